What follows belongs to an exercise in optimizing a design on an open flow for small area; a production flow would make more cautious choices.
RTL that was checked went through simulation tests only; none was proved equivalent to the original.
Runs are listed by start time; runs that overlapped did not see each other's results, and the first one shown may already differ from the original design.
The series may have gaps, and a smaller design here may also do less where the tests do not look.
The RTL of runs 3 to 6 was laid out without a check of its function.
No activity file was given, so power comes from the tool's default toggle rates.

==> design/flow/design.v <==
module wii_xport (
    input  wire         clk,
    input  wire         rst,
    input  wire         start,       
    input  wire         wr,          
    input  wire [7:0]   reg_addr,
    input  wire [7:0]   wr_val,
    input  wire [4:0]   rd_len,      
    input  wire [9:0]   ep_addr,
    input  wire         ep_width10,
    input  wire         ep_ack_pol,
    output reg          done,        
    output reg          err,         
    output wire [159:0] rx_flat,     
    output wire         ev_req,
    output reg  [3:0]   ev_op,
    output reg  [31:0]  ev_arg,
    input  wire         ev_done,
    input  wire [1:0]   ev_res,
    input  wire [7:0]   ev_rdata
);
    localparam [3:0] EV_NONE     = 4'd0,
                     EV_START    = 4'd1,
                     EV_RESTART  = 4'd2,
                     EV_STOP     = 4'd3,
                     EV_TX       = 4'd4,
                     EV_RX       = 4'd5,
                     EV_CONFIG   = 4'd6,
                     EV_TM_INIT  = 4'd7,
                     EV_DELAY_US = 4'd8,
                     EV_DELAY_MS = 4'd9;
    localparam [1:0] RES_OK       = 2'd0,    
                     RES_FAIL     = 2'd1,    
                     RES_NACK     = 2'd1,    
                     RES_BUFFULL  = 2'd2,    
                     RES_OVERFLOW = 2'd1;    
    localparam [31:0] P_T_AFTER_TX       = 32'd150,
                      P_T_AFTER_RX       = 32'd120,
                      P_T_BETWEEN        = 32'd250,
                      P_T_CONFIG_SETTLE  = 32'd1000,
                      P_T_CONNECT_SETTLE = 32'd20000,
                      P_T_RETRY_MS       = 32'd500;
    localparam [4:0] X_IDLE   = 5'd0,
                     X_START  = 5'd1,    
                     X_HDR1   = 5'd2,    
                     X_HDR2   = 5'd3,    
                     X_REG    = 5'd4,    
                     X_VAL    = 5'd5,    
                     X_TDLY   = 5'd6,    
                     X_TSTOP  = 5'd7,    
                     X_BDLY   = 5'd8,    
                     X_RSTART = 5'd9,    
                     X_RHDR1  = 5'd10,   
                     X_RHDR2  = 5'd11,
                     X_RX     = 5'd12,   
                     X_RDLY   = 5'd13,   
                     X_RSTOP  = 5'd14,   
                     X_FIN    = 5'd15;
    reg [4:0] st;
    reg       r_wr;
    reg [7:0] r_reg;
    reg [7:0] r_val;
    reg [4:0] r_len;
    reg [4:0] idx;
    reg       fail;
    reg [7:0] rx [0:19];
    genvar g;
    generate
        for (g = 0; g < 20; g = g + 1) begin : g_rx
            assign rx_flat[8*g +: 8] = rx[g];
        end
    endgenerate
    wire [7:0] hdr7_w   = {ep_addr[6:0], 1'b0};
    wire [7:0] hdr7_r   = {ep_addr[6:0], 1'b1};
    wire [7:0] hdr10a_w = {5'b11110, ep_addr[9:8], 1'b0};
    wire [7:0] hdr10a_r = {5'b11110, ep_addr[9:8], 1'b1};
    wire [7:0] hdr10b   = ep_addr[7:0];
    wire       rx_ack   = (ep_ack_pol == 1'b0);    
    assign ev_req = (st != X_IDLE) && (st != X_FIN);
    always @(*) begin
        ev_op  = EV_NONE;
        ev_arg = 32'd0;
        case (st)
            X_START, X_RSTART: ev_op = EV_START;
            X_TSTOP, X_RSTOP:  ev_op = EV_STOP;
            X_HDR1: begin
                ev_op  = EV_TX;
                ev_arg = {24'd0, ep_width10 ? hdr10a_w : hdr7_w};
            end
            X_HDR2, X_RHDR2: begin
                ev_op  = EV_TX;
                ev_arg = {24'd0, hdr10b};
            end
            X_RHDR1: begin
                ev_op  = EV_TX;
                ev_arg = {24'd0, ep_width10 ? hdr10a_r : hdr7_r};
            end
            X_REG: begin
                ev_op  = EV_TX;
                ev_arg = {24'd0, r_reg};
            end
            X_VAL: begin
                ev_op  = EV_TX;
                ev_arg = {24'd0, r_val};
            end
            X_RX: begin
                ev_op  = EV_RX;
                ev_arg = {31'd0, rx_ack};
            end
            X_TDLY: begin
                ev_op  = EV_DELAY_US;
                ev_arg = P_T_AFTER_TX;
            end
            X_BDLY: begin
                ev_op  = EV_DELAY_US;
                ev_arg = P_T_BETWEEN;
            end
            X_RDLY: begin
                ev_op  = EV_DELAY_US;
                ev_arg = P_T_AFTER_RX;
            end
            default: ;
        endcase
    end
    wire tx_bad = (ev_res == RES_BUFFULL) || (ev_res == RES_NACK);
    always @(posedge clk) begin
        if (rst) begin
            st   <= X_IDLE;
            done <= 1'b0;
            err  <= 1'b0;
            r_wr <= 1'b0;
            r_reg <= 8'd0;
            r_val <= 8'd0;
            r_len <= 5'd0;
            idx  <= 5'd0;
            fail <= 1'b0;
        end else begin
            done <= 1'b0;
            case (st)
                X_IDLE: begin
                    if (start) begin
                        r_wr  <= wr;
                        r_reg <= reg_addr;
                        r_val <= wr_val;
                        r_len <= rd_len;
                        fail  <= 1'b0;
                        st    <= X_START;
                    end
                end
                X_START: if (ev_done) begin
                    if (ev_res == RES_FAIL) begin
                        fail <= 1'b1;          
                        st   <= X_FIN;
                    end else begin
                        st <= X_HDR1;
                    end
                end
                X_HDR1: if (ev_done) begin
                    if (tx_bad) begin
                        fail <= 1'b1;
                        st   <= X_TDLY;
                    end else begin
                        st <= ep_width10 ? X_HDR2 : X_REG;
                    end
                end
                X_HDR2: if (ev_done) begin
                    if (tx_bad) begin
                        fail <= 1'b1;
                        st   <= X_TDLY;
                    end else begin
                        st <= X_REG;
                    end
                end
                X_REG: if (ev_done) begin
                    if (tx_bad) begin
                        fail <= 1'b1;
                        st   <= X_TDLY;
                    end else begin
                        st <= r_wr ? X_VAL : X_TDLY;
                    end
                end
                X_VAL: if (ev_done) begin
                    if (tx_bad)
                        fail <= 1'b1;
                    st <= X_TDLY;
                end
                X_TDLY: if (ev_done) st <= X_TSTOP;
                X_TSTOP: if (ev_done) begin
                    if (fail || r_wr)
                        st <= X_FIN;
                    else
                        st <= X_BDLY;
                end
                X_BDLY: if (ev_done) st <= X_RSTART;
                X_RSTART: if (ev_done) begin
                    if (ev_res == RES_FAIL) begin
                        fail <= 1'b1;
                        st   <= X_FIN;
                    end else begin
                        st <= X_RHDR1;
                    end
                end
                X_RHDR1: if (ev_done) begin
                    if (tx_bad) begin
                        fail <= 1'b1;
                        st   <= X_RDLY;
                    end else begin
                        idx <= 5'd0;
                        st  <= ep_width10 ? X_RHDR2 : X_RX;
                    end
                end
                X_RHDR2: if (ev_done) begin
                    if (tx_bad) begin
                        fail <= 1'b1;
                        st   <= X_RDLY;
                    end else begin
                        idx <= 5'd0;
                        st  <= X_RX;
                    end
                end
                X_RX: if (ev_done) begin
                    if (ev_res == RES_OVERFLOW) begin
                        fail <= 1'b1;
                        st   <= X_RDLY;
                    end else begin
                        rx[idx] <= ev_rdata;
                        idx     <= idx + 5'd1;
                        if (idx + 5'd1 == r_len)
                            st <= X_RDLY;
                    end
                end
                X_RDLY: if (ev_done) st <= X_RSTOP;
                X_RSTOP: if (ev_done) st <= X_FIN;
                X_FIN: begin
                    done <= 1'b1;
                    err  <= fail;
                    st   <= X_IDLE;
                end
                default: st <= X_IDLE;
            endcase
        end
    end
endmodule
module wii_core (
    input  wire        clk,
    input  wire        rst,
    input  wire        cmd_valid,
    output wire        cmd_ready,
    input  wire [63:0] cmd_word,
    output reg         rsp_valid,
    output reg  [3:0]  rsp_code,
    output reg  [31:0] rsp_data,
    output wire        ev_req,
    output wire [3:0]  ev_op,
    output wire [31:0] ev_arg,
    output wire [7:0]  ev_aux,
    input  wire        ev_done,
    input  wire [1:0]  ev_res,
    input  wire [7:0]  ev_rdata
);
    localparam [3:0] EV_NONE     = 4'd0,
                     EV_START    = 4'd1,
                     EV_RESTART  = 4'd2,
                     EV_STOP     = 4'd3,
                     EV_TX       = 4'd4,
                     EV_RX       = 4'd5,
                     EV_CONFIG   = 4'd6,
                     EV_TM_INIT  = 4'd7,
                     EV_DELAY_US = 4'd8,
                     EV_DELAY_MS = 4'd9;
    localparam [1:0] RES_OK       = 2'd0,    
                     RES_FAIL     = 2'd1,    
                     RES_NACK     = 2'd1,    
                     RES_BUFFULL  = 2'd2,    
                     RES_OVERFLOW = 2'd1;    
    localparam [31:0] P_T_AFTER_TX       = 32'd150,
                      P_T_AFTER_RX       = 32'd120,
                      P_T_BETWEEN        = 32'd250,
                      P_T_CONFIG_SETTLE  = 32'd1000,
                      P_T_CONNECT_SETTLE = 32'd20000,
                      P_T_RETRY_MS       = 32'd500;
    localparam [7:0]  P_REG_STATUS = 8'h00,
                      P_REG_RAW    = 8'h20,
                      P_REG_ID     = 8'hFA;
    localparam [9:0]  P_WII_ADDR   = 10'h052;
    localparam        P_WIDTH10    = 1'b0;
    localparam        P_ACK_POL    = 1'b0;
    localparam [1:0]  P_RATE_CLASS = 2'd1;
    localparam [47:0] ID_NUNCHUK = 48'h0000A4200000,
                      ID_CLASSIC = 48'h0000A4200101,
                      ID_MPLUS   = 48'h0000A4200405,
                      ID_MP_NUN  = 48'h0000A4200505,
                      ID_MP_CLA  = 48'h0000A4200705;
    localparam [3:0] C_SUCCESS   = 4'h0,
                     C_UNSUPP    = 4'h1,
                     C_NOTINIT   = 4'h2,
                     C_I2C       = 4'h3,
                     C_IDMISM    = 4'h4,
                     C_UNKPARAM  = 4'h5,
                     C_INVALID   = 4'h6,
                     C_DISABLED  = 4'h8,
                     C_RELDIS    = 4'h9,
                     C_ILLEGAL   = 4'hF;
    localparam [2:0] K_UNKNOWN = 3'd0, K_UNSUPP = 3'd1, K_NUNCHUK = 3'd2,
                     K_CLASSIC = 3'd3, K_MPLUS = 3'd4, K_MP_NUN = 3'd5,
                     K_MP_CLA = 3'd6;
    localparam [1:0] S_NOTINIT = 2'd0, S_CONFIG = 2'd1, S_ACTIVE = 2'd2,
                     S_DISABLED = 2'd3;
    localparam [7:0] OP_INIT = 8'h01, OP_POLL = 8'h02, OP_QUERY = 8'h03,
                     OP_MAINT = 8'h04, OP_SETHOME = 8'h05, OP_RELEN = 8'h06,
                     OP_RELDIS = 8'h07, OP_RD = 8'h08;
    reg [3:0]   ep_bus;
    reg [31:0]  ep_clock_hz;
    reg [9:0]   ep_addr;
    reg         ep_width10;
    reg         ep_ack_pol;
    reg [1:0]   ep_rate_class;
    reg [2:0]   kind_req;
    reg [2:0]   kind;
    reg         encrypted;
    reg         rel_en;
    reg [7:0]   buf_q [0:19];
    reg [15:0]  cur  [0:12];    
    reg [15:0]  home [0:12];
    reg [15:0]  rel  [0:12];
    reg [7:0]   fail_cnt;
    reg [1:0]   status;
    reg         valid;
    reg         in_maint;
    reg         tm_init;
    localparam [5:0]
        M_IDLE      = 6'd0,
        M_RESP      = 6'd1,    
        M_INIT_TM   = 6'd2,    
        M_INIT_BT   = 6'd3,    
        M_MAINT     = 6'd4,    
        M_MCONN     = 6'd5,    
        M_MRETRY    = 6'd6,    
        M_MCONN_RES = 6'd7,    
        M_MEND      = 6'd8,    
        M_CFG       = 6'd9,    
        M_CFG_W1    = 6'd10,   
        M_CFG_DLY   = 6'd11,   
        M_CFG_W2    = 6'd12,   
        M_CFG_RET   = 6'd13,   
        M_QC        = 6'd14,   
        M_QC_READ   = 6'd15,   
        M_QC_WAIT   = 6'd16,   
        M_QC_UPD    = 6'd17,   
        M_QC_RET    = 6'd18,   
        M_CONN_DLY  = 6'd19;   
    localparam [1:0] RC_MAINT = 2'd0, RC_CONN = 2'd1, RC_QC = 2'd2;
    localparam [1:0] RQ_TOP = 2'd0, RQ_CONN_ID = 2'd1, RQ_CONN_HOME = 2'd2;
    localparam       RM_CMD = 1'b0, RM_QTOP = 1'b1;
    reg [5:0]  ms;
    reg [7:0]  c_op;           
    reg [7:0]  q_param;        
    reg [1:0]  ret_c;
    reg [1:0]  ret_q;
    reg        ret_m;
    reg [3:0]  c_res;          
    reg [3:0]  q_res;          
    reg [3:0]  top_res;        
    reg [3:0]  m_res;          
    reg [3:0]  conn_res;       
    reg [2:0]  attempt;
    reg [3:0]  r_code;         
    reg [31:0] r_data;
    reg        xp_start;
    reg        xp_wr;
    reg [7:0]  xp_reg;
    reg [7:0]  xp_val;
    reg [4:0]  xp_len;
    wire       xp_done;
    wire       xp_err;
    wire [159:0] xp_rx;
    wire       xp_ev_req;
    wire [3:0] xp_ev_op;
    wire [31:0] xp_ev_arg;
    wii_xport u_xport (
        .clk        (clk),
        .rst        (rst),
        .start      (xp_start),
        .wr         (xp_wr),
        .reg_addr   (xp_reg),
        .wr_val     (xp_val),
        .rd_len     (xp_len),
        .ep_addr    (ep_addr),
        .ep_width10 (ep_width10),
        .ep_ack_pol (ep_ack_pol),
        .done       (xp_done),
        .err        (xp_err),
        .rx_flat    (xp_rx),
        .ev_req     (xp_ev_req),
        .ev_op      (xp_ev_op),
        .ev_arg     (xp_ev_arg),
        .ev_done    (ev_done),
        .ev_res     (ev_res),
        .ev_rdata   (ev_rdata)
    );
    reg        m_ev_req;
    reg [3:0]  m_ev_op;
    reg [31:0] m_ev_arg;
    reg [7:0]  m_ev_aux;
    always @(*) begin
        m_ev_req = 1'b0;
        m_ev_op  = EV_NONE;
        m_ev_arg = 32'd0;
        m_ev_aux = 8'd0;
        case (ms)
            M_INIT_TM: begin
                m_ev_req = 1'b1;
                m_ev_op  = EV_TM_INIT;
                m_ev_arg = ep_clock_hz;
            end
            M_INIT_BT: begin
                m_ev_req = 1'b1;
                m_ev_op  = EV_CONFIG;
                m_ev_arg = ep_clock_hz;
                m_ev_aux = {ep_rate_class, 2'b00, ep_bus};
            end
            M_MRETRY: begin
                m_ev_req = 1'b1;
                m_ev_op  = EV_DELAY_MS;
                m_ev_arg = P_T_RETRY_MS;
            end
            M_CFG_DLY: begin
                m_ev_req = 1'b1;
                m_ev_op  = EV_DELAY_US;
                m_ev_arg = P_T_CONFIG_SETTLE;
            end
            M_CONN_DLY: begin
                m_ev_req = 1'b1;
                m_ev_op  = EV_DELAY_US;
                m_ev_arg = P_T_CONNECT_SETTLE;
            end
            default: ;
        endcase
    end
    assign ev_req = m_ev_req | xp_ev_req;
    assign ev_op  = m_ev_req ? m_ev_op  : xp_ev_op;
    assign ev_arg = m_ev_req ? m_ev_arg : xp_ev_arg;
    assign ev_aux = m_ev_aux;
    assign cmd_ready = (ms == M_IDLE);
    wire [7:0] cw_op = cmd_word[7:0];
    reg        cw_legal;
    always @(*) begin
        case (cw_op)
            OP_INIT:                 cw_legal = (cmd_word[31:16] == 16'd0);
            OP_QUERY, OP_RD:         cw_legal = (cmd_word[63:16] == 48'd0);
            OP_POLL, OP_MAINT, OP_SETHOME, OP_RELEN, OP_RELDIS:
                                     cw_legal = (cmd_word[63:8] == 56'd0);
            default:                 cw_legal = 1'b0;
        endcase
    end
    reg [31:0] rd_val;
    reg        rd_ok;
    wire [7:0] rd_idx = cmd_word[15:8];
    always @(*) begin
        rd_ok  = 1'b1;
        rd_val = 32'd0;
        if (rd_idx == 8'h00)      rd_val = {30'd0, status};
        else if (rd_idx == 8'h01) rd_val = {24'd0, fail_cnt};
        else if (rd_idx == 8'h02) rd_val = {29'd0, kind};
        else if (rd_idx == 8'h03) rd_val = {29'd0, kind_req};
        else if (rd_idx == 8'h04) rd_val = {29'd0, valid, rel_en, encrypted};
        else if (rd_idx == 8'h05) rd_val = {12'd0, ep_bus, 2'b00, ep_rate_class,
                                            ep_ack_pol, ep_width10, ep_addr};
        else if (rd_idx == 8'h06) rd_val = ep_clock_hz;
        else if (rd_idx >= 8'h10 && rd_idx <= 8'h23)
            rd_val = {24'd0, buf_q[rd_idx - 8'h10]};
        else if (rd_idx == 8'h40) rd_val = {16'd0, cur[0]};
        else if (rd_idx >= 8'h41 && rd_idx <= 8'h4C)
            rd_val = {{16{cur[rd_idx - 8'h40][15]}}, cur[rd_idx - 8'h40]};
        else if (rd_idx == 8'h60) rd_val = {16'd0, home[0]};
        else if (rd_idx >= 8'h61 && rd_idx <= 8'h6C)
            rd_val = {{16{home[rd_idx - 8'h60][15]}}, home[rd_idx - 8'h60]};
        else if (rd_idx == 8'h80) rd_val = {16'd0, rel[0]};
        else if (rd_idx >= 8'h81 && rd_idx <= 8'h8C)
            rd_val = {{16{rel[rd_idx - 8'h80][15]}}, rel[rd_idx - 8'h80]};
        else rd_ok = 1'b0;
    end
    reg [4:0] q_len;
    reg [7:0] q_regn;
    always @(*) begin
        case (q_param)
            8'd1:    begin q_regn = P_REG_RAW;    q_len = 5'd20; end
            8'd2:    begin q_regn = P_REG_ID;     q_len = 5'd6;  end
            default: begin q_regn = P_REG_STATUS; q_len = 5'd6;  end
        endcase
    end
    reg all_ff;
    integer k;
    always @(*) begin
        all_ff = 1'b1;
        for (k = 0; k < 20; k = k + 1)
            if (k < q_len && xp_rx[8*k +: 8] != 8'hFF)
                all_ff = 1'b0;
    end
    reg [7:0] rx_deobf [0:19];
    always @(*) begin
        for (k = 0; k < 20; k = k + 1)
            rx_deobf[k] = (xp_rx[8*k +: 8] ^ 8'h17) + 8'h17;
    end
    wire [47:0] id6 = {buf_q[0], buf_q[1], buf_q[2], buf_q[3], buf_q[4], buf_q[5]};
    reg  [2:0]  found;
    always @(*) begin
        if      (id6 == ID_NUNCHUK) found = K_NUNCHUK;
        else if (id6 == ID_CLASSIC) found = K_CLASSIC;
        else if (id6 == ID_MPLUS)   found = K_MPLUS;
        else if (id6 == ID_MP_NUN)  found = K_MP_NUN;
        else if (id6 == ID_MP_CLA)  found = K_MP_CLA;
        else                        found = K_UNSUPP;
    end
    reg [15:0] dec [0:12];
    reg        dec_ok;
    reg        pt;
    reg [7:0]  p0, p1, p2, p3, p4, p5;
    reg [5:0]  lx, ly;
    reg        up, left;
    always @(*) begin
        p0 = buf_q[0]; p1 = buf_q[1]; p2 = buf_q[2];
        p3 = buf_q[3]; p4 = buf_q[4]; p5 = buf_q[5];
        for (k = 0; k < 13; k = k + 1)
            dec[k] = 16'd0;
        dec_ok = 1'b1;
        pt     = 1'b0;
        lx = 6'd0; ly = 6'd0; up = 1'b0; left = 1'b0;
        case (kind)
            K_NUNCHUK, K_MP_NUN: begin
                pt = (kind == K_MP_NUN);
                if (!pt) begin
                    dec[3]    = {8'd0, p0};
                    dec[4]    = {8'd0, p1};
                    dec[7]    = {6'd0, p2, p5[3:2]};
                    dec[8]    = {6'd0, p3, p5[5:4]};
                    dec[9]    = {6'd0, p4, p5[7:6]};
                    dec[0][5] = ~p5[0];    
                    dec[0][6] = ~p5[0];
                    dec[0][4] = ~p5[1];    
                end else begin
                    dec[3]    = {8'd0, p0[7:1], 1'b0};
                    dec[4]    = {8'd0, p1[7:1], 1'b0};
                    dec[7]    = {6'd0, p2, p5[4], 1'b0};
                    dec[8]    = {6'd0, p3, p5[5], 1'b0};
                    dec[9]    = {6'd0, p4[7:1], p5[7], p5[6], 1'b0};
                    dec[0][5] = p5[2];
                    dec[0][6] = p5[2];
                    dec[0][4] = p5[3];
                end
                dec[5] = dec[3];
                dec[6] = dec[4];
            end
            K_CLASSIC, K_MP_CLA: begin
                pt = (kind == K_MP_CLA);
                if (!pt) begin
                    lx = p0[5:0]; ly = p1[5:0]; up = p5[0]; left = p5[1];
                end else begin
                    lx = {p0[5:1], 1'b0}; ly = {p1[5:1], 1'b0};
                    up = p0[0]; left = p1[0];
                end
                dec[3] = {10'd0, lx};
                dec[4] = {10'd0, ly};
                dec[5] = {11'd0, p0[7:6], p1[7:6], p2[7]};
                dec[6] = {11'd0, p2[4:0]};
                dec[1] = {11'd0, p2[6:5], p3[7:5]};
                dec[2] = {11'd0, p3[4:0]};
                dec[0][15] = pt ? p4[7] : ~p4[7];    
                dec[0][13] = pt ? p4[6] : ~p4[6];    
                dec[0][7]  = pt ? p4[5] : ~p4[5];    
                dec[0][10] = pt ? p4[4] : ~p4[4];    
                dec[0][11] = pt ? p4[3] : ~p4[3];    
                dec[0][9]  = pt ? p4[2] : ~p4[2];    
                dec[0][8]  = pt ? p4[1] : ~p4[1];    
                dec[0][5]  = pt ? p5[7] : ~p5[7];    
                dec[0][1]  = pt ? p5[6] : ~p5[6];    
                dec[0][3]  = pt ? p5[5] : ~p5[5];    
                dec[0][0]  = pt ? p5[4] : ~p5[4];    
                dec[0][2]  = pt ? p5[3] : ~p5[3];    
                dec[0][6]  = pt ? p5[2] : ~p5[2];    
                dec[0][14] = pt ? left  : ~left;     
                dec[0][12] = pt ? up    : ~up;       
            end
            default: dec_ok = 1'b0;
        endcase
    end
    always @(posedge clk) begin
        if (rst) begin
            ms          <= M_IDLE;
            rsp_valid   <= 1'b0;
            rsp_code    <= 4'd0;
            rsp_data    <= 32'd0;
            ep_bus      <= 4'd0;
            ep_clock_hz <= 32'd0;
            ep_addr     <= 10'd0;
            ep_width10  <= 1'b0;
            ep_ack_pol  <= 1'b0;
            ep_rate_class <= 2'd0;
            kind_req    <= K_UNKNOWN;
            kind        <= K_UNKNOWN;
            encrypted   <= 1'b0;
            rel_en      <= 1'b0;
            for (k = 0; k < 20; k = k + 1)
                buf_q[k] <= 8'd0;
            for (k = 0; k < 13; k = k + 1) begin
                cur[k]  <= 16'd0;
                home[k] <= 16'd0;
                rel[k]  <= 16'd0;
            end
            fail_cnt    <= 8'd0;
            status      <= S_NOTINIT;
            valid       <= 1'b0;
            in_maint    <= 1'b0;
            tm_init     <= 1'b0;
            c_op        <= 8'd0;
            q_param     <= 8'd0;
            ret_c       <= RC_MAINT;
            ret_q       <= RQ_TOP;
            ret_m       <= RM_CMD;
            c_res       <= 4'd0;
            q_res       <= 4'd0;
            top_res     <= 4'd0;
            m_res       <= 4'd0;
            conn_res    <= 4'd0;
            attempt     <= 3'd0;
            r_code      <= 4'd0;
            r_data      <= 32'd0;
            xp_start    <= 1'b0;
            xp_wr       <= 1'b0;
            xp_reg      <= 8'd0;
            xp_val      <= 8'd0;
            xp_len      <= 5'd0;
        end else begin
            rsp_valid <= 1'b0;
            xp_start  <= 1'b0;
            case (ms)
            M_IDLE: if (cmd_valid) begin
                c_op   <= cw_op;
                r_data <= 32'd0;
                if (!cw_legal) begin
                    r_code <= C_ILLEGAL;
                    ms     <= M_RESP;
                end else begin
                    case (cw_op)
                    OP_INIT: begin
                        if (cmd_word[14:12] == K_UNSUPP || cmd_word[14:12] == 3'd7) begin
                            r_code <= C_UNSUPP;
                            ms     <= M_RESP;
                        end else begin
                            for (k = 0; k < 20; k = k + 1)
                                buf_q[k] <= 8'd0;
                            for (k = 0; k < 13; k = k + 1) begin
                                cur[k]  <= 16'd0;
                                home[k] <= 16'd0;
                                rel[k]  <= 16'd0;
                            end
                            fail_cnt      <= 8'd0;
                            status        <= S_NOTINIT;
                            rel_en        <= 1'b0;
                            ep_bus        <= cmd_word[11:8];
                            ep_clock_hz   <= cmd_word[63:32];
                            ep_addr       <= P_WII_ADDR;
                            ep_width10    <= P_WIDTH10;
                            ep_ack_pol    <= P_ACK_POL;
                            ep_rate_class <= P_RATE_CLASS;
                            kind_req      <= cmd_word[14:12];
                            kind          <= cmd_word[14:12];
                            encrypted     <= ~cmd_word[15];
                            valid         <= 1'b1;
                            ms            <= M_INIT_TM;
                        end
                    end
                    OP_POLL, OP_QUERY: begin
                        if (!valid) begin
                            r_code <= C_NOTINIT;
                            ms     <= M_RESP;
                        end else begin
                            q_param <= (cw_op == OP_POLL) ? 8'd0 : cmd_word[15:8];
                            ret_q   <= RQ_TOP;
                            ms      <= M_QC;
                        end
                    end
                    OP_MAINT: begin
                        if (!valid) begin
                            r_code <= C_NOTINIT;
                            ms     <= M_RESP;
                        end else begin
                            ret_m <= RM_CMD;
                            ms    <= M_MAINT;
                        end
                    end
                    OP_SETHOME: begin
                        if (!valid) begin
                            r_code <= C_NOTINIT;
                            ms     <= M_RESP;
                        end else if (!rel_en) begin
                            r_code <= C_RELDIS;
                            ms     <= M_RESP;
                        end else begin
                            q_param <= 8'd0;
                            ret_q   <= RQ_TOP;
                            ms      <= M_QC;
                        end
                    end
                    OP_RELEN, OP_RELDIS: begin
                        if (!valid) begin
                            r_code <= C_NOTINIT;
                        end else begin
                            rel_en <= (cw_op == OP_RELEN);
                            r_code <= C_SUCCESS;
                        end
                        ms <= M_RESP;
                    end
                    default: begin  
                        if (rd_ok) begin
                            r_code <= C_SUCCESS;
                            r_data <= rd_val;
                        end else begin
                            r_code <= C_ILLEGAL;
                        end
                        ms <= M_RESP;
                    end
                    endcase
                end
            end
            M_RESP: begin
                rsp_valid <= 1'b1;
                rsp_code  <= r_code;
                rsp_data  <= r_data;
                ms        <= M_IDLE;
            end
            M_INIT_TM: if (ev_done) begin
                tm_init <= 1'b1;
                ms      <= M_INIT_BT;
            end
            M_INIT_BT: if (ev_done) begin
                ret_m <= RM_CMD;
                ms    <= M_MAINT;
            end
            M_MAINT: begin
                in_maint <= 1'b1;
                if (status == S_DISABLED) begin
                    m_res <= C_DISABLED;
                    ms    <= M_MEND;
                end else if (fail_cnt > 8'd20) begin
                    status <= S_DISABLED;
                    m_res  <= C_DISABLED;
                    ms     <= M_MEND;
                end else if (fail_cnt > 8'd3) begin
                    status <= S_CONFIG;
                    ret_c  <= RC_MAINT;
                    ms     <= M_CFG;
                end else if (status == S_NOTINIT) begin
                    attempt <= 3'd1;
                    ms      <= M_MCONN;
                end else begin
                    status <= S_ACTIVE;
                    m_res  <= C_SUCCESS;
                    ms     <= M_MEND;
                end
            end
            M_MCONN: begin
                if (attempt > 3'd1) begin
                    ms <= M_MRETRY;
                end else begin
                    ret_c <= RC_CONN;
                    ms    <= M_CFG;
                end
            end
            M_MRETRY: if (ev_done) begin
                ret_c <= RC_CONN;
                ms    <= M_CFG;
            end
            M_MCONN_RES: begin
                if (conn_res == C_SUCCESS || conn_res == C_IDMISM) begin
                    status <= S_ACTIVE;
                    m_res  <= conn_res;
                    ms     <= M_MEND;
                end else if (attempt == 3'd5) begin
                    m_res <= C_NOTINIT;
                    ms    <= M_MEND;
                end else begin
                    attempt <= attempt + 3'd1;
                    ms      <= M_MCONN;
                end
            end
            M_MEND: begin
                in_maint <= 1'b0;
                if (ret_m == RM_CMD)
                    r_code <= m_res;
                else
                    r_code <= top_res;
                ms <= M_RESP;
            end
            M_CFG: begin
                xp_start <= 1'b1;
                xp_wr    <= 1'b1;
                if (encrypted) begin
                    xp_reg <= 8'h40;
                    xp_val <= 8'h00;
                end else begin
                    xp_reg <= 8'hF0;
                    xp_val <= 8'h55;
                end
                ms <= M_CFG_W1;
            end
            M_CFG_W1: if (xp_done) begin
                if (xp_err) begin
                    c_res <= C_I2C;
                    ms    <= M_CFG_RET;
                end else if (encrypted) begin
                    c_res <= C_SUCCESS;
                    ms    <= M_CFG_RET;
                end else begin
                    ms <= M_CFG_DLY;
                end
            end
            M_CFG_DLY: if (ev_done) begin
                xp_start <= 1'b1;
                xp_wr    <= 1'b1;
                xp_reg   <= 8'hFB;
                xp_val   <= 8'h00;
                ms       <= M_CFG_W2;
            end
            M_CFG_W2: if (xp_done) begin
                c_res <= xp_err ? C_I2C : C_SUCCESS;
                ms    <= M_CFG_RET;
            end
            M_CFG_RET: begin
                case (ret_c)
                    RC_MAINT: begin
                        m_res <= c_res;
                        ms    <= M_MEND;
                    end
                    RC_CONN: begin
                        if (c_res != C_SUCCESS) begin
                            conn_res <= C_I2C;
                            ms       <= M_MCONN_RES;
                        end else begin
                            q_param <= 8'd2;
                            ret_q   <= RQ_CONN_ID;
                            ms      <= M_QC;
                        end
                    end
                    default: ms <= M_QC_READ;    
                endcase
            end
            M_QC: begin
                if (status == S_DISABLED) begin
                    q_res <= C_DISABLED;
                    ms    <= M_QC_RET;
                end else if (q_param > 8'd2) begin
                    q_res <= C_UNKPARAM;
                    ms    <= M_QC_RET;
                end else if (q_param == 8'd0 && (kind == K_CLASSIC || kind == K_MP_CLA)) begin
                    ret_c <= RC_QC;
                    ms    <= M_CFG;
                end else begin
                    ms <= M_QC_READ;
                end
            end
            M_QC_READ: begin
                xp_start <= 1'b1;
                xp_wr    <= 1'b0;
                xp_reg   <= q_regn;
                xp_len   <= q_len;
                ms       <= M_QC_WAIT;
            end
            M_QC_WAIT: if (xp_done) begin
                if (xp_err) begin
                    if (fail_cnt != 8'd255)
                        fail_cnt <= fail_cnt + 8'd1;
                    q_res <= C_I2C;
                    ms    <= M_QC_RET;
                end else if (all_ff) begin
                    for (k = 0; k < 20; k = k + 1)
                        buf_q[k] <= 8'd0;
                    if (fail_cnt != 8'd255)
                        fail_cnt <= fail_cnt + 8'd1;
                    q_res <= C_INVALID;
                    ms    <= M_QC_RET;
                end else begin
                    for (k = 0; k < 20; k = k + 1)
                        if (k < q_len)
                            buf_q[k] <= encrypted ? rx_deobf[k] : xp_rx[8*k +: 8];
                    fail_cnt <= 8'd0;
                    if (q_param == 8'd0) begin
                        ms <= M_QC_UPD;
                    end else begin
                        q_res <= C_SUCCESS;
                        ms    <= M_QC_RET;
                    end
                end
            end
            M_QC_UPD: begin
                if (!dec_ok) begin
                    q_res <= C_UNSUPP;
                end else begin
                    for (k = 0; k < 13; k = k + 1)
                        cur[k] <= dec[k];
                    if (rel_en)
                        for (k = 1; k < 13; k = k + 1)
                            rel[k] <= dec[k] - home[k];
                    q_res <= C_SUCCESS;
                end
                ms <= M_QC_RET;
            end
            M_QC_RET: begin
                case (ret_q)
                    RQ_TOP: begin
                        if (q_res == C_I2C || q_res == C_INVALID) begin
                            top_res <= q_res;
                            ret_m   <= RM_QTOP;
                            ms      <= M_MAINT;
                        end else begin
                            if (c_op == OP_SETHOME && q_res == C_SUCCESS) begin
                                for (k = 0; k < 13; k = k + 1)
                                    home[k] <= cur[k];
                                if (rel_en)
                                    for (k = 1; k < 13; k = k + 1)
                                        rel[k] <= 16'd0;
                            end
                            r_code <= q_res;
                            ms     <= M_RESP;
                        end
                    end
                    RQ_CONN_ID: begin
                        if (q_res != C_SUCCESS) begin
                            conn_res <= q_res;
                            ms       <= M_MCONN_RES;
                        end else begin
                            kind <= found;
                            if (kind_req != K_UNKNOWN && found != kind_req) begin
                                conn_res <= C_IDMISM;
                                ms       <= M_MCONN_RES;
                            end else begin
                                ms <= M_CONN_DLY;
                            end
                        end
                    end
                    default: begin  
                        if (q_res == C_SUCCESS) begin
                            for (k = 0; k < 13; k = k + 1)
                                home[k] <= cur[k];
                            if (rel_en)
                                for (k = 1; k < 13; k = k + 1)
                                    rel[k] <= 16'd0;
                        end
                        conn_res <= C_SUCCESS;
                        ms       <= M_MCONN_RES;
                    end
                endcase
            end
            M_CONN_DLY: if (ev_done) begin
                q_param <= 8'd0;
                ret_q   <= RQ_CONN_HOME;
                ms      <= M_QC;
            end
            default: ms <= M_IDLE;
            endcase
        end
    end
endmodule
==> design/flow/run.sh <==
#!/bin/bash
# synth_recipe.tcl (not shown) runs the flow's synth.tcl, then flattens the netlist and writes it again
# the make line also repeats each setting of config.mk as NAME=value (left out here)
make -C /OpenROAD-flow-scripts/flow DESIGN_CONFIG=/design/flow/config.mk WORK_HOME=/design/flow/orfs CLKGATE_MAP_FILE= SYNTH_SCRIPT=/design/flow/synth_recipe.tcl finish
==> design/flow/config.mk <==
export PLATFORM = sky130hd
export DESIGN_NAME = wii_core
export DESIGN_NICKNAME = wii_core
export VERILOG_FILES = /design/flow/design.v
export SDC_FILE = /design/flow/constraint.sdc
export NUM_CORES = 4
export LEC_CHECK = 0
export CAP_MARGIN = 20
export CORE_MARGIN = 2
export CORE_UTILIZATION = 40
export PLACE_DENSITY = 0.6
export SLEW_MARGIN = 20
==> design/flow/constraint.sdc <==
create_clock -name core_clock -period 10.0 [get_ports {clk}]
set_input_delay 2.0000 -clock core_clock [delete_from_list [all_inputs] [get_ports {clk}]]
set_output_delay 2.0000 -clock core_clock [all_outputs]
set_load 0.01 [all_outputs]
==> results of run 1 <==
[cell usage in the layout, fill, tap and decap left out, types with 41 or more instances in the layout]
cell type	n
nor2b_1	81
dfxtp_1	660
nand2b_1	43
a22oi_1	255
nand3_1	199
clkbuf_16	89
xnor2_1	109
nor3_1	82
and2_1	74
ha_1	115
o21ai_0	158
xor2_1	70
a21o_1	41
clkdlybuf4s50_1	147
nor4_1	55
buf_4	85
nand4_1	67
nor2_1	482
nand2_1	621
a22o_1	89
edfxtp_1	160
mux2i_1	72
inv_1	137
a31oi_1	47
a21oi_1	443
[metrics by stage]
| stage | hold WS [ns] | setup WS (ns) |
|---|---|---|
| 3_3_place_gp | 0.434 | 4.09 |
| 2_1_floorplan | 0.425 | 5.77 |
| 5_1_grt | 0.466 | 3.97 |
| 4_1_cts | 0.451 | 4.22 |
| 3_5_place_dp | 0.440 | 4.03 |
| 6_report | 0.451 | 4.14 |
[metal layers]
metal	up-vias	wire length, um	track usage [%]
met2	2046	70800	44.4
li1	17500	-	-
met1	18600	70500	41.6
met4	8	8570	14.3
met3	450	16300	6.33
met5	-	85	0
[cells by family after synthesis]
logic type,Yosys count
other,1
muxes,84
and+or+nand+nor,1857
buffers and inverters,487
xor gates and xnor gates,179
adders and majority gates,130
AOI/OAI and AO/OA,1322
DFF,821
[critical path: stages, from the launching register on]
cell             delay [ns]
dfxtp_1                0.82
nor2b_1                0.64
o211a_1                0.25
o21a_1                 0.28
nor2_1                 0.11
and2_1                 0.25
a221o_1                0.32
clkdlybuf4s50_1        0.49
[layout make-up]
cell class	instances	area, um^2
multi-input cells	3575	21900
diodes	3	7.51
clock buffers	120	2500
well taps	1380	1730
inverters	140	526
fillers	10100	56000
flip-flops and latches	821	18000
repair buffers	242	2200
clock inverters	41	514
[power groups by stage]
| stage | Clock [uW] | Combinational (uW) | Sequential, uW |
|---|---|---|---|
| 2_1_floorplan | 0 | 554 | 3490 |
| 3_3_place_gp | 0 | 941 | 3520 |
| 3_5_place_dp | 0 | 938 | 3520 |
| 4_1_cts | 3480 | 940 | 3450 |
| 5_1_grt | 3620 | 1010 | 3450 |
| 6_report | 3460 | 980 | 3450 |
[worst max path at each step]
stage                            start         to  cells past startpoint
after CTS                        ms[3]  ev_arg[7]                      7
after floorplan            cmd_word[9]  r_data[0]                     11
final                            ms[3]  ev_arg[6]                      7
after global placement    cmd_word[10]  r_data[0]                      9
after global routing             ms[3]  ev_arg[2]                      7
after detailed placement  cmd_word[10]  r_data[0]                      9
==> qor.csv, run 1 <==
stage,metric,value,unit
outcome,status,no timing/DRC/antenna violations,
timing,finalSetupTns,0,ns
synthesis,dominantRegCellSynth,dfxtp_1,
layout,area_growth_syn_to_layout,13.8,%
clock_tree,cts_setup_buffers,0,
clock_tree,htree_levels,3,
synthesis,async_flop_share,0,%
power_and_ir_drop,p_switching,2310,uW
clock_tree,cts_tree,built,
worst_setup_path,r2r_setup_slack,4.81,ns
power_and_ir_drop,pwr-share-seq,43.7,%
worst_hold_path,holdCritPathClass,flop to flop,
timing,period_share,58.6,%
global_routing,grt_pass1_wl,242,mm
worst_setup_path,arrival,3.86,ns
timing,finalClockSkew,0.0442,ns
worst_hold_path,hp-start,r_code[3],
clock_tree,post_cts_resized,0,
worst_setup_path,end_kind,output pin,
floorplanning,die_x,327,um
power_and_ir_drop,p_int,5580,uW
synthesis,synth_simple_gate_area_share,20.9,%
power_and_ir_drop,leakagePower,0.0163,uW
layout,nets,5077,
synthesis,synth_compound_area_share,21.0,%
worst_setup_path,r2r-start,kind[0],
worst_setup_path,critPathMaxFanout,20,
synthesis,netlist_instances,4881,
layout,fin_cells,6322,
global_routing,grt_max_degree,205,
place,port_buffers,157,
place,dp_hpwl,118,mm
floorplanning,die_area,0.107,mm^2
power_and_ir_drop,p_total,7890,uW
floorplanning,rows,118,
synthesis,synth_area_leader_cell,dfxtp_1,
run,cap_violations,0,
floorplanning,start_util,40.3,%
synthesis,synth_comb_area_leader,compound AO/OA/AOI/OAI gates,
worst_hold_path,hold_depth,2,
synthesis,synth.most_common_cell,dfxtp_1,
place,placed_area,0.0444,mm^2
power_and_ir_drop,vdd_drop_max,0.171,mV
timing,period_minus_slack,5.86,ns
drt,drc,0,
timing,max_freq,171,MHz
drt,ant_nets,0,
layout,fin_util,45.8,%
synthesis,ys_ff_latch,821,
clock_tree,cts.sinks,821,
synthesis,synth_xor_area_share,3.76,%
floorplanning,die_h,327,um
global_routing,overflow,0,
power_and_ir_drop,swShare,29.2,%
drt,vias,38700,
drt,drt-wirelength-per-cell,26.3,um
worst_setup_path,ff2ff_path_depth,16,
synthesis,yosys-top-cells-area,"dfxtp_1 (32%), edfxtp_1 (12%), nand2_1 (5.6%), a21oi_1 (5.3%), a22oi_1 (4.6%)",
worst_setup_path,critPathLaunchType,flop,
global_routing,grt_pass1_vias,35600,
clock_tree,clk_pin_slew,0.06,ns
timing,drv_slew,0,
drt,first_pass_iters,8,
synthesis,ys_seq_area_share,43.3,%
worst_hold_path,hold_end,rsp_code[3],
worst_setup_path,r2r_end,rel[6][7],
drt,totalWireLength,166,mm
global_routing,grt_util_all_layers,30.0,%
place,placed_cells,6158,
global_routing,antenna_found_initial,6,
timing,setup_viol,0,
clock_tree,cts_buffer_depth,3,
synthesis,synth_enable_flop_cells,160,
clock_tree,cts_root_buf,clkbuf_16,
drt,first_iter_violations,5023,
timing,rsz0062_at_grt,false,
floorplanning,core,0.103,mm^2
timing,slew_headroom,15.8,%
synthesis,synth_adder_area_share,4.18,%
timing,tightest_slew,1.23,ns
synthesis,syn-mean-instance-area,8.53,um^2
timing,final_hold_viol_count,0,
worst_setup_path,worstSetupPathType,flop to output pin,
clock_tree,clock_latency,0.69,ns
synthesis,yosys_warnings,8,
synthesis,synth_mux_area_share,2.11,%
clock_tree,cts_made_buffers,89,
place,gp_congestion,1.01,
power_and_ir_drop,clockPowerShare,43.9,%
synthesis,synth_top_area_share,31.8,%
layout,post_route_cells_drive_above_1_share,6.90,%
clock_tree,cts_hold_buf,0,
power_and_ir_drop,power_density,167,mW/mm^2
layout,top_regs,"buf_q x160, u_xport.rx x160, rel x126",
layout,fin_area,0.0474,mm^2
synthesis,synth_area,0.0416,mm^2
floorplanning,ioPinCount,161,
worst_setup_path,critical_path_required,8.00,ns
synthesis,ys_types,92,
synthesis,synth_common_cells,"dfxtp_1 (661), nand2_1 (622), nor2_1 (490), a21oi_1 (444), clkbuf_1 (263)",
drt,viasPerCell,6.12,
power_and_ir_drop,combinationalPowerShare,12.4,%
==> run 2, diff against run 1 <==
==> design/flow/design.v (replaced) <==
module wii_xport #(
    parameter W = 8,
    parameter D = 20
) (
    input  wire         clk,
    input  wire         wr,
    input  wire [W-1:0] d,
    output wire [W-1:0] q
);
    reg [W*D-1:0] r;
    assign q = r[W*D-1 -: W];
    always @(posedge clk)
        r <= {r[W*(D-1)-1:0], wr ? d : q};
endmodule
module wii_core (
    input  wire        clk,
    input  wire        rst,
    input  wire        cmd_valid,
    output wire        cmd_ready,
    input  wire [63:0] cmd_word,
    output wire        rsp_valid,
    output wire [3:0]  rsp_code,
    output reg  [31:0] rsp_data,
    output wire        ev_req,
    output reg  [3:0]  ev_op,
    output reg  [31:0] ev_arg,
    output wire [7:0]  ev_aux,
    input  wire        ev_done,
    input  wire [1:0]  ev_res,
    input  wire [7:0]  ev_rdata
);
    localparam [3:0] EV_NONE     = 4'd0,
                     EV_START    = 4'd1,
                     EV_STOP     = 4'd3,
                     EV_TX       = 4'd4,
                     EV_RX       = 4'd5,
                     EV_CONFIG   = 4'd6,
                     EV_TM_INIT  = 4'd7,
                     EV_DELAY_US = 4'd8,
                     EV_DELAY_MS = 4'd9;
    localparam [3:0] C_SUCCESS   = 4'h0,
                     C_UNSUPP    = 4'h1,
                     C_NOTINIT   = 4'h2,
                     C_I2C       = 4'h3,
                     C_IDMISM    = 4'h4,
                     C_UNKPARAM  = 4'h5,
                     C_INVALID   = 4'h6,
                     C_DISABLED  = 4'h8,
                     C_RELDIS    = 4'h9,
                     C_ILLEGAL   = 4'hF;
    localparam [2:0] K_UNKNOWN = 3'd0, K_UNSUPP = 3'd1, K_NUNCHUK = 3'd2,
                     K_CLASSIC = 3'd3, K_MPLUS = 3'd4, K_MP_NUN = 3'd5,
                     K_MP_CLA = 3'd6;
    localparam [1:0] S_NOTINIT = 2'd0, S_CONFIG = 2'd1, S_ACTIVE = 2'd2,
                     S_DISABLED = 2'd3;
    localparam [2:0] XO_W1E = 3'd0,    
                     XO_W1P = 3'd1,    
                     XO_W2  = 3'd2,    
                     XO_RST = 3'd4,    
                     XO_RRAW= 3'd5,    
                     XO_RID = 3'd6;    
    localparam [1:0] RC_MAINT = 2'd0, RC_CONN = 2'd1, RC_QC = 2'd2;
    localparam [1:0] RQ_TOP = 2'd0, RQ_CONN_ID = 2'd1, RQ_CONN_HOME = 2'd2;
    localparam [5:0]
        M_IDLE     = 6'd0,
        M_RESP     = 6'd1,
        M_CLRI0    = 6'd2,
        M_CLRI1    = 6'd3,
        M_INIT_TM  = 6'd4,
        M_INIT_BT  = 6'd5,
        M_MAINT    = 6'd6,
        M_MCONN    = 6'd7,
        M_MRETRY   = 6'd8,
        M_MCONN_RES= 6'd9,
        M_CFG      = 6'd10,
        M_CFG_DLY  = 6'd11,
        M_CFG_RET  = 6'd12,
        M_QC       = 6'd13,
        M_READ     = 6'd14,
        M_CLRF0    = 6'd15,
        M_CLRF1    = 6'd16,
        M_CMT0     = 6'd17,
        M_CMT1     = 6'd18,
        M_UPD      = 6'd19,
        M_UA       = 6'd20,
        M_UB       = 6'd21,
        M_QC_RET   = 6'd22,
        M_CONN_DLY = 6'd23,
        M_ZERO0    = 6'd24,
        M_ZERO1    = 6'd25,
        X_START    = 6'd32,
        X_HDR      = 6'd33,
        X_REG      = 6'd34,
        X_VAL      = 6'd35,
        X_TDLY     = 6'd36,
        X_TSTOP    = 6'd37,
        X_BDLY     = 6'd38,
        X_RSTART   = 6'd39,
        X_RHDR     = 6'd40,
        X_RX       = 6'd41,
        X_RXW      = 6'd42,
        X_RDLY     = 6'd43,
        X_RSTOP    = 6'd44,
        X_END      = 6'd45;
    reg [5:0]  ms;
    reg        valid;
    reg [1:0]  status;
    reg [4:0]  fail_cnt;
    reg [2:0]  kind, kind_req;
    reg        encrypted, rel_en;
    reg [3:0]  ep_bus;
    reg [31:0] ep_clock_hz;
    reg [3:0]  r_code;
    reg [7:0]  c_idx;
    reg        sethome;
    reg [1:0]  q_param;       
    reg [1:0]  ret_c, ret_q;
    reg        ret_m;         
    reg [3:0]  q_res;
    reg [2:0]  attempt;
    reg [2:0]  xop;
    reg        xfail;
    reg        flag;          
    reg [4:0]  idx;           
    reg [7:0]  hold;
    reg [4:0]  ptr;           
    reg [3:0]  rptr;          
    reg [7:0]  c_raw [0:5];
    reg        c_cls, c_pt, c_zero;
    reg [7:0]  h_raw [0:5];
    reg        h_cls, h_pt, h_zero;
    reg [9:0]  tmp;
    integer k;
    wire [7:0]  buf_q, stg_q;
    wire [10:0] rel_q;
    reg         buf_wr, stg_wr, rel_wr;
    reg  [7:0]  buf_d;
    reg  [10:0] rel_d;
    wii_xport #(.W(8), .D(20)) u_buf (.clk(clk), .wr(buf_wr), .d(buf_d), .q(buf_q));
    wii_xport #(.W(8), .D(20)) u_stg (.clk(clk), .wr(stg_wr), .d(hold), .q(stg_q));
    wii_xport #(.W(11), .D(9)) u_rel (.clk(clk), .wr(rel_wr), .d(rel_d), .q(rel_q));
    wire [4:0] xlen = (xop == XO_RRAW) ? 5'd20 : 5'd6;
    wire       xwrite = ~xop[2];
    wire       dec_ok = (kind == K_NUNCHUK) || (kind == K_CLASSIC) ||
                        (kind == K_MP_NUN)  || (kind == K_MP_CLA);
    reg        d_sel;         
    reg [3:0]  fsel;
    reg [7:0]  p0, p1, p2, p3, p4, p5;
    reg        cls, pt, zr;
    reg [15:0] fv;
    reg [5:0]  lx, ly;
    reg        up, left;
    reg [15:0] b;
    always @(*) begin
        p0 = d_sel ? h_raw[0] : c_raw[0];
        p1 = d_sel ? h_raw[1] : c_raw[1];
        p2 = d_sel ? h_raw[2] : c_raw[2];
        p3 = d_sel ? h_raw[3] : c_raw[3];
        p4 = d_sel ? h_raw[4] : c_raw[4];
        p5 = d_sel ? h_raw[5] : c_raw[5];
        cls = d_sel ? h_cls : c_cls;
        pt  = d_sel ? h_pt  : c_pt;
        zr  = d_sel ? h_zero : c_zero;
        fv  = 16'd0;
        b   = 16'd0;
        if (!pt) begin
            lx = p0[5:0]; ly = p1[5:0]; up = p5[0]; left = p5[1];
        end else begin
            lx = {p0[5:1], 1'b0}; ly = {p1[5:1], 1'b0};
            up = p0[0]; left = p1[0];
        end
        if (!cls) begin
            if (!pt) begin
                b[5] = ~p5[0]; b[6] = ~p5[0]; b[4] = ~p5[1];
            end else begin
                b[5] = p5[2]; b[6] = p5[2]; b[4] = p5[3];
            end
            case (fsel)
                4'd0: fv = b;
                4'd3, 4'd5: fv = pt ? {8'd0, p0[7:1], 1'b0} : {8'd0, p0};
                4'd4, 4'd6: fv = pt ? {8'd0, p1[7:1], 1'b0} : {8'd0, p1};
                4'd7: fv = pt ? {6'd0, p2, p5[4], 1'b0} : {6'd0, p2, p5[3:2]};
                4'd8: fv = pt ? {6'd0, p3, p5[5], 1'b0} : {6'd0, p3, p5[5:4]};
                4'd9: fv = pt ? {6'd0, p4[7:1], p5[7], p5[6], 1'b0} : {6'd0, p4, p5[7:6]};
                default: fv = 16'd0;
            endcase
        end else begin
            b[15] = pt ^ ~p4[7];
            b[13] = pt ^ ~p4[6];
            b[7]  = pt ^ ~p4[5];
            b[10] = pt ^ ~p4[4];
            b[11] = pt ^ ~p4[3];
            b[9]  = pt ^ ~p4[2];
            b[8]  = pt ^ ~p4[1];
            b[5]  = pt ^ ~p5[7];
            b[1]  = pt ^ ~p5[6];
            b[3]  = pt ^ ~p5[5];
            b[0]  = pt ^ ~p5[4];
            b[2]  = pt ^ ~p5[3];
            b[6]  = pt ^ ~p5[2];
            b[14] = pt ^ ~left;
            b[12] = pt ^ ~up;
            case (fsel)
                4'd0: fv = b;
                4'd1: fv = {11'd0, p2[6:5], p3[7:5]};
                4'd2: fv = {11'd0, p3[4:0]};
                4'd3: fv = {10'd0, lx};
                4'd4: fv = {10'd0, ly};
                4'd5: fv = {11'd0, p0[7:6], p1[7:6], p2[7]};
                4'd6: fv = {11'd0, p2[4:0]};
                default: fv = 16'd0;
            endcase
        end
        if (zr) fv = 16'd0;
    end
    wire c_buf = (c_idx >= 8'h10) && (c_idx <= 8'h23);
    wire c_rel = (c_idx >= 8'h81) && (c_idx <= 8'h89);
    wire [4:0] c_bidx = c_idx[4:0] - 5'h10;
    wire [3:0] c_ridx = c_idx[3:0] - 4'd1;
    wire       rd_align = (!c_buf || ptr == c_bidx) && (!c_rel || rptr == c_ridx);
    always @(*) begin
        case (c_idx)
            8'h00: rsp_data = {30'd0, status};
            8'h01: rsp_data = {27'd0, fail_cnt};
            8'h02: rsp_data = {29'd0, kind};
            8'h03: rsp_data = {29'd0, kind_req};
            8'h04: rsp_data = {29'd0, 1'b1, rel_en, encrypted};
            8'h05: rsp_data = {12'd0, ep_bus, 2'b00, 2'd1, 1'b0, 1'b0, 10'h052};
            8'h06: rsp_data = ep_clock_hz;
            default: begin
                if (c_buf)
                    rsp_data = {24'd0, buf_q};
                else if (c_rel)
                    rsp_data = {{21{rel_q[10]}}, rel_q};
                else if (c_idx[7:6] == 2'b01 && c_idx[4] == 1'b0)
                    rsp_data = {16'd0, fv};
                else
                    rsp_data = 32'd0;
            end
        endcase
    end
    wire [7:0] cw_op = cmd_word[7:0];
    wire [7:0] cw_idx = cmd_word[15:8];
    reg        cw_legal;
    always @(*) begin
        case (cw_op)
            8'h01:        cw_legal = (cmd_word[31:16] == 16'd0);
            8'h03, 8'h08: cw_legal = (cmd_word[63:16] == 48'd0);
            8'h02, 8'h04, 8'h05, 8'h06, 8'h07:
                          cw_legal = (cmd_word[63:8] == 56'd0);
            default:      cw_legal = 1'b0;
        endcase
    end
    wire rd_ok = (cw_idx <= 8'h06) ||
                 (cw_idx >= 8'h10 && cw_idx <= 8'h23) ||
                 (cw_idx >= 8'h40 && cw_idx <= 8'h4C) ||
                 (cw_idx >= 8'h60 && cw_idx <= 8'h6C) ||
                 (cw_idx >= 8'h80 && cw_idx <= 8'h8C);
    assign ev_req = ms == M_INIT_TM || ms == M_INIT_BT || ms == M_MRETRY ||
                    ms == M_CFG_DLY || ms == M_CONN_DLY ||
                    (ms[5] && ms != X_RXW && ms != X_END);
    assign ev_aux = (ms == M_INIT_BT) ? {2'd1, 2'b00, ep_bus} : 8'd0;
    always @(*) begin
        ev_op  = EV_NONE;
        ev_arg = 32'd0;
        case (ms)
            M_INIT_TM:  begin ev_op = EV_TM_INIT;  ev_arg = ep_clock_hz; end
            M_INIT_BT:  begin ev_op = EV_CONFIG;   ev_arg = ep_clock_hz; end
            M_MRETRY:   begin ev_op = EV_DELAY_MS; ev_arg = 32'd500; end
            M_CFG_DLY:  begin ev_op = EV_DELAY_US; ev_arg = 32'd1000; end
            M_CONN_DLY: begin ev_op = EV_DELAY_US; ev_arg = 32'd20000; end
            X_START, X_RSTART: ev_op = EV_START;
            X_TSTOP, X_RSTOP:  ev_op = EV_STOP;
            X_HDR:      begin ev_op = EV_TX; ev_arg = 32'hA4; end
            X_RHDR:     begin ev_op = EV_TX; ev_arg = 32'hA5; end
            X_REG: begin
                ev_op = EV_TX;
                case (xop)
                    XO_W1E:  ev_arg = 32'h40;
                    XO_W1P:  ev_arg = 32'hF0;
                    XO_W2:   ev_arg = 32'hFB;
                    XO_RRAW: ev_arg = 32'h20;
                    XO_RID:  ev_arg = 32'hFA;
                    default: ev_arg = 32'h00;
                endcase
            end
            X_VAL: begin ev_op = EV_TX; ev_arg = (xop == XO_W1P) ? 32'h55 : 32'h00; end
            X_RX:       begin ev_op = EV_RX; ev_arg = 32'd1; end
            X_TDLY:     begin ev_op = EV_DELAY_US; ev_arg = 32'd150; end
            X_BDLY:     begin ev_op = EV_DELAY_US; ev_arg = 32'd250; end
            X_RDLY:     begin ev_op = EV_DELAY_US; ev_arg = 32'd120; end
            default: ;
        endcase
    end
    assign cmd_ready = (ms == M_IDLE);
    assign rsp_valid = (ms == M_RESP) && rd_align;
    assign rsp_code  = r_code;
    wire tx_bad = (ev_res == 2'd2) || (ev_res == 2'd1);
    wire [7:0] deobf = (ev_rdata ^ 8'h17) + 8'h17;
    wire [9:0]  sub_a = fv[9:0];
    wire [10:0] diff = {1'b0, sub_a} - {1'b0, tmp};
    always @(*) begin
        buf_wr = 1'b0;
        buf_d  = 8'd0;
        stg_wr = (ms == X_RXW) && (ptr == idx);
        rel_wr = 1'b0;
        rel_d  = 11'd0;
        d_sel  = c_idx[5];
        fsel   = c_idx[3:0];
        case (ms)
            M_CLRI0, M_CLRI1: begin
                buf_wr = 1'b1;
                rel_wr = 1'b1;
            end
            M_CLRF1: buf_wr = 1'b1;
            M_CMT1: begin
                buf_wr = (ptr < xlen);
                buf_d  = stg_q;
            end
            M_UA: begin
                d_sel = 1'b1;
                fsel  = idx[3:0] + 4'd1;
            end
            M_UB: begin
                d_sel  = 1'b0;
                fsel   = idx[3:0] + 4'd1;
                rel_wr = (rptr == idx[3:0]);
                rel_d  = diff;
            end
            M_ZERO0, M_ZERO1: rel_wr = 1'b1;
            default: ;
        endcase
    end
    always @(posedge clk) begin
        ptr  <= (ptr == 5'd19) ? 5'd0 : ptr + 5'd1;
        rptr <= (rptr == 4'd8) ? 4'd0 : rptr + 4'd1;
        if (rst) begin
            ms    <= M_IDLE;
            valid <= 1'b0;
            ptr   <= 5'd0;
            rptr  <= 4'd0;
        end else begin
            case (ms)
            M_IDLE: if (cmd_valid) begin
                c_idx   <= 8'hFF;
                sethome <= (cw_op == 8'h05);
                ret_m   <= 1'b0;
                ms      <= M_RESP;
                if (!cw_legal) begin
                    r_code <= C_ILLEGAL;
                end else begin
                    case (cw_op)
                    8'h01: begin
                        if (cmd_word[14:12] == K_UNSUPP || cmd_word[14:12] == 3'd7) begin
                            r_code <= C_UNSUPP;
                        end else begin
                            fail_cnt    <= 5'd0;
                            status      <= S_NOTINIT;
                            rel_en      <= 1'b0;
                            ep_bus      <= cmd_word[11:8];
                            ep_clock_hz <= cmd_word[63:32];
                            kind_req    <= cmd_word[14:12];
                            kind        <= cmd_word[14:12];
                            encrypted   <= ~cmd_word[15];
                            valid       <= 1'b1;
                            c_zero      <= 1'b1;
                            h_zero      <= 1'b1;
                            ms          <= M_CLRI0;
                        end
                    end
                    8'h02, 8'h03: begin
                        q_param <= (cw_op == 8'h02) ? 2'd0 :
                                   (cw_idx > 8'd2) ? 2'd3 : cw_idx[1:0];
                        ret_q   <= RQ_TOP;
                        if (!valid) r_code <= C_NOTINIT;
                        else        ms     <= M_QC;
                    end
                    8'h04: begin
                        if (!valid) r_code <= C_NOTINIT;
                        else        ms     <= M_MAINT;
                    end
                    8'h05: begin
                        q_param <= 2'd0;
                        ret_q   <= RQ_TOP;
                        if (!valid)       r_code <= C_NOTINIT;
                        else if (!rel_en) r_code <= C_RELDIS;
                        else              ms     <= M_QC;
                    end
                    8'h06, 8'h07: begin
                        if (!valid) begin
                            r_code <= C_NOTINIT;
                        end else begin
                            rel_en <= (cw_op == 8'h06);
                            r_code <= C_SUCCESS;
                        end
                    end
                    default: begin  
                        r_code <= rd_ok ? C_SUCCESS : C_ILLEGAL;
                        if (rd_ok && valid)
                            c_idx <= cw_idx;
                    end
                    endcase
                end
            end
            M_RESP: if (rd_align) ms <= M_IDLE;
            M_CLRI0: if (ptr == 5'd19) ms <= M_CLRI1;
            M_CLRI1: if (ptr == 5'd19) ms <= M_INIT_TM;
            M_INIT_TM: if (ev_done) ms <= M_INIT_BT;
            M_INIT_BT: if (ev_done) ms <= M_MAINT;
            M_MAINT: begin
                if (status == S_DISABLED) begin
                    if (!ret_m) r_code <= C_DISABLED;
                    ms <= M_RESP;
                end else if (fail_cnt > 5'd20) begin
                    status <= S_DISABLED;
                    if (!ret_m) r_code <= C_DISABLED;
                    ms <= M_RESP;
                end else if (fail_cnt > 5'd3) begin
                    status <= S_CONFIG;
                    ret_c  <= RC_MAINT;
                    ms     <= M_CFG;
                end else if (status == S_NOTINIT) begin
                    attempt <= 3'd1;
                    ret_c   <= RC_CONN;
                    ms      <= M_CFG;
                end else begin
                    status <= S_ACTIVE;
                    if (!ret_m) r_code <= C_SUCCESS;
                    ms <= M_RESP;
                end
            end
            M_MRETRY: if (ev_done) begin
                ret_c <= RC_CONN;
                ms    <= M_CFG;
            end
            M_MCONN_RES: begin
                if (q_res == C_SUCCESS || q_res == C_IDMISM) begin
                    status <= S_ACTIVE;
                    if (!ret_m) r_code <= q_res;
                    ms <= M_RESP;
                end else if (attempt == 3'd5) begin
                    if (!ret_m) r_code <= C_NOTINIT;
                    ms <= M_RESP;
                end else begin
                    attempt <= attempt + 3'd1;
                    ms      <= M_MRETRY;
                end
            end
            M_CFG: begin
                xop <= encrypted ? XO_W1E : XO_W1P;
                ms  <= X_START;
            end
            M_CFG_DLY: if (ev_done) begin
                xop <= XO_W2;
                ms  <= X_START;
            end
            M_CFG_RET: begin
                case (ret_c)
                    RC_MAINT: begin
                        if (!ret_m) r_code <= xfail ? C_I2C : C_SUCCESS;
                        ms <= M_RESP;
                    end
                    RC_CONN: begin
                        if (xfail) begin
                            q_res <= C_I2C;
                            ms    <= M_MCONN_RES;
                        end else begin
                            q_param <= 2'd2;
                            ret_q   <= RQ_CONN_ID;
                            ms      <= M_QC;
                        end
                    end
                    default: ms <= M_READ;
                endcase
            end
            M_QC: begin
                if (status == S_DISABLED) begin
                    q_res <= C_DISABLED;
                    ms    <= M_QC_RET;
                end else if (q_param == 2'd3) begin
                    q_res <= C_UNKPARAM;
                    ms    <= M_QC_RET;
                end else if (q_param == 2'd0 && (kind == K_CLASSIC || kind == K_MP_CLA)) begin
                    ret_c <= RC_QC;
                    ms    <= M_CFG;
                end else begin
                    ms <= M_READ;
                end
            end
            M_READ: begin
                xop <= (q_param == 2'd1) ? XO_RRAW : (q_param == 2'd2) ? XO_RID : XO_RST;
                ms  <= X_START;
            end
            M_CLRF0: if (ptr == 5'd19) ms <= M_CLRF1;
            M_CLRF1: if (ptr == 5'd19) begin
                fail_cnt <= fail_cnt + 5'd1;
                q_res    <= C_INVALID;
                ms       <= M_QC_RET;
            end
            M_CMT0: if (ptr == 5'd19) ms <= M_CMT1;
            M_CMT1: begin
                if (xop == XO_RST && dec_ok) begin
                    for (k = 0; k < 6; k = k + 1)
                        if (ptr == k) c_raw[k] <= stg_q;
                    c_cls  <= (kind == K_CLASSIC) || (kind == K_MP_CLA);
                    c_pt   <= (kind == K_MP_NUN) || (kind == K_MP_CLA);
                    c_zero <= 1'b0;
                end
                if (xop == XO_RID && ret_q == RQ_CONN_ID) begin
                    case (ptr)
                        5'd0: flag <= (stg_q == 8'h00);
                        5'd1: flag <= flag & (stg_q == 8'h00);
                        5'd2: flag <= flag & (stg_q == 8'hA4);
                        5'd3: flag <= flag & (stg_q == 8'h20);
                        5'd4: begin
                            if (!flag)                 kind <= K_UNSUPP;
                            else if (stg_q == 8'h00)   kind <= K_NUNCHUK;
                            else if (stg_q == 8'h01)   kind <= K_CLASSIC;
                            else if (stg_q == 8'h04)   kind <= K_MPLUS;
                            else if (stg_q == 8'h05)   kind <= K_MP_NUN;
                            else if (stg_q == 8'h07)   kind <= K_MP_CLA;
                            else                       kind <= K_UNSUPP;
                        end
                        5'd5: begin
                            if ((kind == K_NUNCHUK && stg_q != 8'h00) ||
                                (kind == K_CLASSIC && stg_q != 8'h01) ||
                                ((kind == K_MPLUS || kind == K_MP_NUN || kind == K_MP_CLA) &&
                                 stg_q != 8'h05))
                                kind <= K_UNSUPP;
                        end
                        default: ;
                    endcase
                end
                if (ptr == 5'd19) begin
                    fail_cnt <= 5'd0;
                    if (xop == XO_RST) begin
                        ms <= M_UPD;
                    end else begin
                        q_res <= C_SUCCESS;
                        ms    <= M_QC_RET;
                    end
                end
            end
            M_UPD: begin
                idx <= 5'd0;
                if (!dec_ok) begin
                    q_res <= C_UNSUPP;
                    ms    <= M_QC_RET;
                end else begin
                    q_res <= C_SUCCESS;
                    ms    <= rel_en ? M_UA : M_QC_RET;
                end
            end
            M_UA: begin
                tmp <= fv[9:0];
                ms  <= M_UB;
            end
            M_UB: if (rptr == idx[3:0]) begin
                idx <= idx + 5'd1;
                ms  <= (idx == 5'd8) ? M_QC_RET : M_UA;
            end
            M_QC_RET: begin
                case (ret_q)
                    RQ_TOP: begin
                        if (q_res == C_I2C || q_res == C_INVALID) begin
                            r_code <= q_res;
                            ret_m  <= 1'b1;
                            ms     <= M_MAINT;
                        end else begin
                            r_code <= q_res;
                            ms     <= M_RESP;
                            if (sethome && q_res == C_SUCCESS) begin
                                for (k = 0; k < 6; k = k + 1)
                                    h_raw[k] <= c_raw[k];
                                h_cls  <= c_cls;
                                h_pt   <= c_pt;
                                h_zero <= c_zero;
                                if (rel_en) ms <= M_ZERO0;
                            end
                        end
                    end
                    RQ_CONN_ID: begin
                        if (q_res != C_SUCCESS) begin
                            ms <= M_MCONN_RES;
                        end else if (kind_req != K_UNKNOWN && kind != kind_req) begin
                            q_res <= C_IDMISM;
                            ms    <= M_MCONN_RES;
                        end else begin
                            ms <= M_CONN_DLY;
                        end
                    end
                    default: begin  
                        ms <= M_MCONN_RES;
                        if (q_res == C_SUCCESS) begin
                            for (k = 0; k < 6; k = k + 1)
                                h_raw[k] <= c_raw[k];
                            h_cls  <= c_cls;
                            h_pt   <= c_pt;
                            h_zero <= c_zero;
                            if (rel_en) ms <= M_ZERO0;
                        end
                        q_res <= C_SUCCESS;
                    end
                endcase
            end
            M_ZERO0: if (rptr == 4'd8) ms <= M_ZERO1;
            M_ZERO1: if (rptr == 4'd8) ms <= (ret_q == RQ_TOP) ? M_RESP : M_MCONN_RES;
            M_CONN_DLY: if (ev_done) begin
                q_param <= 2'd0;
                ret_q   <= RQ_CONN_HOME;
                ms      <= M_QC;
            end
            X_START: if (ev_done) begin
                xfail <= (ev_res == 2'd1);
                ms    <= (ev_res == 2'd1) ? X_END : X_HDR;
            end
            X_HDR: if (ev_done) begin
                if (tx_bad) begin
                    xfail <= 1'b1;
                    ms    <= X_TDLY;
                end else begin
                    ms <= X_REG;
                end
            end
            X_REG: if (ev_done) begin
                if (tx_bad) begin
                    xfail <= 1'b1;
                    ms    <= X_TDLY;
                end else begin
                    ms <= xwrite ? X_VAL : X_TDLY;
                end
            end
            X_VAL: if (ev_done) begin
                if (tx_bad) xfail <= 1'b1;
                ms <= X_TDLY;
            end
            X_TDLY: if (ev_done) ms <= X_TSTOP;
            X_TSTOP: if (ev_done) ms <= (xfail || xwrite) ? X_END : X_BDLY;
            X_BDLY: if (ev_done) ms <= X_RSTART;
            X_RSTART: if (ev_done) begin
                if (ev_res == 2'd1) begin
                    xfail <= 1'b1;
                    ms    <= X_END;
                end else begin
                    ms <= X_RHDR;
                end
            end
            X_RHDR: if (ev_done) begin
                idx  <= 5'd0;
                flag <= 1'b1;
                if (tx_bad) begin
                    xfail <= 1'b1;
                    ms    <= X_RDLY;
                end else begin
                    ms <= X_RX;
                end
            end
            X_RX: if (ev_done) begin
                if (ev_res == 2'd1) begin
                    xfail <= 1'b1;
                    ms    <= X_RDLY;
                end else begin
                    hold <= encrypted ? deobf : ev_rdata;
                    flag <= flag & (ev_rdata == 8'hFF);
                    ms   <= X_RXW;
                end
            end
            X_RXW: if (ptr == idx) begin
                idx <= idx + 5'd1;
                ms  <= (idx + 5'd1 == xlen) ? X_RDLY : X_RX;
            end
            X_RDLY: if (ev_done) ms <= X_RSTOP;
            X_RSTOP: if (ev_done) ms <= X_END;
            X_END: begin
                case (xop)
                    XO_W1E, XO_W2: ms <= M_CFG_RET;
                    XO_W1P: ms <= xfail ? M_CFG_RET : M_CFG_DLY;
                    default: begin
                        if (xfail) begin
                            fail_cnt <= fail_cnt + 5'd1;
                            q_res    <= C_I2C;
                            ms       <= M_QC_RET;
                        end else if (flag) begin
                            ms <= M_CLRF0;
                        end else begin
                            ms <= M_CMT0;
                        end
                    end
                endcase
            end
            default: ms <= M_IDLE;
            endcase
        end
    end
endmodule
==> run 2 against run 1 <==
Area after synthesis is 44% lower. Count of clock-buffer cells in the layout is 23 lower. Still clean on timing, DRC and antenna. Synthesized cell count is 59% lower. Critical endpoint is now rsp_data[1]. Clock power is 28% lower. Utilization is 2.6 points higher. Cell count is 53% lower. Wire length is 57% lower.
==> qor.csv, run 2 <==
stage,metric,value,unit
outcome,status,no timing/DRC/antenna violations,
synthesis,dominantRegCellSynth,dfxtp_1,
worst_setup_path,ff2ff_path_depth,19,
power_and_ir_drop,p_switching,2000,uW
timing,finalSetupTns,0,ns
drt,first_iter_violations,1615,
worst_setup_path,critPathMaxFanout,33,
timing,slew_headroom,29.3,%
synthesis,yosys_warnings,5,
clock_tree,cts.sinks,643,
timing,final_hold_viol_count,0,
drt,totalWireLength,71.0,mm
clock_tree,clock_latency,0.63,ns
timing,rsz0062_at_grt,false,
place,gp_congestion,0.951,
worst_setup_path,critical_path_required,8.00,ns
place,port_buffers,157,
drt,drt-wirelength-per-cell,23.9,um
synthesis,ys_seq_area_share,63.6,%
place,dp_hpwl,52.7,mm
floorplanning,die_h,246,um
drt,top_layer,met5,
synthesis,async_flop_share,0,%
synthesis,synth_common_cells,"dfxtp_1 (435), edfxtp_1 (208), nand2_1 (111), nor2_1 (105), a21oi_1 (85)",
clock_tree,clk_pin_slew,0.06,ns
power_and_ir_drop,leakagePower,0.0106,uW
layout,mostFrequentLayoutCells,"dfxtp_1 (435), edfxtp_1 (208), clkdlybuf4s50_1 (156)",
clock_tree,cts_setup_buffers,0,
layout,area_growth_syn_to_layout,19.4,%
drt,viasPerCell,5.60,
worst_setup_path,worstSetupPathType,flop to output pin,
synthesis,synth_area_leader_cell,dfxtp_1,
floorplanning,rows,88,
worst_setup_path,r2r-start,ms[4],
timing,tightest_slew,1.05,ns
floorplanning,die_x,246,um
clock_tree,htree_levels,3,
worst_setup_path,r2r_setup_slack,3.92,ns
worst_setup_path,critPathLaunchType,flop,
floorplanning,die_area,0.0607,mm^2
synthesis,syn-mean-instance-area,11.8,um^2
drt,drc,0,
worst_setup_path,arrival,5.36,ns
layout,layout_commonest_cell,dfxtp_1,
drt,ant_nets,0,
timing,setup_viol,0,
worst_hold_path,hold_depth,0,
global_routing,grt_pass1_wl,105,mm
power_and_ir_drop,swShare,28.9,%
drt,dr_wl_met2,31.5,mm
floorplanning,start_util,40.6,%
global_routing,antenna_found_initial,2,
clock_tree,cts_tree,built,
global_routing,grt_max_degree,51,
synthesis,netlist_instances,1992,
timing,drv_slew,0,
layout,nets,2255,
run,cap_violations,0,
timing,period_minus_slack,7.36,ns
synthesis,synth_area,0.0235,mm^2
timing,finalClockSkew,0.0336,ns
clock_tree,cts_buffer_depth,3,
power_and_ir_drop,clockPowerShare,36.0,%
floorplanning,core,0.0579,mm^2
synthesis,ys_types,100,
layout,fin_util,48.5,%
clock_tree,cts_root_buf,clkbuf_16,
worst_setup_path,endpoint,rsp_data[1],
global_routing,overflow,0,
drt,vias,16600,
power_and_ir_drop,combinationalPowerShare,17.6,%
timing,max_freq,136,MHz
synthesis,synth_enable_flop_cells,208,
drt,first_pass_iters,6,
drt,wl_met1,32.9,mm
clock_tree,cts_made_buffers,68,
layout,top_regs,"u_buf.r x160, u_stg.r x160, u_rel.r x99",
worst_setup_path,r2r_end,u_rel.r[9],
layout,post_route_cells_drive_above_1_share,8.68,%
power_and_ir_drop,p_int,4920,uW
worst_setup_path,cp-startpoint,ms[4],
power_and_ir_drop,power_density,247,mW/mm^2
synthesis,synth.most_common_cell,dfxtp_1,
drt,wl_met3,4.44,mm
synthesis,yosys-top-cells-area,"dfxtp_1 (37%), edfxtp_1 (27%), mux2i_1 (1.9%), a21oi_1 (1.8%), nand2_1 (1.8%)",
worst_hold_path,holdCritPathClass,flop to flop,
power_and_ir_drop,vdd_drop_max,0.188,mV
synthesis,ys_ff_latch,643,
clock_tree,cts_hold_buf,0,
timing,period_share,73.6,%
global_routing,grt_pass1_vias,16000,
floorplanning,ioPinCount,161,
layout,n_antenna_cell,0,
synthesis,synth_top_area_share,37.1,%
global_routing,grt_util_all_layers,23.2,%
worst_setup_path,end_kind,output pin,
power_and_ir_drop,pwr-share-seq,46.4,%
clock_tree,post_cts_resized,0,
==> run 2: changes by cell type after synthesis, moves of 84 or more <==
cell and delta:
dfxtp_1 -226, nand2_1 -511, ha_1 -84, nand3_1 -130
nor2_1 -385, a21oi_1 -359, clkbuf_1 -200, a22oi_1 -246
==> run 2: worst max-delay path: stages, from the launching register on <==
cell             delay (ns)
dfxtp_1                0.39
buf_4                  0.38
nand2b_1               0.32
o21ai_2                0.52
nand2_2                0.57
buf_4                  0.51
mux2i_1                0.29
o22ai_1                0.11
or4_1                  0.53
o21ai_1                0.34
o211ai_1               0.23
clkdlybuf4s50_1        0.55
==> run 2: worst min-delay path by stage <==
stage,from,end,slack [ns]
after floorplan,u_buf.r[92],u_buf.r[100],0.31
after CTS,u_buf.r[6],u_buf.r[14],0.31
after detailed placement,u_buf.r[63],u_buf.r[71],0.31
after global routing,u_stg.r[120],u_stg.r[128],0.31
after global placement,u_stg.r[36],u_stg.r[44],0.31
final,u_buf.r[17],u_buf.r[25],0.32
==> run 2: cell type report <==
class                           instances  area [um^2]
Timing Repair Buffer                  185         1780
Fill cell                            5238        29800
Sequential cell                       643        15000
Inverter                               62          233
Multi-Input combinational cell       1185         7880
Clock inverter                         28          349
Tap cell                              765          957
Clock buffer                           97         1920
==> run 2: stage by stage <==
stage          hold slack (ns)  worst slack, ns  total power [uW]  cell area, um^2  cells
3_5_place_dp             0.312             3.31              4460            25800   2840
5_1_grt                  0.307             2.30              7200            28100   2965
3_3_place_gp             0.310             3.46              4450            25800   2840
2_1_floorplan            0.310             3.69              3920            23500   1994
4_1_cts                  0.311             2.64              6970            28100   2965
6_report                 0.318             2.64              6920            28100   2965
==> run 2: power by group through the flow <==
stage | logic [uW] | clock network (uW) | registers (uW)
5_1_grt | 1290 | 2660 | 3250
3_5_place_dp | 1190 | 0 | 3260
6_report | 1220 | 2490 | 3210
3_3_place_gp | 1190 | 0 | 3260
4_1_cts | 1200 | 2550 | 3220
2_1_floorplan | 730 | 0 | 3190
==> run 2: routing by layer <==
metal	track usage (%)	vias to the layer above
met5	0	-
met4	7.28	2
met3	3.68	119
met2	35.6	646
met1	33.6	8192
li1	-	7635
==> run 2: logic make-up after synthesis <==
logic type               after synthesis  share of synthesized area (%)
other                                  1                         0.0160
adder cells (fa/ha/maj)               32                           1.74
flip-flops                           643                           63.6
multiplexers                          60                           2.88
AO/OA/AOI/OAI                        440                           13.0
AND/OR/NAND/NOR                      592                           13.5
XOR/XNOR                              58                           2.16
buffers and inverters                166                           3.02
==> run 3, diff against run 2 <==
--- a/design/flow/design.v
+++ b/design/flow/design.v
@@ -4,8 +4,8 @@
 ) (
-    input  wire         clk,
-    input  wire         wr,
-    input  wire [W-1:0] d,
-    output wire [W-1:0] q
+    input  wire           clk,
+    input  wire           wr,
+    input  wire [W-1:0]   d,
+    output wire [W-1:0]   q,
+    output reg  [W*D-1:0] r
 );
-    reg [W*D-1:0] r;
     assign q = r[W*D-1 -: W];
@@ -90,2 +90,5 @@
         M_ZERO1    = 6'd25,
+        M_UC       = 6'd26,
+        M_HC0      = 6'd27,
+        M_HC1      = 6'd28,
         X_START    = 6'd32,
@@ -113,3 +116,3 @@
     reg [3:0]  r_code;
-    reg [7:0]  c_idx;
+    reg        is_rd;         
     reg        sethome;
@@ -124,10 +127,8 @@
     reg [4:0]  idx;           
-    reg [7:0]  hold;
+    reg [10:0] scr;           
     reg [4:0]  ptr;           
     reg [3:0]  rptr;          
-    reg [7:0]  c_raw [0:5];
+    reg [3:0]  ph;            
     reg        c_cls, c_pt, c_zero;
-    reg [7:0]  h_raw [0:5];
     reg        h_cls, h_pt, h_zero;
-    reg [9:0]  tmp;
     integer k;
@@ -135,8 +136,13 @@
     wire [10:0] rel_q;
-    reg         buf_wr, stg_wr, rel_wr;
-    reg  [7:0]  buf_d;
+    wire [7:0]  snp_q;
+    wire [159:0] buf_r, stg_r;
+    wire [98:0] rel_r;
+    wire [95:0] snp_r;
+    reg         buf_wr, stg_wr, rel_wr, snp_wr;
+    reg  [7:0]  buf_d, snp_d;
     reg  [10:0] rel_d;
-    wii_xport #(.W(8), .D(20)) u_buf (.clk(clk), .wr(buf_wr), .d(buf_d), .q(buf_q));
-    wii_xport #(.W(8), .D(20)) u_stg (.clk(clk), .wr(stg_wr), .d(hold), .q(stg_q));
-    wii_xport #(.W(11), .D(9)) u_rel (.clk(clk), .wr(rel_wr), .d(rel_d), .q(rel_q));
+    wii_xport #(.W(8), .D(20)) u_buf (.clk(clk), .wr(buf_wr), .d(buf_d), .q(buf_q), .r(buf_r));
+    wii_xport #(.W(8), .D(20)) u_stg (.clk(clk), .wr(stg_wr), .d(scr[7:0]), .q(stg_q), .r(stg_r));
+    wii_xport #(.W(11), .D(9)) u_rel (.clk(clk), .wr(rel_wr), .d(rel_d), .q(rel_q), .r(rel_r));
+    wii_xport #(.W(8), .D(12)) u_snp (.clk(clk), .wr(snp_wr), .d(snp_d), .q(snp_q), .r(snp_r));
     wire [4:0] xlen = (xop == XO_RRAW) ? 5'd20 : 5'd6;
@@ -154,8 +160,8 @@
     always @(*) begin
-        p0 = d_sel ? h_raw[0] : c_raw[0];
-        p1 = d_sel ? h_raw[1] : c_raw[1];
-        p2 = d_sel ? h_raw[2] : c_raw[2];
-        p3 = d_sel ? h_raw[3] : c_raw[3];
-        p4 = d_sel ? h_raw[4] : c_raw[4];
-        p5 = d_sel ? h_raw[5] : c_raw[5];
+        p0 = snp_r[88 +: 8];
+        p1 = snp_r[80 +: 8];
+        p2 = snp_r[72 +: 8];
+        p3 = snp_r[64 +: 8];
+        p4 = snp_r[56 +: 8];
+        p5 = snp_r[48 +: 8];
         cls = d_sel ? h_cls : c_cls;
@@ -215,9 +221,13 @@
     end
-    wire c_buf = (c_idx >= 8'h10) && (c_idx <= 8'h23);
-    wire c_rel = (c_idx >= 8'h81) && (c_idx <= 8'h89);
+    wire [7:0] c_idx = scr[7:0];
+    wire c_buf = is_rd && (c_idx >= 8'h10) && (c_idx <= 8'h23);
+    wire c_rel = is_rd && (c_idx >= 8'h81) && (c_idx <= 8'h89);
+    wire c_snp = is_rd && (c_idx[7:6] == 2'b01) && (c_idx[4] == 1'b0);
     wire [4:0] c_bidx = c_idx[4:0] - 5'h10;
     wire [3:0] c_ridx = c_idx[3:0] - 4'd1;
-    wire       rd_align = (!c_buf || ptr == c_bidx) && (!c_rel || rptr == c_ridx);
+    wire       rd_align = (!c_buf || ptr == c_bidx) && (!c_rel || rptr == c_ridx) &&
+                          (!c_snp || ph == {1'b0, c_idx[5], c_idx[5], 1'b0});
     always @(*) begin
-        case (c_idx)
+        if (!is_rd) rsp_data = 32'd0;
+        else case (c_idx)
             8'h00: rsp_data = {30'd0, status};
@@ -234,3 +244,3 @@
                     rsp_data = {{21{rel_q[10]}}, rel_q};
-                else if (c_idx[7:6] == 2'b01 && c_idx[4] == 1'b0)
+                else if (c_snp)
                     rsp_data = {16'd0, fv};
@@ -299,4 +309,3 @@
     wire [7:0] deobf = (ev_rdata ^ 8'h17) + 8'h17;
-    wire [9:0]  sub_a = fv[9:0];
-    wire [10:0] diff = {1'b0, sub_a} - {1'b0, tmp};
+    wire [10:0] diff = {1'b0, fv[9:0]} - scr;
     always @(*) begin
@@ -306,3 +315,5 @@
         rel_wr = 1'b0;
-        rel_d  = 11'd0;
+        rel_d  = scr;
+        snp_wr = 1'b0;
+        snp_d  = stg_q;
         d_sel  = c_idx[5];
@@ -313,2 +324,3 @@
                 rel_wr = 1'b1;
+                rel_d  = 11'd0;
             end
@@ -318,2 +330,3 @@
                 buf_d  = stg_q;
+                snp_wr = (xop == XO_RST) && dec_ok && (ptr == {1'b0, ph}) && (ptr < 5'd6);
             end
@@ -326,6 +339,12 @@
                 fsel   = idx[3:0] + 4'd1;
-                rel_wr = (rptr == idx[3:0]);
-                rel_d  = diff;
             end
-            M_ZERO0, M_ZERO1: rel_wr = 1'b1;
+            M_UC: rel_wr = (rptr == idx[3:0]);
+            M_HC1: begin
+                snp_wr = (ph >= 4'd6);
+                snp_d  = snp_r[40 +: 8];
+            end
+            M_ZERO0, M_ZERO1: begin
+                rel_wr = 1'b1;
+                rel_d  = 11'd0;
+            end
             default: ;
@@ -336,2 +355,3 @@
         rptr <= (rptr == 4'd8) ? 4'd0 : rptr + 4'd1;
+        ph   <= (ph == 4'd11) ? 4'd0 : ph + 4'd1;
         if (rst) begin
@@ -341,2 +361,3 @@
             rptr  <= 4'd0;
+            ph    <= 4'd0;
         end else begin
@@ -344,3 +365,3 @@
             M_IDLE: if (cmd_valid) begin
-                c_idx   <= 8'hFF;
+                is_rd   <= 1'b0;
                 sethome <= (cw_op == 8'h05);
@@ -398,4 +419,4 @@
                         r_code <= rd_ok ? C_SUCCESS : C_ILLEGAL;
-                        if (rd_ok && valid)
-                            c_idx <= cw_idx;
+                        is_rd <= rd_ok && valid;
+                        scr   <= {3'd0, cw_idx};
                     end
@@ -499,7 +520,8 @@
             end
-            M_CMT0: if (ptr == 5'd19) ms <= M_CMT1;
+            M_CMT0: if (ptr == 5'd19) begin
+                idx <= 5'd0;
+                ms  <= M_CMT1;
+            end
             M_CMT1: begin
                 if (xop == XO_RST && dec_ok) begin
-                    for (k = 0; k < 6; k = k + 1)
-                        if (ptr == k) c_raw[k] <= stg_q;
                     c_cls  <= (kind == K_CLASSIC) || (kind == K_MP_CLA);
@@ -533,3 +555,4 @@
                 end
-                if (ptr == 5'd19) begin
+                if (ptr == 5'd19) idx <= idx + 5'd1;
+                if (ptr == 5'd19 && idx == 5'd2) begin
                     fail_cnt <= 5'd0;
@@ -553,7 +576,11 @@
             end
-            M_UA: begin
-                tmp <= fv[9:0];
+            M_UA: if (ph == 4'd6) begin
+                scr <= {1'b0, fv[9:0]};
                 ms  <= M_UB;
             end
-            M_UB: if (rptr == idx[3:0]) begin
+            M_UB: if (ph == 4'd0) begin
+                scr <= diff;
+                ms  <= M_UC;
+            end
+            M_UC: if (rptr == idx[3:0]) begin
                 idx <= idx + 5'd1;
@@ -572,4 +599,2 @@
                             if (sethome && q_res == C_SUCCESS) begin
-                                for (k = 0; k < 6; k = k + 1)
-                                    h_raw[k] <= c_raw[k];
                                 h_cls  <= c_cls;
@@ -577,3 +602,3 @@
                                 h_zero <= c_zero;
-                                if (rel_en) ms <= M_ZERO0;
+                                ms     <= M_HC0;
                             end
@@ -594,4 +619,2 @@
                         if (q_res == C_SUCCESS) begin
-                            for (k = 0; k < 6; k = k + 1)
-                                h_raw[k] <= c_raw[k];
                             h_cls  <= c_cls;
@@ -599,3 +622,3 @@
                             h_zero <= c_zero;
-                            if (rel_en) ms <= M_ZERO0;
+                            ms     <= M_HC0;
                         end
@@ -605,2 +628,8 @@
             end
+            M_HC0: if (ph == 4'd5) ms <= M_HC1;
+            M_HC1: if (ph == 4'd11) begin
+                if (rel_en)                ms <= M_ZERO0;
+                else if (ret_q == RQ_TOP)  ms <= M_RESP;
+                else                       ms <= M_MCONN_RES;
+            end
             M_ZERO0: if (rptr == 4'd8) ms <= M_ZERO1;
@@ -662,3 +691,3 @@
                 end else begin
-                    hold <= encrypted ? deobf : ev_rdata;
+                    scr  <= {3'd0, encrypted ? deobf : ev_rdata};
                     flag <= flag & (ev_rdata == 8'hFF);
--- a/design/flow/config.mk
+++ b/design/flow/config.mk
@@ -7,6 +7,9 @@
 export LEC_CHECK = 0
+export ABC_AREA = 1
 export CAP_MARGIN = 20
 export CORE_MARGIN = 2
-export CORE_UTILIZATION = 40
-export PLACE_DENSITY = 0.6
+export CORE_UTILIZATION = 55
+export CTS_BUF_LIST = sky130_fd_sc_hd__clkbuf_2 sky130_fd_sc_hd__clkbuf_4
+export CTS_CLUSTER_SIZE = 20
+export PLACE_DENSITY = 0.7
 export SLEW_MARGIN = 20
==> run 3 against run 2 <==
Still clean on timing, DRC and antenna. Critical path depth is 2 lower. Wire length is 4.3% higher. Clock power is 14% lower. Flip-flop and latch count is 10 lower. Sequential power is 2% lower. Sequential share of layout area is 1.2 points lower. Largest cell class unchanged. Worst setup slack better by 0.70 ns. Global-route usage is 13 points higher. Register-to-register slack better by 1.4 ns. Highest routed layer unchanged. Cell area is 6.6% lower. Area after synthesis is 5.6% lower. Non-clock buffer count is 16 lower.
==> qor.csv, run 3 <==
stage,metric,value,unit
outcome,status,no timing/DRC/antenna violations,
clock_tree,cts_buffer_depth,3,
synthesis,synth_common_cells,"dfxtp_1 (535), nand2_1 (394), inv_1 (263), nor2_1 (245), nand3_1 (141)",
global_routing,overflow,0,
drt,first_iter_violations,2050,
power_and_ir_drop,leakagePower,0.0113,uW
global_routing,grt_pass1_wl,112,mm
synthesis,async_flop_share,0,%
worst_hold_path,holdCritPathClass,flop to flop,
global_routing,grt_max_degree,42,
power_and_ir_drop,p_total,6110,uW
drt,viasPerCell,5.66,
drt,drt-wirelength-per-cell,22.8,um
worst_setup_path,crit_family,buffers and inverters,
synthesis,yosys_warnings,4,
worst_setup_path,cp_common_cell,nand2_1,
clock_tree,cts_tree,built,
clock_tree,cts_setup_buffers,0,
timing,slew_headroom,27.5,%
timing,tightest_slew,1.08,ns
global_routing,grt_util_all_layers,35.9,%
clock_tree,cts_hold_buf,0,
worst_setup_path,cp_slowest_cell,inv_2,
timing,period_minus_slack,6.66,ns
synthesis,synth_enable_flop_cells,98,
layout,top_regs,"u_buf.r x160, u_stg.r x160, u_rel.r x99",
power_and_ir_drop,vdd_drop_max,0.102,mV
clock_tree,cts_root_buf,clkbuf_4,
place,port_buffers,157,
worst_setup_path,critPathLaunchType,flop,
drt,vias,18300,
timing,rsz0062_at_grt,false,
drt,drc,0,
synthesis,synth_top_area_share,48.3,%
synthesis,ys_types,63,
timing,finalSetupTns,0,ns
drt,first_pass_iters,8,
worst_setup_path,r2r-start,ms[4],
layout,n_fill_cell,3102,
power_and_ir_drop,p_int,4310,uW
floorplanning,start_util,55.7,%
worst_setup_path,crit_chain,"inv_1, ha_1, o311ai_0, nand2_1, inv_2, o21ai_2, nand2_1, nor2_1, clkdlybuf4s50_1",
synthesis,synth_area_leader_cell,dfxtp_1,
floorplanning,core,0.0398,mm^2
worst_setup_path,critPathMaxFanout,28,
worst_setup_path,critical_path_required,8.00,ns
worst_setup_path,critPathMaxStageDelay,0.56,ns
worst_setup_path,path_buf_inv,3,
floorplanning,ioPinCount,161,
worst_hold_path,hp-start,u_rel.r[73],
worst_setup_path,worstSetupPathType,flop to output pin,
power_and_ir_drop,clockPowerShare,35.0,%
synthesis,ys_ff_latch,633,
synthesis,netlist_instances,2332,
layout,mostFrequentLayoutCells,"dfxtp_1 (535), nand2_1 (394), inv_1 (263)",
timing,period_share,66.6,%
worst_setup_path,r2r_setup_slack,5.32,ns
timing,final_hold_viol_count,0,
clock_tree,clk_pin_slew,0.07,ns
timing,setup_viol,0,
power_and_ir_drop,power_density,233,mW/mm^2
synthesis,dominantRegCellSynth,dfxtp_1,
worst_hold_path,hold_end,u_rel.r[84],
clock_tree,post_cts_resized,0,
global_routing,antenna_found_initial,1,
clock_tree,cts.sinks,633,
floorplanning,rows,73,
place,gp_congestion,1.05,
layout,nets,2721,
worst_setup_path,ff2ff_path_depth,23,
timing,max_freq,150,MHz
place,dp_hpwl,53.4,mm
floorplanning,die_x,205,um
power_and_ir_drop,p_switching,1800,uW
synthesis,synth.most_common_cell,dfxtp_1,
layout,area_growth_syn_to_layout,18.1,%
worst_setup_path,arrival,4.66,ns
floorplanning,die_h,205,um
synthesis,yosys-top-cells-area,"dfxtp_1 (48%), edfxtp_1 (13%), nand2_1 (6.7%), inv_1 (4.4%), nor2_1 (4.1%)",
worst_setup_path,end_kind,output pin,
floorplanning,die_area,0.0420,mm^2
clock_tree,cts_made_buffers,150,
layout,layout_commonest_cell,dfxtp_1,
power_and_ir_drop,swShare,29.4,%
layout,post_route_cells_drive_above_1_share,12.6,%
timing,drv_slew,0,
synthesis,ys_seq_area_share,61.5,%
power_and_ir_drop,pwr-share-seq,51.4,%
worst_setup_path,r2r_end,scr[8],
drt,ant_nets,0,
power_and_ir_drop,combinationalPowerShare,13.6,%
synthesis,syn-mean-instance-area,9.52,um^2
global_routing,grt_pass1_vias,18700,
clock_tree,clock_latency,0.94,ns
worst_hold_path,hold_depth,0,
run,cap_violations,0,
drt,totalWireLength,74.0,mm
layout,fin_util,65.8,%
synthesis,synth_area,0.0222,mm^2
timing,finalClockSkew,0.0800,ns
clock_tree,htree_levels,4,
## run 3: kinds of logic (layout without fill, tap and decap cells)
group	count (synthesis)	count (layout)	share of synthesized area (%)
compound gates	315	315	8.36
xor+xnor	38	38	1.50
fa+ha+maj	36	36	2.06
buf+inv	320	701	5.69
flops	633	633	61.5
mux	4	4	0.180
other cells	1	4	0.0169
simple gates	985	985	20.7
## run 3: power groups by stage
stage | logic, uW | clock network, uW | registers (uW)
2_1_floorplan | 479 | 0 | 3080
3_3_place_gp | 795 | 0 | 3140
3_5_place_dp | 801 | 0 | 3170
4_1_cts | 809 | 2180 | 3140
5_1_grt | 887 | 2300 | 3160
6_report | 829 | 2140 | 3140
## run 3: worst max-delay path by stage
stage                start           end  cells after the start
2_1_floorplan  cmd_word[3]     encrypted                      7
3_3_place_gp         ms[2]     ev_arg[8]                     10
3_5_place_dp        scr[1]  rsp_data[19]                      9
4_1_cts             scr[1]  rsp_data[18]                      9
5_1_grt             scr[1]  rsp_data[17]                      9
6_report            scr[0]  rsp_data[28]                      9
## run 3: final cells by class
cell class	instances	area (um^2)	share of cell area [%]
Clock inverter	45	303	1.15
Clock buffer	215	1610	6.16
Timing Repair Buffer	169	1660	6.34
Antenna cell	1	2.50	0.00954
Multi-Input combinational cell	1381	7310	27.9
Tap cell	525	657	2.51
Inverter	272	1020	3.89
Sequential cell	633	13700	52.1
## run 3: through the flow
step,instances,hold WS (ns),area [um^2],setup WS (ns)
after detailed placement,2980,0.312,24300,4.38
after CTS,3240,0.283,26200,3.36
after global placement,2980,0.309,24300,4.51
after global routing,3240,0.296,26200,3.08
after floorplan,2334,0.310,22200,3.81
final,3241,0.268,26200,3.34
## run 3: per-layer routing
| metal | vias up | GRT usage [%] | wire [um] | part of all wire (%) |
|---|---|---|---|---|
| met1 | 8670 | 46.7 | 29900 | 40 |
| met2 | 1107 | 56.4 | 33700 | 46 |
| li1 | 8326 | - | - | - |
| met3 | 236 | 8.42 | 6860 | 9.3 |
| met5 | - | 0 | 15 | 0.020 |
| met4 | 2 | 17.3 | 3520 | 4.8 |
## run 3: worst register-to-register path: stages (launching register included)
cell and delay, ns:
dfxtp_1 0.46, inv_2 0.10, nor2_8 0.21, nand3_4 0.38, nand2_8 0.23, nand3b_1 0.10, nand2_2 0.25, nand2_1 0.25
nand2_1 0.13, nor2_1 0.07, a21oi_1 0.13, nand3_1 0.20, nand2_1 0.14, nor2_2 0.07, ha_1 0.42, nand2_1 0.11
o21ai_0 0.31, a21oi_1 0.10, or2_2 0.30, a21oi_1 0.11, or2_2 0.13, a21oi_1 0.05, o21ai_0 0.09, nand2_1 0.07
==> run 4, diff against run 3 <==
--- a/design/flow/config.mk
+++ b/design/flow/config.mk
@@ -10,6 +10,5 @@
 export CORE_MARGIN = 2
-export CORE_UTILIZATION = 55
-export CTS_BUF_LIST = sky130_fd_sc_hd__clkbuf_2 sky130_fd_sc_hd__clkbuf_4
-export CTS_CLUSTER_SIZE = 20
-export PLACE_DENSITY = 0.7
+export CORE_UTILIZATION = 40
+export CTS_BUF_LIST = sky130_fd_sc_hd__clkbuf_4 sky130_fd_sc_hd__clkbuf_8
+export PLACE_DENSITY = 0.6
 export SLEW_MARGIN = 20
==> run 4 against run 3 <==
Register-to-register slack better by 0.18 ns. Sequential power shrank 1%. Critical path depth unchanged. First-iteration DRC count shrank 22%. Cell count increased by 4.0%. Area after synthesis unchanged. Via count shrank 5.6%. Power is 2.6% higher. Clock power rose by about 10%. Die area rose by 37%.
==> qor.csv, run 4 <==
stage,metric,value,unit
floorplanning,rows,86,
synthesis,yosys_warnings,4,
synthesis,ys_ff_latch,633,
worst_setup_path,path_buf_inv,3,
timing,final_hold_viol_count,0,
synthesis,synth_area,0.0222,mm^2
worst_hold_path,holdCritPathClass,flop to flop,
floorplanning,ioPinCount,161,
timing,finalClockSkew,0.0389,ns
drt,drt-wirelength-per-cell,20.8,um
drt,drc,0,
synthesis,synth_area_leader_cell,dfxtp_1,
worst_setup_path,critPathMaxStageDelay,0.57,ns
synthesis,ys_seq_area_share,61.5,%
layout,top_regs,"u_buf.r x160, u_stg.r x160, u_rel.r x99",
worst_setup_path,cp_slowest_cell,inv_2,
power_and_ir_drop,power_density,234,mW/mm^2
clock_tree,cts_buffer_depth,3,
place,dp_hpwl,53.2,mm
place,placed_area,0.0246,mm^2
run,cap_violations,0,
global_routing,grt_util_all_layers,24.4,%
drt,first_pass_iters,9,
place,port_buffers,157,
timing,finalSetupTns,0,ns
timing,setup_ws,3.55,ns
clock_tree,clock_latency,0.71,ns
worst_setup_path,arrival,4.45,ns
global_routing,grt_max_degree,42,
synthesis,synth_enable_flop_cells,98,
power_and_ir_drop,vdd_drop_max,0.111,mV
clock_tree,cts_hold_buf,0,
drt,first_iter_violations,1607,
timing,tightest_slew,1.04,ns
clock_tree,cts_made_buffers,95,
layout,mostFrequentLayoutCells,"dfxtp_1 (535), nand2_1 (394), inv_1 (263)",
timing,setup_viol,0,
global_routing,overflow,0,
outcome,status,no timing/DRC/antenna violations,
place,gp_congestion,0.984,
synthesis,yosys-top-cells-area,"dfxtp_1 (48%), edfxtp_1 (13%), nand2_1 (6.7%), inv_1 (4.4%), nor2_1 (4.1%)",
timing,period_share,64.5,%
worst_setup_path,end_kind,output pin,
layout,n_antenna_cell,0,
worst_setup_path,crit_family,buffers and inverters,
global_routing,grt_pass1_wl,105,mm
floorplanning,die_area,0.0574,mm^2
worst_setup_path,critPathLaunchType,flop,
clock_tree,clk_pin_slew,0.06,ns
synthesis,synth_common_cells,"dfxtp_1 (535), nand2_1 (394), inv_1 (263), nor2_1 (245), nand3_1 (141)",
clock_tree,cts_setup_buffers,0,
clock_tree,cts_root_buf,clkbuf_8,
floorplanning,start_util,40.4,%
clock_tree,htree_levels,3,
synthesis,ys_types,63,
place,preCtsSetupSlack,4.29,ns
drt,totalWireLength,70.0,mm
floorplanning,core,0.0550,mm^2
global_routing,grt_pass1_vias,17200,
synthesis,async_flop_share,0,%
drt,ant_nets,0,
worst_setup_path,crit_chain,"inv_1, ha_1, o311ai_0, nand2_1, inv_2, o21ai_2, nand2_1, nor2_1, clkdlybuf4s50_1",
layout,fin_area,0.0267,mm^2
timing,period_minus_slack,6.45,ns
synthesis,netlist_instances,2332,
clock_tree,cts_tree,built,
drt,viasPerCell,5.14,
worst_setup_path,worstSetupPathType,flop to output pin,
synthesis,synth_top_area_share,48.3,%
layout,nets,2664,
layout,post_route_cells_drive_above_1_share,10.4,%
global_routing,antenna_found_initial,0,
synthesis,synth.most_common_cell,dfxtp_1,
synthesis,dominantRegCellSynth,dfxtp_1,
synthesis,syn-mean-instance-area,9.52,um^2
layout,area_growth_syn_to_layout,20.5,%
worst_setup_path,cp_common_cell,nand2_1,
worst_setup_path,critPathMaxFanout,28,
timing,slew_headroom,29.8,%
floorplanning,die_h,240,um
clock_tree,cts.sinks,633,
layout,layout_commonest_cell,dfxtp_1,
clock_tree,post_cts_resized,0,
timing,rsz0062_at_grt,false,
floorplanning,die_x,240,um
timing,drv_slew,0,
drt,vias,17300,
power_and_ir_drop,leakagePower,0.0113,uW
timing,max_freq,155,MHz
worst_setup_path,critical_path_required,8.00,ns
-- run 4: routing by layer --
layer | vias up | track usage (%) | routed length (um)
met4 | 0 | 9.77 | 2560
met2 | 762 | 39.0 | 31800
met5 | - | 0 | 0
met3 | 155 | 4.92 | 5010
li1 | 8154 | - | -
met1 | 8243 | 32.5 | 30600
-- run 4: cell type report --
cell class,instances,area (um^2)
timing repair buffer,167,1650
clock inverter,27,420
multi-input combinational,1381,7300
sequential,633,13700
fill,5155,28200
inverter,272,1020
tap,748,936
clock buffer,142,1770
-- run 4: cells by family (layout without fill, tap and decap cells) --
family	count (synthesis)	count (layout)	share of synthesized area, %
compound gates	315	315	8.36
xor+xnor	38	38	1.50
flops	633	633	61.5
other cells	1	3	0.0169
simple gates	985	985	20.7
buf+inv	320	608	5.69
mux	4	4	0.180
fa+ha+maj	36	36	2.06
-- run 4: final timing paths --
path / slack (ns) / startpoint / endpoint / depth (start not counted)
max: 3.55 / scr[0] / rsp_data[17] / 9
min: 0.31 / u_buf.r[137] / u_buf.r[145] / 0
max reg2reg: 5.50 / ms[0] / scr[8] / 23
min reg2reg: 0.31 / u_buf.r[137] / u_buf.r[145] / 0
-- run 4: worst register-to-register path, stage by stage (launching register included) --
cell	delay [ns]
dfxtp_1	0.46
inv_2	0.06
nor2_1	0.22
nand3_4	0.37
nand2_8	0.24
nand3b_1	0.10
nand2_2	0.26
nand2_1	0.24
nand2_1	0.12
nor2_1	0.04
a21oi_1	0.16
nand3_1	0.16
nand2_1	0.11
nor2_2	0.05
ha_1	0.38
nand2_1	0.08
nor3_1	0.26
a21oi_1	0.14
or2_2	0.31
a21oi_1	0.15
or2_2	0.13
a21oi_1	0.05
o21ai_0	0.09
nand2_1	0.08
-- run 4: report_power, final --
| part | switching [uW] | internal [uW] | total (uW) |
|---|---|---|---|
| clock | 983 | 1370 | 2360 |
| combinational | 534 | 275 | 808 |
| sequential | 140 | 2960 | 3100 |
| total | 1660 | 4610 | 6260 |
-- run 4: per-stage QoR --
step | power, uW | hold slack, ns | cells | utilization, %
finish | 6260 | 0.311 | 3370 | 48.6
global route | 6550 | 0.302 | 3370 | 48.6
CTS | 6330 | 0.311 | 3370 | 48.6
detailed placement | 3950 | 0.312 | 3201 | 44.7
global placement | 3940 | 0.310 | 3201 | 44.6
floorplan | 3560 | 0.310 | 2334 | -
==> run 5, diff against run 4 <==
==> design/flow/flow/run.sh (new file) <==
#!/bin/bash
# Layout flow: the standard synthesis, then the combinational logic of
# its netlist mapped again by ABC for area (registers left exactly as the
# standard synthesis made them), then the standard ORFS layout with the
# ports buffered by the smallest buffer. Each tool writes its own log here.
set -euo pipefail
R=orfs/results/sky130hd/wii_core/base
LIB=$FLOW_HOME/platforms/sky130hd/lib/sky130_fd_sc_hd__tt_025C_1v80.lib

bash standard.sh synth > synth.log 2>&1

# dont_use cells exactly as the standard synthesis passed them to ABC
DU=$(grep -h "^abc -script" orfs/logs/sky130hd/wii_core/base/1_2_yosys.log | head -1 | grep -o -- "-dont_use [^ ]*" | tr '\n' ' ')
cp $R/1_2_yosys.v reabc_in.v
sed -e "s|@LIB@|$LIB|g" -e "s|@DU@|$DU|g" flow/reabc.ys > reabc.ys
yosys -s reabc.ys > reabc.log 2>&1
cp reabc_out.v $R/1_2_yosys.v
rm -f $R/1_synth.odb $R/1_synth.sdc

export BUFFER_PORTS_ARGS="-buffer_cell sky130_fd_sc_hd__buf_1"
bash standard.sh finish > layout.log 2>&1
==> design/flow/flow/reabc.ys (new file) <==
# Map the combinational cells of the standard netlist again for area.
# Flip-flop cells are black boxes, so every register keeps its name and cell.
read_liberty -ignore_miss_func @LIB@
blackbox sky130_fd_sc_hd__dfxtp_1 sky130_fd_sc_hd__edfxtp_1 sky130_fd_sc_hd__dfrtp_1 sky130_fd_sc_hd__dfstp_1 sky130_fd_sc_hd__dfbbp_1 sky130_fd_sc_hd__dfxbp_1 sky130_fd_sc_hd__sdfxtp_1
read_verilog reabc_in.v
hierarchy -top wii_core
flatten
opt -purge
abc -liberty @LIB@ @DU@ -D 10000
opt_clean -purge
hilomap -singleton -hicell sky130_fd_sc_hd__conb_1 HI -locell sky130_fd_sc_hd__conb_1 LO
splitnets
opt_clean -purge
stat -liberty @LIB@
write_verilog -noattr -noexpr -nohex -nodec reabc_out.v
==> design/flow/standard.sh (new file) <==
#!/bin/bash
# synth_recipe.tcl (not shown) runs the flow's synth.tcl, then flattens the netlist and writes it again
# the make line also repeats each setting of config.mk as NAME=value (left out here)
make -C /OpenROAD-flow-scripts/flow DESIGN_CONFIG=/design/flow/config.mk WORK_HOME=/design/flow/orfs CLKGATE_MAP_FILE= SYNTH_SCRIPT=/design/flow/synth_recipe.tcl "${@:-finish}"
--- a/design/flow/config.mk
+++ b/design/flow/config.mk
@@ -10,5 +10,6 @@
 export CORE_MARGIN = 2
-export CORE_UTILIZATION = 40
-export CTS_BUF_LIST = sky130_fd_sc_hd__clkbuf_4 sky130_fd_sc_hd__clkbuf_8
-export PLACE_DENSITY = 0.6
+export CORE_UTILIZATION = 55
+export CTS_BUF_LIST = sky130_fd_sc_hd__clkbuf_2 sky130_fd_sc_hd__clkbuf_4
+export CTS_CLUSTER_SIZE = 20
+export PLACE_DENSITY = 0.7
 export SLEW_MARGIN = 20
removed: design/flow/run.sh
==> run 5 against run 4 <==
Worst setup slack lost 0.97 ns. Count of clock-buffer cells in the layout increased by 69. Critical path depth unchanged. Non-clock buffer count grew 17. Flip-flop and latch count is the same. Synthesized cell count is 25% lower. Wire length decreased by 3.3%. Utilization rose by 16 points. Critical endpoint is now rsp_data[3]. Via count decreased by 6.2%. Highest routed layer is now met5. Clock skew increased by 0.034 ns.
==> qor.csv, run 5 <==
stage,metric,value,unit
outcome,status,no timing/DRC/antenna violations,
layout,multiInputGateArea,0.00646,mm^2
place,placed_area,0.0216,mm^2
timing,max_freq,135,MHz
worst_setup_path,critPathMaxFanout,13,
worst_setup_path,cp-startpoint,ms[2],
worst_setup_path,crit_chain,"nand4bb_1, o21ai_0, o21ai_0, nor4_4, a222oi_1, a211oi_1, nand2_1, o21ai_0, buf_1",
place,dp_hpwl,48.3,mm
layout,n_fill_cell,2804,
layout,area_growth_syn_to_layout,16.5,%
layout,mostFrequentLayoutCells,"dfxtp_1 (535), clkbuf_4 (211), buf_1 (157)",
drt,viasPerCell,6.11,
synthesis,synth_area,0.0201,mm^2
global_routing,antenna_found_initial,3,
worst_setup_path,critPathMaxStageDelay,1.00,ns
floorplanning,die_area,0.0381,mm^2
synthesis,netlist_instances,1750,
floorplanning,die_h,195,um
power_and_ir_drop,leakagePower,0.00879,uW
floorplanning,start_util,55.3,%
layout,post_route_cells_drive_above_1_share,12.2,%
synthesis,yosys_warnings,4,
worst_hold_path,holdCritPathClass,flop to flop,
worst_hold_path,hp-start,u_rel.r[87],
power_and_ir_drop,vdd_drop_max,0.215,mV
drt,drt-wirelength-per-cell,25.4,um
timing,drv_slew,0,
place,port_buffers,157,
drt,first_pass_iters,21,
drt,first_iter_violations,2019,
drt,drc,0,
layout,fin_area,0.0234,mm^2
clock_tree,cts.sinks,633,
clock_tree,cts_hold_buf,0,
worst_setup_path,r2r-start,ms[2],
worst_setup_path,end_kind,output pin,
timing,slew_headroom,22.2,%
timing,period_minus_slack,7.41,ns
clock_tree,cts_buffer_depth,3,
layout,top_regs,"u_buf.r x160, u_stg.r x160, u_rel.r x99",
layout,nets,2163,
worst_setup_path,cp_common_cell,o21ai_0,
timing,rsz0062_at_grt,false,
worst_setup_path,critical_path_required,8.00,ns
run,cap_violations,0,
timing,tightest_slew,1.16,ns
timing,setup_viol,0,
worst_setup_path,cp_slowest_cell,a211oi_1,
clock_tree,htree_levels,4,
layout,seq_area,0.0137,mm^2
synthesis,syn-mean-instance-area,11.5,um^2
timing,finalClockSkew,0.0728,ns
worst_setup_path,worstSetupPathType,flop to output pin,
place,placed_cells,2404,
clock_tree,cts_root_buf,clkbuf_4,
clock_tree,cts_setup_buffers,0,
worst_setup_path,critPathLaunchType,flop,
drt,vias,16200,
floorplanning,die_x,195,um
worst_setup_path,path_buf_inv,1,
clock_tree,cts_tree,built,
layout,layout_commonest_cell,dfxtp_1,
layout,fin_cells,2658,
power_and_ir_drop,power_density,251,mW/mm^2
timing,final_hold_viol_count,0,
global_routing,overflow,0,
clock_tree,post_cts_resized,0,
global_routing,grt_max_degree,41,
global_routing,grt_pass1_vias,15900,
place,gp_congestion,1.01,
floorplanning,ioPinCount,161,
clock_tree,clock_latency,0.89,ns
global_routing,grt_pass1_wl,99.5,mm
clock_tree,clk_pin_slew,0.07,ns
clock_tree,cts_made_buffers,147,
floorplanning,rows,70,
drt,ant_nets,0,
drt,totalWireLength,67.6,mm
floorplanning,core,0.0363,mm^2
global_routing,grt_util_all_layers,35.4,%
worst_setup_path,crit_family,compound AO/OA/AOI/OAI gates,
worst_setup_path,arrival,5.41,ns
timing,period_share,74.1,%
timing,finalSetupTns,0,ns
## run 5: cell type report
cell class | instances | share of cell area (%)
sequential | 633 | 58.2
multi-input combinational | 1095 | 27.6
clock buffer | 211 | 6.76
timing repair buffer | 184 | 3.38
tap | 468 | 2.50
clock inverter | 42 | 1.18
inverter | 24 | 0.384
antenna | 1 | 0.0107
## run 5: where the power goes
part	internal (uW)	total [uW]	switching [uW]
clock network	1030	2080	1040
registers	2900	3070	171
logic	212	742	531
## run 5: worst paths after layout
path         slack [ns]  depth (start not counted)     endpoint
max                2.59                          9  rsp_data[3]
max reg2reg        3.99                         13      scr[10]
min                0.27                          0  u_rel.r[98]
min reg2reg        0.27                          0  u_rel.r[98]
## run 5: per-stage QoR
stage	worst slack (ns)	total power, uW	hold WS, ns	utilization, %
3_3_place_gp	3.51	3800	0.310	59.3
2_1_floorplan	4.49	3430	0.310	-
6_report	2.59	5880	0.272	64.5
3_5_place_dp	3.43	3820	0.312	59.3
4_1_cts	2.49	5900	0.286	64.4
5_1_grt	2.32	6110	0.283	64.5
## run 5: metal layers
| layer | GRT usage, % | part of all wire, % |
|---|---|---|
| met4 | 18.5 | 5.2 |
| met3 | 9.93 | 10 |
| met1 | 46.0 | 40 |
| met2 | 54.1 | 45 |
| met5 | 0 | 0.016 |
==> run 6, diff against run 5 <==
--- a/design/flow/design.v
+++ b/design/flow/design.v
@@ -58,2 +58,3 @@
                      XO_W2  = 3'd2,    
+                     XO_UNK = 3'd3,    
                      XO_RST = 3'd4,    
@@ -63,47 +64,45 @@
     localparam [1:0] RQ_TOP = 2'd0, RQ_CONN_ID = 2'd1, RQ_CONN_HOME = 2'd2;
-    localparam [5:0]
-        M_IDLE     = 6'd0,
-        M_RESP     = 6'd1,
-        M_CLRI0    = 6'd2,
-        M_CLRI1    = 6'd3,
-        M_INIT_TM  = 6'd4,
-        M_INIT_BT  = 6'd5,
-        M_MAINT    = 6'd6,
-        M_MCONN    = 6'd7,
-        M_MRETRY   = 6'd8,
-        M_MCONN_RES= 6'd9,
-        M_CFG      = 6'd10,
-        M_CFG_DLY  = 6'd11,
-        M_CFG_RET  = 6'd12,
-        M_QC       = 6'd13,
-        M_READ     = 6'd14,
-        M_CLRF0    = 6'd15,
-        M_CLRF1    = 6'd16,
-        M_CMT0     = 6'd17,
-        M_CMT1     = 6'd18,
-        M_UPD      = 6'd19,
-        M_UA       = 6'd20,
-        M_UB       = 6'd21,
-        M_QC_RET   = 6'd22,
-        M_CONN_DLY = 6'd23,
-        M_ZERO0    = 6'd24,
-        M_ZERO1    = 6'd25,
-        M_UC       = 6'd26,
-        M_HC0      = 6'd27,
-        M_HC1      = 6'd28,
-        X_START    = 6'd32,
-        X_HDR      = 6'd33,
-        X_REG      = 6'd34,
-        X_VAL      = 6'd35,
-        X_TDLY     = 6'd36,
-        X_TSTOP    = 6'd37,
-        X_BDLY     = 6'd38,
-        X_RSTART   = 6'd39,
-        X_RHDR     = 6'd40,
-        X_RX       = 6'd41,
-        X_RXW      = 6'd42,
-        X_RDLY     = 6'd43,
-        X_RSTOP    = 6'd44,
-        X_END      = 6'd45;
-    reg [5:0]  ms;
+    localparam [6:0]
+        M_IDLE     = {3'd0, 4'd0},
+        M_RESP     = {3'd1, 4'd0},
+        M_CLRI0    = {3'd2, 4'd0},
+        M_CLRI1    = {3'd3, 4'd0},
+        M_MAINT    = {3'd4, 4'd0},
+        M_MCONN_RES= {3'd5, 4'd0},
+        M_CFG      = {3'd6, 4'd0},
+        M_CFG_RET  = {3'd7, 4'd0},
+        M_QC       = {3'd0, 4'd2},
+        M_CLRF0    = {3'd1, 4'd2},
+        M_CLRF1    = {3'd2, 4'd2},
+        M_CMT0     = {3'd3, 4'd2},
+        M_CMT1     = {3'd4, 4'd2},
+        M_UPD      = {3'd5, 4'd2},
+        M_UA       = {3'd6, 4'd2},
+        M_UB       = {3'd7, 4'd2},
+        M_QC_RET   = {3'd0, 4'd10},
+        M_ZERO0    = {3'd1, 4'd10},
+        M_ZERO1    = {3'd2, 4'd10},
+        M_UC       = {3'd3, 4'd10},
+        M_HC0      = {3'd4, 4'd10},
+        M_HC1      = {3'd5, 4'd10},
+        X_RXW      = {3'd6, 4'd10},
+        X_END      = {3'd7, 4'd10},
+        X_START    = {3'd0, EV_START},
+        X_RSTART   = {3'd1, EV_START},
+        X_TSTOP    = {3'd0, EV_STOP},
+        X_RSTOP    = {3'd1, EV_STOP},
+        X_HDR      = {3'd0, EV_TX},
+        X_REG      = {3'd1, EV_TX},
+        X_VAL      = {3'd2, EV_TX},
+        X_RHDR     = {3'd3, EV_TX},
+        X_RX       = {3'd0, EV_RX},
+        M_INIT_BT  = {3'd0, EV_CONFIG},
+        M_INIT_TM  = {3'd0, EV_TM_INIT},
+        X_TDLY     = {3'd0, EV_DELAY_US},
+        X_BDLY     = {3'd1, EV_DELAY_US},
+        X_RDLY     = {3'd2, EV_DELAY_US},
+        M_CFG_DLY  = {3'd3, EV_DELAY_US},
+        M_CONN_DLY = {3'd4, EV_DELAY_US},
+        M_MRETRY   = {3'd0, EV_DELAY_MS};
+    reg [6:0]  ms;
     reg        valid;
@@ -118,3 +117,2 @@
     reg        sethome;
-    reg [1:0]  q_param;       
     reg [1:0]  ret_c, ret_q;
@@ -135,6 +133,8 @@
     wire [7:0]  buf_q, stg_q;
-    wire [10:0] rel_q;
+    wire [8:0]  rel_q;
+    wire [1:0]  relh_q;
+    wire [5:0]  relh_r;
     wire [7:0]  snp_q;
     wire [159:0] buf_r, stg_r;
-    wire [98:0] rel_r;
+    wire [80:0] rel_r;
     wire [95:0] snp_r;
@@ -145,3 +145,4 @@
     wii_xport #(.W(8), .D(20)) u_stg (.clk(clk), .wr(stg_wr), .d(scr[7:0]), .q(stg_q), .r(stg_r));
-    wii_xport #(.W(11), .D(9)) u_rel (.clk(clk), .wr(rel_wr), .d(rel_d), .q(rel_q), .r(rel_r));
+    wii_xport #(.W(9), .D(9)) u_rel (.clk(clk), .wr(rel_wr), .d(rel_d[8:0]), .q(rel_q), .r(rel_r));
+    wii_xport #(.W(2), .D(3)) u_relh (.clk(clk), .wr(rel_wr), .d(rel_d[10:9]), .q(relh_q), .r(relh_r));
     wii_xport #(.W(8), .D(12)) u_snp (.clk(clk), .wr(snp_wr), .d(snp_d), .q(snp_q), .r(snp_r));
@@ -222,30 +223,32 @@
     wire [7:0] c_idx = scr[7:0];
-    wire c_buf = is_rd && (c_idx >= 8'h10) && (c_idx <= 8'h23);
-    wire c_rel = is_rd && (c_idx >= 8'h81) && (c_idx <= 8'h89);
-    wire c_snp = is_rd && (c_idx[7:6] == 2'b01) && (c_idx[4] == 1'b0);
-    wire [4:0] c_bidx = c_idx[4:0] - 5'h10;
-    wire [3:0] c_ridx = c_idx[3:0] - 4'd1;
-    wire       rd_align = (!c_buf || ptr == c_bidx) && (!c_rel || rptr == c_ridx) &&
+    wire c_rel = is_rd && c_idx[7];
+    wire c_snp = is_rd && c_idx[6];
+    wire c_buf = is_rd && !c_idx[7] && !c_idx[6] && (c_idx[5] || c_idx[4]);
+    wire c_sml = is_rd && !c_idx[7] && !c_idx[6] && !c_idx[5] && !c_idx[4];
+    wire [3:0] c_f = c_idx[3:0];
+    wire [3:0] c_rslot = (c_f == 4'd9) ? 4'd0 : c_f;
+    wire       c_rnz = (c_f != 4'd0) && (c_f <= 4'd9);
+    wire       rd_align = (!c_buf || ptr == (c_idx[4:0] ^ 5'h10)) &&
+                          (!c_rel || !c_rnz || rptr == c_rslot) &&
                           (!c_snp || ph == {1'b0, c_idx[5], c_idx[5], 1'b0});
     always @(*) begin
-        if (!is_rd) rsp_data = 32'd0;
-        else case (c_idx)
-            8'h00: rsp_data = {30'd0, status};
-            8'h01: rsp_data = {27'd0, fail_cnt};
-            8'h02: rsp_data = {29'd0, kind};
-            8'h03: rsp_data = {29'd0, kind_req};
-            8'h04: rsp_data = {29'd0, 1'b1, rel_en, encrypted};
-            8'h05: rsp_data = {12'd0, ep_bus, 2'b00, 2'd1, 1'b0, 1'b0, 10'h052};
-            8'h06: rsp_data = ep_clock_hz;
-            default: begin
-                if (c_buf)
-                    rsp_data = {24'd0, buf_q};
-                else if (c_rel)
-                    rsp_data = {{21{rel_q[10]}}, rel_q};
-                else if (c_snp)
-                    rsp_data = {16'd0, fv};
-                else
-                    rsp_data = 32'd0;
-            end
-        endcase
+        rsp_data = 32'd0;
+        if (c_sml) begin
+            case (c_idx[2:0])
+                3'd0: rsp_data = {30'd0, status};
+                3'd1: rsp_data = {27'd0, fail_cnt};
+                3'd2: rsp_data = {29'd0, kind};
+                3'd3: rsp_data = {29'd0, kind_req};
+                3'd4: rsp_data = {29'd0, 1'b1, rel_en, encrypted};
+                3'd5: rsp_data = {12'd0, ep_bus, 2'b00, 2'd1, 1'b0, 1'b0, 10'h052};
+                default: rsp_data = ep_clock_hz;
+            endcase
+        end
+        if (c_buf)
+            rsp_data = {24'd0, buf_q};
+        if (c_rel && c_rnz)
+            rsp_data = (c_f >= 4'd7) ? {{21{relh_q[1]}}, relh_q, rel_q} :
+                                       {{23{rel_q[8]}}, rel_q};
+        if (c_snp)
+            rsp_data = {16'd0, fv};
     end
@@ -268,21 +271,18 @@
                  (cw_idx >= 8'h80 && cw_idx <= 8'h8C);
-    assign ev_req = ms == M_INIT_TM || ms == M_INIT_BT || ms == M_MRETRY ||
-                    ms == M_CFG_DLY || ms == M_CONN_DLY ||
-                    (ms[5] && ms != X_RXW && ms != X_END);
-    assign ev_aux = (ms == M_INIT_BT) ? {2'd1, 2'b00, ep_bus} : 8'd0;
+    wire [3:0] ms_op = ms[3:0];
+    assign ev_req = (ms_op != 4'd0) && (ms_op != 4'd2) && (ms_op <= 4'd9);
+    assign ev_aux = (ms_op == EV_CONFIG) ? {2'd1, 2'b00, ep_bus} : 8'd0;
     always @(*) begin
-        ev_op  = EV_NONE;
-        ev_arg = 32'd0;
+        ev_op  = ms_op;
+        ev_arg = 32'bx;
         case (ms)
-            M_INIT_TM:  begin ev_op = EV_TM_INIT;  ev_arg = ep_clock_hz; end
-            M_INIT_BT:  begin ev_op = EV_CONFIG;   ev_arg = ep_clock_hz; end
-            M_MRETRY:   begin ev_op = EV_DELAY_MS; ev_arg = 32'd500; end
-            M_CFG_DLY:  begin ev_op = EV_DELAY_US; ev_arg = 32'd1000; end
-            M_CONN_DLY: begin ev_op = EV_DELAY_US; ev_arg = 32'd20000; end
-            X_START, X_RSTART: ev_op = EV_START;
-            X_TSTOP, X_RSTOP:  ev_op = EV_STOP;
-            X_HDR:      begin ev_op = EV_TX; ev_arg = 32'hA4; end
-            X_RHDR:     begin ev_op = EV_TX; ev_arg = 32'hA5; end
+            M_INIT_TM:  begin ev_arg = ep_clock_hz; end
+            M_INIT_BT:  begin ev_arg = ep_clock_hz; end
+            M_MRETRY:   begin ev_arg = 32'd500; end
+            M_CFG_DLY:  begin ev_arg = 32'd1000; end
+            M_CONN_DLY: begin ev_arg = 32'd20000; end
+            X_START, X_RSTART, X_TSTOP, X_RSTOP: ev_arg = 32'd0;
+            X_HDR:      begin ev_arg = 32'hA4; end
+            X_RHDR:     begin ev_arg = 32'hA5; end
             X_REG: begin
-                ev_op = EV_TX;
                 case (xop)
@@ -296,7 +296,7 @@
             end
-            X_VAL: begin ev_op = EV_TX; ev_arg = (xop == XO_W1P) ? 32'h55 : 32'h00; end
-            X_RX:       begin ev_op = EV_RX; ev_arg = 32'd1; end
-            X_TDLY:     begin ev_op = EV_DELAY_US; ev_arg = 32'd150; end
-            X_BDLY:     begin ev_op = EV_DELAY_US; ev_arg = 32'd250; end
-            X_RDLY:     begin ev_op = EV_DELAY_US; ev_arg = 32'd120; end
+            X_VAL: begin ev_arg = (xop == XO_W1P) ? 32'h55 : 32'h00; end
+            X_RX:       begin ev_arg = 32'd1; end
+            X_TDLY:     begin ev_arg = 32'd150; end
+            X_BDLY:     begin ev_arg = 32'd250; end
+            X_RDLY:     begin ev_arg = 32'd120; end
             default: ;
@@ -310,2 +310,3 @@
     wire [10:0] diff = {1'b0, fv[9:0]} - scr;
+    wire [3:0]  u_slot = (idx[3:0] == 4'd9) ? 4'd0 : idx[3:0];
     always @(*) begin
@@ -334,3 +335,3 @@
                 d_sel = 1'b1;
-                fsel  = idx[3:0] + 4'd1;
+                fsel  = idx[3:0];
             end
@@ -338,5 +339,5 @@
                 d_sel  = 1'b0;
-                fsel   = idx[3:0] + 4'd1;
+                fsel   = idx[3:0];
             end
-            M_UC: rel_wr = (rptr == idx[3:0]);
+            M_UC: rel_wr = (rptr == u_slot);
             M_HC1: begin
@@ -392,4 +393,5 @@
                     8'h02, 8'h03: begin
-                        q_param <= (cw_op == 8'h02) ? 2'd0 :
-                                   (cw_idx > 8'd2) ? 2'd3 : cw_idx[1:0];
+                        xop     <= (cw_op == 8'h02 || cw_idx == 8'd0) ? XO_RST :
+                                   (cw_idx == 8'd1) ? XO_RRAW :
+                                   (cw_idx == 8'd2) ? XO_RID : XO_UNK;
                         ret_q   <= RQ_TOP;
@@ -403,3 +405,3 @@
                     8'h05: begin
-                        q_param <= 2'd0;
+                        xop     <= XO_RST;
                         ret_q   <= RQ_TOP;
@@ -488,3 +490,3 @@
                         end else begin
-                            q_param <= 2'd2;
+                            xop     <= XO_RID;
                             ret_q   <= RQ_CONN_ID;
@@ -493,3 +495,6 @@
                     end
-                    default: ms <= M_READ;
+                    default: begin
+                        xop <= XO_RST;
+                        ms  <= X_START;
+                    end
                 endcase
@@ -500,6 +505,6 @@
                     ms    <= M_QC_RET;
-                end else if (q_param == 2'd3) begin
+                end else if (xop == XO_UNK) begin
                     q_res <= C_UNKPARAM;
                     ms    <= M_QC_RET;
-                end else if (q_param == 2'd0 && (kind == K_CLASSIC || kind == K_MP_CLA)) begin
+                end else if (xop == XO_RST && (kind == K_CLASSIC || kind == K_MP_CLA)) begin
                     ret_c <= RC_QC;
@@ -507,9 +512,5 @@
                 end else begin
-                    ms <= M_READ;
+                    ms <= X_START;
                 end
             end
-            M_READ: begin
-                xop <= (q_param == 2'd1) ? XO_RRAW : (q_param == 2'd2) ? XO_RID : XO_RST;
-                ms  <= X_START;
-            end
             M_CLRF0: if (ptr == 5'd19) ms <= M_CLRF1;
@@ -567,3 +568,3 @@
             M_UPD: begin
-                idx <= 5'd0;
+                idx <= 5'd1;
                 if (!dec_ok) begin
@@ -584,5 +585,5 @@
             end
-            M_UC: if (rptr == idx[3:0]) begin
+            M_UC: if (rptr == u_slot) begin
                 idx <= idx + 5'd1;
-                ms  <= (idx == 5'd8) ? M_QC_RET : M_UA;
+                ms  <= (idx == 5'd9) ? M_QC_RET : M_UA;
             end
@@ -637,3 +638,3 @@
             M_CONN_DLY: if (ev_done) begin
-                q_param <= 2'd0;
+                xop     <= XO_RST;
                 ret_q   <= RQ_CONN_HOME;
--- a/design/flow/flow/run.sh
+++ b/design/flow/flow/run.sh
@@ -20,2 +20,3 @@
 export BUFFER_PORTS_ARGS="-buffer_cell sky130_fd_sc_hd__buf_1"
+export CTS_ARGS="-sink_clustering_enable -repair_clock_nets -sink_clustering_size 24 -sink_clustering_max_diameter 100 -sink_buffer_max_cap_derate 0.4 -buf_list {sky130_fd_sc_hd__clkbuf_16}"
 bash standard.sh finish > layout.log 2>&1
--- a/design/flow/config.mk
+++ b/design/flow/config.mk
@@ -10,6 +10,4 @@
 export CORE_MARGIN = 2
-export CORE_UTILIZATION = 55
-export CTS_BUF_LIST = sky130_fd_sc_hd__clkbuf_2 sky130_fd_sc_hd__clkbuf_4
-export CTS_CLUSTER_SIZE = 20
-export PLACE_DENSITY = 0.7
+export CORE_UTILIZATION = 35
+export PLACE_DENSITY = 0.6
 export SLEW_MARGIN = 20
==> run 6 against run 5 <==
Wire length fell by 0.61%. Largest power group unchanged. Largest cell class unchanged. Sequential power down 3%. Cell area shrank 3.2%. Register-to-register slack got worse by 0.55 ns. Still clean. Highest routed layer unchanged.
==> qor.csv, run 6 <==
stage,metric,value,unit
outcome,status,no timing/DRC/antenna violations,
timing,tightest_slew,1.14,ns
timing,setup_ws,2.58,ns
timing,max_freq,135,MHz
worst_hold_path,hold_end,u_rel.r[14],
clock_tree,cts_tree,built,
drt,first_pass_iters,7,
clock_tree,cts.sinks,620,
drt,vias,15300,
worst_setup_path,crit_family,simple AND/OR/NAND/NOR gates,
worst_setup_path,crit_chain,"or4b_1, nor4_1, or2_0, nor3_1, a21o_1, a32o_1, o21ai_0, a21oi_1, buf_1",
drt,ant_nets,0,
worst_hold_path,holdCritPathClass,flop to flop,
timing,period_share,74.2,%
worst_setup_path,path_buf_inv,1,
clock_tree,cts_buffer_depth,3,
worst_setup_path,r2r-start,ms[1],
timing,slew_headroom,23.6,%
timing,drv_slew,0,
layout,top_regs,"u_buf.r x160, u_stg.r x160, u_snp.r x96",
synthesis,syn-mean-instance-area,11.3,um^2
synthesis,synth_area,0.0199,mm^2
worst_hold_path,hold_depth,0,
worst_setup_path,critPathLaunchType,flop,
place,gp_congestion,1.01,
layout,layout_commonest_cell,dfxtp_1,
layout,area_growth_syn_to_layout,13.9,%
timing,period_minus_slack,7.42,ns
drt,viasPerCell,5.55,
place,port_buffers,157,
floorplanning,die_area,0.0588,mm^2
floorplanning,rows,87,
layout,mostFrequentLayoutCells,"dfxtp_1 (524), nand2_1 (161), nor2_1 (157)",
layout,nets,2059,
layout,post_route_cells_drive_above_1_share,3.81,%
worst_setup_path,arrival,5.42,ns
place,dp_hpwl,51.1,mm
global_routing,antenna_found_initial,2,
worst_setup_path,r2r_setup_slack,3.44,ns
worst_setup_path,cp_slowest_cell,nor4_1,
global_routing,grt_max_degree,43,
power_and_ir_drop,leakagePower,0.00817,uW
timing,final_hold_viol_count,0,
global_routing,grt_pass1_vias,14300,
clock_tree,cts_made_buffers,34,
power_and_ir_drop,power_density,242,mW/mm^2
clock_tree,clock_latency,0.58,ns
floorplanning,core,0.0563,mm^2
worst_setup_path,critPathMaxFanout,21,
drt,totalWireLength,67.2,mm
clock_tree,post_cts_resized,0,
floorplanning,ioPinCount,161,
clock_tree,clk_pin_slew,0.09,ns
timing,finalClockSkew,0.0335,ns
floorplanning,die_x,243,um
place,preCtsSetupSlack,3.31,ns
power_and_ir_drop,vdd_drop_max,0.169,mV
worst_setup_path,r2r_end,scr[10],
global_routing,grt_util_all_layers,22.2,%
clock_tree,cts_hold_buf,0,
timing,rsz0062_at_grt,false,
run,cap_violations,0,
worst_setup_path,worstSetupPathType,flop to output pin,
synthesis,yosys_warnings,5,
drt,drt-wirelength-per-cell,24.4,um
clock_tree,htree_levels,2,
floorplanning,die_h,243,um
clock_tree,cts_root_buf,clkbuf_16,
worst_setup_path,ff2ff_path_depth,16,
synthesis,netlist_instances,1763,
drt,first_iter_violations,1721,
worst_setup_path,critical_path_required,8.00,ns
global_routing,overflow,0,
floorplanning,start_util,35.4,%
clock_tree,cts_setup_buffers,0,
timing,finalSetupTns,0,ns
worst_setup_path,critPathMaxStageDelay,0.82,ns
global_routing,grt_pass1_wl,97.5,mm
worst_hold_path,hp-start,u_rel.r[5],
drt,drc,0,
timing,setup_viol,0,
worst_setup_path,end_kind,output pin,
## run 6: cell type report
class	count	area (um^2)
Tap cell	756	946
Inverter	30	113
Multi-Input combinational cell	1115	6490
Clock inverter	13	133
Sequential cell	620	13400
Clock buffer	35	876
Timing Repair Buffer	180	763
Fill cell	5552	33600
Antenna cell	1	2.50
## run 6: metal layers
| layer | global-route usage [%] | up-vias | routed length, um | share of wire, % |
|---|---|---|---|---|
| met4 | 9.59 | 2 | 3000 | 4.5 |
| met5 | 0 | - | 14 | 0.021 |
| met1 | 30.3 | 7473 | 28800 | 43 |
| met2 | 35.5 | 711 | 30700 | 46 |
| li1 | - | 6919 | - | - |
| met3 | 2.95 | 157 | 4740 | 7.0 |
## run 6: worst reg2reg max path: stages (launching register included)
cell and delay, ns:
dfxtp_1 0.67, or4b_1 0.80, nor4_1 0.82, or2_0 0.66, nor3_1 0.31, a22o_1 0.25, nor4b_1 0.69, o31ai_1 0.20
o2111ai_1 0.13, a21boi_0 0.19, o21a_1 0.24, o21a_1 0.20, o31ai_1 0.34, a21oi_1 0.23, a211oi_1 0.35, o21a_1 0.16
nor3_1 0.04
## run 6: worst max-delay path by stage
stage | cells past startpoint | startpoint | slack (ns) | to
after global routing | 11 | ms[1] | 2.34 | rsp_data[5]
after CTS | 11 | ms[1] | 2.69 | rsp_data[5]
after floorplan | 10 | ms[1] | 3.52 | rsp_data[5]
after global placement | 11 | ms[1] | 3.34 | rsp_data[5]
final | 9 | ms[1] | 2.58 | rsp_data[5]
after detailed placement | 11 | ms[1] | 3.31 | rsp_data[5]
## run 6: metrics by stage
step	total power (uW)	hold slack (ns)	utilization, %	std cells	instance area (um^2)
floorplan	3560	0.310	-	1765	19900
CTS	5510	0.308	40.3	2749	22700
detailed placement	4040	0.312	38.5	2701	21700
global route	5720	0.322	40.3	2749	22700
global placement	4040	0.310	38.5	2701	21700
finish	5500	0.301	40.3	2750	22700
## run 6: report_power, final
part           internal, uW  total (uW)  switching (uW)  leakage [uW]
Clock                   670        1480             813      0.000520
Sequential             2820        2970             152       0.00513
Combinational           297        1040             745       0.00252
==> run 7, diff against run 6 <==
--- a/design/flow/design.v
+++ b/design/flow/design.v
@@ -129,4 +129,4 @@
     reg [3:0]  ph;            
-    reg        c_cls, c_pt, c_zero;
-    reg        h_cls, h_pt, h_zero;
+    reg        c_cls, c_pt;
+    reg        h_cls, h_pt;
     integer k;
@@ -155,3 +155,3 @@
     reg [7:0]  p0, p1, p2, p3, p4, p5;
-    reg        cls, pt, zr;
+    reg        cls, pt;
     reg [15:0] fv;
@@ -169,3 +169,2 @@
         pt  = d_sel ? h_pt  : c_pt;
-        zr  = d_sel ? h_zero : c_zero;
         fv  = 16'd0;
@@ -220,3 +219,2 @@
         end
-        if (zr) fv = 16'd0;
     end
@@ -326,2 +324,4 @@
                 rel_d  = 11'd0;
+                snp_wr = 1'b1;
+                snp_d  = (ph == 4'd5 || ph == 4'd11) ? 8'h03 : 8'h00;
             end
@@ -387,4 +387,6 @@
                             valid       <= 1'b1;
-                            c_zero      <= 1'b1;
-                            h_zero      <= 1'b1;
+                            c_cls       <= 1'b0;
+                            c_pt        <= 1'b0;
+                            h_cls       <= 1'b0;
+                            h_pt        <= 1'b0;
                             ms          <= M_CLRI0;
@@ -529,3 +531,2 @@
                     c_pt   <= (kind == K_MP_NUN) || (kind == K_MP_CLA);
-                    c_zero <= 1'b0;
                 end
@@ -602,3 +603,2 @@
                                 h_pt   <= c_pt;
-                                h_zero <= c_zero;
                                 ms     <= M_HC0;
@@ -622,3 +622,2 @@
                             h_pt   <= c_pt;
-                            h_zero <= c_zero;
                             ms     <= M_HC0;
--- a/design/flow/flow/run.sh
+++ b/design/flow/flow/run.sh
@@ -20,3 +20,3 @@
 export BUFFER_PORTS_ARGS="-buffer_cell sky130_fd_sc_hd__buf_1"
-export CTS_ARGS="-sink_clustering_enable -repair_clock_nets -sink_clustering_size 24 -sink_clustering_max_diameter 100 -sink_buffer_max_cap_derate 0.4 -buf_list {sky130_fd_sc_hd__clkbuf_16}"
+export CTS_ARGS="-sink_clustering_enable -repair_clock_nets -sink_clustering_size 16 -sink_clustering_max_diameter 60 -sink_buffer_max_cap_derate 0.4 -buf_list {sky130_fd_sc_hd__clkbuf_8 sky130_fd_sc_hd__clkbuf_16}"
 bash standard.sh finish > layout.log 2>&1
==> run 7 against run 6 <==
Wire length shrank 7.4%. Sequential power shrank 7.1%. Via count shrank 0.77%. Combinational power grew 28%. Sequential share of layout area grew 0.21 points. Non-clock buffer count grew 1. Register-to-register slack gained 0.42 ns. Flip-flop and latch count shrank 2. Largest cell class unchanged.
==> qor.csv, run 7 <==
stage,metric,value,unit
outcome,status,no timing/DRC/antenna violations,
drt,first_pass_iters,7,
global_routing,grt_pass1_vias,14000,
drt,ant_nets,0,
floorplanning,die_x,241,um
timing,drv_slew,0,
worst_setup_path,cp_slowest_cell,or4b_1,
floorplanning,core,0.0561,mm^2
worst_setup_path,critPathMaxFanout,15,
layout,mostFrequentLayoutCells,"dfxtp_1 (524), nand2_1 (187), buf_1 (156)",
clock_tree,cts_made_buffers,52,
place,gp_congestion,0.982,
clock_tree,clock_latency,0.69,ns
timing,max_freq,134,MHz
drt,totalWireLength,62.2,mm
clock_tree,htree_levels,2,
worst_setup_path,ff2ff_path_depth,14,
drt,viasPerCell,5.49,
power_and_ir_drop,leakagePower,0.00795,uW
layout,nets,2055,
worst_setup_path,r2r_setup_slack,3.86,ns
drt,vias,15100,
place,dp_hpwl,47.2,mm
synthesis,synth_area,0.0197,mm^2
layout,n_fill_cell,5431,
timing,period_minus_slack,7.47,ns
drt,first_iter_violations,1740,
clock_tree,cts_hold_buf,0,
timing,finalSetupTns,0,ns
timing,setup_viol,0,
layout,area_growth_syn_to_layout,14.1,%
worst_setup_path,worstSetupPathType,flop to output pin,
floorplanning,ioPinCount,161,
global_routing,antenna_found_initial,3,
floorplanning,die_h,241,um
power_and_ir_drop,p_total,5460,uW
timing,final_hold_viol_count,0,
power_and_ir_drop,vdd_drop_max,0.112,mV
worst_setup_path,path_buf_inv,2,
global_routing,overflow,0,
clock_tree,cts_root_buf,clkbuf_8,
worst_hold_path,hp-start,u_buf.r[129],
timing,tightest_slew,1.16,ns
place,preCtsSetupSlack,3.30,ns
worst_setup_path,r2r-start,ms[1],
clock_tree,cts_tree,built,
drt,drc,0,
worst_hold_path,holdCritPathClass,flop to flop,
worst_hold_path,hold_end,u_buf.r[137],
clock_tree,post_cts_resized,0,
clock_tree,clk_pin_slew,0.09,ns
layout,top_regs,"u_buf.r x160, u_stg.r x160, u_snp.r x96",
global_routing,grt_pass1_wl,90.0,mm
timing,setup_ws,2.53,ns
synthesis,netlist_instances,1740,
layout,post_route_cells_drive_above_1_share,5.21,%
run,cap_violations,0,
worst_setup_path,r2r_end,scr[9],
worst_setup_path,critPathLaunchType,flop,
floorplanning,rows,87,
clock_tree,cts.sinks,618,
floorplanning,die_area,0.0583,mm^2
worst_setup_path,critPathMaxStageDelay,0.77,ns
global_routing,grt_util_all_layers,20.8,%
worst_setup_path,arrival,5.47,ns
worst_setup_path,critical_path_required,8.00,ns
timing,period_share,74.7,%
worst_setup_path,crit_chain,"or4b_1, nor4_1, o211ai_1, nor3_1, clkinv_1, o211a_1, o21ai_0, nand2_1, o21ai_0, buf_1",
drt,drt-wirelength-per-cell,22.6,um
timing,finalClockSkew,0.0296,ns
place,port_buffers,157,
timing,rsz0062_at_grt,false,
global_routing,grt_max_degree,41,
clock_tree,cts_setup_buffers,0,
layout,layout_commonest_cell,dfxtp_1,
timing,slew_headroom,22.3,%
worst_hold_path,hold_depth,0,
synthesis,syn-mean-instance-area,11.3,um^2
power_and_ir_drop,power_density,242,mW/mm^2
floorplanning,start_util,35.2,%
clock_tree,cts_buffer_depth,3,
worst_setup_path,end_kind,output pin,
worst_setup_path,cp_common_cell,o21ai_0,
worst_setup_path,crit_family,simple AND/OR/NAND/NOR gates,
synthesis,yosys_warnings,5,
[run 7: worst max path at each step]
stage,start,end,depth (start not counted)
2_1_floorplan,cmd_word[6],encrypted,12
3_3_place_gp,ms[1],rsp_data[3],10
3_5_place_dp,ms[1],rsp_data[3],10
4_1_cts,ms[1],rsp_data[3],10
5_1_grt,ms[1],rsp_data[3],10
6_report,ms[1],rsp_data[3],10
[run 7: power by group]
part | switching (uW) | leakage [uW] | internal (uW) | total, uW
Clock | 840 | 0.000515 | 533 | 1370
Combinational | 937 | 0.00235 | 393 | 1330
Sequential | 135 | 0.00508 | 2620 | 2760
Total | 1910 | 0.00795 | 3550 | 5460
[run 7: layout make-up]
class / instances / area (um^2) / area share, %
Inverter: 33 / 124 / 0.550
Multi-Input combinational cell: 1091 / 6360 / 28.2
Antenna cell: 3 / 7.51 / 0.0334
Sequential cell: 618 / 13300 / 59.1
Clock buffer: 54 / 743 / 3.30
Timing Repair Buffer: 181 / 783 / 3.48
Tap cell: 756 / 946 / 4.20
Clock inverter: 21 / 235 / 1.05
[run 7: per-layer routing]
| metal | routed length (um) | global-route usage (%) |
|---|---|---|
| met5 | 12 | 0 |
| met4 | 2570 | 8.81 |
| met3 | 5860 | 4.43 |
| met2 | 27100 | 32.4 |
| met1 | 26800 | 28.1 |
[run 7: through the flow]
stage / area (um^2) / hold slack, ns / std cells / util [%]
after floorplan: 19700 / 0.310 / 1742 / -
after global placement: 21500 / 0.310 / 2678 / 38.3
after detailed placement: 21500 / 0.312 / 2678 / 38.3
after CTS: 22500 / 0.323 / 2753 / 40.1
after global routing: 22500 / 0.326 / 2754 / 40.1
final: 22500 / 0.314 / 2757 / 40.2
==> run 8, diff against run 7 <==
--- a/design/flow/flow/run.sh
+++ b/design/flow/flow/run.sh
@@ -20,3 +20,3 @@
 export BUFFER_PORTS_ARGS="-buffer_cell sky130_fd_sc_hd__buf_1"
-export CTS_ARGS="-sink_clustering_enable -repair_clock_nets -sink_clustering_size 16 -sink_clustering_max_diameter 60 -sink_buffer_max_cap_derate 0.4 -buf_list {sky130_fd_sc_hd__clkbuf_8 sky130_fd_sc_hd__clkbuf_16}"
+export CTS_ARGS="-sink_clustering_enable -repair_clock_nets -sink_clustering_size 14 -sink_clustering_max_diameter 100 -sink_buffer_max_cap_derate 0.4 -buf_list {sky130_fd_sc_hd__clkbuf_8 sky130_fd_sc_hd__clkbuf_16}"
 bash standard.sh finish > layout.log 2>&1
==> run 8 against run 7 <==
Fmax rose by 0.91%. Still clean on timing, DRC and antenna. Sequential power about the same. Wire length about the same. Synthesized cell count unchanged. Flip-flop and latch count unchanged. Via count grew 0.17%. Global-route usage hardly changed. Clock power is 9% lower. Worst setup slack gained 0.067 ns.
==> qor.csv, run 8 <==
stage,metric,value,unit
worst_setup_path,critPathLaunchType,flop,
layout,layout_commonest_cell,dfxtp_1,
clock_tree,cts_buffer_depth,3,
drt,top_layer,met5,
clock_tree,cts_hold_buf,0,
layout,n_fill_cell,5453,
global_routing,grt_pass1_wl,90.1,mm
timing,finalClockSkew,0.0382,ns
drt,wl_met3,5.99,mm
drt,drt-wirelength-per-cell,22.7,um
floorplanning,die_x,241,um
synthesis,yosys_warnings,5,
timing,slew_headroom,25.0,%
clock_tree,post_cts_resized,0,
clock_tree,cts_root_buf,clkbuf_8,
drt,wl_met1,26.4,mm
layout,area_growth_syn_to_layout,13.3,%
layout,mostFrequentLayoutCells,"dfxtp_1 (524), nand2_1 (187), buf_1 (156)",
power_and_ir_drop,leakagePower,0.00789,uW
clock_tree,htree_levels,2,
place,gp_congestion,0.982,
timing,period_minus_slack,7.40,ns
worst_setup_path,end_kind,output pin,
run,cap_violations,0,
worst_hold_path,holdCritPathClass,flop to flop,
place,dp_hpwl,47.2,mm
drt,totalWireLength,62.3,mm
outcome,status,no timing/DRC/antenna violations,
drt,ant_nets,0,
drt,drc,0,
floorplanning,rows,87,
layout,top_regs,"u_buf.r x160, u_stg.r x160, u_snp.r x96",
timing,period_share,74.0,%
timing,rsz0062_at_grt,false,
floorplanning,die_h,241,um
global_routing,grt_pass1_vias,14100,
worst_setup_path,arrival,5.40,ns
timing,whs,0.315,ns
floorplanning,start_util,35.2,%
timing,finalSetupTns,0,ns
drt,first_iter_violations,1852,
clock_tree,clock_latency,0.66,ns
clock_tree,cts_tree,built,
global_routing,grt_max_degree,41,
synthesis,netlist_instances,1740,
drt,first_pass_iters,8,
timing,setup_viol,0,
timing,drv_slew,0,
drt,viasPerCell,5.52,
clock_tree,cts.sinks,618,
timing,final_hold_viol_count,0,
timing,tightest_slew,1.12,ns
global_routing,antenna_found_initial,4,
power_and_ir_drop,power_density,239,mW/mm^2
drt,dr_wl_met2,27.0,mm
place,port_buffers,157,
floorplanning,core,0.0561,mm^2
synthesis,syn-mean-instance-area,11.3,um^2
floorplanning,ioPinCount,161,
clock_tree,clk_pin_slew,0.08,ns
timing,max_freq,135,MHz
layout,nets,2054,
clock_tree,cts_setup_buffers,0,
worst_setup_path,critPathMaxFanout,15,
global_routing,overflow,0,
worst_setup_path,worstSetupPathType,flop to output pin,
synthesis,synth_area,0.0197,mm^2
worst_setup_path,critical_path_required,8.00,ns
floorplanning,die_area,0.0583,mm^2
power_and_ir_drop,vdd_drop_max,0.0996,mV
layout,post_route_cells_drive_above_1_share,4.67,%
clock_tree,cts_made_buffers,51,
drt,vias,15200,
global_routing,grt_util_all_layers,20.8,%
run 8: final timing paths:
check                               endpoint          from  cells past startpoint  slack, ns
worst max register to register        scr[9]         ms[1]                     14       3.89
worst max-delay path             rsp_data[3]         ms[1]                     10       2.60
worst min-delay path            u_buf.r[159]  u_buf.r[151]                      0       0.31
worst min register to register  u_buf.r[159]  u_buf.r[151]                      0       0.31
run 8: critical path, stage by stage, from the launching register on:
cell      delay (ns)
dfxtp_1         0.60
or4b_1          0.77
nor4_1          0.66
o211ai_1        0.31
nor3_1          0.76
clkinv_1        0.22
o211a_1         0.26
o21ai_0         0.75
nand2_1         0.12
o21ai_0         0.12
buf_1           0.19
run 8: report_power, final:
part | switching, uW | total (uW) | internal (uW)
clock network | 762 | 1250 | 484
logic | 936 | 1330 | 393
registers | 136 | 2760 | 2620
total | 1830 | 5330 | 3500
run 8: stage by stage:
step                util [%]  power, uW  area, um^2  setup slack (ns)  std cells
global placement        38.3       4100       21500              3.45       2678
floorplan                  -       3540       19700              3.42       1742
detailed placement      38.3       4100       21500              3.30       2678
global route            39.9       5590       22300              2.20       2746
finish                  39.9       5330       22300              2.60       2748
CTS                     39.8       5350       22300              2.57       2745
run 8: cell type report:
class                   count  area, um^2  area share (%)
flip-flops and latches    618       13300            59.6
multi-input cells        1091        6360            28.5
well taps                 756         946            4.23
repair buffers            181         783            3.51
clock buffers              52         716            3.20
inverters                  33         124           0.554
clock inverters            15        97.6           0.437
diodes                      2        5.00          0.0224
run 8: per-layer routing:
metal / vias up / global-route usage, %
li1: 6857 / -
met1: 7218 / 28.0
met2: 920 / 32.3
met3: 172 / 4.36
met4: 4 / 9.13
met5: - / 0
==> run 9, diff against run 8 <==
--- a/design/flow/design.v
+++ b/design/flow/design.v
@@ -129,4 +129,4 @@
     reg [3:0]  ph;            
-    reg        c_cls, c_pt;
-    reg        h_cls, h_pt;
+    reg        c_cls;
+    reg        h_cls;
     integer k;
@@ -154,38 +154,25 @@
     reg [3:0]  fsel;
-    reg [7:0]  p0, p1, p2, p3, p4, p5;
-    reg        cls, pt;
+    reg [7:0]  q0, q1, q2, q3, q4, q5;
+    reg        cls;
     reg [15:0] fv;
-    reg [5:0]  lx, ly;
-    reg        up, left;
     reg [15:0] b;
     always @(*) begin
-        p0 = snp_r[88 +: 8];
-        p1 = snp_r[80 +: 8];
-        p2 = snp_r[72 +: 8];
-        p3 = snp_r[64 +: 8];
-        p4 = snp_r[56 +: 8];
-        p5 = snp_r[48 +: 8];
+        q0 = snp_r[88 +: 8];
+        q1 = snp_r[80 +: 8];
+        q2 = snp_r[72 +: 8];
+        q3 = snp_r[64 +: 8];
+        q4 = snp_r[56 +: 8];
+        q5 = snp_r[48 +: 8];
         cls = d_sel ? h_cls : c_cls;
-        pt  = d_sel ? h_pt  : c_pt;
         fv  = 16'd0;
         b   = 16'd0;
-        if (!pt) begin
-            lx = p0[5:0]; ly = p1[5:0]; up = p5[0]; left = p5[1];
-        end else begin
-            lx = {p0[5:1], 1'b0}; ly = {p1[5:1], 1'b0};
-            up = p0[0]; left = p1[0];
-        end
         if (!cls) begin
-            if (!pt) begin
-                b[5] = ~p5[0]; b[6] = ~p5[0]; b[4] = ~p5[1];
-            end else begin
-                b[5] = p5[2]; b[6] = p5[2]; b[4] = p5[3];
-            end
+            b[5] = q5[0]; b[6] = q5[0]; b[4] = q5[1];
             case (fsel)
                 4'd0: fv = b;
-                4'd3, 4'd5: fv = pt ? {8'd0, p0[7:1], 1'b0} : {8'd0, p0};
-                4'd4, 4'd6: fv = pt ? {8'd0, p1[7:1], 1'b0} : {8'd0, p1};
-                4'd7: fv = pt ? {6'd0, p2, p5[4], 1'b0} : {6'd0, p2, p5[3:2]};
-                4'd8: fv = pt ? {6'd0, p3, p5[5], 1'b0} : {6'd0, p3, p5[5:4]};
-                4'd9: fv = pt ? {6'd0, p4[7:1], p5[7], p5[6], 1'b0} : {6'd0, p4, p5[7:6]};
+                4'd3, 4'd5: fv = {8'd0, q0};
+                4'd4, 4'd6: fv = {8'd0, q1};
+                4'd7: fv = {6'd0, q2, q5[3:2]};
+                4'd8: fv = {6'd0, q3, q5[5:4]};
+                4'd9: fv = {6'd0, q4, q5[7:6]};
                 default: fv = 16'd0;
@@ -193,25 +180,25 @@
         end else begin
-            b[15] = pt ^ ~p4[7];
-            b[13] = pt ^ ~p4[6];
-            b[7]  = pt ^ ~p4[5];
-            b[10] = pt ^ ~p4[4];
-            b[11] = pt ^ ~p4[3];
-            b[9]  = pt ^ ~p4[2];
-            b[8]  = pt ^ ~p4[1];
-            b[5]  = pt ^ ~p5[7];
-            b[1]  = pt ^ ~p5[6];
-            b[3]  = pt ^ ~p5[5];
-            b[0]  = pt ^ ~p5[4];
-            b[2]  = pt ^ ~p5[3];
-            b[6]  = pt ^ ~p5[2];
-            b[14] = pt ^ ~left;
-            b[12] = pt ^ ~up;
+            b[15] = q4[7];
+            b[13] = q4[6];
+            b[7]  = q4[5];
+            b[10] = q4[4];
+            b[11] = q4[3];
+            b[9]  = q4[2];
+            b[8]  = q4[1];
+            b[5]  = q5[7];
+            b[1]  = q5[6];
+            b[3]  = q5[5];
+            b[0]  = q5[4];
+            b[2]  = q5[3];
+            b[6]  = q5[2];
+            b[14] = q5[1];
+            b[12] = q5[0];
             case (fsel)
                 4'd0: fv = b;
-                4'd1: fv = {11'd0, p2[6:5], p3[7:5]};
-                4'd2: fv = {11'd0, p3[4:0]};
-                4'd3: fv = {10'd0, lx};
-                4'd4: fv = {10'd0, ly};
-                4'd5: fv = {11'd0, p0[7:6], p1[7:6], p2[7]};
-                4'd6: fv = {11'd0, p2[4:0]};
+                4'd1: fv = {11'd0, q2[6:5], q3[7:5]};
+                4'd2: fv = {11'd0, q3[4:0]};
+                4'd3: fv = {10'd0, q0[5:0]};
+                4'd4: fv = {10'd0, q1[5:0]};
+                4'd5: fv = {11'd0, q0[7:6], q1[7:6], q2[7]};
+                4'd6: fv = {11'd0, q2[4:0]};
                 default: fv = 16'd0;
@@ -220,2 +207,27 @@
     end
+    wire       k_pt = (kind == K_MP_NUN) || (kind == K_MP_CLA);
+    wire [7:0] stg_s18 = stg_r[8*18 +: 8];
+    wire [7:0] stg_s4  = stg_r[8*4 +: 8];
+    wire [7:0] stg_s3  = stg_r[8*3 +: 8];
+    reg  [7:0] snp_ld;
+    always @(*) begin
+        snp_ld = stg_q;
+        case (ptr)
+            5'd0, 5'd1: if (k_pt) snp_ld = {stg_q[7:1], 1'b0};
+            5'd4: begin
+                if (kind == K_MP_NUN)       snp_ld = {stg_q[7:1], stg_s18[7]};
+                else if (kind == K_CLASSIC) snp_ld = ~stg_q;
+            end
+            5'd5: begin
+                case (kind)
+                    K_NUNCHUK: snp_ld = stg_q ^ 8'h03;
+                    K_MP_NUN:  snp_ld = {stg_q[6], 1'b0, stg_q[5], 1'b0, stg_q[4], 1'b0,
+                                         stg_q[3], stg_q[2]};
+                    K_CLASSIC: snp_ld = ~stg_q;
+                    default:   snp_ld = {stg_q[7:2], stg_s3[0], stg_s4[0]};
+                endcase
+            end
+            default: ;
+        endcase
+    end
     wire [7:0] c_idx = scr[7:0];
@@ -316,3 +328,3 @@
         snp_wr = 1'b0;
-        snp_d  = stg_q;
+        snp_d  = snp_ld;
         d_sel  = c_idx[5];
@@ -325,3 +337,3 @@
                 snp_wr = 1'b1;
-                snp_d  = (ph == 4'd5 || ph == 4'd11) ? 8'h03 : 8'h00;
+                snp_d  = 8'h00;
             end
@@ -388,5 +400,3 @@
                             c_cls       <= 1'b0;
-                            c_pt        <= 1'b0;
                             h_cls       <= 1'b0;
-                            h_pt        <= 1'b0;
                             ms          <= M_CLRI0;
@@ -530,3 +540,2 @@
                     c_cls  <= (kind == K_CLASSIC) || (kind == K_MP_CLA);
-                    c_pt   <= (kind == K_MP_NUN) || (kind == K_MP_CLA);
                 end
@@ -602,3 +611,2 @@
                                 h_cls  <= c_cls;
-                                h_pt   <= c_pt;
                                 ms     <= M_HC0;
@@ -621,3 +629,2 @@
                             h_cls  <= c_cls;
-                            h_pt   <= c_pt;
                             ms     <= M_HC0;
==> run 9 against run 8 <==
Still clean. Non-clock buffer count did not move. First-iteration DRC count fell by 27%. Utilization rose by 0.33 points. Combinational power fell by 16%. Register-to-register slack improved by 0.23 ns. Hold slack got worse by 0.042 ns. Wire length rose by 1.6%. Global-route usage rose by 1.0 points. Synthesized cell count fell by 0.98%. Clock skew rose by 0.036 ns. Cell area fell by 0.91%. Critical path type unchanged. Largest cell class unchanged. Largest power group unchanged.
==> qor.csv, run 9 <==
stage,metric,value,unit
outcome,status,no timing/DRC/antenna violations,
layout,area_growth_syn_to_layout,13.5,%
synthesis,netlist_instances,1723,
global_routing,met3_usage,3.73,%
clock_tree,htree_levels,2,
global_routing,antenna_found_initial,3,
clock_tree,post_cts_resized,0,
floorplanning,rows,86,
worst_setup_path,critPathMaxFanout,17,
timing,rsz0062_at_grt,false,
power_and_ir_drop,power_density,237,mW/mm^2
drt,totalWireLength,63.2,mm
timing,finalSetupTns,0,ns
worst_setup_path,path_buf_inv,1,
clock_tree,clock_latency,0.68,ns
floorplanning,die_h,240,um
timing,final_hold_viol_count,0,
global_routing,busiest_layer,met2,
synthesis,synth_area,0.0195,mm^2
timing,setup_ws,3.16,ns
timing,max_freq,146,MHz
worst_setup_path,critPathLaunchType,flop,
drt,vias,14600,
worst_setup_path,critPathMaxStageDelay,0.92,ns
timing,finalClockSkew,0.0744,ns
floorplanning,die_x,240,um
timing,period_share,68.4,%
timing,tightest_slew,1.09,ns
place,port_buffers,157,
clock_tree,clk_pin_slew,0.10,ns
layout,post_route_cells_drive_above_1_share,4.61,%
layout,top_regs,"u_buf.r x160, u_stg.r x160, u_snp.r x96",
clock_tree,cts_setup_buffers,0,
clock_tree,cts_buffer_depth,3,
layout,fin_util,40.2,%
drt,viasPerCell,5.37,
floorplanning,ioPinCount,161,
place,gp_congestion,0.997,
clock_tree,cts_made_buffers,51,
global_routing,use_met2,35.3,%
clock_tree,cts_hold_buf,0,
floorplanning,core,0.0551,mm^2
timing,slew_headroom,27.1,%
power_and_ir_drop,leakagePower,0.00807,uW
drt,first_pass_iters,7,
layout,mostFrequentLayoutCells,"dfxtp_1 (524), nor2_1 (162), buf_1 (157)",
worst_setup_path,cp_slowest_cell,nor3_1,
worst_setup_path,critical_path_required,8.00,ns
global_routing,overflow,0,
clock_tree,cts_tree,built,
floorplanning,start_util,35.4,%
place,dp_hpwl,48.2,mm
layout,n_fill_cell,5453,
global_routing,grt_pass1_wl,92.5,mm
worst_hold_path,holdCritPathClass,flop to flop,
clock_tree,cts_root_buf,clkbuf_8,
clock_tree,cts.sinks,616,
worst_setup_path,crit_family,simple AND/OR/NAND/NOR gates,
synthesis,syn-mean-instance-area,11.3,um^2
timing,setup_viol,0,
timing,period_minus_slack,6.84,ns
run,cap_violations,0,
global_routing,globalRouteMet1Util,27.9,%
drt,drc,0,
timing,drv_slew,0,
worst_setup_path,cp_common_cell,nor2_1,
power_and_ir_drop,vdd_drop_max,0.119,mV
global_routing,grt_max_degree,33,
drt,drt-wirelength-per-cell,23.2,um
place,preCtsSetupSlack,3.93,ns
drt,ant_nets,0,
worst_setup_path,arrival,4.84,ns
global_routing,grt_pass1_vias,14000,
layout,nets,2037,
timing,whs,0.273,ns
synthesis,yosys_warnings,5,
worst_setup_path,crit_chain,"or4b_1, nor2_1, a21oi_1, nor3_1, o21ai_0, nand3_1, and2_0, nor2_1, a31oi_1, buf_1",
layout,layout_commonest_cell,dfxtp_1,
worst_setup_path,end_kind,output pin,
worst_setup_path,worstSetupPathType,flop to output pin,
floorplanning,die_area,0.0577,mm^2
drt,first_iter_violations,1351,
global_routing,grt_util_all_layers,21.8,%
## run 9: layout make-up
class	count	area [um^2]	share of cell area (%)
Multi-Input combinational cell	1083	6220	28.1
Clock inverter	15	88.8	0.401
Antenna cell	1	2.50	0.0113
Inverter	26	97.6	0.441
Clock buffer	54	766	3.46
Tap cell	748	936	4.23
Timing Repair Buffer	181	782	3.53
Sequential cell	616	13300	59.9
## run 9: final timing paths
kind                                    from           end  slack (ns)  cells past startpoint
worst max register to register         ms[1]        scr[9]        4.12                     15
worst min register to register  u_stg.r[146]  u_stg.r[154]        0.27                      0
worst min-delay path            u_stg.r[146]  u_stg.r[154]        0.27                      0
worst max-delay path                   ms[1]   rsp_data[1]        3.16                     10
## run 9: through the flow
step / std cells / instance area [um^2] / power [uW]
detailed placement: 2653 / 21300 / 3990
global route: 2723 / 22100 / 5480
global placement: 2652 / 21300 / 4000
finish: 2724 / 22100 / 5240
floorplan: 1725 / 19500 / 3460
CTS: 2722 / 22100 / 5280
## run 9: per-layer routing
layer	part of all wire, %	wire length [um]
met2	46	29100
met3	6.2	3930
met4	5.9	3710
met1	42	26500
met5	0.019	12
## run 9: report_power, final
group	switching [uW]	internal [uW]	leakage, uW
logic	769	354	0.00252
registers	176	2660	0.00507
clock network	773	513	0.000481
## run 9: worst register-to-register path, delay by kind of cell, from the launching register on
kind / cells / cell delay (ns)
compound gates: 6 / 1.72
mux: 1 / 0.57
simple gates: 8 / 2.69
flops: 1 / 0.64
==> run 10, diff against run 9 <==
--- a/design/flow/flow/run.sh
+++ b/design/flow/flow/run.sh
@@ -20,3 +20,3 @@
 export BUFFER_PORTS_ARGS="-buffer_cell sky130_fd_sc_hd__buf_1"
-export CTS_ARGS="-sink_clustering_enable -repair_clock_nets -sink_clustering_size 14 -sink_clustering_max_diameter 100 -sink_buffer_max_cap_derate 0.4 -buf_list {sky130_fd_sc_hd__clkbuf_8 sky130_fd_sc_hd__clkbuf_16}"
+export CTS_ARGS="-sink_clustering_enable -repair_clock_nets -sink_clustering_size 15 -sink_clustering_max_diameter 80 -sink_buffer_max_cap_derate 0.4 -buf_list {sky130_fd_sc_hd__clkbuf_8 sky130_fd_sc_hd__clkbuf_16}"
 bash standard.sh finish > layout.log 2>&1
==> run 10 against run 9 <==
Sequential share of layout area hardly changed. Flip-flop and latch count stayed put. Sequential power barely moved. Fmax increased by 0.50%. Via count fell by 0.53%. Critical path depth unchanged. Clock power about the same. Synthesized cell count unchanged. Non-clock buffer count did not move. Global-route usage about the same. First-iteration DRC count increased by 3.4%. Critical endpoint unchanged. Largest power group unchanged.
==> qor.csv, run 10 <==
stage,metric,value,unit
worst_setup_path,critPathMaxStageDelay,0.90,ns
layout,fin_cells,2727,
layout,seq_area,0.0133,mm^2
global_routing,antenna_found_initial,1,
timing,drv_slew,0,
floorplanning,ioPinCount,161,
drt,totalWireLength,63.3,mm
place,gp_congestion,0.997,
floorplanning,die_h,240,um
worst_setup_path,critPathMaxFanout,17,
worst_hold_path,holdCritPathClass,flop to flop,
layout,n_fill_cell,5442,
global_routing,overflow,0,
layout,post_route_cells_drive_above_1_share,4.75,%
worst_setup_path,critical_path_required,8.00,ns
timing,period_minus_slack,6.80,ns
global_routing,grt_max_degree,33,
synthesis,yosys_warnings,5,
drt,viasPerCell,5.34,
clock_tree,cts_buffer_depth,3,
place,placed_cells,2653,
floorplanning,die_x,240,um
drt,drt-wirelength-per-cell,23.2,um
drt,first_pass_iters,6,
worst_setup_path,critPathLaunchType,flop,
drt,ant_nets,0,
layout,top_regs,"u_buf.r x160, u_stg.r x160, u_snp.r x96",
worst_setup_path,arrival,4.80,ns
timing,finalClockSkew,0.0612,ns
clock_tree,cts_setup_buffers,0,
timing,rsz0062_at_grt,false,
layout,multiInputGateArea,0.00622,mm^2
worst_setup_path,end_kind,output pin,
floorplanning,rows,86,
timing,setup_viol,0,
layout,layout_commonest_cell,dfxtp_1,
clock_tree,clk_pin_slew,0.09,ns
global_routing,grt_util_all_layers,21.8,%
clock_tree,cts_hold_buf,0,
power_and_ir_drop,vdd_drop_max,0.114,mV
clock_tree,cts.sinks,616,
clock_tree,cts_root_buf,clkbuf_8,
drt,first_iter_violations,1397,
worst_setup_path,worstSetupPathType,flop to output pin,
timing,max_freq,147,MHz
worst_setup_path,crit_chain,"or4b_1, nor2_1, a21oi_1, nor3_1, o21ai_0, nand3_1, and2_0, nor2_1, a31oi_1, buf_1",
outcome,status,no timing/DRC/antenna violations,
floorplanning,die_area,0.0577,mm^2
layout,nets,2036,
clock_tree,cts_made_buffers,50,
clock_tree,post_cts_resized,0,
power_and_ir_drop,power_density,236,mW/mm^2
global_routing,grt_pass1_wl,92.6,mm
timing,slew_headroom,28.0,%
floorplanning,core,0.0551,mm^2
timing,finalSetupTns,0,ns
synthesis,syn-mean-instance-area,11.3,um^2
clock_tree,htree_levels,2,
worst_setup_path,cp_common_cell,nor2_1,
layout,area_growth_syn_to_layout,13.4,%
floorplanning,start_util,35.4,%
synthesis,synth_area,0.0195,mm^2
worst_setup_path,crit_family,simple AND/OR/NAND/NOR gates,
worst_setup_path,path_buf_inv,1,
drt,drc,0,
clock_tree,clock_latency,0.68,ns
worst_setup_path,cp_slowest_cell,nor3_1,
synthesis,netlist_instances,1723,
clock_tree,cts_tree,built,
place,dp_hpwl,48.2,mm
layout,mostFrequentLayoutCells,"dfxtp_1 (524), nor2_1 (162), buf_1 (157)",
timing,tightest_slew,1.07,ns
timing,period_share,68.0,%
run,cap_violations,0,
global_routing,grt_pass1_vias,14000,
place,port_buffers,157,
drt,vias,14600,
timing,final_hold_viol_count,0,
power_and_ir_drop,leakagePower,0.00806,uW
==> run 10: final timing paths <==
check | startpoint | cells past startpoint | endpoint | slack, ns
worst max-delay path | ms[1] | 10 | rsp_data[1] | 3.20
worst min-delay path | u_stg.r[55] | 0 | u_stg.r[63] | 0.28
worst max register to register | ms[1] | 15 | scr[9] | 4.09
worst min register to register | u_stg.r[55] | 0 | u_stg.r[63] | 0.28
==> run 10: power breakdown <==
part | total [uW] | internal, uW | switching [uW]
clock network | 1270 | 490 | 784
registers | 2830 | 2660 | 175
logic | 1120 | 355 | 769
total | 5230 | 3500 | 1730
==> run 10: layout make-up <==
class / instances / area share [%]
inverters: 26 / 0.441
well taps: 748 / 4.23
repair buffers: 181 / 3.53
multi-input cells: 1083 / 28.1
clock inverters: 20 / 0.599
diodes: 1 / 0.0113
flip-flops and latches: 616 / 59.9
clock buffers: 52 / 3.23
==> run 10: metrics by stage <==
step / utilization [%] / power [uW] / area, um^2 / worst slack (ns) / hold slack, ns
finish: 40.2 / 5230 / 22100 / 3.20 / 0.284
global route: 40.2 / 5470 / 22100 / 2.93 / 0.312
CTS: 40.2 / 5270 / 22100 / 3.20 / 0.289
global placement: 38.6 / 4000 / 21300 / 4.01 / 0.309
detailed placement: 38.6 / 3990 / 21300 / 3.93 / 0.312
floorplan: - / 3460 / 19500 / 4.19 / 0.310
==> run 10: worst register-to-register path, delay by kind of cell (launching register included) <==
kind | cells | cell delay [ns]
flops | 1 | 0.64
mux | 1 | 0.57
simple gates | 8 | 2.69
compound gates | 6 | 1.77
==> run 10: routing by layer <==
metal  track usage, %  vias up  part of all wire [%]
li1                 -     6732                     -
met1             27.9     7106                    42
met2             35.5      574                    46
met3             3.94      138                   6.1
met4             10.7        0                   5.4
met5                0        -                     0
==> run 11, diff against run 10 <==
--- a/design/flow/flow/run.sh
+++ b/design/flow/flow/run.sh
@@ -20,3 +20,3 @@
 export BUFFER_PORTS_ARGS="-buffer_cell sky130_fd_sc_hd__buf_1"
-export CTS_ARGS="-sink_clustering_enable -repair_clock_nets -sink_clustering_size 15 -sink_clustering_max_diameter 80 -sink_buffer_max_cap_derate 0.4 -buf_list {sky130_fd_sc_hd__clkbuf_8 sky130_fd_sc_hd__clkbuf_16}"
+export CTS_ARGS="-sink_clustering_enable -repair_clock_nets -sink_clustering_size 28 -sink_clustering_max_diameter 80 -sink_buffer_max_cap_derate 0.4 -buf_list {sky130_fd_sc_hd__clkbuf_16}"
 bash standard.sh finish > layout.log 2>&1
==> run 11 against run 10 <==
Die area is the same. Area after synthesis is the same. Register-to-register slack lost 0.08 ns. Largest cell class unchanged. Hold slack gained 0.017 ns. First-iteration DRC count shrank 5.7%. Highest routed layer is now met5. Wire length is essentially flat. Still clean.
==> qor.csv, run 11 <==
stage,metric,value,unit
outcome,status,no timing/DRC/antenna violations,
power_and_ir_drop,leakagePower,0.00816,uW
global_routing,grt_pass1_vias,13900,
power_and_ir_drop,power_density,247,mW/mm^2
worst_setup_path,cp_slowest_cell,nor3_1,
layout,multiInputGateArea,0.00622,mm^2
clock_tree,cts_buffer_depth,3,
floorplanning,die_x,240,um
clock_tree,cts_tree,built,
layout,seq_area,0.0133,mm^2
clock_tree,clk_pin_slew,0.10,ns
layout,layout_commonest_cell,dfxtp_1,
clock_tree,cts_made_buffers,34,
timing,rsz0062_at_grt,false,
place,placed_area,0.0213,mm^2
worst_setup_path,crit_family,simple AND/OR/NAND/NOR gates,
run,cap_violations,0,
layout,top_regs,"u_buf.r x160, u_stg.r x160, u_snp.r x96",
floorplanning,die_area,0.0577,mm^2
floorplanning,core,0.0551,mm^2
worst_hold_path,holdCritPathClass,flop to flop,
drt,first_pass_iters,6,
power_and_ir_drop,vdd_drop_max,0.137,mV
clock_tree,cts.sinks,616,
clock_tree,cts_hold_buf,0,
layout,nets,2020,
place,dp_hpwl,48.2,mm
global_routing,grt_util_all_layers,21.9,%
global_routing,busiest_layer,met2,
floorplanning,die_h,240,um
worst_setup_path,r2r_setup_slack,4.01,ns
clock_tree,cts_setup_buffers,0,
synthesis,netlist_instances,1723,
layout,n_fill_cell,5414,
global_routing,use_met2,35.4,%
worst_setup_path,end_kind,output pin,
timing,finalClockSkew,0.0333,ns
drt,first_iter_violations,1317,
place,gp_congestion,0.997,
clock_tree,clock_latency,0.58,ns
worst_setup_path,ff2ff_path_depth,15,
worst_hold_path,hp-start,u_stg.r[55],
floorplanning,rows,86,
timing,max_freq,148,MHz
worst_setup_path,arrival,4.77,ns
drt,vias,14600,
layout,area_growth_syn_to_layout,15.1,%
place,port_buffers,157,
worst_setup_path,critical_path_required,8.00,ns
layout,post_route_cells_drive_above_1_share,4.24,%
timing,finalSetupTns,0,ns
timing,tightest_slew,1.07,ns
layout,fin_area,0.0225,mm^2
worst_setup_path,r2r-start,ms[1],
layout,fin_util,40.8,%
synthesis,syn-mean-instance-area,11.3,um^2
floorplanning,ioPinCount,161,
drt,ant_nets,0,
timing,slew_headroom,28.2,%
timing,final_hold_viol_count,0,
worst_setup_path,worstSetupPathType,flop to output pin,
worst_setup_path,crit_chain,"or4b_1, nor2_1, a21oi_1, nor3_1, o21ai_0, nand3_1, and2_0, nor2_1, a31oi_1, buf_1",
timing,whs,0.301,ns
global_routing,globalRouteMet1Util,27.9,%
layout,mostFrequentLayoutCells,"dfxtp_1 (524), nor2_1 (162), buf_1 (157)",
global_routing,overflow,0,
clock_tree,cts_root_buf,clkbuf_16,
worst_setup_path,r2r_end,scr[9],
drt,drc,0,
drt,viasPerCell,5.40,
global_routing,antenna_found_initial,2,
timing,drv_slew,0,
layout,fin_cells,2707,
drt,totalWireLength,63.3,mm
worst_hold_path,hold_end,u_stg.r[63],
synthesis,synth_area,0.0195,mm^2
clock_tree,htree_levels,2,
worst_setup_path,critPathLaunchType,flop,
worst_hold_path,hold_depth,0,
floorplanning,start_util,35.4,%
worst_setup_path,path_buf_inv,1,
drt,drt-wirelength-per-cell,23.4,um
worst_setup_path,critPathMaxStageDelay,0.91,ns
place,placed_cells,2653,
worst_setup_path,critPathMaxFanout,17,
timing,period_share,67.7,%
timing,setup_viol,0,
global_routing,grt_max_degree,33,
timing,period_minus_slack,6.77,ns
synthesis,yosys_warnings,5,
global_routing,met3_usage,4.09,%
global_routing,grt_pass1_wl,92.2,mm
clock_tree,post_cts_resized,0,
worst_setup_path,cp_common_cell,nor2_1,
[run 11: worst reg2reg max path: stages (launching register included)]
cell       delay (ns)
dfxtp_1          0.65
or4b_1           0.71
nor2_1           0.46
o21ai_0          0.23
mux2_1           0.56
nand2_1          0.18
and3_1           0.22
or4_1            0.52
and2_0           0.24
o311ai_0         0.46
a21oi_1          0.21
o21a_1           0.25
o311ai_0         0.56
nand2_1          0.14
or2_0            0.23
o2bb2ai_1        0.12
[run 11: area by class of cell]
| type | count | share of cell area, % |
|---|---|---|
| diodes | 1 | 0.0111 |
| repair buffers | 181 | 3.48 |
| inverters | 26 | 0.435 |
| clock inverters | 15 | 1.09 |
| clock buffers | 37 | 4.12 |
| well taps | 748 | 4.17 |
| multi-input cells | 1083 | 27.7 |
| flip-flops and latches | 616 | 59.0 |
[run 11: report_power, final]
part / internal [uW] / switching [uW] / leakage, uW
clock network: 720 / 869 / 0.000566
logic: 355 / 773 / 0.00252
registers: 2660 / 176 / 0.00507
total: 3730 / 1820 / 0.00816
[run 11: worst max-delay path by stage]
| stage | startpoint | to | slack [ns] | depth (start not counted) |
|---|---|---|---|---|
| 5_1_grt | ms[1] | rsp_data[1] | 2.96 | 10 |
| 2_1_floorplan | ms[1] | rsp_data[1] | 4.19 | 9 |
| 3_3_place_gp | ms[1] | rsp_data[1] | 4.01 | 10 |
| 4_1_cts | ms[1] | rsp_data[1] | 3.27 | 10 |
| 3_5_place_dp | ms[1] | rsp_data[1] | 3.93 | 10 |
| 6_report | ms[1] | rsp_data[1] | 3.23 | 10 |
[run 11: routing by layer]
layer	vias up	routed length, um
met5	-	15
met4	2	3510
met3	146	3650
met2	573	29200
met1	7192	26900
li1	6716	-
[run 11: through the flow]
stage	worst slack, ns	power (uW)
global route	2.96	5780
detailed placement	3.93	3990
CTS	3.27	5580
floorplan	4.19	3460
global placement	4.01	4000
finish	3.23	5550
==> run 12, diff against run 11 <==
--- a/design/flow/flow/run.sh
+++ b/design/flow/flow/run.sh
@@ -20,3 +20,3 @@
 export BUFFER_PORTS_ARGS="-buffer_cell sky130_fd_sc_hd__buf_1"
-export CTS_ARGS="-sink_clustering_enable -repair_clock_nets -sink_clustering_size 28 -sink_clustering_max_diameter 80 -sink_buffer_max_cap_derate 0.4 -buf_list {sky130_fd_sc_hd__clkbuf_16}"
+export CTS_ARGS="-sink_clustering_enable -repair_clock_nets -sink_clustering_size 18 -sink_clustering_max_diameter 50 -sink_buffer_max_cap_derate 0.4 -buf_list {sky130_fd_sc_hd__clkbuf_8 sky130_fd_sc_hd__clkbuf_16}"
 bash standard.sh finish > layout.log 2>&1
==> run 12 against run 11 <==
Flip-flop and latch count unchanged. Critical endpoint unchanged. Largest power group unchanged. Still clean. Synthesized cell count stayed put. Cell count is 1.6% higher. Wire length increased by 0.37%.
==> qor.csv, run 12 <==
stage,metric,value,unit
clock_tree,post_cts_resized,0,
worst_setup_path,crit_family,simple AND/OR/NAND/NOR gates,
clock_tree,cts_root_buf,clkbuf_8,
drt,viasPerCell,5.35,
worst_setup_path,critPathLaunchType,flop,
drt,first_pass_iters,6,
synthesis,synth_area,0.0195,mm^2
worst_setup_path,critical_path_required,8.00,ns
global_routing,met3_usage,3.70,%
worst_setup_path,cp_slowest_cell,nor3_1,
drt,drt-wirelength-per-cell,23.1,um
clock_tree,cts_setup_buffers,0,
timing,period_minus_slack,6.85,ns
layout,top_regs,"u_buf.r x160, u_stg.r x160, u_snp.r x96",
layout,mostFrequentLayoutCells,"dfxtp_1 (524), nor2_1 (162), buf_1 (157)",
drt,first_iter_violations,1316,
worst_setup_path,crit_chain,"or4b_1, nor2_1, a21oi_1, nor3_1, o21ai_0, nand3_1, and2_0, nor2_1, a31oi_1, buf_1",
timing,final_hold_viol_count,0,
floorplanning,start_util,35.4,%
clock_tree,cts_tree,built,
power_and_ir_drop,combinationalPowerShare,20.5,%
timing,drv_slew,0,
clock_tree,cts_buffer_depth,3,
place,gp_congestion,0.997,
floorplanning,core,0.0551,mm^2
timing,setup_viol,0,
synthesis,netlist_instances,1723,
run,cap_violations,0,
global_routing,grt_pass1_wl,92.6,mm
drt,vias,14700,
worst_setup_path,worstSetupPathType,flop to output pin,
floorplanning,rows,86,
global_routing,use_met2,35.5,%
synthesis,yosys_warnings,5,
global_routing,grt_max_degree,33,
power_and_ir_drop,p_switching,1850,uW
floorplanning,die_x,240,um
worst_setup_path,critPathMaxFanout,17,
power_and_ir_drop,pwr-share-seq,51.3,%
place,dp_hpwl,48.2,mm
clock_tree,cts_hold_buf,0,
outcome,status,no timing/DRC/antenna violations,
layout,nets,2042,
layout,layout_commonest_cell,dfxtp_1,
global_routing,overflow,0,
power_and_ir_drop,power_density,246,mW/mm^2
clock_tree,clk_pin_slew,0.11,ns
power_and_ir_drop,leakagePower,0.00820,uW
power_and_ir_drop,swShare,33.5,%
place,port_buffers,157,
global_routing,grt_pass1_vias,14100,
floorplanning,ioPinCount,161,
worst_setup_path,path_buf_inv,1,
floorplanning,die_h,240,um
global_routing,grt_util_all_layers,21.9,%
clock_tree,cts.sinks,616,
layout,area_growth_syn_to_layout,15.2,%
worst_setup_path,cp_common_cell,nor2_1,
power_and_ir_drop,vdd_drop_max,0.108,mV
timing,slew_headroom,29.0,%
global_routing,globalRouteMet1Util,27.7,%
layout,fin_area,0.0225,mm^2
global_routing,antenna_found_initial,3,
power_and_ir_drop,p_int,3670,uW
drt,ant_nets,0,
timing,period_share,68.5,%
timing,tightest_slew,1.06,ns
global_routing,busiest_layer,met2,
worst_hold_path,holdCritPathClass,flop to flop,
timing,rsz0062_at_grt,false,
drt,drc,0,
layout,post_route_cells_drive_above_1_share,6.05,%
timing,finalClockSkew,0.0442,ns
clock_tree,htree_levels,2,
timing,finalSetupTns,0,ns
clock_tree,cts_made_buffers,56,
timing,max_freq,146,MHz
place,placed_area,0.0213,mm^2
worst_setup_path,end_kind,output pin,
drt,totalWireLength,63.5,mm
clock_tree,clock_latency,0.72,ns
worst_setup_path,critPathMaxStageDelay,0.89,ns
power_and_ir_drop,clockPowerShare,28.2,%
worst_setup_path,arrival,4.85,ns
synthesis,syn-mean-instance-area,11.3,um^2
floorplanning,die_area,0.0577,mm^2
[run 12: worst reg2reg max path, cell delays in order (launching register included)]
cell,delay [ns]
dfxtp_1,0.65
or4b_1,0.71
nor2_1,0.45
o21ai_0,0.23
mux2_1,0.57
nand2_1,0.19
and3_1,0.22
or4_1,0.52
and2_0,0.24
o311ai_0,0.44
a21oi_1,0.19
o21a_1,0.24
o311ai_0,0.55
nand2_1,0.14
or2_0,0.23
o2bb2ai_1,0.12
[run 12: worst paths after layout]
check / startpoint / end / slack (ns) / cells after the start
max: ms[1] / rsp_data[1] / 3.15 / 10
min: u_buf.r[102] / u_buf.r[110] / 0.32 / 0
max reg2reg: ms[1] / scr[9] / 4.05 / 15
min reg2reg: u_buf.r[102] / u_buf.r[110] / 0.32 / 0
[run 12: per-layer routing]
metal / wire [um] / vias to the layer above
met5: 16 / -
met2: 29300 / 619
li1: - / 6765
met3: 3750 / 160
met1: 26800 / 7157
met4: 3630 / 2
[run 12: through the flow]
step / utilization (%) / worst slack, ns / instances / hold WS (ns) / total power [uW]
after floorplan: - / 4.19 / 1725 / 0.310 / 3460
after global placement: 38.6 / 4.01 / 2652 / 0.309 / 4000
after detailed placement: 38.6 / 3.93 / 2653 / 0.312 / 3990
after CTS: 40.8 / 3.16 / 2748 / 0.314 / 5550
after global routing: 40.8 / 2.84 / 2749 / 0.311 / 5750
final: 40.8 / 3.15 / 2750 / 0.322 / 5520
[run 12: area by class of cell]
class	instances	area, um^2
clock buffers	57	785
well taps	748	936
fillers	5429	32600
inverters	26	97.6
clock inverters	38	402
multi-input cells	1083	6220
repair buffers	181	782
diodes	1	2.50
flip-flops and latches	616	13300
[run 12: power groups by stage]
stage               Clock [uW]  Combinational (uW)  Sequential, uW
floorplan                    0                 659            2800
global placement             0                1110            2890
detailed placement           0                1100            2890
CTS                       1610                1110            2830
global route              1700                1210            2850
finish                    1560                1130            2830
==> run 13, diff against run 12 <==
--- a/design/flow/flow/run.sh
+++ b/design/flow/flow/run.sh
@@ -20,3 +20,3 @@
 export BUFFER_PORTS_ARGS="-buffer_cell sky130_fd_sc_hd__buf_1"
-export CTS_ARGS="-sink_clustering_enable -repair_clock_nets -sink_clustering_size 18 -sink_clustering_max_diameter 50 -sink_buffer_max_cap_derate 0.4 -buf_list {sky130_fd_sc_hd__clkbuf_8 sky130_fd_sc_hd__clkbuf_16}"
+export CTS_ARGS="-sink_clustering_enable -repair_clock_nets -sink_clustering_size 20 -sink_clustering_max_diameter 40 -sink_buffer_max_cap_derate 0.4 -buf_list {sky130_fd_sc_hd__clkbuf_8 sky130_fd_sc_hd__clkbuf_16}"
 bash standard.sh finish > layout.log 2>&1
==> run 13 against run 12 <==
Synthesized cell count stayed put. Clock power is 34% higher. Clock skew is 0.015 ns higher. Hold slack worse by 0.013 ns. Sequential power hardly changed. Combinational power hardly changed. Wire length is 0.64% higher. Register-to-register slack worse by 0.02 ns. Still clean on timing, DRC and antenna.
==> qor.csv, run 13 <==
stage,metric,value,unit
clock_tree,cts_tree,built,
place,port_buffers,157,
drt,ant_nets,0,
drt,viasPerCell,5.33,
worst_setup_path,cp_common_cell,nor2_1,
place,dp_hpwl,48.2,mm
layout,post_route_cells_drive_above_1_share,8.44,%
worst_setup_path,crit_family,simple AND/OR/NAND/NOR gates,
timing,final_hold_viol_count,0,
power_and_ir_drop,combinationalPowerShare,18.7,%
worst_setup_path,critical_path_required,8.00,ns
worst_setup_path,path_buf_inv,1,
clock_tree,cts_hold_buf,0,
timing,period_share,68.3,%
clock_tree,cts_buffer_depth,3,
floorplanning,rows,86,
place,gp_congestion,0.997,
synthesis,yosys_warnings,5,
power_and_ir_drop,swShare,34.0,%
timing,finalSetupTns,0,ns
drt,drt-wirelength-per-cell,22.8,um
drt,first_iter_violations,1256,
global_routing,antenna_found_initial,2,
worst_setup_path,cp_slowest_cell,nor3_1,
timing,max_freq,146,MHz
worst_setup_path,crit_chain,"or4b_1, nor2_1, a21oi_1, nor3_1, o21ai_0, nand3_1, and2_0, nor2_1, a31oi_1, buf_1",
timing,slew_headroom,27.5,%
worst_setup_path,worstSetupPathType,flop to output pin,
worst_setup_path,r2r-start,ms[1],
clock_tree,htree_levels,3,
global_routing,grt_pass1_vias,14300,
power_and_ir_drop,p_int,3990,uW
global_routing,grt_pass1_wl,93.5,mm
floorplanning,die_x,240,um
worst_setup_path,critPathMaxStageDelay,0.92,ns
drt,totalWireLength,63.9,mm
synthesis,synth_area,0.0195,mm^2
worst_hold_path,holdCritPathClass,flop to flop,
worst_setup_path,arrival,4.83,ns
worst_hold_path,hp-start,u_snp.r[23],
drt,first_pass_iters,6,
power_and_ir_drop,clockPowerShare,34.5,%
layout,mostFrequentLayoutCells,"dfxtp_1 (524), nor2_1 (162), buf_1 (157)",
timing,drv_slew,0,
clock_tree,cts_made_buffers,77,
floorplanning,die_area,0.0577,mm^2
synthesis,netlist_instances,1723,
power_and_ir_drop,power_density,261,mW/mm^2
floorplanning,start_util,35.4,%
power_and_ir_drop,p_switching,2060,uW
timing,setup_viol,0,
timing,finalClockSkew,0.0592,ns
clock_tree,cts.sinks,616,
global_routing,grt_util_all_layers,22.1,%
worst_setup_path,critPathMaxFanout,17,
timing,period_minus_slack,6.83,ns
floorplanning,core,0.0551,mm^2
power_and_ir_drop,pwr-share-seq,46.8,%
layout,nets,2063,
worst_setup_path,end_kind,output pin,
worst_setup_path,critPathLaunchType,flop,
global_routing,overflow,0,
clock_tree,clock_latency,0.70,ns
place,placed_area,0.0213,mm^2
clock_tree,clk_pin_slew,0.10,ns
floorplanning,die_h,240,um
floorplanning,ioPinCount,161,
run,cap_violations,0,
synthesis,syn-mean-instance-area,11.3,um^2
outcome,status,no timing/DRC/antenna violations,
drt,vias,14900,
global_routing,grt_max_degree,33,
drt,drc,0,
power_and_ir_drop,vdd_drop_max,0.123,mV
layout,top_regs,"u_buf.r x160, u_stg.r x160, u_snp.r x96",
power_and_ir_drop,leakagePower,0.00855,uW
worst_setup_path,cp-startpoint,ms[1],
layout,layout_commonest_cell,dfxtp_1,
timing,tightest_slew,1.08,ns
layout,area_growth_syn_to_layout,18.8,%
layout,fin_area,0.0232,mm^2
clock_tree,post_cts_resized,0,
clock_tree,cts_root_buf,clkbuf_8,
timing,rsz0062_at_grt,false,
clock_tree,cts_setup_buffers,0,
## run 13: cell types whose count changed in the layout (fill, tap and decap cells not counted), sizes merged
cell / change
clkinvlp: -3
buf: -1
clkinv: +18
bufinv: +1
inv: +9
clkbuf: +25
## run 13: power by group through the flow
stage | Clock, uW | Sequential, uW | Combinational [uW]
4_1_cts | 2150 | 2830 | 1110
2_1_floorplan | 0 | 2800 | 659
6_report | 2090 | 2830 | 1130
3_3_place_gp | 0 | 2890 | 1110
5_1_grt | 2250 | 2850 | 1210
3_5_place_dp | 0 | 2890 | 1100
## run 13: worst reg2reg max path: cells and delay by family, from the launching register on
family	cells	cell delay, ns
flops	1	0.64
compound gates	6	1.80
simple gates	8	2.71
mux	1	0.56
## run 13: through the flow
step / hold WS, ns / utilization, % / worst slack [ns] / instances / power, uW
final: 0.309 / 42.1 / 3.17 / 2799 / 6050
after detailed placement: 0.312 / 38.6 / 3.93 / 2653 / 3990
after global routing: 0.307 / 42.1 / 2.87 / 2798 / 6310
after CTS: 0.299 / 42.0 / 3.16 / 2797 / 6090
after floorplan: 0.310 / - / 4.19 / 1725 / 3460
after global placement: 0.309 / 38.6 / 4.01 / 2652 / 4000
## run 13: layout make-up
| class | count | area, um^2 |
|---|---|---|
| timing repair buffer | 181 | 782 |
| clock inverter | 63 | 759 |
| inverter | 26 | 97.6 |
| multi-input combinational | 1083 | 6220 |
| clock buffer | 81 | 1130 |
| tap | 748 | 936 |
| fill | 5370 | 31900 |
| sequential | 616 | 13300 |
| antenna | 1 | 2.50 |
## run 13: final timing paths
path                                    end  cells after the start  slack, ns
worst max-delay path            rsp_data[1]                     10       3.17
worst min-delay path            u_snp.r[31]                      0       0.31
worst max register to register       scr[9]                     15       4.03
worst min register to register  u_snp.r[31]                      0       0.31
## run 13: layer usage
metal	wire length, um	up-vias	track usage, %	part of all wire (%)
met5	12	-	0	0.019
met4	3460	2	11.8	5.4
met3	4240	156	4.72	6.6
met2	29600	691	35.8	46
met1	26500	7223	27.7	42
li1	-	6853	-	-
==> run 14, diff against run 13 <==
--- a/design/flow/flow/run.sh
+++ b/design/flow/flow/run.sh
@@ -20,3 +20,3 @@
 export BUFFER_PORTS_ARGS="-buffer_cell sky130_fd_sc_hd__buf_1"
-export CTS_ARGS="-sink_clustering_enable -repair_clock_nets -sink_clustering_size 20 -sink_clustering_max_diameter 40 -sink_buffer_max_cap_derate 0.4 -buf_list {sky130_fd_sc_hd__clkbuf_8 sky130_fd_sc_hd__clkbuf_16}"
+export CTS_ARGS="-sink_clustering_enable -repair_clock_nets -sink_clustering_size 15 -sink_clustering_max_diameter 80 -sink_buffer_max_cap_derate 0.4 -buf_list {sky130_fd_sc_hd__clkbuf_8 sky130_fd_sc_hd__clkbuf_16}"
 bash standard.sh finish > layout.log 2>&1
--- a/design/flow/config.mk
+++ b/design/flow/config.mk
@@ -8,3 +8,3 @@
 export ABC_AREA = 1
-export CAP_MARGIN = 20
+export CAP_MARGIN = 0
 export CORE_MARGIN = 2
@@ -12,2 +12,2 @@
 export PLACE_DENSITY = 0.6
-export SLEW_MARGIN = 20
+export SLEW_MARGIN = 0
==> run 14 against run 13 <==
Area after synthesis stayed put. Non-clock buffer count decreased by 2. Cell area down 4.4%. Worst setup slack worse by 0.047 ns. Die area did not move. Flip-flop and latch count unchanged. Synthesized cell count did not move. Clock skew up 0.011 ns. Critical path type unchanged.
==> qor.csv, run 14 <==
stage,metric,value,unit
power_and_ir_drop,clockPowerShare,25.2,%
synthesis,netlist_instances,1723,
layout,layout_commonest_cell,dfxtp_1,
global_routing,grt_pass1_wl,92.4,mm
clock_tree,clock_latency,0.70,ns
synthesis,yosys_warnings,5,
timing,finalSetupTns,0,ns
power_and_ir_drop,combinationalPowerShare,21.2,%
clock_tree,cts_tree,built,
drt,totalWireLength,63.5,mm
timing,whs,0.274,ns
drt,ant_nets,0,
power_and_ir_drop,swShare,33.1,%
global_routing,grt_pass1_vias,13900,
place,placed_area,0.0213,mm^2
layout,top_regs,"u_buf.r x160, u_stg.r x160, u_snp.r x96",
place,port_buffers,157,
clock_tree,cts_hold_buf,0,
worst_setup_path,cp_common_cell,or4b_1,
synthesis,synth_area,0.0195,mm^2
drt,vias,14600,
power_and_ir_drop,pwr-share-seq,53.6,%
drt,drt-wirelength-per-cell,23.3,um
worst_setup_path,endpoint,rsp_data[1],
clock_tree,cts_setup_buffers,0,
clock_tree,cts_made_buffers,51,
floorplanning,die_area,0.0577,mm^2
worst_setup_path,crit_chain,"or4b_1, o21ai_0, or4b_1, nor3_1, a222oi_1, nand3_1, and2_0, nor2_1, a31oi_1, buf_1",
timing,setup_viol,0,
run,cap_violations,0,
timing,max_freq,145,MHz
power_and_ir_drop,vdd_drop_max,0.120,mV
worst_setup_path,end_kind,output pin,
floorplanning,start_util,35.4,%
layout,nets,2035,
worst_setup_path,critical_path_required,8.00,ns
timing,drv_slew,0,
worst_setup_path,cp-startpoint,ms[1],
synthesis,syn-mean-instance-area,11.3,um^2
worst_setup_path,critPathMaxFanout,17,
place,gp_congestion,0.997,
clock_tree,cts_buffer_depth,3,
drt,first_pass_iters,6,
global_routing,antenna_found_initial,2,
clock_tree,cts_root_buf,clkbuf_8,
drt,top_layer,met4,
worst_hold_path,holdCritPathClass,flop to flop,
power_and_ir_drop,leakagePower,0.00807,uW
clock_tree,clk_pin_slew,0.10,ns
worst_setup_path,critPathMaxStageDelay,0.74,ns
global_routing,grt_util_all_layers,21.9,%
floorplanning,die_x,240,um
worst_setup_path,arrival,4.87,ns
worst_setup_path,critPathLaunchType,flop,
power_and_ir_drop,p_total,5290,uW
drt,dr_wl_met2,29.3,mm
place,dp_hpwl,48.1,mm
power_and_ir_drop,power_density,239,mW/mm^2
timing,period_minus_slack,6.87,ns
layout,area_growth_syn_to_layout,13.6,%
floorplanning,die_h,240,um
drt,viasPerCell,5.34,
layout,post_route_cells_drive_above_1_share,4.80,%
layout,mostFrequentLayoutCells,"dfxtp_1 (524), nor2_1 (162), buf_1 (157)",
drt,wl_met1,27.0,mm
timing,final_hold_viol_count,0,
drt,wl_met3,3.73,mm
layout,fin_area,0.0222,mm^2
floorplanning,rows,86,
drt,drc,0,
drt,first_iter_violations,1319,
clock_tree,post_cts_resized,0,
worst_setup_path,ff2ff_path_depth,15,
power_and_ir_drop,p_int,3540,uW
worst_setup_path,worstSetupPathType,flop to output pin,
worst_setup_path,r2r_setup_slack,4.00,ns
outcome,status,no timing/DRC/antenna violations,
clock_tree,cts.sinks,616,
floorplanning,ioPinCount,161,
timing,period_share,68.7,%
power_and_ir_drop,p_switching,1750,uW
timing,tightest_slew,1.18,ns
worst_setup_path,cp_slowest_cell,nor3_1,
global_routing,overflow,0,
timing,rsz0062_at_grt,false,
floorplanning,core,0.0551,mm^2
global_routing,grt_max_degree,41,
worst_setup_path,r2r-start,ms[1],
clock_tree,htree_levels,2,
timing,finalClockSkew,0.0698,ns
worst_setup_path,r2r_end,scr[9],
timing,slew_headroom,21.4,%
-- run 14: power by group through the flow --
| stage | Combinational [uW] | Clock, uW | Sequential [uW] |
|---|---|---|---|
| after floorplan | 659 | 0 | 2800 |
| after global placement | 1110 | 0 | 2890 |
| after detailed placement | 1100 | 0 | 2890 |
| after CTS | 1110 | 1390 | 2830 |
| after global routing | 1200 | 1470 | 2850 |
| final | 1120 | 1330 | 2830 |
-- run 14: final cells by class --
class / count / area, um^2
fillers: 5437 / 32900
flip-flops and latches: 616 / 13300
multi-input cells: 1083 / 6210
well taps: 748 / 936
repair buffers: 179 / 754
clock buffers: 53 / 729
clock inverters: 21 / 176
inverters: 26 / 97.6
diodes: 2 / 5.00
-- run 14: through the flow --
stage	util, %	setup slack, ns	cells
2_1_floorplan	-	4.19	1725
3_5_place_dp	38.6	3.96	2652
5_1_grt	40.2	2.86	2726
4_1_cts	40.2	3.18	2726
6_report	40.2	3.13	2728
3_3_place_gp	38.6	4.01	2652
-- run 14: worst max-delay path, delay by kind of cell (launching register included) --
family | cells | cell delay (ns)
simple gates | 6 | 2.50
compound gates | 3 | 0.86
flops | 1 | 0.64
buf+inv | 1 | 0.20
-- run 14: worst min-delay path by stage --
stage / end / start / cells after the start / slack, ns
2_1_floorplan: u_buf.r[100] / u_buf.r[92] / 0 / 0.31
3_3_place_gp: u_rel.r[65] / u_rel.r[56] / 0 / 0.31
3_5_place_dp: u_buf.r[101] / u_buf.r[93] / 0 / 0.31
4_1_cts: u_snp.r[43] / u_snp.r[35] / 0 / 0.30
5_1_grt: u_snp.r[15] / u_snp.r[7] / 0 / 0.31
6_report: u_snp.r[43] / u_snp.r[35] / 0 / 0.27
-- run 14: per-layer routing --
layer  up-vias  track usage [%]
li1       6745                -
met1      7088             28.1
met2       606             35.1
met3       138             3.70
met4         0             12.0
met5         -                0
==> run 15, diff against run 14 <==
--- a/design/flow/flow/run.sh
+++ b/design/flow/flow/run.sh
@@ -20,3 +20,3 @@
 export BUFFER_PORTS_ARGS="-buffer_cell sky130_fd_sc_hd__buf_1"
-export CTS_ARGS="-sink_clustering_enable -repair_clock_nets -sink_clustering_size 15 -sink_clustering_max_diameter 80 -sink_buffer_max_cap_derate 0.4 -buf_list {sky130_fd_sc_hd__clkbuf_8 sky130_fd_sc_hd__clkbuf_16}"
+export CTS_ARGS="-sink_clustering_enable -repair_clock_nets -sink_clustering_size 16 -sink_clustering_max_diameter 80 -sink_buffer_max_cap_derate 0.4 -buf_list {sky130_fd_sc_hd__clkbuf_8 sky130_fd_sc_hd__clkbuf_16}"
 bash standard.sh finish > layout.log 2>&1
--- a/design/flow/config.mk
+++ b/design/flow/config.mk
@@ -8,6 +8,6 @@
 export ABC_AREA = 1
-export CAP_MARGIN = 0
+export CAP_MARGIN = 20
 export CORE_MARGIN = 2
 export CORE_UTILIZATION = 35
-export PLACE_DENSITY = 0.6
-export SLEW_MARGIN = 0
+export PLACE_DENSITY = 0.85
+export SLEW_MARGIN = 20
==> run 15 against run 14 <==
Area after synthesis stayed put. Count of clock-buffer cells in the layout decreased by 5. Global-route usage fell by 1.2 points. Non-clock buffer count up 1. Critical path depth did not move. Sequential share of layout area grew 0.15 points. Clock skew is 0.025 ns lower. Critical endpoint unchanged. Worst setup slack got worse by 0.042 ns. Flip-flop and latch count unchanged. Combinational power hardly changed. Still clean on timing, DRC and antenna.
==> qor.csv, run 15 <==
stage,metric,value,unit
outcome,status,no timing/DRC/antenna violations,
synthesis,yosys_warnings,5,
floorplanning,die_h,240,um
global_routing,met3_usage,5.40,%
worst_setup_path,end_kind,output pin,
global_routing,grt_util_all_layers,20.7,%
place,placed_area,0.0212,mm^2
floorplanning,die_x,240,um
timing,tightest_slew,1.17,ns
run,cap_violations,0,
power_and_ir_drop,p_int,3490,uW
worst_setup_path,cp_slowest_cell,nor4_2,
global_routing,grt_pass1_wl,88.4,mm
synthesis,syn-mean-instance-area,11.3,um^2
global_routing,busiest_layer,met2,
timing,final_hold_viol_count,0,
global_routing,overflow,0,
timing,period_minus_slack,6.92,ns
power_and_ir_drop,pwr-share-seq,54.1,%
layout,layout_commonest_cell,dfxtp_1,
global_routing,globalRouteMet1Util,25.3,%
floorplanning,core,0.0551,mm^2
synthesis,synth_area,0.0195,mm^2
layout,area_growth_syn_to_layout,13.3,%
drt,drc,0,
timing,rsz0062_at_grt,false,
worst_setup_path,crit_family,simple AND/OR/NAND/NOR gates,
floorplanning,ioPinCount,161,
power_and_ir_drop,swShare,32.9,%
timing,slew_headroom,21.7,%
worst_setup_path,worstSetupPathType,flop to output pin,
layout,post_route_cells_drive_above_1_share,4.51,%
layout,n_fill_cell,5401,
floorplanning,start_util,35.4,%
clock_tree,clock_latency,0.68,ns
worst_setup_path,crit_chain,"or4b_1, nor3_1, a21oi_1, nor4_2, a222oi_1, nand3_1, and2_0, nor2_1, a31oi_1, buf_1",
drt,first_pass_iters,6,
worst_setup_path,critPathMaxStageDelay,0.99,ns
place,dp_hpwl,45.8,mm
clock_tree,cts_setup_buffers,0,
layout,top_regs,"u_buf.r x160, u_stg.r x160, u_snp.r x96",
global_routing,grt_max_degree,41,
clock_tree,cts.sinks,616,
power_and_ir_drop,leakagePower,0.00804,uW
power_and_ir_drop,power_density,235,mW/mm^2
power_and_ir_drop,combinationalPowerShare,21.5,%
worst_hold_path,holdCritPathClass,flop to flop,
drt,first_iter_violations,1684,
worst_setup_path,path_buf_inv,1,
place,gp_congestion,1.03,
power_and_ir_drop,p_switching,1710,uW
clock_tree,post_cts_resized,0,
timing,drv_slew,0,
clock_tree,cts_root_buf,clkbuf_8,
place,port_buffers,157,
global_routing,grt_pass1_vias,13900,
drt,drt-wirelength-per-cell,22.1,um
layout,mostFrequentLayoutCells,"dfxtp_1 (524), nor2_1 (162), buf_1 (157)",
layout,fin_cells,2722,
global_routing,antenna_found_initial,6,
timing,finalSetupTns,0,ns
drt,vias,14800,
clock_tree,cts_hold_buf,0,
timing,period_share,69.2,%
worst_setup_path,critPathMaxFanout,17,
clock_tree,htree_levels,2,
worst_setup_path,arrival,4.92,ns
clock_tree,clk_pin_slew,0.11,ns
drt,viasPerCell,5.42,
layout,fin_area,0.0221,mm^2
timing,max_freq,145,MHz
drt,totalWireLength,60.1,mm
clock_tree,cts_buffer_depth,3,
floorplanning,die_area,0.0577,mm^2
power_and_ir_drop,vdd_drop_max,0.102,mV
place,placed_cells,2652,
global_routing,use_met2,31.9,%
clock_tree,cts_made_buffers,47,
worst_setup_path,critPathLaunchType,flop,
floorplanning,rows,86,
clock_tree,cts_tree,built,
power_and_ir_drop,clockPowerShare,24.4,%
timing,setup_viol,0,
timing,finalClockSkew,0.0450,ns
worst_setup_path,critical_path_required,8.00,ns
drt,ant_nets,0,
synthesis,netlist_instances,1723,
layout,nets,2032,
[run 15: stage by stage]
step / worst slack [ns] / total power, uW / hold WS [ns] / util (%)
detailed placement: 3.88 / 3950 / 0.312 / 38.6
floorplan: 4.19 / 3460 / 0.310 / -
global placement: 3.94 / 3960 / 0.310 / 38.6
finish: 3.08 / 5210 / 0.287 / 40.1
CTS: 3.14 / 5220 / 0.313 / 40.1
global route: 2.84 / 5440 / 0.317 / 40.1
[run 15: final cells by class]
class	instances	area [um^2]	area share, %
sequential	616	13300	59.9
multi-input combinational	1083	6210	28.1
tap	748	936	4.23
timing repair buffer	180	782	3.54
clock buffer	48	661	2.99
clock inverter	19	165	0.747
inverter	26	97.6	0.441
antenna	2	5.00	0.0226
[run 15: final timing paths]
path / startpoint / to / slack [ns] / cells past startpoint
worst max register to register: ms[1] / scr[10] / 3.78 / 14
worst min-delay path: u_stg.r[140] / u_stg.r[148] / 0.29 / 0
worst max-delay path: ms[1] / rsp_data[1] / 3.08 / 10
worst min register to register: u_stg.r[140] / u_stg.r[148] / 0.29 / 0
[run 15: metal layers]
| metal | vias up | routed length, um |
|---|---|---|
| met5 | - | 77 |
| met4 | 10 | 4410 |
| met3 | 216 | 5140 |
| met2 | 792 | 26600 |
| met1 | 7023 | 23900 |
| li1 | 6720 | - |
[run 15: power by group through the flow]
stage | sequential (uW) | clock [uW] | combinational [uW]
global placement | 2870 | 0 | 1090
floorplan | 2800 | 0 | 659
CTS | 2810 | 1320 | 1090
detailed placement | 2870 | 0 | 1080
finish | 2810 | 1270 | 1120
global route | 2830 | 1400 | 1200
==> run 16, diff against run 15 <==
--- a/design/flow/flow/run.sh
+++ b/design/flow/flow/run.sh
@@ -20,3 +20,3 @@
 export BUFFER_PORTS_ARGS="-buffer_cell sky130_fd_sc_hd__buf_1"
-export CTS_ARGS="-sink_clustering_enable -repair_clock_nets -sink_clustering_size 16 -sink_clustering_max_diameter 80 -sink_buffer_max_cap_derate 0.4 -buf_list {sky130_fd_sc_hd__clkbuf_8 sky130_fd_sc_hd__clkbuf_16}"
+export CTS_ARGS="-sink_clustering_enable -repair_clock_nets -sink_clustering_size 15 -sink_clustering_max_diameter 80 -sink_buffer_max_cap_derate 0.4 -buf_list {sky130_fd_sc_hd__clkbuf_8 sky130_fd_sc_hd__clkbuf_16}"
 bash standard.sh finish > layout.log 2>&1
--- a/design/flow/config.mk
+++ b/design/flow/config.mk
@@ -11,3 +11,5 @@
 export CORE_UTILIZATION = 35
-export PLACE_DENSITY = 0.85
+export GPL_ROUTABILITY_DRIVEN = 0
+export GPL_TIMING_DRIVEN = 0
+export PLACE_DENSITY = 0.6
 export SLEW_MARGIN = 20
==> run 16 against run 15 <==
Still clean. Cell count is 0.48% lower. Synthesized cell count is the same. Area after synthesis stayed put. Count of clock-buffer cells in the layout up 1. Flip-flop and latch count did not move. Worst setup slack worse by 0.63 ns. Global-route usage decreased by 2.2 points. Via count shrank 0.71%. Cell area down 0.19%. Critical endpoint is now rsp_data[4]. Largest cell class unchanged.
==> qor.csv, run 16 <==
stage,metric,value,unit
outcome,status,no timing/DRC/antenna violations,
synthesis,netlist_instances,1723,
timing,final_hold_viol_count,0,
global_routing,grt_max_degree,33,
timing,slew_headroom,7.41,%
global_routing,grt_pass1_vias,13800,
clock_tree,cts_tree,built,
worst_setup_path,critPathLaunchType,flop,
timing,setup_viol,0,
layout,nets,2020,
drt,viasPerCell,5.41,
layout,mostFrequentLayoutCells,"dfxtp_1 (524), nor2_1 (161), buf_1 (156)",
drt,ant_nets,0,
clock_tree,cts.sinks,616,
drt,vias,14700,
layout,fin_area,0.0221,mm^2
timing,tightest_slew,1.39,ns
worst_setup_path,worstSetupPathType,flop to output pin,
timing,rsz0062_at_grt,false,
clock_tree,htree_levels,2,
power_and_ir_drop,power_density,234,mW/mm^2
floorplanning,start_util,35.4,%
power_and_ir_drop,vdd_drop_max,0.119,mV
clock_tree,clock_latency,0.69,ns
clock_tree,cts_setup_buffers,0,
floorplanning,die_h,240,um
drt,drt-wirelength-per-cell,19.8,um
layout,layout_commonest_cell,dfxtp_1,
timing,period_share,75.4,%
clock_tree,clk_pin_slew,0.11,ns
global_routing,overflow,0,
worst_setup_path,end_kind,output pin,
drt,drc,0,
power_and_ir_drop,leakagePower,0.00798,uW
layout,area_growth_syn_to_layout,13.1,%
drt,first_iter_violations,1842,
worst_setup_path,critPathMaxFanout,17,
place,dp_hpwl,39.8,mm
drt,first_pass_iters,15,
clock_tree,cts_hold_buf,0,
global_routing,grt_pass1_wl,80.9,mm
clock_tree,post_cts_resized,0,
floorplanning,core,0.0551,mm^2
floorplanning,die_area,0.0577,mm^2
clock_tree,cts_buffer_depth,3,
place,port_buffers,157,
timing,finalSetupTns,0,ns
timing,max_freq,133,MHz
place,placed_area,0.0212,mm^2
layout,n_fill_cell,5351,
timing,finalClockSkew,0.0644,ns
run,cap_violations,0,
worst_setup_path,arrival,5.54,ns
clock_tree,cts_root_buf,clkbuf_8,
synthesis,syn-mean-instance-area,11.3,um^2
floorplanning,rows,86,
layout,post_route_cells_drive_above_1_share,4.40,%
synthesis,yosys_warnings,5,
clock_tree,cts_made_buffers,48,
floorplanning,ioPinCount,161,
synthesis,synth_area,0.0195,mm^2
drt,totalWireLength,53.8,mm
global_routing,grt_util_all_layers,18.4,%
layout,top_regs,"u_buf.r x160, u_stg.r x160, u_snp.r x96",
timing,drv_slew,0,
global_routing,antenna_found_initial,4,
worst_hold_path,holdCritPathClass,flop to flop,
timing,period_minus_slack,7.54,ns
worst_setup_path,critical_path_required,8.00,ns
floorplanning,die_x,240,um
## run 16: changes by cell type in the layout (fill, tap and decap cells not counted), moves of 2 or more
| cell | before | now |
|---|---|---|
| nor4_2 | 3 | 6 |
| diode_2 | 2 | 5 |
| buf_2 | 0 | 5 |
| nor3_1 | 67 | 63 |
| buf_4 | 22 | 4 |
| nor3_2 | 1 | 5 |
| inv_6 | 3 | 0 |
| nor2_4 | 1 | 3 |
| nor4_1 | 35 | 32 |
## run 16: final timing paths
kind / startpoint / end / depth (start not counted) / slack [ns]
max: ms[1] / rsp_data[4] / 9 / 2.46
min: u_buf.r[150] / u_buf.r[158] / 0 / 0.29
max reg2reg: ms[1] / scr[10] / 15 / 3.16
min reg2reg: u_buf.r[150] / u_buf.r[158] / 0 / 0.29
## run 16: stage by stage
step	util, %	total power [uW]	setup slack, ns	cells	hold WS (ns)
floorplan	-	3460	4.19	1725	0.310
global placement	38.2	3870	1.56	2630	0.310
detailed placement	38.5	3910	3.33	2639	0.312
CTS	40.0	5160	2.58	2703	0.307
global route	40.0	5390	2.31	2706	0.321
finish	40.1	5170	2.46	2709	0.288
## run 16: critical path, cell delays in order (launching register included)
cell	delay, ns
dfxtp_1	0.68
nor4b_2	0.83
buf_4	0.29
nand2_1	0.40
o21ai_0	0.38
mux2i_1	0.76
a21oi_1	0.11
nor4_2	0.81
o21ai_0	0.37
buf_1	0.22
## run 16: metal layers
layer | global-route usage, % | vias up | routed length, um
met5 | 0 | - | 0
met4 | 10.9 | 0 | 3520
met3 | 5.24 | 229 | 5340
met2 | 27.7 | 810 | 23000
met1 | 23.5 | 6933 | 21900
li1 | - | 6684 | -
## run 16: power by group
part	total, uW	internal (uW)	switching, uW
sequential	2810	2660	151
clock	1260	494	767
combinational	1100	339	759
total	5170	3490	1680
## run 16: area by class of cell
class / count / area [um^2] / share of cell area (%)
Inverter: 26 / 97.6 / 0.442
Clock buffer: 49 / 686 / 3.11
Sequential cell: 616 / 13300 / 60.1
Antenna cell: 5 / 12.5 / 0.0567
Tap cell: 748 / 936 / 4.24
Multi-Input combinational cell: 1083 / 6280 / 28.5
Timing Repair Buffer: 167 / 666 / 3.02
Clock inverter: 15 / 138 / 0.624

[what the ideal ports hide]
How much do the figures lean on ideal ports? The routed layouts below were timed once more, with nothing changed but the port constraints.
Step 1 (the two cells are an assumption about what drives the block):
set clk [get_ports {clk}]
set_driving_cell -lib_cell sky130_fd_sc_hd__clkbuf_16 $clk
set_driving_cell -lib_cell sky130_fd_sc_hd__buf_2 [delete_from_list [all_inputs] $clk]
Step 2 moves the port delays by t, midway between the first and last clock arrival at a register: inputs arrive t later, outputs are due t later. That takes back most of the time a late clock gives input paths.
Slacks: no drivers / after step 1 / after step 2; pairs: no drivers / after step 1.
| run | shift t [ns] | setup WS [ns] | clock arrival spread, ns | worst register clock-pin slew, ns | worst slew at a driven data input, ns |
|---|---|---|---|---|---|
| run 1 | 0.746 | 4.143 / 4.071 / 3.926 | 0.049 / 0.050 | 0.07 / 0.07 | 0.08 |
| run 2 | 0.668 | 2.638 / 2.582 / 3.250 | 0.034 / 0.034 | 0.07 / 0.07 | 0.07 |
| run 3 | 0.940 | 3.337 / 3.290 / 4.230 | 0.089 / 0.088 | 0.10 / 0.10 | 0.06 |
| run 4 | 0.754 | 3.551 / 3.492 / 4.246 | 0.039 / 0.040 | 0.07 / 0.07 | 0.07 |
| run 5 | 0.909 | 2.586 / 2.534 / 3.443 | 0.075 / 0.074 | 0.09 / 0.09 | 0.06 |
| run 6 | 0.620 | 2.583 / 2.526 / 3.146 | 0.039 / 0.040 | 0.10 / 0.10 | 0.10 |
| run 7 | 0.722 | 2.532 / 2.480 / 3.201 | 0.039 / 0.039 | 0.11 / 0.11 | 0.05 |
| run 8 | 0.698 | 2.599 / 2.542 / 3.240 | 0.040 / 0.039 | 0.11 / 0.11 | 0.05 |
| run 9 | 0.698 | 3.162 / 3.110 / 3.808 | 0.083 / 0.083 | 0.11 / 0.11 | 0.05 |
| run 10 | 0.703 | 3.196 / 3.142 / 3.845 | 0.070 / 0.070 | 0.12 / 0.12 | 0.06 |
| run 11 | 0.625 | 3.229 / 3.176 / 3.800 | 0.041 / 0.041 | 0.10 / 0.10 | 0.06 |
| run 12 | 0.746 | 3.150 / 3.100 / 3.845 | 0.045 / 0.045 | 0.11 / 0.11 | 0.05 |
| run 13 | 0.726 | 3.172 / 3.116 / 3.842 | 0.062 / 0.062 | 0.11 / 0.11 | 0.05 |
| run 14 | 0.720 | 3.125 / 3.070 / 3.789 | 0.080 / 0.081 | 0.11 / 0.11 | 0.05 |
| run 15 | 0.706 | 3.083 / 3.032 / 3.737 | 0.059 / 0.059 | 0.11 / 0.11 | 0.14 |
| run 16 | 0.704 | 2.455 / 2.404 / 3.108 | 0.066 / 0.066 | 0.11 / 0.11 | 0.05 |
After both steps every run listed still meets setup and hold. For run 1, which loses most, drivers alone change the setup slack by -0.072 ns; drivers and shift together by -0.217 ns.
